From an optimization exercise on the open Yosys and OpenROAD flow, aimed at small area; shortcuts taken in it are not production practice.
At most, simulation tests tie the RTL to the original design; equivalence was not proved.
Order is by start time. A run may have started before the one above it ended, and the first run may already hold edits.
Not every run is shown, and edits may drop behaviour that the tests do not exercise.
Function not checked in runs 2 to 6 and 9: the RTL went through the layout flow alone.
Power is estimated from default activity; no workload was simulated.

==> flow/design.v <==
module speden_display (
  input  wire        clk,
  input  wire        rst,           
  input  wire        cmd_valid,
  output wire        cmd_ready,
  input  wire [2:0]  cmd,
  input  wire [15:0] score,
  input  wire        high_score,
  output reg  [5:0]  src_addr,
  input  wire [7:0]  src_data,
  output reg         done,
  output reg  [1:0]  status,
  output reg         ovf,
  output reg         irq_hold,
  output reg         sdi,
  output reg         sck,
  output reg         rck,
  output reg         clr,
  output reg         oe
);
  localparam NSEG = 4;
  localparam [2:0] C_INIT = 3'd0, C_SCORE = 3'd1, C_MSG = 3'd2,
                   C_CLRLCD = 3'd3, C_CLRSEG = 3'd4, C_POLL = 3'd5;
  localparam [2:0] OP_PAUSE = 3'd0, OP_CLEAR = 3'd1, OP_ENTRY = 3'd2,
                   OP_DISP = 3'd3, OP_FUNC = 3'd4, OP_WNC = 3'd5,
                   OP_HOME = 3'd6;
  localparam [1:0] M_IMM = 2'd0, M_HOLD = 2'd1, M_FORCE = 2'd2;
  localparam [1:0] ST_OK = 2'd0, ST_NOINIT = 2'd2, ST_BADCMD = 2'd3;
  localparam [7:0] SEG_BLANK = 8'h00;
  localparam [7:0] CW_DATA   = 8'h02;
  localparam [7:0] EN_MASK   = 8'h01;
  localparam [7:0] TOP_MASK  = 8'h80;
  localparam       CLR_LEVEL = 1'b1;
  localparam       OE_LEVEL  = 1'b0;
  function [7:0] seg_lut(input [3:0] d);
    case (d)
      4'd0: seg_lut = 8'hFC;
      4'd1: seg_lut = 8'h60;
      4'd2: seg_lut = 8'hDA;
      4'd3: seg_lut = 8'hF2;
      4'd4: seg_lut = 8'h66;
      4'd5: seg_lut = 8'hB6;
      4'd6: seg_lut = 8'hBE;
      4'd7: seg_lut = 8'hE0;
      4'd8: seg_lut = 8'hFE;
      default: seg_lut = 8'hF6;
    endcase
  endfunction
  function [7:0] ctrl_word(input [2:0] op);
    case (op)
      OP_CLEAR: ctrl_word = 8'h00;
      OP_ENTRY: ctrl_word = 8'h04;
      OP_DISP:  ctrl_word = 8'h18;
      OP_FUNC:  ctrl_word = 8'h70;
      OP_HOME:  ctrl_word = 8'h02;
      default:  ctrl_word = 8'h00;
    endcase
  endfunction
  localparam [4:0] S_IDLE     = 5'd0,
                   S_SCORE    = 5'd1,
                   S_CLRSEG   = 5'd2,
                   S_MSG_CLR  = 5'd3,
                   S_MSG_RD0  = 5'd4,
                   S_MSG_RD1  = 5'd5,
                   S_MSG_FIN  = 5'd6,
                   S_ENQ      = 5'd7,
                   S_POLL     = 5'd8,
                   S_PE       = 5'd9,
                   S_PE_NEXT  = 5'd10,
                   S_POLL_FIN = 5'd11,
                   S_REF_LOAD = 5'd12,
                   S_REF_BIT  = 5'd13,
                   S_REF_CLK  = 5'd14,
                   S_REF_LAT  = 5'd15,
                   S_REF_END  = 5'd16,
                   S_FINISH   = 5'd17;
  reg [4:0]  state;
  reg [4:0]  ref_ret;           
  reg [2:0]  cmd_r;
  reg [15:0] score_r;
  reg        scr_r;
  reg [1:0]  st_r;
  reg        initialized;
  reg [7:0]  seg [0:NSEG-1];    
  reg [7:0]  ctrl;              
  reg [7:0]  data;              
  reg [2:0]  q [0:19];          
  reg        armed;
  reg [7:0]  msg [0:49];        
  reg [5:0]  progress;          
  reg [4:0]  length;            
  reg [4:0]  n;                 
  reg [1:0]  enq_step;
  reg [2:0]  op_r;              
  reg [1:0]  pe_step;
  reg [47:0] sh;                
  reg [5:0]  bitcnt;
  integer k;
  assign cmd_ready = (state == S_IDLE);
  wire [15:0] w   = score_r % 16'd10000;
  wire [15:0] d0w = w / 16'd1000;
  wire [15:0] d1w = (w / 16'd100) % 16'd10;
  wire [15:0] d2w = (w / 16'd10) % 16'd10;
  wire [15:0] d3w = w % 16'd10;
  wire [3:0]  d0  = d0w[3:0];
  wire [3:0]  d1  = d1w[3:0];
  wire [3:0]  d2  = d2w[3:0];
  wire [3:0]  d3  = d3w[3:0];
  wire blank0 = (d0 == 4'd0);
  wire blank1 = blank0 && (d1 == 4'd0);
  wire blank2 = blank1 && (d2 == 4'd0);
  function [5:0] win_pos(input [4:0] idx);
    win_pos = (idx < 5'd16) ? {1'b0, idx} : ({1'b0, idx} + 6'd24);
  endfunction
  wire src_printable = (src_data >= 8'd32) && (src_data <= 8'd127);
  reg [2:0] enq_op;
  reg [1:0] enq_mode;
  reg       enq_last;
  always @(*) begin
    enq_op   = OP_CLEAR;
    enq_mode = M_IMM;
    enq_last = 1'b1;
    if (cmd_r == C_MSG) begin
      case (enq_step)
        2'd0:    begin enq_op = OP_CLEAR; enq_mode = M_IMM;   enq_last = 1'b0; end
        2'd1:    begin enq_op = OP_HOME;  enq_mode = M_HOLD;  enq_last = 1'b0; end
        default: begin enq_op = OP_WNC;   enq_mode = M_FORCE; enq_last = 1'b1; end
      endcase
    end
  end
  reg       q_found;
  reg [4:0] q_free;
  always @(*) begin
    q_found = 1'b0;
    q_free  = 5'd0;
    for (k = 19; k >= 0; k = k - 1) begin
      if (q[k] == OP_PAUSE) begin
        q_found = 1'b1;
        q_free  = k[4:0];
      end
    end
  end
  always @(posedge clk) begin
    done <= 1'b0;
    if (rst) begin
      state       <= S_IDLE;
      ref_ret     <= S_FINISH;
      cmd_r       <= 3'd0;
      st_r        <= ST_OK;
      status      <= ST_OK;
      initialized <= 1'b0;
      ovf         <= 1'b0;
      irq_hold    <= 1'b0;
      armed       <= 1'b0;
      src_addr    <= 6'd0;
      sdi         <= 1'b0;
      sck         <= 1'b0;
      rck         <= 1'b0;
      clr         <= 1'b0;
      oe          <= 1'b1;
    end else begin
      case (state)
        S_IDLE: begin
          irq_hold <= 1'b0;
          if (cmd_valid) begin
            cmd_r   <= cmd;
            score_r <= score;
            scr_r   <= high_score;
            st_r    <= ST_OK;
            if (!initialized && cmd != C_INIT) begin
              st_r  <= ST_NOINIT;
              state <= S_FINISH;
            end else begin
              case (cmd)
                C_INIT: begin
                  sdi <= 1'b0;
                  sck <= 1'b0;
                  rck <= 1'b0;
                  clr <= CLR_LEVEL;
                  oe  <= OE_LEVEL;
                  for (k = 0; k < NSEG; k = k + 1) seg[k] <= 8'h00;
                  ctrl <= 8'h00;
                  data <= 8'h00;
                  for (k = 0; k < 20; k = k + 1) q[k] <= OP_PAUSE;
                  q[0] <= OP_CLEAR;
                  q[1] <= OP_ENTRY;
                  q[2] <= OP_DISP;
                  q[3] <= OP_FUNC;
                  armed <= 1'b1;
                  for (k = 0; k < 50; k = k + 1) msg[k] <= 8'h00;
                  progress    <= 6'd0;
                  length      <= 5'd0;
                  ovf         <= 1'b0;
                  initialized <= 1'b1;
                  state       <= S_FINISH;
                end
                C_SCORE:  state <= S_SCORE;
                C_MSG:    state <= S_MSG_CLR;
                C_CLRLCD: begin
                  enq_step <= 2'd0;
                  state    <= S_ENQ;
                end
                C_CLRSEG: state <= S_CLRSEG;
                C_POLL: begin
                  irq_hold <= 1'b1;
                  state    <= S_POLL;
                end
                default: begin
                  st_r  <= ST_BADCMD;
                  state <= S_FINISH;
                end
              endcase
            end
          end
        end
        S_SCORE: begin
          seg[0]  <= blank0 ? SEG_BLANK : seg_lut(d0);
          seg[1]  <= blank1 ? SEG_BLANK : seg_lut(d1);
          seg[2]  <= blank2 ? SEG_BLANK : seg_lut(d2);
          seg[3]  <= seg_lut(d3);
          ref_ret <= S_FINISH;
          state   <= S_REF_LOAD;
        end
        S_CLRSEG: begin
          for (k = 0; k < NSEG; k = k + 1) seg[k] <= SEG_BLANK;
          ref_ret <= S_FINISH;
          state   <= S_REF_LOAD;
        end
        S_MSG_CLR: begin
          for (k = 0; k < 50; k = k + 1) msg[k] <= 8'h00;
          n        <= 5'd0;
          src_addr <= 6'd0;
          state    <= S_MSG_RD0;
        end
        S_MSG_RD0: begin
          if (n == 5'd26 || src_data == 8'h00) begin
            state <= S_MSG_FIN;
          end else if (src_data == 8'hC3) begin
            src_addr <= src_addr + 6'd1;
            state    <= S_MSG_RD1;
          end else begin
            msg[win_pos(n)] <= src_printable ? src_data : 8'h00;
            n        <= n + 5'd1;
            src_addr <= src_addr + 6'd1;
          end
        end
        S_MSG_RD1: begin
          if (src_data == 8'hA4) begin
            msg[win_pos(n)] <= 8'hE1;
            src_addr <= src_addr + 6'd1;
          end else if (src_data == 8'hB6) begin
            msg[win_pos(n)] <= 8'hEF;
            src_addr <= src_addr + 6'd1;
          end else begin
            msg[win_pos(n)] <= 8'h00;
          end
          n     <= n + 5'd1;
          state <= S_MSG_RD0;
        end
        S_MSG_FIN: begin
          progress <= 6'd0;
          length   <= n;
          if (scr_r) begin
            for (k = 0; k < 25; k = k + 2) msg[k] <= msg[k] | 8'h80;
          end
          enq_step <= 2'd0;
          state    <= S_ENQ;
        end
        S_ENQ: begin
          if (!q_found) begin
            ovf <= 1'b1;
          end else begin
            q[q_free] <= enq_op;
            if (enq_mode == M_FORCE) armed <= 1'b1;
            if (enq_mode == M_IMM && q_free == 5'd0) armed <= 1'b1;
          end
          enq_step <= enq_step + 2'd1;
          if (enq_last) state <= S_FINISH;
        end
        S_POLL: begin
          op_r <= q[0];
          if (!armed) begin
            state <= S_FINISH;
          end else if (q[0] == OP_PAUSE) begin
            armed <= 1'b0;
            for (k = 0; k < 19; k = k + 1) q[k] <= q[k+1];
            q[19] <= OP_PAUSE;
            state <= S_FINISH;
          end else begin
            if (q[0] == OP_WNC) begin
              ctrl <= CW_DATA | (msg[progress][7] ? TOP_MASK : 8'h00);
              data <= {1'b0, msg[progress][6:0]};
            end else begin
              ctrl <= ctrl_word(q[0]);
            end
            pe_step <= 2'd0;
            state   <= S_PE;
          end
        end
        S_PE: begin
          if (pe_step == 2'd1) ctrl <= ctrl | EN_MASK;
          else                 ctrl <= ctrl & ~EN_MASK;
          ref_ret <= S_PE_NEXT;
          state   <= S_REF_LOAD;
        end
        S_PE_NEXT: begin
          if (pe_step == 2'd2) begin
            state <= S_POLL_FIN;
          end else begin
            pe_step <= pe_step + 2'd1;
            state   <= S_PE;
          end
        end
        S_POLL_FIN: begin
          if (op_r == OP_WNC) progress <= progress + 6'd1;
          if (!(op_r == OP_WNC && (progress + 6'd1) < {1'b0, length})) begin
            for (k = 0; k < 19; k = k + 1) q[k] <= q[k+1];
            q[19] <= OP_PAUSE;
          end
          state <= S_FINISH;
        end
        S_REF_LOAD: begin
          sh     <= {seg[0], seg[1], seg[2], seg[3], ctrl, data};
          bitcnt <= 6'd0;
          state  <= S_REF_BIT;
        end
        S_REF_BIT: begin
          sdi   <= sh[0];
          sck   <= 1'b0;
          state <= S_REF_CLK;
        end
        S_REF_CLK: begin
          sck    <= 1'b1;
          sh     <= {1'b0, sh[47:1]};
          bitcnt <= bitcnt + 6'd1;
          if (bitcnt == 6'd47) state <= S_REF_LAT;
          else                 state <= S_REF_BIT;
        end
        S_REF_LAT: begin
          sck   <= 1'b0;
          rck   <= 1'b1;
          state <= S_REF_END;
        end
        S_REF_END: begin
          rck   <= 1'b0;
          state <= ref_ret;
        end
        S_FINISH: begin
          done   <= 1'b1;
          status <= st_r;
          state  <= S_IDLE;
        end
        default: state <= S_IDLE;
      endcase
    end
  end
endmodule
==> flow/run.sh <==
#!/bin/bash
# synth_recipe.tcl (not shown) runs the flow's synth.tcl, then flattens the netlist and writes it again
# the make line also repeats each setting of config.mk as NAME=value (left out here)
make -C /OpenROAD-flow-scripts/flow DESIGN_CONFIG=/design/flow/config.mk WORK_HOME=/design/flow/orfs CLKGATE_MAP_FILE= SYNTH_SCRIPT=/design/flow/synth_recipe.tcl finish
==> flow/config.mk <==
export PLATFORM = sky130hd
export DESIGN_NAME = speden_display
export DESIGN_NICKNAME = speden_display
export VERILOG_FILES = /design/flow/design.v
export SDC_FILE = /design/flow/constraint.sdc
export NUM_CORES = 4
export LEC_CHECK = 0
export CAP_MARGIN = 20
export CORE_MARGIN = 2
export CORE_UTILIZATION = 40
export SLEW_MARGIN = 20
==> flow/constraint.sdc <==
create_clock -name core_clock -period 15.0 [get_ports {clk}]
set_input_delay 3.0000 -clock core_clock [delete_from_list [all_inputs] [get_ports {clk}]]
set_output_delay 3.0000 -clock core_clock [all_outputs]
set_load 0.01 [all_outputs]
==> results of run 1 <==
## tightest hold or removal path, stage by stage (launching register included)
cell,delay (ns)
dfxtp_1,0.30
nand2_1,0.05
a21oi_1,0.05
## synthesized netlist by cell type, types with 27 or more instances
cell / instances
and3_1: 31
nor2_1: 555
o21ai_0: 124
nand3_1: 52
inv_1: 49
nand2_1: 441
mux4_2: 168
a21oi_1: 87
and2_1: 39
xnor2_1: 33
a31oi_1: 27
nor3_1: 55
ha_1: 50
dfxtp_1: 36
clkbuf_1: 149
edfxtp_1: 707
## path summary, 6_finish.rpt
check / start / to / cells past startpoint
worst max-delay path: score_r[6] / seg[2][2] / 34
worst min-delay path: cmd_r[1] / cmd_r[1] / 2
worst max register to register: score_r[6] / seg[2][2] / 34
worst min register to register: cmd_r[1] / cmd_r[1] / 2
## area by class of cell
cell class | instances | area (um^2)
Tap cell | 1254 | 1570
Inverter | 54 | 205
Clock buffer | 99 | 2110
Sequential cell | 743 | 22000
Multi-Input combinational cell | 2133 | 14900
Clock inverter | 47 | 674
Fill cell | 8502 | 51100
Timing Repair Buffer | 87 | 818
## metal layers
layer	global-route usage	share of wire	vias to the layer above	routed length [um]
li1	-	-	11700	-
met1	0.256	0.43	12400	39100
met2	0.308	0.48	733	44000
met3	0.0317	0.062	163	5640
met4	0.0634	0.032	2	2970
met5	0	0.000098	-	9
## flip-flops by register name (all words and copies together), names as in the netlist, 3 cells and up, named ones only
register and count:
msg 512, q 60, sh 48, seg 28
score_r 16, ctrl 7, data 7, bitcnt 6
progress 6, src_addr 6, length 5, n 5
state 5, cmd_r 3, op_r 3
## cell families (layout without fill, tap and decap cells)
group                    after synthesis  after routing  share of synthesized area
AO/OA/AOI/OAI                        490            490                     0.0935
XOR/XNOR                              50             50                     0.0136
adder cells (fa/ha/maj)               57             57                     0.0185
buffers and inverters                248            287                     0.0265
flip-flops                           743            743                      0.582
multiplexers                         208            208                      0.112
AND/OR/NAND/NOR                     1328           1328                      0.154
## stage by stage
step / std cells / utilization / setup slack [ns] / area [um^2] / hold WS, ns
after global placement: 4269 / 0.422 / 4.63 / 39400 / 0.442
after floorplan: 3124 / - / 6.14 / 37700 / 0.432
after global routing: 4417 / 0.452 / 3.39 / 42200 / 0.479
after CTS: 4415 / 0.452 / 4.38 / 42200 / 0.456
final: 4417 / 0.452 / 4.29 / 42200 / 0.452
after detailed placement: 4269 / 0.422 / 4.33 / 39400 / 0.447
==> impl_metrics.json, run 1 <==
{
  "cp_max_fo": 18,
  "cts_tree": "built",
  "r2r_slack_ns": 4.29,
  "hold_viol": 0,
  "ys.flop_type": "edfxtp_1",
  "ys_async_sr_fraction": 0,
  "status": "finished clean",
  "core_area_mm2": 0.0933,
  "cp.arrival_ns": 11.06,
  "clk_path_buf_depth": 3,
  "grt_max_degree": 107,
  "fin_nets": 3180,
  "yosys_register_bits": 743,
  "worst-path-buf-inv": 3,
  "cts_setup_buffers": 0,
  "htreeDepth": 3,
  "syn2layout_area_growth_pct": 11.9,
  "synth_edf_count": 707,
  "clk_pin_slew_worst_paths_ns": 0.06,
  "dr.pass1.iters": 5,
  "cp_slowest_cell": "or4_1",
  "hold_path.class": "flop to flop",
  "worst_slew_pin_slew_ns": 1.05,
  "cts_resized": 0,
  "grt.total_usage": 0.188,
  "synth_cells": 3124,
  "numPortBuffers": 47,
  "gp_congestion": 0.839,
  "drt-total-wl_um": 91700,
  "yosysTopAreaCell": "edfxtp_1",
  "yosysSeqAreaShare": 0.582,
  "synth_cell_types": 125,
  "num_rows": 112,
  "vias_per_cell": 5.64,
  "die_h_um": 311,
  "grt-ovfl-total": 0,
  "drv_slew": 0,
  "die_x_um": 311,
  "layout_commonest_cell": "edfxtp_1",
  "slowest_delay_ns": 0.74,
  "antenna_cells": 0,
  "ant_nets": 0,
  "boundaryPins": 48,
  "vias": 24900,
  "finalCritPeriodShare": 0.714,
  "synth.area.top_cells": "edfxtp_1 (56%), mux4_2 (10%), nor2_1 (5.5%), nand2_1 (4.4%), dfxtp_1 (1.9%)",
  "avgSynthCellArea_um2": 12.1,
  "synth_warnings": 2,
  "numCtsBuffers": 80,
  "clock_latency_ns": 0.66,
  "start_util": 0.404,
  "slew_headroom": 0.299,
  "rsz0062_at_grt": "no",
  "dieArea_mm2": 0.0968,
  "grt_pass1_wl_um": 144000,
  "cts.sinks": 743,
  "worst_clock_skew_ns": 0.0506,
  "drive_gt1_frac": 0.141,
  "hpwl_um": 59600,
  "crit_family": "compound AO/OA/AOI/OAI gates",
  "criticalPathCategory": "flop to flop",
  "start_kind": "flop",
  "final_cell_mix": "edfxtp_1 (707), nor2_1 (551), nand2_1 (439)",
  "maxCapViolCount": 0,
  "wl_per_cell_um": 20.8,
  "synthesis.area_mm2": 0.0377,
  "critPathRequiredTime_ns": 15.35,
  "fmax_mhz": 93.4,
  "drc_errors": 0,
  "finalSetupTns_ns": 0,
  "final-setup-viol-count": 0,
  "synth_top_area_share": 0.563,
  "grt_pass1_vias": 24700,
  "syn_nets": 3205,
  "finalCriticalPeriod_ns": 10.71,
  "cts_hold_buf": 0,
  "end_kind": "flop",
  "cts_root_buf": "clkbuf_16",
  "first_iter_violations": 2279,
  "antenna_found_initial": 2
}
Power of run 1 is left out: the tool's default activity adds up to more than one toggle a clock period on the data nets, which glitch-free logic cannot reach.
==> run 2, diff against run 1 <==
==> flow/design.v (replaced) <==
module speden_display (
  input  wire        clk,
  input  wire        rst,
  input  wire        cmd_valid,
  output wire        cmd_ready,
  input  wire [2:0]  cmd,
  input  wire [15:0] score,
  input  wire        high_score,
  output reg  [5:0]  src_addr,
  input  wire [7:0]  src_data,
  output wire        done,
  output wire [1:0]  status,
  output reg         ovf,
  output reg         irq_hold,
  output wire        sdi,
  output wire        sck,
  output wire        rck,
  output wire        clr,
  output wire        oe
);
  localparam [3:0] S_IDLE = 4'd0, S_DONE = 4'd1, S_DD  = 4'd2, S_REF = 4'd3,
                   S_LAT  = 4'd4, S_ENC  = 4'd5, S_ENQ = 4'd6, S_PF  = 4'd7,
                   S_PM   = 4'd8, S_PFIN = 4'd9;
  reg [3:0]   state;
  reg [1:0]   st;           
  reg         initd;
  reg         armed;
  reg [111:0] mr;
  reg [3:0]   mph;
  reg [4:0]   prog;
  reg [4:0]   len;
  reg         scr;
  reg         c3;
  reg [19:0]  qr;
  reg [4:0]   qp;
  reg [4:0]   nq;           
  reg [2:0]   ic;           
  reg         pfc;          
  reg [15:0]  dg;           
  reg [15:0]  sc;           
  reg [2:0]   kc;           
  reg [6:0]   dat;          
  reg [6:0]   c;            
  reg [1:0]   pe;           
  wire ready  = (state == S_IDLE) || (state == S_DONE);
  wire accept = ready && cmd_valid;
  wire ok     = initd || (cmd == 3'd0);
  assign cmd_ready = ready;
  assign done      = (state == S_DONE);
  assign status    = st;
  assign clr       = initd;
  assign oe        = ~initd;
  assign sck       = (state == S_REF) && c[0];
  assign rck       = (state == S_LAT);
  function [7:0] seg_lut(input [3:0] d);
    case (d)
      4'd0: seg_lut = 8'hFC;
      4'd1: seg_lut = 8'h60;
      4'd2: seg_lut = 8'hDA;
      4'd3: seg_lut = 8'hF2;
      4'd4: seg_lut = 8'h66;
      4'd5: seg_lut = 8'hB6;
      4'd6: seg_lut = 8'hBE;
      4'd7: seg_lut = 8'hE0;
      4'd8: seg_lut = 8'hFE;
      4'd9: seg_lut = 8'hF6;
      default: seg_lut = 8'h00;
    endcase
  endfunction
  wire [5:0] j = c[6:1];
  wire [2:0] b = j[2:0];
  wire z0 = (dg[15:12] == 4'd0);
  wire z1 = z0 && (dg[11:8] == 4'd0);
  wire z2 = z1 && (dg[7:4] == 4'd0);
  wire en = irq_hold && (pe == 2'd1);
  wire [7:0] ctrl = {kc == 3'd7, kc == 3'd3, kc == 3'd3, kc == 3'd2 || kc == 3'd3,
                     kc == 3'd2, kc == 3'd1, kc[2], en};
  reg [3:0] dsel;
  reg       dblank;
  reg       bit_o;
  wire [7:0] datw = {1'b0, dat};
  wire [7:0] segw = seg_lut(dsel);
  always @(*) begin
    case (j[4:3])
      2'd2:    begin dsel = dg[3:0];   dblank = 1'b0; end
      2'd3:    begin dsel = dg[7:4];   dblank = z2;   end
      2'd0:    begin dsel = dg[11:8];  dblank = z1;   end
      default: begin dsel = dg[15:12]; dblank = z0;   end
    endcase
    case (j[5:3])
      3'd0:    bit_o = datw[b];
      3'd1:    bit_o = ctrl[b];
      default: bit_o = segw[b] && !dblank;
    endcase
  end
  assign sdi = initd && bit_o;
  function [3:0] adj(input [3:0] d);
    adj = (d >= 4'd5) ? d + 4'd3 : d;
  endfunction
  wire [3:0] a0 = adj(dg[15:12]);
  wire [3:0] a1 = adj(dg[11:8]);
  wire [3:0] a2 = adj(dg[7:4]);
  wire [3:0] a3 = adj(dg[3:0]);
  wire [15:0] dd_next = {a0[2:0], a1, a2, a3, sc[15]};
  wire [6:0] mtap = mr[111:105];
  wire       printable = !src_data[7] && (src_data[6] || src_data[5]);
  reg        mwr;
  reg  [6:0] mcode;
  wire       mvalid = !prog[4] && (prog < len);
  wire       is_e1  = (mtap == 7'd1);
  wire       is_ef  = (mtap == 7'd2);
  wire [6:0] mlow   = !mvalid ? 7'd0 : is_e1 ? 7'h61 : is_ef ? 7'h6F : mtap;
  wire       mtop   = (mvalid && (is_e1 || is_ef)) ||
                      (scr && !prog[0] && (prog <= 5'd24));
  wire [5:0] prog1  = {1'b0, prog} + 6'd1;
  wire [5:0] qlen   = {1'b0, nq} + 6'd4 - {3'd0, ic};
  wire       qfull  = (qlen == 6'd20);
  wire       qempty = ic[2] && (nq == 5'd0);
  reg        qwr;
  reg        qbit;
  reg        qhold;
  wire       wnc = (kc[2:1] == 2'b11);
  always @(*) begin
    mwr   = 1'b0;
    mcode = 7'd0;
    if (state == S_ENC && mph == len[3:0] && !len[4]) begin
      if (!c3) begin
        mwr   = !(len == 5'd26 || src_data == 8'h00 || src_data == 8'hC3);
        mcode = printable ? src_data[6:0] : 7'd0;
      end else begin
        mwr   = 1'b1;
        mcode = (src_data == 8'hA4) ? 7'd1 : (src_data == 8'hB6) ? 7'd2 : 7'd0;
      end
    end
  end
  always @(*) begin
    qwr   = (state == S_ENQ) && !qfull && (qp == nq);
    qbit  = !pe[1];
    qhold = (state == S_PFIN) && ic[2] &&
            !(wnc && (prog1 < {1'b0, len}));
  end
  always @(posedge clk) begin
    mr <= {mr[104:0], mwr ? mcode : mtap};
    qr <= {qr[18:0], qwr ? qbit : qr[19]};
    if (rst) begin
      mph <= 4'd0;
      qp  <= 5'd0;
    end else begin
      mph <= mph + 4'd1;
      if (!qhold) qp <= (qp == 5'd19) ? 5'd0 : qp + 5'd1;
    end
  end
  always @(posedge clk) begin
    sc <= ready ? score : {sc[14:0], 1'b0};
  end
  always @(posedge clk) begin
    if (rst) begin
      state    <= S_IDLE;
      initd    <= 1'b0;
      ovf      <= 1'b0;
      irq_hold <= 1'b0;
    end else begin
      case (state)
        S_IDLE, S_DONE: begin
          state    <= S_IDLE;
          irq_hold <= 1'b0;
          if (cmd_valid) begin
            st    <= !ok ? 2'd2 : (cmd[2:1] == 2'b11) ? 2'd3 : 2'd0;
            state <= S_DONE;
            if (ok) begin
              case (cmd)
                3'd0: begin
                  dg    <= 16'h000F;
                  kc    <= 3'd0;
                  dat   <= 7'd0;
                  ic    <= 3'd0;
                  nq    <= 5'd0;
                  armed <= 1'b1;
                  ovf   <= 1'b0;
                  initd <= 1'b1;
                end
                3'd1: begin
                  dg    <= 16'h0000;
                  c     <= 7'd0;
                  state <= S_DD;
                end
                3'd2: begin
                  src_addr <= 6'd0;
                  len      <= 5'd0;
                  c3       <= 1'b0;
                  scr      <= high_score;
                  state    <= S_ENC;
                end
                3'd3: begin
                  pe    <= 2'd0;
                  state <= S_ENQ;
                end
                3'd4: begin
                  dg    <= 16'h000F;
                  c     <= 7'd0;
                  state <= S_REF;
                end
                3'd5: begin
                  irq_hold <= 1'b1;
                  if (armed) state <= S_PF;
                end
                default: ;
              endcase
            end
          end
        end
        S_DD: begin
          dg <= dd_next;
          c  <= c + 7'd1;
          if (c[3:0] == 4'd15) begin
            c     <= 7'd0;
            state <= S_REF;
          end
        end
        S_REF: begin
          if (c == 7'd95) state <= S_LAT;
          else            c <= c + 7'd1;
        end
        S_LAT: begin
          if (!irq_hold) begin
            state <= S_DONE;
          end else if (pe == 2'd2) begin
            state <= S_PFIN;
          end else begin
            pe    <= pe + 2'd1;
            c     <= 7'd0;
            state <= S_REF;
          end
        end
        S_ENC: begin
          if (mph == len[3:0]) begin
            if (!c3) begin
              if (len == 5'd26 || src_data == 8'h00) begin
                prog  <= 5'd0;
                pe    <= 2'd1;
                state <= S_ENQ;
              end else if (src_data == 8'hC3) begin
                c3       <= 1'b1;
                src_addr <= src_addr + 6'd1;
              end else begin
                len      <= len + 5'd1;
                src_addr <= src_addr + 6'd1;
              end
            end else begin
              c3  <= 1'b0;
              len <= len + 5'd1;
              if (src_data == 8'hA4 || src_data == 8'hB6)
                src_addr <= src_addr + 6'd1;
            end
          end
        end
        S_ENQ: begin
          if (qfull || qp == nq) begin
            if (qfull) begin
              ovf <= 1'b1;
            end else begin
              nq <= nq + 5'd1;
              if (pe == 2'd3 || (!pe[1] && qempty)) armed <= 1'b1;
            end
            pe <= pe + 2'd1;
            if (pe == 2'd0 || pe == 2'd3) state <= S_DONE;
          end
        end
        S_PF: begin
          pe <= 2'd0;
          c  <= 7'd0;
          if (!ic[2]) begin
            kc    <= {1'b0, ic[1:0]};
            state <= S_REF;
          end else if (nq == 5'd0) begin
            c     <= 7'd95;
            armed <= 1'b0;
            state <= S_DONE;
          end else if (qp == 5'd0) begin
            if (qr[19])   begin kc <= 3'd0; state <= S_REF; end
            else if (pfc) begin kc <= 3'd4; state <= S_REF; end
            else          state <= S_PM;
          end
        end
        S_PM: begin
          if (mph == prog[3:0]) begin
            dat   <= mlow;
            kc    <= mtop ? 3'd7 : 3'd6;
            state <= S_REF;
          end
        end
        S_PFIN: begin
          if (wnc && prog != 5'd31) prog <= prog + 5'd1;
          if (!(wnc && (prog1 < {1'b0, len}))) begin
            if (!ic[2]) begin
              ic <= ic + 3'd1;
            end else begin
              nq  <= nq - 5'd1;
              pfc <= (kc == 3'd0);
            end
          end
          state <= S_DONE;
        end
        default: state <= S_IDLE;
      endcase
    end
  end
endmodule
==> run 2 against run 1 <==
Against the previous run: global-route usage is 3.2 points lower; via count is 74% lower; first-iteration DRC count is 84% lower; hold slack worse by 0.13 ns; final cell count is 71% lower; synthesized cell count is 71% lower; non-clock buffer count is 35 lower; fmax is 61% higher; register-to-register slack better by 7.2 ns; routed wire length is 79% lower; setup slack better by 4.0 ns; die area is 74% lower; critical path type is now flop to output pin.
==> impl_metrics.json, run 2 <==
{
  "first_iter_violations": 361,
  "cts.sinks": 229,
  "grt_max_degree": 25,
  "clk_pin_slew_worst_paths_ns": 0.06,
  "ys_async_sr_fraction": 0,
  "synth_cells": 893,
  "yosysSeqAreaShare": 0.555,
  "num_rows": 56,
  "grt-ovfl-total": 0,
  "synth_cell_types": 69,
  "hold_path.class": "flop to flop",
  "rsz0062_at_grt": "no",
  "drt-total-wl_um": 19000,
  "fmax_mhz": 150,
  "drive_gt1_frac": 0.0721,
  "cp_max_fo": 16,
  "dr.pass1.iters": 5,
  "start_util": 0.405,
  "power.total_uw": 1680,
  "status": "finished clean",
  "hpwl_um": 13300,
  "die_h_um": 158,
  "synth_common_cells": "dfxtp_1 (164), nand2_1 (93), nor2_1 (83), edfxtp_1 (65), inv_1 (56)",
  "top_regs": "mr x112, qr x20",
  "largest_reg_flops": 112,
  "synth_warnings": 1,
  "drv_slew": 0,
  "synth_edf_count": 65,
  "grt_pass1_wl_um": 31200,
  "clkPwrFrac": 0.367,
  "yosys_register_bits": 229,
  "cts_resized": 0,
  "ys.flop_type": "dfxtp_1",
  "p_sw_uw": 487,
  "cp.arrival_ns": 3.66,
  "final_cell_mix": "dfxtp_1 (164), nand2_1 (93), nor2_1 (83)",
  "cts_root_buf": "clkbuf_16",
  "syn2layout_area_growth_pct": 17.2,
  "vias": 6492,
  "cts_tree": "built",
  "synthesis.area_mm2": 0.00944,
  "yosysTopAreaCell": "dfxtp_1",
  "finalCritPeriodShare": 0.444,
  "avgSynthCellArea_um2": 10.6,
  "die_x_um": 158,
  "clock_latency_ns": 0.53,
  "antenna_cells": 0,
  "vias_per_cell": 5.09,
  "slew_headroom": 0.424,
  "worst_hold_slack_ns": 0.322,
  "clk_path_buf_depth": 3,
  "ant_nets": 0,
  "worst_clock_skew_ns": 0.0107,
  "layout_commonest_cell": "dfxtp_1",
  "critPathRequiredTime_ns": 12.00,
  "hold_viol": 0,
  "synth.area.top_cells": "dfxtp_1 (35%), edfxtp_1 (21%), ha_1 (6.6%), nand2_1 (3.7%), nor2_1 (3.3%)",
  "power.leakage_uw": 0.00441,
  "sequentialPowerShare": 0.445,
  "finalCriticalPeriod_ns": 6.66,
  "gp_congestion": 0.887,
  "numCtsBuffers": 25,
  "htreeDepth": 1,
  "grt_pass1_vias": 6234,
  "cts_hold_buf": 0,
  "boundaryPins": 48,
  "fin_nets": 1023,
  "dieArea_mm2": 0.0248,
  "syn_nets": 976,
  "worst_slew_pin_slew_ns": 0.852,
  "p_int_uw": 1190,
  "numPortBuffers": 47,
  "end_kind": "output pin",
  "grt.total_usage": 0.156,
  "core_area_mm2": 0.0233,
  "largest-register": "mr",
  "synth_top_area_share": 0.348,
  "maxCapViolCount": 0,
  "wl_per_cell_um": 14.9,
  "final-setup-viol-count": 0,
  "start_kind": "flop",
  "cts_setup_buffers": 0,
  "criticalPathCategory": "flop to output pin",
  "powerDensity_mw_per_mm2": 151,
  "switching_share": 0.291,
  "yosysMostFrequentCell": "dfxtp_1",
  "hold_depth": 0,
  "antenna_found_initial": 0,
  "drc_errors": 0,
  "fillers": 2143,
  "finalSetupTns_ns": 0,
  "r2r_cells": 10,
  "peakVddDrop_uv": 89.7,
  "p_comb_frac": 0.187
}
==> run 2: cell count changes in the layout (fill, tap and decap cells not counted), sizes merged, moves of 36 or more <==
cell,delta
nor2,-475
dfxtp,+128
buf,-36
edfxtp,-642
nand2,-348
a21oi,-46
clkbuf,-65
o21ai,-107
mux4,-161
==> run 2: critical path: stages, from the launching register on <==
cell and delay, ns:
edfxtp_1 0.75, mux4_2 0.62, ha_1 0.26, mux2_2 0.28, a211o_1 0.30, o31ai_1 0.25
nand3_1 0.10, nand2_1 0.08, clkdlybuf4s50_1 0.53
==> run 2: metal layers <==
layer  track usage  wire length, um  up-vias
met5             0                0        -
met4        0.0541              540        0
met3        0.0252              781       42
met2         0.240             8190      141
met1         0.224             9500     3096
li1              -                -     3213
==> run 2: worst paths after layout <==
check / startpoint / end / slack [ns]
max: c[4] / sdi / 8.34
min: mr[77] / mr[84] / 0.32
max reg2reg: ic[2] / nq[0] / 11.51
min reg2reg: mr[77] / mr[84] / 0.32
==> run 2: cells by family (layout without fill, tap and decap cells) <==
logic type,after synthesis,after routing,share of synthesized area
AND/OR/NAND/NOR,312,312,0.163
flip-flops,229,229,0.555
AO/OA/AOI/OAI,141,141,0.0960
buffers and inverters,88,152,0.0363
adder cells (fa/ha/maj),52,52,0.0705
XOR/XNOR,44,44,0.0408
multiplexers,27,27,0.0388
==> run 2: per-stage QoR <==
| stage | utilization | area, um^2 | setup WS, ns | cells |
|---|---|---|---|---|
| finish | 0.474 | 11100 | 8.34 | 1276 |
| global route | 0.474 | 11100 | 8.15 | 1276 |
| CTS | 0.474 | 11100 | 8.34 | 1276 |
| floorplan | - | 9440 | 9.07 | 893 |
| detailed placement | 0.438 | 10200 | 8.91 | 1232 |
| global placement | 0.438 | 10200 | 8.89 | 1232 |
==> run 2: power groups by stage <==
stage | sequential, uW | clock, uW | combinational [uW]
after floorplan | 729 | 0 | 239
after global placement | 759 | 0 | 309
after detailed placement | 759 | 0 | 313
after CTS | 746 | 631 | 315
after global routing | 754 | 656 | 353
final | 746 | 615 | 314
==> run 2: final cells by class <==
cell class                 instances  area (um^2)  share of cell area
tap                              319          399              0.0361
inverter                          56          210              0.0190
sequential                       229         5240               0.473
clock inverter                    10          104             0.00938
clock buffer                      34          742              0.0671
multi-input combinational        576         3870               0.350
timing repair buffer              52          508              0.0459
==> run 3, diff against run 2 <==
--- a/flow/config.mk
+++ b/flow/config.mk
@@ -5,7 +5,9 @@
 export SDC_FILE = /design/flow/constraint.sdc
 export NUM_CORES = 4
 export LEC_CHECK = 0
+export ABC_AREA = 1
 export CAP_MARGIN = 20
 export CORE_MARGIN = 2
 export CORE_UTILIZATION = 40
+export CTS_BUF_LIST = sky130_fd_sc_hd__clkbuf_4
 export SLEW_MARGIN = 20
==> run 3 against run 2 <==
Against the previous run: non-clock buffer count decreased by 2; total power decreased by 2.9%; synthesized cell count increased by 16%; highest routed layer unchanged; clock power decreased by 18%; final cell count increased by 17%; setup slack improved by 0.28 ns; clock skew increased by 0.058 ns; sequential power increased by 0.5%; critical path depth increased by 8; via count increased by 8.5%; critical path type unchanged.
==> impl_metrics.json, run 3 <==
{
  "synth_cell_types": 50,
  "die_h_um": 158,
  "numPortBuffers": 47,
  "synth.area.top_cells": "dfxtp_1 (35%), edfxtp_1 (21%), nand2_1 (7.0%), ha_1 (6.6%), inv_1 (5.5%)",
  "hpwl_um": 14900,
  "cts_setup_buffers": 0,
  "core_area_mm2": 0.0234,
  "path_depth": 16,
  "final_core_util": 0.472,
  "grt_pass1_wl_um": 32800,
  "grt.total_usage": 0.166,
  "vias_per_cell": 4.71,
  "critPathRequiredTime_ns": 12.00,
  "avgSynthCellArea_um2": 9.14,
  "p_int_uw": 1100,
  "fin_nets": 1214,
  "clock_latency_ns": 0.69,
  "top_regs": "mr x112, qr x20",
  "synth_top_area_share": 0.346,
  "fmax_mhz": 157,
  "start_kind": "flop",
  "yosysSeqAreaShare": 0.552,
  "largest-register": "mr",
  "start_util": 0.405,
  "vias": 7041,
  "synth_edf_count": 65,
  "power.leakage_uw": 0.00497,
  "hold_depth": 0,
  "ant_nets": 0,
  "finalSetupTns_ns": 0,
  "worst_slew_pin_slew_ns": 1.04,
  "min_from": "mr[75]",
  "synth_warnings": 1,
  "syn_nets": 1120,
  "multiInputGateArea_mm2": 0.00359,
  "maxCapViolCount": 0,
  "sequentialPowerShare": 0.461,
  "slowest_delay_ns": 0.58,
  "worst-path-buf-inv": 3,
  "powerDensity_mw_per_mm2": 147,
  "finalCritPeriodShare": 0.426,
  "hold_path.class": "flop to flop",
  "boundaryPins": 48,
  "cp_max_fo": 15,
  "dieArea_mm2": 0.0250,
  "fillers": 2316,
  "cts_hold_buf": 0,
  "cp_slowest_cell": "edfxtp_1",
  "crit_family": "simple AND/OR/NAND/NOR gates",
  "regArea_mm2": 0.00524,
  "grt_pass1_vias": 6747,
  "end_kind": "output pin",
  "cts.sinks": 229,
  "rr_startpoint": "nq[0]",
  "status": "finished clean",
  "p_sw_uw": 530,
  "p_comb_frac": 0.230,
  "whs_endpoint": "mr[82]",
  "yosysMostFrequentCell": "nand2_1",
  "worst_hold_slack_ns": 0.318,
  "criticalPathCategory": "flop to output pin",
  "peakVddDrop_uv": 57.3,
  "ys.flop_type": "dfxtp_1",
  "htreeDepth": 2,
  "worst_path_most_repeated_cell": "nand2_1",
  "grt_max_degree": 25,
  "hold_viol": 0,
  "antenna_found_initial": 1,
  "largest_reg_flops": 112,
  "synth_common_cells": "nand2_1 (176), dfxtp_1 (164), inv_1 (139), nor2_1 (110), edfxtp_1 (65)",
  "switching_share": 0.326,
  "timing.rr.end": "nq[2]",
  "ys_async_sr_fraction": 0,
  "rsz0062_at_grt": "no",
  "cts_root_buf": "clkbuf_4",
  "num_rows": 56,
  "slew_headroom": 0.302,
  "clkPwrFrac": 0.309,
  "drv_slew": 0,
  "crit_chain": "nor2_1 -> nand2_1 -> o211ai_1 -> o21bai_1 -> inv_1 -> ha_1 -> inv_1 -> nand2_1 -> nand3_1 -> nand2_1 -> nand2_1 -> nand3_1 -> nand2_1 -> nand2_1 -> a21oi_1 -> clkdlybuf4s50_1",
  "wl_per_cell_um": 13.3,
  "yosysTopAreaCell": "dfxtp_1",
  "synth_cells": 1037,
  "first_iter_violations": 382,
  "worst_clock_skew_ns": 0.0687,
  "grt-ovfl-total": 0,
  "syn2layout_area_growth_pct": 16.4,
  "drt-total-wl_um": 19900,
  "r2r_slack_ns": 11.87,
  "numCtsBuffers": 57,
  "final-setup-viol-count": 0,
  "gp_congestion": 0.899,
  "synthesis.area_mm2": 0.00948,
  "clk_path_buf_depth": 3,
  "cp.arrival_ns": 3.39,
  "cts_resized": 0,
  "die_x_um": 158,
  "r2r_cells": 13,
  "yosys_register_bits": 229,
  "finalCriticalPeriod_ns": 6.39,
  "final_cell_mix": "nand2_1 (176), dfxtp_1 (164), inv_1 (139)",
  "clk_pin_slew_worst_paths_ns": 0.07,
  "cts_tree": "built",
  "drc_errors": 0,
  "dr.pass1.iters": 5,
  "layout_commonest_cell": "nand2_1",
  "drive_gt1_frac": 0.127
}
run 3: routing by layer:
metal  routed length [um]  up-vias  global-route usage
li1                     -     3632                   -
met1                 9710     3232               0.232
met2                 8940      150               0.253
met3                  906       27              0.0337
met4                  354        0              0.0613
met5                    0        -                   0
run 3: final cells by class:
class / count / share of cell area
clock buffer: 83 / 0.0565
multi-input combinational: 636 / 0.325
timing repair buffer: 50 / 0.0447
tap: 319 / 0.0362
clock inverter: 20 / 0.00964
sequential: 229 / 0.474
antenna: 1 / 0.000227
inverter: 157 / 0.0536
run 3: cell families (layout without fill, tap and decap cells):
| logic type | after synthesis | after routing | share of synthesized area |
|---|---|---|---|
| xor gates and xnor gates | 25 | 25 | 0.0231 |
| DFF | 229 | 229 | 0.552 |
| buffers and inverters | 172 | 310 | 0.0710 |
| and+or+nand+nor | 422 | 422 | 0.199 |
| adders and majority gates | 52 | 52 | 0.0702 |
| AOI/OAI and AO/OA | 137 | 137 | 0.0847 |
| other | 0 | 1 | 0 |
run 3: how the worst max path moves through the flow:
stage / start / endpoint / slack, ns
floorplan: cmd[0] / dg[0] / 9.69
finish: c[5] / sdi / 8.61
global route: c[5] / sdi / 8.25
CTS: c[5] / sdi / 8.55
detailed placement: rst / c[6] / 9.22
global placement: rst / c[3] / 9.31
run 3: metrics by stage:
| step | setup WS, ns | area (um^2) | std cells | power (uW) |
|---|---|---|---|---|
| after CTS | 8.55 | 11000 | 1494 | 1650 |
| after detailed placement | 9.22 | 10300 | 1391 | 1140 |
| final | 8.61 | 11000 | 1495 | 1630 |
| after floorplan | 9.69 | 9480 | 1037 | 1020 |
| after global routing | 8.25 | 11000 | 1495 | 1750 |
| after global placement | 9.31 | 10300 | 1391 | 1130 |
run 3: power groups by stage:
stage,clock network (uW),registers [uW],logic (uW)
after detailed placement,0,763,375
after global routing,558,757,431
after floorplan,0,748,275
final,502,750,374
after global placement,0,763,370
after CTS,525,750,377
==> run 4, diff against run 3 <==
--- a/flow/design.v
+++ b/flow/design.v
@@ -18,17 +18,18 @@
   output wire        clr,
   output wire        oe
 );
-  localparam [3:0] S_IDLE = 4'd0, S_DONE = 4'd1, S_DD  = 4'd2, S_REF = 4'd3,
-                   S_LAT  = 4'd4, S_ENC  = 4'd5, S_ENQ = 4'd6, S_PF  = 4'd7,
-                   S_PM   = 4'd8, S_PFIN = 4'd9;
+  localparam [3:0] S_IDLE = 4'b1101, S_DOK = 4'b1100, S_DNI = 4'b1110,
+                   S_DBAD = 4'b1111,
+                   S_DD   = 4'b0000, S_REF = 4'b0001, S_LAT = 4'b0010,
+                   S_ENC  = 4'b0011, S_ENQ = 4'b0100, S_PF  = 4'b0101,
+                   S_PM   = 4'b0110, S_PFIN = 4'b0111;
   reg [3:0]   state;
-  reg [1:0]   st;           
   reg         initd;
   reg         armed;
   reg [111:0] mr;
   reg [3:0]   mph;
-  reg [4:0]   prog;
-  reg [4:0]   len;
+  reg [4:0]   prog;         
+  reg [4:0]   rem;          
   reg         scr;
   reg         c3;
   reg [19:0]  qr;
@@ -42,12 +43,11 @@
   reg [6:0]   dat;          
   reg [6:0]   c;            
   reg [1:0]   pe;           
-  wire ready  = (state == S_IDLE) || (state == S_DONE);
-  wire accept = ready && cmd_valid;
+  wire ready  = state[3] & state[2];
   wire ok     = initd || (cmd == 3'd0);
   assign cmd_ready = ready;
-  assign done      = (state == S_DONE);
-  assign status    = st;
+  assign done      = ready & (state[1] | ~state[0]);
+  assign status    = state[1:0];
   assign clr       = initd;
   assign oe        = ~initd;
   assign sck       = (state == S_REF) && c[0];
@@ -102,52 +102,37 @@
   wire [3:0] a2 = adj(dg[7:4]);
   wire [3:0] a3 = adj(dg[3:0]);
   wire [15:0] dd_next = {a0[2:0], a1, a2, a3, sc[15]};
-  wire [6:0] mtap = mr[111:105];
+  wire [6:0] mtap   = mr[111:105];
+  wire       mvalid = !prog[4] && (rem != 5'd0);
+  wire       is_e   = !mtap[6] && !mtap[5] && mtap[0];
+  wire [6:0] mlow   = {7{mvalid}} & {mtap[6] | is_e, mtap[5] | is_e, mtap[4:0]};
+  wire       mtop   = (mvalid && is_e) ||
+                      (scr && !prog[0] && (prog <= 5'd24));
+  wire       stay   = (kc[2:1] == 2'b11) && (rem[4:1] != 4'd0);
+  wire       aligned   = (mph == rem[3:0]);
   wire       printable = !src_data[7] && (src_data[6] || src_data[5]);
-  reg        mwr;
-  reg  [6:0] mcode;
-  wire       mvalid = !prog[4] && (prog < len);
-  wire       is_e1  = (mtap == 7'd1);
-  wire       is_ef  = (mtap == 7'd2);
-  wire [6:0] mlow   = !mvalid ? 7'd0 : is_e1 ? 7'h61 : is_ef ? 7'h6F : mtap;
-  wire       mtop   = (mvalid && (is_e1 || is_ef)) ||
-                      (scr && !prog[0] && (prog <= 5'd24));
-  wire [5:0] prog1  = {1'b0, prog} + 6'd1;
-  wire [5:0] qlen   = {1'b0, nq} + 6'd4 - {3'd0, ic};
-  wire       qfull  = (qlen == 6'd20);
-  wire       qempty = ic[2] && (nq == 5'd0);
-  reg        qwr;
-  reg        qbit;
-  reg        qhold;
-  wire       wnc = (kc[2:1] == 2'b11);
-  always @(*) begin
-    mwr   = 1'b0;
-    mcode = 7'd0;
-    if (state == S_ENC && mph == len[3:0] && !len[4]) begin
-      if (!c3) begin
-        mwr   = !(len == 5'd26 || src_data == 8'h00 || src_data == 8'hC3);
-        mcode = printable ? src_data[6:0] : 7'd0;
-      end else begin
-        mwr   = 1'b1;
-        mcode = (src_data == 8'hA4) ? 7'd1 : (src_data == 8'hB6) ? 7'd2 : 7'd0;
-      end
-    end
-  end
-  always @(*) begin
-    qwr   = (state == S_ENQ) && !qfull && (qp == nq);
-    qbit  = !pe[1];
-    qhold = (state == S_PFIN) && ic[2] &&
-            !(wnc && (prog1 < {1'b0, len}));
-  end
+  wire       s_zero    = (src_data == 8'h00);
+  wire       s_c3      = (src_data == 8'hC3);
+  wire       s_a4      = (src_data == 8'hA4);
+  wire       s_b6      = (src_data == 8'hB6);
+  wire       enc_end   = !c3 && (rem == 5'd26 || s_zero);
+  wire       mwr       = (state == S_ENC) && aligned && !rem[4] &&
+                         (c3 || !(enc_end || s_c3));
+  wire [6:0] mcode     = c3 ? {3'b000, s_b6, s_b6, s_b6, s_a4 | s_b6}
+                            : (printable ? src_data[6:0] : 7'd0);
+  wire qfull  = (nq == 5'd20);
+  wire qempty = (nq == 5'd0);
+  wire qwr    = (state == S_ENQ) && !qfull && (qp == nq);
+  wire qdeq   = (state == S_PFIN) && !stay;
   always @(posedge clk) begin
     mr <= {mr[104:0], mwr ? mcode : mtap};
-    qr <= {qr[18:0], qwr ? qbit : qr[19]};
+    qr <= {qr[18:0], qwr ? !pe[1] : qr[19]};
     if (rst) begin
       mph <= 4'd0;
       qp  <= 5'd0;
     end else begin
       mph <= mph + 4'd1;
-      if (!qhold) qp <= (qp == 5'd19) ? 5'd0 : qp + 5'd1;
+      if (!qdeq) qp <= (qp == 5'd19) ? 5'd0 : qp + 5'd1;
     end
   end
   always @(posedge clk) begin
@@ -161,12 +146,11 @@
       irq_hold <= 1'b0;
     end else begin
       case (state)
-        S_IDLE, S_DONE: begin
+        S_IDLE, S_DOK, S_DNI, S_DBAD: begin
           state    <= S_IDLE;
           irq_hold <= 1'b0;
           if (cmd_valid) begin
-            st    <= !ok ? 2'd2 : (cmd[2:1] == 2'b11) ? 2'd3 : 2'd0;
-            state <= S_DONE;
+            state <= !ok ? S_DNI : (cmd[2:1] == 2'b11) ? S_DBAD : S_DOK;
             if (ok) begin
               case (cmd)
                 3'd0: begin
@@ -174,7 +158,7 @@
                   kc    <= 3'd0;
                   dat   <= 7'd0;
                   ic    <= 3'd0;
-                  nq    <= 5'd0;
+                  nq    <= 5'd4;
                   armed <= 1'b1;
                   ovf   <= 1'b0;
                   initd <= 1'b1;
@@ -186,7 +170,8 @@
                 end
                 3'd2: begin
                   src_addr <= 6'd0;
-                  len      <= 5'd0;
+                  rem      <= 5'd0;
+                  prog     <= 5'd0;
                   c3       <= 1'b0;
                   scr      <= high_score;
                   state    <= S_ENC;
@@ -223,7 +208,7 @@
         end
         S_LAT: begin
           if (!irq_hold) begin
-            state <= S_DONE;
+            state <= S_DOK;
           end else if (pe == 2'd2) begin
             state <= S_PFIN;
           end else begin
@@ -233,23 +218,17 @@
           end
         end
         S_ENC: begin
-          if (mph == len[3:0]) begin
-            if (!c3) begin
-              if (len == 5'd26 || src_data == 8'h00) begin
-                prog  <= 5'd0;
-                pe    <= 2'd1;
-                state <= S_ENQ;
-              end else if (src_data == 8'hC3) begin
-                c3       <= 1'b1;
-                src_addr <= src_addr + 6'd1;
-              end else begin
-                len      <= len + 5'd1;
-                src_addr <= src_addr + 6'd1;
-              end
+          if (aligned) begin
+            if (enc_end) begin
+              pe    <= 2'd1;
+              state <= S_ENQ;
+            end else if (!c3 && s_c3) begin
+              c3       <= 1'b1;
+              src_addr <= src_addr + 6'd1;
             end else begin
               c3  <= 1'b0;
-              len <= len + 5'd1;
-              if (src_data == 8'hA4 || src_data == 8'hB6)
+              rem <= rem + 5'd1;
+              if (!c3 || s_a4 || s_b6)
                 src_addr <= src_addr + 6'd1;
             end
           end
@@ -263,20 +242,21 @@
               if (pe == 2'd3 || (!pe[1] && qempty)) armed <= 1'b1;
             end
             pe <= pe + 2'd1;
-            if (pe == 2'd0 || pe == 2'd3) state <= S_DONE;
+            if (pe == 2'd0 || pe == 2'd3) state <= S_DOK;
           end
         end
         S_PF: begin
-          pe <= 2'd0;
-          c  <= 7'd0;
           if (!ic[2]) begin
             kc    <= {1'b0, ic[1:0]};
-            state <= S_REF;
-          end else if (nq == 5'd0) begin
-            c     <= 7'd95;
+            pe    <= 2'd0;
+            c     <= 7'd0;
+            state <= S_REF;
+          end else if (qempty) begin
             armed <= 1'b0;
-            state <= S_DONE;
+            state <= S_DOK;
           end else if (qp == 5'd0) begin
+            pe <= 2'd0;
+            c  <= 7'd0;
             if (qr[19])   begin kc <= 3'd0; state <= S_REF; end
             else if (pfc) begin kc <= 3'd4; state <= S_REF; end
             else          state <= S_PM;
@@ -290,16 +270,16 @@
           end
         end
         S_PFIN: begin
-          if (wnc && prog != 5'd31) prog <= prog + 5'd1;
-          if (!(wnc && (prog1 < {1'b0, len}))) begin
-            if (!ic[2]) begin
-              ic <= ic + 3'd1;
-            end else begin
-              nq  <= nq - 5'd1;
-              pfc <= (kc == 3'd0);
-            end
-          end
-          state <= S_DONE;
+          if (kc[2:1] == 2'b11) begin
+            prog <= prog + 5'd1;
+            if (rem != 5'd0) rem <= rem - 5'd1;
+          end
+          if (!stay) begin
+            nq  <= nq - 5'd1;
+            pfc <= (kc == 3'd0);
+            if (!ic[2]) ic <= ic + 3'd1;
+          end
+          state <= S_DOK;
         end
         default: state <= S_IDLE;
       endcase
==> flow/config.mk (replaced) <==
export PLATFORM = sky130hd
export DESIGN_NAME = speden_display
export DESIGN_NICKNAME = speden_display
export VERILOG_FILES = /design/flow/design.v
export SDC_FILE = /design/flow/constraint.sdc
export NUM_CORES = 4
export LEC_CHECK = 0
export CAP_MARGIN = 20
export CORE_MARGIN = 2
export CORE_UTILIZATION = 65
export CTS_BUF_LIST = sky130_fd_sc_hd__clkbuf_16
export CTS_CLUSTER_DIAMETER = 60
export CTS_CLUSTER_SIZE = 30
export SLEW_MARGIN = 20
==> run 4 against run 3 <==
Against the previous run: still clean; critical endpoint is now cmd_ready; critical path depth fell by 13; first-iteration DRC count rose by 48%; non-clock buffer count rose by 1; clock power fell by about 10%; sequential cell count fell by 2; largest power group unchanged; register-to-register slack got worse by 0.62 ns; total power fell by 18%; cell area fell by 9.2%.
==> impl_metrics.json, run 4 <==
{
  "vias": 6201,
  "finalCriticalPeriod_ns": 6.37,
  "ant_nets": 0,
  "cp_slowest_cell": "inv_1",
  "largest_reg_flops": 112,
  "p_comb_frac": 0.130,
  "end_kind": "output pin",
  "yosysTopAreaCell": "dfxtp_1",
  "maxCapViolCount": 0,
  "cts_resized": 0,
  "final-setup-viol-count": 0,
  "worst_slew_pin_slew_ns": 1.09,
  "synth_common_cells": "dfxtp_1 (164), nand2_1 (100), nor2_1 (84), edfxtp_1 (63), a21oi_1 (43)",
  "criticalPathCategory": "flop to output pin",
  "fin_cells": 1052,
  "dieArea_mm2": 0.0147,
  "p_int_uw": 951,
  "fmax_mhz": 157,
  "place_ws_ns": 9.05,
  "wl_per_cell_um": 17.8,
  "grt_max_degree": 31,
  "peakVddDrop_uv": 115,
  "critPathRequiredTime_ns": 12.00,
  "power.leakage_uw": 0.00389,
  "die_h_um": 121,
  "num_rows": 42,
  "grt-ovfl-total": 0,
  "cts_tree": "built",
  "final_cell_mix": "dfxtp_1 (164), nand2_1 (100), nor2_1 (84)",
  "grt_pass1_vias": 6028,
  "cts_hold_buf": 0,
  "synthesis.area_mm2": 0.00894,
  "switching_share": 0.289,
  "whs_endpoint": "mr[101]",
  "dp.cells": 1026,
  "vias_per_cell": 5.89,
  "synth_top_area_share": 0.367,
  "drt-total-wl_um": 18800,
  "syn_nets": 896,
  "final_core_util": 0.751,
  "top_regs": "mr x112, qr x20",
  "htreeDepth": 1,
  "min_from": "mr[94]",
  "yosysMostFrequentCell": "dfxtp_1",
  "sequentialPowerShare": 0.533,
  "status": "finished clean",
  "drv_slew": 0,
  "cp.arrival_ns": 3.37,
  "dr.pass1.iters": 5,
  "boundaryPins": 48,
  "cp_max_fo": 25,
  "drc_errors": 0,
  "worst_clock_skew_ns": 0.0291,
  "worst_hold_slack_ns": 0.313,
  "timing.rr.end": "nq[4]",
  "largest-register": "mr",
  "r2r_slack_ns": 11.25,
  "crit_family": "buffers and inverters",
  "r2r_cells": 8,
  "hold_viol": 0,
  "synth_edf_count": 63,
  "slowest_delay_ns": 0.77,
  "setup_ws_ns": 8.63,
  "die_x_um": 121,
  "antenna_cells": 0,
  "avgSynthCellArea_um2": 10.8,
  "clkPwrFrac": 0.337,
  "cts_setup_buffers": 0,
  "layout_commonest_cell": "dfxtp_1",
  "synth.area.top_cells": "dfxtp_1 (37%), edfxtp_1 (21%), ha_1 (4.6%), nand2_1 (4.2%), nor2_1 (3.5%)",
  "clock_latency_ns": 0.51,
  "finalSetupTns_ns": 0,
  "finalCritPeriodShare": 0.424,
  "clk_pin_slew_worst_paths_ns": 0.11,
  "slew_headroom": 0.266,
  "synth_warnings": 1,
  "yosysSeqAreaShare": 0.579,
  "synth_cells": 830,
  "rsz0062_at_grt": "no",
  "hold_depth": 0,
  "gp_congestion": 0.921,
  "numPortBuffers": 47,
  "drive_gt1_frac": 0.0662,
  "antenna_found_initial": 0,
  "synth_cell_types": 82,
  "yosys_register_bits": 227,
  "cts.sinks": 227,
  "syn2layout_area_growth_pct": 12.1,
  "grt_pass1_wl_um": 30500,
  "crit_chain": "nand2_1 -> inv_1 -> clkdlybuf4s50_1",
  "core_area_mm2": 0.0133,
  "ys_async_sr_fraction": 0,
  "grt.total_usage": 0.260,
  "fin_nets": 933,
  "start_util": 0.670,
  "p_sw_uw": 387,
  "cts_root_buf": "clkbuf_16",
  "hold_path.class": "flop to flop",
  "clk_path_buf_depth": 3,
  "powerDensity_mw_per_mm2": 133,
  "rr_startpoint": "state[2]",
  "first_iter_violations": 566,
  "worst-path-buf-inv": 2,
  "hpwl_um": 13500,
  "ys.flop_type": "dfxtp_1",
  "start_kind": "flop",
  "numCtsBuffers": 15
}
run 4: cell count changes after synthesis, moves of 10 or more:
cell,previous run,this run
nor2b_1,0,10
nand2_1,176,100
nor2_1,110,84
nand2_2,11,0
xnor2_1,6,16
nand3_1,54,22
inv_1,139,37
o21ai_0,40,27
and2_1,0,11
ha_1,50,33
nand2b_1,0,10
inv_2,15,0
nand4_1,20,7
run 4: layer usage:
layer	up-vias	GRT usage	part of all wire
li1	2967	-	-
met1	2994	0.353	0.43
met2	211	0.447	0.50
met3	29	0.0338	0.058
met4	0	0.0611	0.013
met5	-	0	0
run 4: power groups by stage:
| stage | Combinational (uW) | Sequential [uW] | Clock [uW] |
|---|---|---|---|
| finish | 174 | 713 | 450 |
| global route | 192 | 718 | 481 |
| CTS | 173 | 712 | 455 |
| detailed placement | 171 | 726 | 0 |
| global placement | 164 | 723 | 0 |
| floorplan | 141 | 703 | 0 |
run 4: cells by family (layout without fill, tap and decap cells):
family	after synthesis	count (layout)	synth area share
AND/OR/NAND/NOR	309	309	0.170
buffers and inverters	68	114	0.0369
AO/OA/AOI/OAI	139	139	0.103
multiplexers	11	11	0.0210
flip-flops	227	227	0.579
XOR/XNOR	41	41	0.0401
adder cells (fa/ha/maj)	35	35	0.0506
run 4: cell type report:
| type | instances | area [um^2] |
|---|---|---|
| Multi-Input combinational cell | 535 | 3440 |
| Inverter | 37 | 139 |
| Sequential cell | 227 | 5170 |
| Tap cell | 176 | 220 |
| Clock buffer | 15 | 375 |
| Clock inverter | 11 | 174 |
| Fill cell | 923 | 3320 |
| Timing Repair Buffer | 51 | 500 |
run 4: how the worst max path moves through the flow:
| stage | startpoint | endpoint | slack, ns | cells past startpoint |
|---|---|---|---|---|
| after floorplan | cmd[2] | rem[0] | 9.87 | 6 |
| after global placement | cmd[0] | c[0] | 9.26 | 6 |
| after detailed placement | cmd[2] | c[3] | 9.05 | 6 |
| after CTS | state[2] | cmd_ready | 8.67 | 3 |
| after global routing | state[2] | cmd_ready | 8.44 | 3 |
| final | state[3] | cmd_ready | 8.63 | 3 |
run 4: metrics by stage:
| stage | total power, uW | cell area [um^2] |
|---|---|---|
| 5_1_grt | 1390 | 10000 |
| 6_report | 1340 | 10000 |
| 3_3_place_gp | 888 | 9470 |
| 2_1_floorplan | 844 | 8940 |
| 3_5_place_dp | 897 | 9470 |
| 4_1_cts | 1340 | 10000 |
run 4: worst register-to-register path: cells and delay by family, from the launching register on:
family	cells	cell delay [ns]
XOR/XNOR	1	0.20
AO/OA/AOI/OAI	3	0.45
buffers and inverters	1	0.56
flip-flops	1	0.76
adder cells (fa/ha/maj)	1	0.36
AND/OR/NAND/NOR	2	1.17
==> run 5, diff against run 4 <==
--- a/flow/config.mk
+++ b/flow/config.mk
@@ -8,7 +8,4 @@
 export CAP_MARGIN = 20
 export CORE_MARGIN = 2
 export CORE_UTILIZATION = 65
-export CTS_BUF_LIST = sky130_fd_sc_hd__clkbuf_16
-export CTS_CLUSTER_DIAMETER = 60
-export CTS_CLUSTER_SIZE = 30
 export SLEW_MARGIN = 20
==> run 5 against run 4 <==
Against the previous run: register-to-register slack got worse by 0.02 ns; combinational power barely moved; cell area rose by 2.4%; routed wire length rose by 6.3%; total power rose by 9.4%; clock skew fell by 0.021 ns; critical path type unchanged; highest routed layer unchanged.
==> impl_metrics.json, run 5 <==
{
  "slowest_delay_ns": 0.77,
  "fin_cells": 1067,
  "core_area_mm2": 0.0133,
  "slew_headroom": 0.346,
  "p_sw_uw": 375,
  "cts_tree": "built",
  "wl_met2_um": 10000,
  "vias": 6331,
  "synth_edf_count": 63,
  "finalCriticalPeriod_ns": 6.38,
  "cts_resized": 0,
  "syn_nets": 896,
  "power.total_uw": 1460,
  "dr.pass1.iters": 5,
  "start_util": 0.670,
  "boundaryPins": 48,
  "critPathRequiredTime_ns": 12.00,
  "ys.flop_type": "dfxtp_1",
  "grt_max_degree": 26,
  "syn2layout_area_growth_pct": 14.7,
  "antenna_cells": 0,
  "synthesis.area_mm2": 0.00894,
  "clkPwrFrac": 0.392,
  "final_cell_mix": "dfxtp_1 (164), nand2_1 (100), nor2_1 (84)",
  "crit_family": "buffers and inverters",
  "dieArea_mm2": 0.0147,
  "cts.sinks": 227,
  "cp_max_fo": 25,
  "hold_path.class": "flop to flop",
  "fin_nets": 941,
  "synth_cell_types": 82,
  "grt-ovfl-total": 0,
  "p_comb_frac": 0.119,
  "first_iter_violations": 565,
  "end_kind": "output pin",
  "grt_pass1_vias": 6265,
  "highest_layer": "met4",
  "top_regs": "mr x112, qr x20",
  "yosysTopAreaCell": "dfxtp_1",
  "yosysSeqAreaShare": 0.579,
  "synth_cells": 830,
  "synth_top_area_share": 0.367,
  "ant_nets": 0,
  "die_h_um": 121,
  "criticalPathCategory": "flop to output pin",
  "drv_slew": 0,
  "gp_congestion": 0.921,
  "drc_errors": 0,
  "drt-total-wl_um": 19900,
  "grt.total_usage": 0.275,
  "numCtsBuffers": 22,
  "ys_async_sr_fraction": 0,
  "largest_reg_flops": 112,
  "hpwl_um": 13500,
  "synth.area.top_cells": "dfxtp_1 (37%), edfxtp_1 (21%), ha_1 (4.6%), nand2_1 (4.2%), nor2_1 (3.5%)",
  "finalSetupTns_ns": 0,
  "cp_slowest_cell": "inv_1",
  "numPortBuffers": 47,
  "route.met3.wl_um": 1130,
  "synth_common_cells": "dfxtp_1 (164), nand2_1 (100), nor2_1 (84), edfxtp_1 (63), a21oi_1 (43)",
  "worst_clock_skew_ns": 0.00829,
  "fmax_mhz": 157,
  "layout_commonest_cell": "dfxtp_1",
  "crit_chain": "nand2_1 -> inv_1 -> clkdlybuf4s50_1",
  "cts_root_buf": "clkbuf_16",
  "maxCapViolCount": 0,
  "clock_latency_ns": 0.51,
  "antenna_found_initial": 0,
  "wl_met1_um": 8330,
  "powerDensity_mw_per_mm2": 143,
  "final_core_util": 0.769,
  "wl_per_cell_um": 18.7,
  "switching_share": 0.256,
  "worst_slew_pin_slew_ns": 0.956,
  "num_rows": 42,
  "peakVddDrop_uv": 112,
  "cts_setup_buffers": 0,
  "p_int_uw": 1090,
  "grt_pass1_wl_um": 31800,
  "cts_hold_buf": 0,
  "power.leakage_uw": 0.00401,
  "clk_path_buf_depth": 3,
  "clk_pin_slew_worst_paths_ns": 0.06,
  "dp.cells": 1026,
  "hold_viol": 0,
  "rsz0062_at_grt": "no",
  "status": "finished clean",
  "drive_gt1_frac": 0.0786,
  "synth_warnings": 1,
  "start_kind": "flop",
  "avgSynthCellArea_um2": 10.8,
  "largest-register": "mr",
  "sequentialPowerShare": 0.488,
  "yosys_register_bits": 227,
  "vias_per_cell": 5.93,
  "die_x_um": 121,
  "finalCritPeriodShare": 0.425,
  "yosysMostFrequentCell": "dfxtp_1",
  "worst-path-buf-inv": 2,
  "final-setup-viol-count": 0,
  "cp.arrival_ns": 3.38,
  "htreeDepth": 1
}
==> run 5: cell types whose count changed in the layout (fill, tap and decap cells not counted), moves of 2 or more <==
cell / change
clkbuf_8: +6
inv_12: -2
clkbuf_16: +9
inv_16: -2
clkbuf_1: +5
inv_6: -2
==> run 5: cells by family after synthesis <==
group,count (synthesis),synth area share
simple gates,309,0.170
flops,227,0.579
compound gates,139,0.103
buf+inv,68,0.0369
xor+xnor,41,0.0401
fa+ha+maj,35,0.0506
mux,11,0.0210
==> run 5: stage by stage <==
stage | hold slack (ns) | area [um^2] | setup slack [ns]
final | 0.323 | 10300 | 8.62
after global routing | 0.331 | 10300 | 8.43
after CTS | 0.326 | 10300 | 8.66
after detailed placement | 0.313 | 9470 | 9.05
after global placement | 0.312 | 9470 | 9.26
after floorplan | 0.310 | 8940 | 9.87
==> run 5: layout make-up <==
class | count | area [um^2]
clock inverter | 4 | 72.6
sequential | 227 | 5170
timing repair buffer | 52 | 505
inverter | 37 | 139
fill | 866 | 3090
tap | 176 | 220
multi-input combinational | 535 | 3440
clock buffer | 36 | 709
==> run 5: path summary, 6_finish.rpt <==
path,start,end,slack [ns],cells after the start
max,state[2],cmd_ready,8.62,3
min,mr[58],mr[65],0.32,0
max reg2reg,state[2],nq[4],11.23,8
min reg2reg,mr[58],mr[65],0.32,0
==> run 5: power by group through the flow <==
stage / combinational [uW] / clock [uW] / sequential [uW]
finish: 174 / 574 / 714
global route: 192 / 605 / 718
CTS: 173 / 582 / 713
detailed placement: 171 / 0 / 726
global placement: 164 / 0 / 723
floorplan: 141 / 0 / 703
==> run 5: routing by layer <==
| layer | up-vias | track usage |
|---|---|---|
| li1 | 2992 | - |
| met1 | 3076 | 0.364 |
| met2 | 222 | 0.476 |
| met3 | 41 | 0.0371 |
| met4 | 0 | 0.0783 |
| met5 | - | 0 |
==> run 6, diff against run 5 <==
==> flow/flow/run.sh (new file) <==
#!/bin/bash
# Own layout flow: the standard synthesis, its combinational logic re-mapped for area
# (registers untouched), then the standard ORFS flow with 1x port buffers and a lighter
# clock tree. Each tool's output goes to a log file of its own in this folder.
set -euo pipefail
W=$(pwd)
R=$W/orfs/results/$FLOW_PLATFORM/speden_display/base
# 1. standard synthesis, netlist only
bash standard.sh $R/1_2_yosys.v > $W/log_1_synth.txt 2>&1
cp $R/1_2_yosys.v $W/netlist_standard.v
# 2. area re-mapping of the gates between the registers
bash flow/remap.sh $W/netlist_standard.v $W/netlist_remap.v flow/area.abc > $W/log_2_remap.txt 2>&1
cp $W/netlist_remap.v $R/1_2_yosys.v
touch $R/1_2_yosys.v
# 3. the rest of the standard flow
bash standard.sh \
  "BUFFER_PORTS_ARGS=-buffer_cell sky130_fd_sc_hd__buf_1" \
  "CTS_ARGS=$(cat flow/cts_args.txt)" \
  finish > $W/log_3_layout.txt 2>&1
test -f $W/out/final.def
==> flow/flow/area.abc (new file) <==
strash
&get -n
&fraig -x
&put
scorr
dc2
strash
&get -n
&dch -f
&nf -R 1000
&put
==> flow/flow/cts_args.txt (new file) <==
-sink_clustering_enable -repair_clock_nets -dont_use_dummy_load -sink_clustering_size 20 -sink_clustering_max_diameter 60 -buf_list {sky130_fd_sc_hd__clkbuf_8 sky130_fd_sc_hd__clkbuf_16}
==> flow/flow/remap.sh (new file) <==
#!/bin/bash
# remap.sh IN.v OUT.v ABC_SCRIPT
# Re-maps the combinational logic of the standard synthesis netlist for area with ABC.
# Every register instance keeps its name and cell type; only the gates between them change.
set -euo pipefail
LIB=$FLOW_HOME/platforms/sky130hd/lib/sky130_fd_sc_hd__tt_025C_1v80.lib
IN=$1; OUT=$2; ABCS=$3
DU=""
for c in $(sed -n '/^export DONT_USE_CELLS/,/^$/p' $FLOW_HOME/platforms/sky130hd/config.mk | tr -d '\\' | grep -o 'sky130_fd_sc_hd__[A-Za-z0-9_]*'); do
  DU="$DU -dont_use $c"
done
cat > remap.ys <<EOT
read_liberty -ignore_miss_func $LIB
read_verilog $IN
hierarchy -top $FLOW_TOP
setattr -mod -set keep_hierarchy 1 sky130_fd_sc_hd__df* sky130_fd_sc_hd__edf* sky130_fd_sc_hd__sdf* sky130_fd_sc_hd__sedf* sky130_fd_sc_hd__dl* sky130_fd_sc_hd__conb_1
flatten
opt_clean -purge
stat -liberty $LIB
abc -liberty $LIB $DU -script $ABCS
opt_clean -purge
hilomap -singleton -hicell sky130_fd_sc_hd__conb_1 HI -locell sky130_fd_sc_hd__conb_1 LO
splitnets
opt_clean -purge
insbuf -buf sky130_fd_sc_hd__buf_4 A X
rename -hide w:*.*
select $FLOW_TOP
stat -liberty $LIB
write_verilog -noattr -nohex -nodec -selected $OUT
EOT
Y=$FLOW_HOME/../tools/install/yosys/bin/yosys
[[ -x $Y ]] || Y=yosys
$Y -s remap.ys
==> flow/standard.sh (new file) <==
#!/bin/bash
# synth_recipe.tcl (not shown) runs the flow's synth.tcl, then flattens the netlist and writes it again
# the make line also repeats each setting of config.mk as NAME=value (left out here)
make -C /OpenROAD-flow-scripts/flow DESIGN_CONFIG=/design/flow/config.mk WORK_HOME=/design/flow/orfs CLKGATE_MAP_FILE= SYNTH_SCRIPT=/design/flow/synth_recipe.tcl "${@:-finish}"
--- a/flow/config.mk
+++ b/flow/config.mk
@@ -7,5 +7,5 @@
 export LEC_CHECK = 0
 export CAP_MARGIN = 20
 export CORE_MARGIN = 2
-export CORE_UTILIZATION = 65
+export CORE_UTILIZATION = 60
 export SLEW_MARGIN = 20
removed: flow/run.sh
==> run 6 against run 5 <==
Against the previous run: sequential power down 6.2%; total power down 21%; non-clock buffer count up 1; area after synthesis down 10%; setup slack better by 0.15 ns; highest routed layer unchanged; critical path type unchanged; count of clock-buffer cells in the layout down 19.
==> impl_metrics.json, run 6 <==
{
  "drt-total-wl_um": 16700,
  "layout_commonest_cell": "dfxtp_1",
  "dieArea_mm2": 0.0144,
  "worst_slew_pin_slew_ns": 1.04,
  "antenna_cells": 0,
  "fillers": 1035,
  "synth_warnings": 1,
  "synth_cells": 767,
  "cp.arrival_ns": 3.23,
  "end_kind": "output pin",
  "final_core_util": 0.671,
  "finalCritPeriodShare": 0.415,
  "hold_depth": 0,
  "largest_reg_flops": 112,
  "final_cell_mix": "dfxtp_1 (164), nand2_1 (122), nor2_1 (73)",
  "hold_viol": 0,
  "cts.sinks": 227,
  "syn_nets": 798,
  "clock_latency_ns": 0.48,
  "fmax_mhz": 161,
  "die_h_um": 120,
  "dr.pass1.iters": 5,
  "maxCapViolCount": 0,
  "grt_max_degree": 25,
  "largest-register": "mr",
  "first_iter_violations": 478,
  "start_util": 0.610,
  "grt_pass1_wl_um": 27800,
  "vias_per_cell": 5.78,
  "crit_chain": "clkinv_1 -> nor2_1 -> a22oi_1 -> o21ai_0 -> nand2_1 -> and2_0 -> nor3_1 -> a31oi_1 -> or3_1 -> o311ai_0 -> o22ai_1 -> buf_1",
  "rsz0062_at_grt": "no",
  "worst_clock_skew_ns": 0.0543,
  "cts_tree": "built",
  "status": "finished clean",
  "criticalPathCategory": "flop to output pin",
  "drive_gt1_frac": 0.0277,
  "die_x_um": 120,
  "hold_path.class": "flop to flop",
  "worst-path-buf-inv": 2,
  "path_depth": 12,
  "drc_errors": 0,
  "clk_pin_slew_worst_paths_ns": 0.08,
  "htreeDepth": 1,
  "hpwl_um": 11700,
  "grt-ovfl-total": 0,
  "syn2layout_area_growth_pct": 10.0,
  "ant_nets": 0,
  "cts_resized": 0,
  "grt_pass1_vias": 5586,
  "power.leakage_uw": 0.00322,
  "numCtsBuffers": 17,
  "crit_family": "simple AND/OR/NAND/NOR gates",
  "slowest_delay_ns": 0.52,
  "vias": 5808,
  "cts_hold_buf": 0,
  "synthesis.area_mm2": 0.00805,
  "core_area_mm2": 0.0132,
  "multiInputGateArea_mm2": 0.00277,
  "regArea_mm2": 0.00517,
  "antenna_found_initial": 0,
  "drv_slew": 0,
  "clk_path_buf_depth": 3,
  "gp_congestion": 0.951,
  "finalSetupTns_ns": 0,
  "cp_max_fo": 11,
  "avgSynthCellArea_um2": 10.5,
  "start_kind": "flop",
  "fin_nets": 862,
  "peakVddDrop_uv": 122,
  "wl_per_cell_um": 16.6,
  "cts_root_buf": "clkbuf_16",
  "cts_setup_buffers": 0,
  "critPathRequiredTime_ns": 12.00,
  "powerDensity_mw_per_mm2": 130,
  "slew_headroom": 0.306,
  "top_regs": "mr x112, qr x20",
  "boundaryPins": 48,
  "numPortBuffers": 47,
  "r2r_cells": 10,
  "finalCriticalPeriod_ns": 6.23,
  "grt.total_usage": 0.241,
  "final-setup-viol-count": 0,
  "cp_slowest_cell": "edfxtp_1",
  "num_rows": 42
}
## run 6: power breakdown
part	total, uW	switching, uW	leakage, uW	internal, uW
combinational	93.2	62.1	0.00108	31.1
sequential	670	17.6	0.00194	652
clock	388	187	0.000209	201
## run 6: final cells by class
type / count / share of cell area
inverter: 11 / 0.00466
timing repair buffer: 53 / 0.0250
sequential: 227 / 0.585
clock buffer: 17 / 0.0481
tap: 176 / 0.0249
multi-input combinational: 521 / 0.313
## run 6: worst paths after layout
check / from / end / slack, ns
max reg2reg: state[3] / nq[4] / 12.05
max: c[4] / sdi / 8.77
min: mr[7] / mr[14] / 0.32
min reg2reg: mr[7] / mr[14] / 0.32
## run 6: stage by stage
step	cell area, um^2	std cells	hold WS (ns)	power (uW)	setup WS (ns)
global placement	8430	988	0.311	772	9.53
CTS	8850	1005	0.317	1160	8.80
detailed placement	8430	988	0.312	775	9.33
global route	8850	1005	0.316	1200	8.41
floorplan	8050	767	0.310	742	9.78
finish	8850	1005	0.324	1150	8.77
## run 6: per-layer routing
layer	vias to the layer above	part of all wire	global-route usage	wire length, um
met5	-	0	0	0
met4	0	0.024	0.0772	393
met3	32	0.075	0.0466	1250
met2	222	0.46	0.389	7770
met1	2702	0.44	0.331	7300
li1	2852	-	-	-
==> run 7, diff against run 6 <==
--- a/flow/design.v
+++ b/flow/design.v
@@ -22,7 +22,7 @@
                    S_DBAD = 4'b1111,
                    S_DD   = 4'b0000, S_REF = 4'b0001, S_LAT = 4'b0010,
                    S_ENC  = 4'b0011, S_ENQ = 4'b0100, S_PF  = 4'b0101,
-                   S_PM   = 4'b0110, S_PFIN = 4'b0111;
+                   S_PM   = 4'b0110, S_PFIN = 4'b0111, S_ENC3 = 4'b1000;
   reg [3:0]   state;
   reg         initd;
   reg         armed;
@@ -31,17 +31,16 @@
   reg [4:0]   prog;         
   reg [4:0]   rem;          
   reg         scr;
-  reg         c3;
   reg [19:0]  qr;
   reg [4:0]   qp;
   reg [4:0]   nq;           
   reg [2:0]   ic;           
   reg         pfc;          
   reg [15:0]  dg;           
-  reg [15:0]  sc;           
+  reg [11:0]  sc;           
   reg [2:0]   kc;           
   reg [6:0]   dat;          
-  reg [6:0]   c;            
+  reg [3:0]   r;            
   reg [1:0]   pe;           
   wire ready  = state[3] & state[2];
   wire ok     = initd || (cmd == 3'd0);
@@ -50,7 +49,7 @@
   assign status    = state[1:0];
   assign clr       = initd;
   assign oe        = ~initd;
-  assign sck       = (state == S_REF) && c[0];
+  assign sck       = (state == S_REF) && mph[0] && !r[3];
   assign rck       = (state == S_LAT);
   function [7:0] seg_lut(input [3:0] d);
     case (d)
@@ -67,8 +66,7 @@
       default: seg_lut = 8'h00;
     endcase
   endfunction
-  wire [5:0] j = c[6:1];
-  wire [2:0] b = j[2:0];
+  wire [2:0] b = mph[3:1] | {3{state != S_REF}};
   wire z0 = (dg[15:12] == 4'd0);
   wire z1 = z0 && (dg[11:8] == 4'd0);
   wire z2 = z1 && (dg[7:4] == 4'd0);
@@ -81,13 +79,13 @@
   wire [7:0] datw = {1'b0, dat};
   wire [7:0] segw = seg_lut(dsel);
   always @(*) begin
-    case (j[4:3])
+    case (r[1:0])
       2'd2:    begin dsel = dg[3:0];   dblank = 1'b0; end
       2'd3:    begin dsel = dg[7:4];   dblank = z2;   end
       2'd0:    begin dsel = dg[11:8];  dblank = z1;   end
       default: begin dsel = dg[15:12]; dblank = z0;   end
     endcase
-    case (j[5:3])
+    case (r[2:0])
       3'd0:    bit_o = datw[b];
       3'd1:    bit_o = ctrl[b];
       default: bit_o = segw[b] && !dblank;
@@ -101,7 +99,10 @@
   wire [3:0] a1 = adj(dg[11:8]);
   wire [3:0] a2 = adj(dg[7:4]);
   wire [3:0] a3 = adj(dg[3:0]);
-  wire [15:0] dd_next = {a0[2:0], a1, a2, a3, sc[15]};
+  wire [15:0] dd_next = {a0[2:0], a1, a2, a3, sc[11]};
+  wire [3:0]  s_hi    = score[15:12];
+  wire        s_hi10  = (s_hi >= 4'd10);
+  wire [4:0]  s_hibcd = {s_hi10, s_hi10 ? s_hi - 4'd10 : s_hi};
   wire [6:0] mtap   = mr[111:105];
   wire       mvalid = !prog[4] && (rem != 5'd0);
   wire       is_e   = !mtap[6] && !mtap[5] && mtap[0];
@@ -115,10 +116,10 @@
   wire       s_c3      = (src_data == 8'hC3);
   wire       s_a4      = (src_data == 8'hA4);
   wire       s_b6      = (src_data == 8'hB6);
-  wire       enc_end   = !c3 && (rem == 5'd26 || s_zero);
-  wire       mwr       = (state == S_ENC) && aligned && !rem[4] &&
-                         (c3 || !(enc_end || s_c3));
-  wire [6:0] mcode     = c3 ? {3'b000, s_b6, s_b6, s_b6, s_a4 | s_b6}
+  wire       enc_end   = (rem == 5'd26 || s_zero);
+  wire       mwr       = aligned && !rem[4] &&
+                         ((state == S_ENC3) || ((state == S_ENC) && !(enc_end || s_c3)));
+  wire [6:0] mcode     = (state == S_ENC3) ? {3'b000, s_b6, s_b6, s_b6, s_a4 | s_b6}
                             : (printable ? src_data[6:0] : 7'd0);
   wire qfull  = (nq == 5'd20);
   wire qempty = (nq == 5'd0);
@@ -136,7 +137,7 @@
     end
   end
   always @(posedge clk) begin
-    sc <= ready ? score : {sc[14:0], 1'b0};
+    sc <= ready ? score[11:0] : {sc[10:0], 1'b0};
   end
   always @(posedge clk) begin
     if (rst) begin
@@ -164,15 +165,14 @@
                   initd <= 1'b1;
                 end
                 3'd1: begin
-                  dg    <= 16'h0000;
-                  c     <= 7'd0;
+                  dg    <= {11'd0, s_hibcd};
+                  r     <= 4'd4;
                   state <= S_DD;
                 end
                 3'd2: begin
                   src_addr <= 6'd0;
                   rem      <= 5'd0;
                   prog     <= 5'd0;
-                  c3       <= 1'b0;
                   scr      <= high_score;
                   state    <= S_ENC;
                 end
@@ -182,7 +182,7 @@
                 end
                 3'd4: begin
                   dg    <= 16'h000F;
-                  c     <= 7'd0;
+                  r     <= 4'd15;
                   state <= S_REF;
                 end
                 3'd5: begin
@@ -196,15 +196,14 @@
         end
         S_DD: begin
           dg <= dd_next;
-          c  <= c + 7'd1;
-          if (c[3:0] == 4'd15) begin
-            c     <= 7'd0;
-            state <= S_REF;
-          end
+          if (r == 4'd15) state <= S_REF;
+          else            r <= r + 4'd1;
         end
         S_REF: begin
-          if (c == 7'd95) state <= S_LAT;
-          else            c <= c + 7'd1;
+          if (mph == 4'd15) begin
+            if (r == 4'd5) state <= S_LAT;
+            else           r <= r + 4'd1;
+          end
         end
         S_LAT: begin
           if (!irq_hold) begin
@@ -213,7 +212,7 @@
             state <= S_PFIN;
           end else begin
             pe    <= pe + 2'd1;
-            c     <= 7'd0;
+            r     <= 4'd15;
             state <= S_REF;
           end
         end
@@ -222,15 +221,18 @@
             if (enc_end) begin
               pe    <= 2'd1;
               state <= S_ENQ;
-            end else if (!c3 && s_c3) begin
-              c3       <= 1'b1;
+            end else begin
+              if (s_c3) state <= S_ENC3;
+              else      rem   <= rem + 5'd1;
               src_addr <= src_addr + 6'd1;
-            end else begin
-              c3  <= 1'b0;
-              rem <= rem + 5'd1;
-              if (!c3 || s_a4 || s_b6)
-                src_addr <= src_addr + 6'd1;
             end
+          end
+        end
+        S_ENC3: begin
+          if (aligned) begin
+            state <= S_ENC;
+            rem   <= rem + 5'd1;
+            if (s_a4 || s_b6) src_addr <= src_addr + 6'd1;
           end
         end
         S_ENQ: begin
@@ -249,14 +251,14 @@
           if (!ic[2]) begin
             kc    <= {1'b0, ic[1:0]};
             pe    <= 2'd0;
-            c     <= 7'd0;
+            r     <= 4'd15;
             state <= S_REF;
           end else if (qempty) begin
             armed <= 1'b0;
             state <= S_DOK;
           end else if (qp == 5'd0) begin
             pe <= 2'd0;
-            c  <= 7'd0;
+            r  <= 4'd15;
             if (qr[19])   begin kc <= 3'd0; state <= S_REF; end
             else if (pfc) begin kc <= 3'd4; state <= S_REF; end
             else          state <= S_PM;
@@ -266,6 +268,7 @@
           if (mph == prog[3:0]) begin
             dat   <= mlow;
             kc    <= mtop ? 3'd7 : 3'd6;
+            r     <= 4'd15;
             state <= S_REF;
           end
         end
==> flow/flow/cts_args.txt (replaced) <==
-sink_clustering_enable -repair_clock_nets -dont_use_dummy_load -sink_clustering_size 20 -sink_clustering_max_diameter 60 -buf_list {sky130_fd_sc_hd__clkbuf_8}
--- a/flow/config.mk
+++ b/flow/config.mk
@@ -7,5 +7,5 @@
 export LEC_CHECK = 0
 export CAP_MARGIN = 20
 export CORE_MARGIN = 2
-export CORE_UTILIZATION = 60
+export CORE_UTILIZATION = 70
 export SLEW_MARGIN = 20
==> run 7 against run 6 <==
Against the previous run: register-to-register slack got worse by 0.98 ns; global-route usage increased by 9.9 points; sequential power increased by 4.9%; area after synthesis decreased by 1.0%; sequential share of layout area increased by 0.13 points; total power increased by 2.2%; fmax decreased by 10%; final cell count decreased by 4.5%; via count increased by 9.7%.
==> impl_metrics.json, run 7 <==
{
  "drc_errors": 0,
  "syn2layout_area_growth_pct": 6.63,
  "worst_path_most_repeated_cell": "a21oi_1",
  "cp_slowest_cell": "edfxtp_1",
  "rsz0062_at_grt": "no",
  "synthesis.area_mm2": 0.00796,
  "cp.arrival_ns": 3.95,
  "power.total_uw": 1180,
  "core_area_mm2": 0.0110,
  "dieArea_mm2": 0.0122,
  "dr.pass1.iters": 9,
  "syn_nets": 794,
  "avgSynthCellArea_um2": 10.4,
  "cts_setup_buffers": 0,
  "clk_path_buf_depth": 3,
  "slowest_delay_ns": 0.65,
  "ant_nets": 0,
  "die_h_um": 111,
  "final-setup-viol-count": 0,
  "criticalPathCategory": "flop to output pin",
  "vias": 6370,
  "grt.total_usage": 0.340,
  "htreeDepth": 1,
  "hpwl_um": 15200,
  "drv_slew": 0,
  "cts_hold_buf": 0,
  "p_sw_uw": 364,
  "final_cell_mix": "dfxtp_1 (160), nand2_1 (115), nor2_1 (74)",
  "fin_nets": 853,
  "p_comb_frac": 0.183,
  "die_x_um": 111,
  "slew_headroom": 0.311,
  "num_rows": 38,
  "gp_congestion": 0.994,
  "finalSetupTns_ns": 0,
  "clock_latency_ns": 0.51,
  "hold_viol": 0,
  "switching_share": 0.309,
  "critPathRequiredTime_ns": 12.00,
  "fmax_mhz": 144,
  "top_regs": "mr x112, qr x20, dg x16",
  "numCtsBuffers": 15,
  "clkPwrFrac": 0.220,
  "antenna_cells": 0,
  "worst_clock_skew_ns": 0.0551,
  "wl_per_cell_um": 21.8,
  "power.leakage_uw": 0.00305,
  "cts_root_buf": "clkbuf_8",
  "drive_gt1_frac": 0.0268,
  "peakVddDrop_uv": 129,
  "first_iter_violations": 1046,
  "maxCapViolCount": 0,
  "clk_pin_slew_worst_paths_ns": 0.11,
  "antenna_found_initial": 0,
  "status": "finished clean",
  "drt-total-wl_um": 20900,
  "numPortBuffers": 47,
  "largest_reg_flops": 112,
  "finalCriticalPeriod_ns": 6.95,
  "fillers": 645,
  "cp_max_fo": 14,
  "hold_path.class": "flop to flop",
  "start_kind": "flop",
  "crit_chain": "nor2b_1 -> a21oi_1 -> a32o_1 -> nand2_1 -> nor4b_1 -> nor4_1 -> a21oi_1 -> o21a_1 -> nor3_1 -> a2111oi_0 -> buf_1",
  "sequentialPowerShare": 0.598,
  "powerDensity_mw_per_mm2": 138,
  "hold_depth": 0,
  "synth_warnings": 1,
  "end_kind": "output pin",
  "worst_slew_pin_slew_ns": 1.02,
  "final_core_util": 0.773,
  "layout_commonest_cell": "dfxtp_1",
  "grt_pass1_wl_um": 33300,
  "cts_resized": 0,
  "p_int_uw": 812,
  "synth_cells": 763,
  "cts_tree": "built",
  "r2r_cells": 7,
  "start_util": 0.725,
  "grt_max_degree": 22,
  "grt-ovfl-total": 0,
  "boundaryPins": 48,
  "cts.sinks": 219,
  "largest-register": "mr",
  "vias_per_cell": 6.64,
  "grt_pass1_vias": 6179,
  "finalCritPeriodShare": 0.463
}
-- run 7: cell count changes in the layout (fill, tap and decap cells not counted), sizes merged, moves of 4 or more --
cell | before | now
xnor2 | 14 | 20
nand2 | 122 | 115
a2111oi | 0 | 4
edfxtp | 63 | 59
o211ai | 2 | 6
o21ai | 71 | 56
xor2 | 17 | 12
nor4 | 8 | 12
a21oi | 47 | 55
dfxtp | 164 | 160
nor3 | 33 | 29
-- run 7: worst max-delay path, delay by kind of cell (launching register included) --
family | cells | cell delay [ns]
AOI/OAI and AO/OA | 5 | 1.37
and+or+nand+nor | 5 | 1.22
DFF | 1 | 0.65
buffers and inverters | 1 | 0.20
-- run 7: layout make-up --
class                   count  area, um^2  share of cell area
flip-flops and latches    219        4970               0.586
multi-input cells         523        2890               0.340
clock buffers              15         206              0.0243
repair buffers             50         199              0.0234
well taps                 140         175              0.0206
inverters                  13        48.8             0.00575
-- run 7: metal layers --
metal,track usage,up-vias,wire length [um]
met5,0,-,0
met4,0.128,0,864
met3,0.0492,91,1890
met2,0.577,454,10100
met1,0.448,2973,8030
li1,-,2852,-
-- run 7: path summary, 6_finish.rpt --
| check | slack, ns | end | startpoint |
|---|---|---|---|
| max | 8.05 | sdi | r[0] |
| min | 0.32 | qr[19] | qr[18] |
| max reg2reg | 11.07 | pe[0] | state[2] |
| min reg2reg | 0.32 | qr[19] | qr[18] |
-- run 7: stage by stage --
step                      area, um^2  cells  worst slack (ns)  hold slack (ns)
after floorplan                 7960    763              9.33            0.310
after global placement          8280    945              9.27            0.312
after detailed placement        8280    945              8.86            0.312
after CTS                       8480    960              8.29            0.315
after global routing            8490    960              7.92            0.317
final                           8490    960              8.05            0.319
-- run 7: power by group through the flow --
stage / sequential [uW] / clock (uW) / combinational (uW)
after floorplan: 697 / 0 / 146
after global placement: 708 / 0 / 198
after detailed placement: 712 / 0 / 205
after CTS: 699 / 256 / 207
after global routing: 708 / 273 / 233
final: 703 / 258 / 215
==> run 8, diff against run 7 <==
--- a/flow/design.v
+++ b/flow/design.v
@@ -22,7 +22,7 @@
                    S_DBAD = 4'b1111,
                    S_DD   = 4'b0000, S_REF = 4'b0001, S_LAT = 4'b0010,
                    S_ENC  = 4'b0011, S_ENQ = 4'b0100, S_PF  = 4'b0101,
-                   S_PM   = 4'b0110, S_PFIN = 4'b0111, S_ENC3 = 4'b1000;
+                   S_PM   = 4'b0110, S_ENC3 = 4'b0111;
   reg [3:0]   state;
   reg         initd;
   reg         armed;
@@ -37,10 +37,10 @@
   reg [2:0]   ic;           
   reg         pfc;          
   reg [15:0]  dg;           
-  reg [11:0]  sc;           
+  reg [5:0]   sc;           
   reg [2:0]   kc;           
   reg [6:0]   dat;          
-  reg [3:0]   r;            
+  reg [3:0]   r;
   reg [1:0]   pe;           
   wire ready  = state[3] & state[2];
   wire ok     = initd || (cmd == 3'd0);
@@ -49,7 +49,7 @@
   assign status    = state[1:0];
   assign clr       = initd;
   assign oe        = ~initd;
-  assign sck       = (state == S_REF) && mph[0] && !r[3];
+  assign sck       = (state == S_REF) && mph[0] && (r[2:1] != 2'b11);
   assign rck       = (state == S_LAT);
   function [7:0] seg_lut(input [3:0] d);
     case (d)
@@ -79,10 +79,10 @@
   wire [7:0] datw = {1'b0, dat};
   wire [7:0] segw = seg_lut(dsel);
   always @(*) begin
-    case (r[1:0])
-      2'd2:    begin dsel = dg[3:0];   dblank = 1'b0; end
-      2'd3:    begin dsel = dg[7:4];   dblank = z2;   end
-      2'd0:    begin dsel = dg[11:8];  dblank = z1;   end
+    case (r[2:0])
+      3'd2:    begin dsel = dg[3:0];   dblank = 1'b0; end
+      3'd3:    begin dsel = dg[7:4];   dblank = z2;   end
+      3'd4:    begin dsel = dg[11:8];  dblank = z1;   end
       default: begin dsel = dg[15:12]; dblank = z0;   end
     endcase
     case (r[2:0])
@@ -99,7 +99,7 @@
   wire [3:0] a1 = adj(dg[11:8]);
   wire [3:0] a2 = adj(dg[7:4]);
   wire [3:0] a3 = adj(dg[3:0]);
-  wire [15:0] dd_next = {a0[2:0], a1, a2, a3, sc[11]};
+  wire [15:0] dd_next = {a0[2:0], a1, a2, a3, src_addr[5]};
   wire [3:0]  s_hi    = score[15:12];
   wire        s_hi10  = (s_hi >= 4'd10);
   wire [4:0]  s_hibcd = {s_hi10, s_hi10 ? s_hi - 4'd10 : s_hi};
@@ -124,7 +124,7 @@
   wire qfull  = (nq == 5'd20);
   wire qempty = (nq == 5'd0);
   wire qwr    = (state == S_ENQ) && !qfull && (qp == nq);
-  wire qdeq   = (state == S_PFIN) && !stay;
+  wire qdeq   = (state == S_LAT) && irq_hold && (pe == 2'd2) && !stay;
   always @(posedge clk) begin
     mr <= {mr[104:0], mwr ? mcode : mtap};
     qr <= {qr[18:0], qwr ? !pe[1] : qr[19]};
@@ -137,7 +137,7 @@
     end
   end
   always @(posedge clk) begin
-    sc <= ready ? score[11:0] : {sc[10:0], 1'b0};
+    sc <= ready ? score[5:0] : {sc[4:0], 1'b0};
   end
   always @(posedge clk) begin
     if (rst) begin
@@ -149,6 +149,7 @@
       case (state)
         S_IDLE, S_DOK, S_DNI, S_DBAD: begin
           state    <= S_IDLE;
+          src_addr <= score[11:6];
           irq_hold <= 1'b0;
           if (cmd_valid) begin
             state <= !ok ? S_DNI : (cmd[2:1] == 2'b11) ? S_DBAD : S_DOK;
@@ -163,10 +164,11 @@
                   armed <= 1'b1;
                   ovf   <= 1'b0;
                   initd <= 1'b1;
+                  r     <= 4'd6;
                 end
                 3'd1: begin
                   dg    <= {11'd0, s_hibcd};
-                  r     <= 4'd4;
+                  r     <= 4'd10;
                   state <= S_DD;
                 end
                 3'd2: begin
@@ -182,7 +184,6 @@
                 end
                 3'd4: begin
                   dg    <= 16'h000F;
-                  r     <= 4'd15;
                   state <= S_REF;
                 end
                 3'd5: begin
@@ -196,23 +197,32 @@
         end
         S_DD: begin
           dg <= dd_next;
-          if (r == 4'd15) state <= S_REF;
-          else            r <= r + 4'd1;
+          src_addr <= {src_addr[4:0], sc[5]};
+          r <= r + 4'd1;
+          if (r == 4'd5) state <= S_REF;
         end
         S_REF: begin
           if (mph == 4'd15) begin
-            if (r == 4'd5) state <= S_LAT;
-            else           r <= r + 4'd1;
+            r[2:0] <= r[2:0] + 3'd1;
+            if (r[2:0] == 3'd5) state <= S_LAT;
           end
         end
         S_LAT: begin
           if (!irq_hold) begin
             state <= S_DOK;
           end else if (pe == 2'd2) begin
-            state <= S_PFIN;
+            if (kc[2:1] == 2'b11) begin
+              prog <= prog + 5'd1;
+              if (rem != 5'd0) rem <= rem - 5'd1;
+            end
+            if (!stay) begin
+              nq  <= nq - 5'd1;
+              pfc <= (kc == 3'd0);
+              if (!ic[2]) ic <= ic + 3'd1;
+            end
+            state <= S_DOK;
           end else begin
             pe    <= pe + 2'd1;
-            r     <= 4'd15;
             state <= S_REF;
           end
         end
@@ -251,14 +261,12 @@
           if (!ic[2]) begin
             kc    <= {1'b0, ic[1:0]};
             pe    <= 2'd0;
-            r     <= 4'd15;
             state <= S_REF;
           end else if (qempty) begin
             armed <= 1'b0;
             state <= S_DOK;
           end else if (qp == 5'd0) begin
             pe <= 2'd0;
-            r  <= 4'd15;
             if (qr[19])   begin kc <= 3'd0; state <= S_REF; end
             else if (pfc) begin kc <= 3'd4; state <= S_REF; end
             else          state <= S_PM;
@@ -268,21 +276,8 @@
           if (mph == prog[3:0]) begin
             dat   <= mlow;
             kc    <= mtop ? 3'd7 : 3'd6;
-            r     <= 4'd15;
             state <= S_REF;
           end
-        end
-        S_PFIN: begin
-          if (kc[2:1] == 2'b11) begin
-            prog <= prog + 5'd1;
-            if (rem != 5'd0) rem <= rem - 5'd1;
-          end
-          if (!stay) begin
-            nq  <= nq - 5'd1;
-            pfc <= (kc == 3'd0);
-            if (!ic[2]) ic <= ic + 3'd1;
-          end
-          state <= S_DOK;
         end
         default: state <= S_IDLE;
       endcase
==> flow/flow/cts_args.txt (replaced) <==
-sink_clustering_enable -repair_clock_nets -dont_use_dummy_load -sink_clustering_size 16 -sink_clustering_max_diameter 50 -buf_list {sky130_fd_sc_hd__clkbuf_8}
==> run 8 against run 7 <==
Against the previous run: fmax grew 6.6%; area after synthesis is 2.3% lower; clock power grew 9.7%; via count down 0.88%; cell area is 1.7% lower; first-iteration DRC count fell by 23%; sequential cell count is 6 lower; die area is 2.2% lower; setup slack better by 0.43 ns; routed wire length fell by 6.2%; still clean on timing, DRC and antenna.
==> impl_metrics.json, run 8 <==
{
  "status": "finished clean",
  "grt.total_usage": 0.337,
  "power.total_uw": 982,
  "boundaryPins": 48,
  "cp.arrival_ns": 3.52,
  "hold_viol": 0,
  "finalCritPeriodShare": 0.434,
  "slowest_delay_ns": 0.51,
  "clock_latency_ns": 0.52,
  "grt_max_degree": 23,
  "dp.cells": 924,
  "die_h_um": 109,
  "worst_clock_skew_ns": 0.0845,
  "synthesis.area_mm2": 0.00778,
  "final_cell_mix": "dfxtp_1 (154), nand2_1 (95), nor2_1 (72)",
  "clk_pin_slew_worst_paths_ns": 0.10,
  "synth_warnings": 1,
  "largest_reg_flops": 112,
  "grt_pass1_wl_um": 30900,
  "p_int_uw": 741,
  "fillers": 682,
  "stdcell_area_mm2": 0.00835,
  "drv_slew": 0,
  "worst_slew_pin_slew_ns": 1.04,
  "peakVddDrop_uv": 127,
  "vias_per_cell": 6.70,
  "vias": 6314,
  "antenna_found_initial": 0,
  "hold_path.class": "flop to flop",
  "num_rows": 38,
  "clk_path_buf_depth": 3,
  "maxCapViolCount": 0,
  "numPortBuffers": 47,
  "worst_path_most_repeated_cell": "nor2_1",
  "end_kind": "output pin",
  "dr.pass1.iters": 6,
  "ant_nets": 0,
  "fin_cells": 943,
  "antenna_cells": 0,
  "slew_headroom": 0.305,
  "cts_root_buf": "clkbuf_8",
  "syn2layout_area_growth_pct": 7.30,
  "numCtsBuffers": 19,
  "critPathRequiredTime_ns": 12.00,
  "cts_resized": 0,
  "layout_commonest_cell": "dfxtp_1",
  "powerDensity_mw_per_mm2": 118,
  "synth_cells": 743,
  "largest-register": "mr",
  "start_kind": "flop",
  "start_util": 0.718,
  "core_area_mm2": 0.0108,
  "top_regs": "mr x112, qr x20, dg x16",
  "syn_nets": 774,
  "htreeDepth": 1,
  "first_iter_violations": 803,
  "fmax_mhz": 153,
  "avgSynthCellArea_um2": 10.5,
  "cp_slowest_cell": "edfxtp_1",
  "final-setup-viol-count": 0,
  "dieArea_mm2": 0.0120,
  "crit_family": "simple AND/OR/NAND/NOR gates",
  "cts_tree": "built",
  "p_sw_uw": 240,
  "sequentialPowerShare": 0.632,
  "cts_setup_buffers": 0,
  "hpwl_um": 14000,
  "die_x_um": 109,
  "p_comb_frac": 0.080,
  "finalSetupTns_ns": 0,
  "power.leakage_uw": 0.00294,
  "criticalPathCategory": "flop to output pin",
  "cts.sinks": 213,
  "switching_share": 0.245,
  "worst-path-buf-inv": 1,
  "drt-total-wl_um": 19600,
  "postPlaceCellArea_mm2": 0.00809,
  "cp_max_fo": 10,
  "rsz0062_at_grt": "no",
  "wl_per_cell_um": 20.8,
  "gp_congestion": 0.994,
  "cts_hold_buf": 0,
  "grt-ovfl-total": 0,
  "drive_gt1_frac": 0.0274,
  "crit_chain": "nor2_1 -> nor2_1 -> and3_1 -> a21oi_1 -> and3_1 -> nand2_1 -> nand2_1 -> nor2_1 -> nand3_1 -> o21ai_0 -> a31oi_1 -> a211oi_1 -> o22ai_1 -> o211ai_1 -> o22ai_1 -> buf_1",
  "clkPwrFrac": 0.288,
  "fin_nets": 836,
  "drc_errors": 0,
  "finalCriticalPeriod_ns": 6.52,
  "grt_pass1_vias": 5959
}
run 8: cell types whose count changed in the layout (fill, tap and decap cells not counted), moves of 5 or more:
cell,previous run,this run
a21oi_1,55,49
dfxtp_1,160,154
nand2_1,115,95
nand3_1,17,28
nor4_1,11,6
or3_1,6,1
xor2_1,12,7
run 8: final cells by class:
cell class	count	area, um^2	share of cell area
Sequential cell	213	4850	0.582
Timing Repair Buffer	49	191	0.0229
Clock buffer	19	262	0.0313
Multi-Input combinational cell	505	2800	0.335
Inverter	17	63.8	0.00765
Tap cell	140	175	0.0210
run 8: stage by stage:
step / hold slack, ns / setup slack [ns] / util
after CTS: 0.297 / 8.59 / 0.770
after global routing: 0.302 / 8.21 / 0.770
final: 0.285 / 8.48 / 0.770
after floorplan: 0.310 / 9.60 / -
after detailed placement: 0.312 / 9.12 / 0.746
after global placement: 0.310 / 9.28 / 0.746
run 8: routing by layer:
layer,vias to the layer above,track usage,wire length [um]
met4,0,0.119,818
met2,418,0.575,9450
li1,2826,-,-
met3,102,0.0528,1890
met5,-,0,0
met1,2968,0.438,7450
run 8: path summary, 6_finish.rpt:
| check | start | to | slack (ns) | cells past startpoint |
|---|---|---|---|---|
| max reg2reg | state[2] | rem[1] | 11.12 | 6 |
| min | mr[94] | mr[101] | 0.29 | 0 |
| max | r[2] | sdi | 8.48 | 16 |
| min reg2reg | mr[94] | mr[101] | 0.29 | 0 |
run 8: power by group through the flow:
stage	Clock [uW]	Sequential (uW)	Combinational [uW]
5_1_grt	301	622	84.9
6_report	283	621	78.4
3_5_place_dp	0	633	75.6
2_1_floorplan	0	626	53.2
4_1_cts	283	620	76.3
3_3_place_gp	0	631	72.8
==> run 9, diff against run 8 <==
--- a/flow/design.v
+++ b/flow/design.v
@@ -20,9 +20,7 @@
 );
   localparam [3:0] S_IDLE = 4'b1101, S_DOK = 4'b1100, S_DNI = 4'b1110,
                    S_DBAD = 4'b1111,
-                   S_DD   = 4'b0000, S_REF = 4'b0001, S_LAT = 4'b0010,
-                   S_ENC  = 4'b0011, S_ENQ = 4'b0100, S_PF  = 4'b0101,
-                   S_PM   = 4'b0110, S_ENC3 = 4'b0111;
+                   S_DD = 4'd2, S_REF = 4'd8, S_LAT = 4'd6, S_ENC = 4'd1, S_ENQ = 4'd5, S_PF = 4'd4, S_PM = 4'd10, S_ENC3 = 4'd9;
   reg [3:0]   state;
   reg         initd;
   reg         armed;
==> flow/flow/area.abc (replaced) <==
strash
&get -n
&deepsyn -T 60
&put
strash
&get -n
&dch -f
&nf -R 1000
&put
strash
&get -n
&deepsyn -T 60
&put
strash
&get -n
&dch -f
&nf -R 1000
&put
==> run 9 against run 8 <==
Against the previous run: routed wire length is 16% lower; global-route usage is 4.4 points lower; register-to-register slack gained 0.36 ns; sequential power is 2% lower; count of clock-buffer cells in the layout shrank 1; critical path type unchanged; final cell count shrank 6.6%; synthesized cell count down 7.8%; clock power is 4% lower; non-clock buffer count grew 1; largest power group unchanged; die area is 3.8% lower; clock skew fell by 0.037 ns; sequential cell count is the same.
==> impl_metrics.json, run 9 <==
{
  "status": "finished clean",
  "grt_pass1_wl_um": 26400,
  "end_kind": "output pin",
  "criticalPathCategory": "flop to output pin",
  "gp_congestion": 0.894,
  "synthesis.area_mm2": 0.00747,
  "slew_headroom": 0.462,
  "peakVddDrop_uv": 126,
  "cts_hold_buf": 0,
  "largest_reg_flops": 112,
  "worst_slew_pin_slew_ns": 0.800,
  "drc_errors": 0,
  "synth_cells": 685,
  "rsz0062_at_grt": "no",
  "numCtsBuffers": 18,
  "start_kind": "flop",
  "maxCapViolCount": 0,
  "finalCritPeriodShare": 0.421,
  "antenna_found_initial": 0,
  "clkPwrFrac": 0.296,
  "p_int_uw": 721,
  "antenna_cells": 0,
  "hold_depth": 0,
  "drive_gt1_frac": 0.0309,
  "drt-total-wl_um": 16500,
  "boundaryPins": 48,
  "htreeDepth": 1,
  "clk_path_buf_depth": 3,
  "crit_chain": "nor2_1 -> nor2b_1 -> a22oi_1 -> o21ai_0 -> nand2_1 -> a2111oi_0 -> a221oi_1 -> a2bb2oi_1 -> o32ai_1 -> o311a_1 -> buf_1",
  "final-setup-viol-count": 0,
  "hold_viol": 0,
  "largest-register": "mr",
  "avgSynthCellArea_um2": 10.9,
  "sequentialPowerShare": 0.658,
  "cts.sinks": 213,
  "critPathRequiredTime_ns": 12.00,
  "clock_latency_ns": 0.50,
  "cp_slowest_cell": "edfxtp_1",
  "syn_nets": 716,
  "finalCriticalPeriod_ns": 6.31,
  "dr.pass1.iters": 8,
  "ant_nets": 0,
  "num_rows": 37,
  "r2r_cells": 12,
  "slowest_delay_ns": 0.61,
  "final_cell_mix": "dfxtp_1 (154), nor2_1 (89), edfxtp_1 (59)",
  "vias": 5560,
  "die_h_um": 107,
  "power.leakage_uw": 0.00284,
  "synth_warnings": 1,
  "hpwl_um": 11700,
  "grt_pass1_vias": 5277,
  "drv_slew": 0,
  "cts_resized": 0,
  "fmax_mhz": 158,
  "finalSetupTns_ns": 0,
  "start_util": 0.723,
  "fillers": 613,
  "cp_max_fo": 11,
  "first_iter_violations": 658,
  "syn2layout_area_growth_pct": 7.62,
  "wl_per_cell_um": 18.8,
  "regArea_mm2": 0.00485,
  "numPortBuffers": 47,
  "fin_nets": 778,
  "worst_clock_skew_ns": 0.0477,
  "hold_path.class": "flop to flop",
  "cts_setup_buffers": 0,
  "die_x_um": 107,
  "grt-ovfl-total": 0,
  "cts_root_buf": "clkbuf_8",
  "grt.total_usage": 0.293,
  "dieArea_mm2": 0.0115,
  "powerDensity_mw_per_mm2": 115,
  "p_comb_frac": 0.047,
  "vias_per_cell": 6.31,
  "cp.arrival_ns": 3.31,
  "layout_commonest_cell": "dfxtp_1",
  "multiInputGateArea_mm2": 0.00251,
  "clk_pin_slew_worst_paths_ns": 0.09,
  "grt_max_degree": 29,
  "switching_share": 0.220,
  "core_area_mm2": 0.0103,
  "cts_tree": "built",
  "p_sw_uw": 204,
  "worst_hold_slack_ns": 0.329,
  "top_regs": "mr x112, qr x20, dg x16"
}
-- run 9: routing by layer --
layer | wire length (um) | share of wire | track usage
met4 | 492 | 0.030 | 0.103
met5 | 0 | 0 | 0
met2 | 8000 | 0.48 | 0.487
met3 | 1400 | 0.085 | 0.0478
met1 | 6640 | 0.40 | 0.392
-- run 9: final timing paths --
kind,slack (ns),from,endpoint
worst max-delay path,8.69,r[0],sdi
worst min-delay path,0.33,mr[88],mr[95]
worst max register to register,11.48,state[3],qp[4]
worst min register to register,0.33,mr[88],mr[95]
-- run 9: metrics by stage --
step	setup slack (ns)	total power, uW	cell area, um^2	cells	util
detailed placement	9.27	663	7780	863	0.754
finish	8.69	924	8040	881	0.779
global placement	9.39	660	7780	863	0.754
CTS	8.74	924	8030	881	0.778
global route	8.39	950	8040	881	0.779
floorplan	9.71	646	7470	685	-
-- run 9: area by class of cell --
class | count | share of cell area
Multi-Input combinational cell | 449 | 0.312
Sequential cell | 213 | 0.604
Timing Repair Buffer | 50 | 0.0248
Tap cell | 136 | 0.0212
Inverter | 15 | 0.00700
Clock buffer | 18 | 0.0308
-- run 9: worst max-delay path: cells and delay by family, from the launching register on --
kind	cells	cell delay [ns]
compound gates	7	1.43
flops	1	0.61
simple gates	3	0.62
buf+inv	1	0.15
-- run 9: power by group through the flow --
stage	clock [uW]	sequential [uW]	combinational [uW]
3_5_place_dp	0	620	42.2
2_1_floorplan	0	617	29.0
4_1_cts	274	607	42.6
6_report	273	608	43.2
5_1_grt	294	609	47.7
3_3_place_gp	0	620	39.8
==> run 10, diff against run 9 <==
--- a/flow/design.v
+++ b/flow/design.v
@@ -20,7 +20,9 @@
 );
   localparam [3:0] S_IDLE = 4'b1101, S_DOK = 4'b1100, S_DNI = 4'b1110,
                    S_DBAD = 4'b1111,
-                   S_DD = 4'd2, S_REF = 4'd8, S_LAT = 4'd6, S_ENC = 4'd1, S_ENQ = 4'd5, S_PF = 4'd4, S_PM = 4'd10, S_ENC3 = 4'd9;
+                   S_DD   = 4'b0000, S_REF = 4'b0001, S_LAT = 4'b0010,
+                   S_ENC  = 4'b0011, S_ENQ = 4'b0100, S_PF  = 4'b0101,
+                   S_PM   = 4'b0110, S_ENC3 = 4'b0111;
   reg [3:0]   state;
   reg         initd;
   reg         armed;
==> run 10 against run 9 <==
Against the previous run: sequential power down 0.8%; hold slack worse by 0.0030 ns; fmax down 4.7%; largest cell class unchanged; highest routed layer unchanged.
==> impl_metrics.json, run 10 <==
{
  "grt.total_usage": 0.290,
  "fmax_mhz": 151,
  "power.leakage_uw": 0.00282,
  "status": "finished clean",
  "numCtsBuffers": 18,
  "grt_max_degree": 23,
  "grt-ovfl-total": 0,
  "syn_nets": 699,
  "crit_family": "compound AO/OA/AOI/OAI gates",
  "clk_path_buf_depth": 3,
  "hold_viol": 0,
  "cts_tree": "built",
  "r2r_cells": 6,
  "start_kind": "flop",
  "numPortBuffers": 47,
  "peakVddDrop_uv": 132,
  "htreeDepth": 1,
  "drv_slew": 0,
  "slowest_delay_ns": 0.66,
  "wl_per_cell_um": 19.1,
  "worst_hold_slack_ns": 0.326,
  "hpwl_um": 12000,
  "core_area_mm2": 0.0103,
  "worst_clock_skew_ns": 0.0351,
  "grt_pass1_wl_um": 26200,
  "cp_slowest_cell": "a21boi_0",
  "drc_errors": 0,
  "finalCritPeriodShare": 0.442,
  "cts.sinks": 213,
  "finalCriticalPeriod_ns": 6.63,
  "postPlaceCellArea_mm2": 0.00776,
  "die_x_um": 107,
  "cts_root_buf": "clkbuf_8",
  "boundaryPins": 48,
  "powerDensity_mw_per_mm2": 114,
  "antenna_cells": 0,
  "gp_congestion": 0.956,
  "critPathRequiredTime_ns": 12.00,
  "cts_resized": 0,
  "worst_slew_pin_slew_ns": 0.828,
  "clk_pin_slew_worst_paths_ns": 0.10,
  "busiest_layer": "met2",
  "largest_reg_flops": 112,
  "grt_pass1_vias": 5194,
  "synth_warnings": 1,
  "synthesis.area_mm2": 0.00745,
  "drive_gt1_frac": 0.0302,
  "clock_latency_ns": 0.50,
  "cp_max_fo": 15,
  "top_regs": "mr x112, qr x20, dg x16",
  "antenna_found_initial": 0,
  "dr.pass1.iters": 6,
  "dieArea_mm2": 0.0115,
  "avgSynthCellArea_um2": 11.1,
  "maxCapViolCount": 0,
  "end_kind": "output pin",
  "criticalPathCategory": "flop to output pin",
  "first_iter_violations": 612,
  "use_met2": 0.475,
  "vias_per_cell": 6.28,
  "cts_hold_buf": 0,
  "crit_chain": "nor2_1 -> a222oi_1 -> a21boi_0 -> a22oi_1 -> a311oi_1 -> a311oi_1 -> a2111oi_0 -> a21oi_1 -> nor2_1 -> buf_1",
  "start_util": 0.721,
  "rsz0062_at_grt": "no",
  "hold_depth": 0,
  "final_cell_mix": "dfxtp_1 (154), nor2_1 (69), nand2_1 (60)",
  "num_rows": 37,
  "syn2layout_area_growth_pct": 7.58,
  "ant_nets": 0,
  "layout_commonest_cell": "dfxtp_1",
  "finalSetupTns_ns": 0,
  "fin_nets": 762,
  "largest-register": "mr",
  "cp.arrival_ns": 3.63,
  "path_depth": 10,
  "final-setup-viol-count": 0,
  "vias": 5430,
  "synth_cells": 668,
  "stdcell_area_mm2": 0.00801,
  "cts_setup_buffers": 0,
  "drt-total-wl_um": 16600,
  "grtUsageMet1": 0.398,
  "power.total_uw": 913,
  "die_h_um": 107,
  "grt_use_met3": 0.0438,
  "hold_path.class": "flop to flop",
  "slew_headroom": 0.444,
  "worst-path-buf-inv": 1
}
## run 10: routing by layer
metal | wire (um) | vias to the layer above
met4 | 582 | 0
met2 | 7880 | 285
li1 | - | 2542
met3 | 1290 | 52
met1 | 6810 | 2551
met5 | 0 | -
## run 10: area by class of cell
class                      count  area [um^2]
multi-input combinational    433         2480
tap                          136          170
clock buffer                  18          248
sequential                   213         4850
timing repair buffer          51          206
fill                         638         2310
inverter                      14         52.6
## run 10: worst paths after layout
kind	from	to	slack [ns]
worst max-delay path	r[0]	sdi	8.37
worst min-delay path	mr[19]	mr[26]	0.33
worst max register to register	state[2]	rem[2]	11.48
worst min register to register	mr[19]	mr[26]	0.33
## run 10: through the flow
stage                     setup WS (ns)  utilization  cells
after detailed placement           8.95        0.752    847
after global placement             9.12        0.752    847
after global routing               7.99        0.776    865
after floorplan                    9.54            -    668
final                              8.37        0.776    865
after CTS                          8.45        0.776    865
## run 10: power by group
group	leakage [uW]	internal, uW	total (uW)	switching, uW
Clock	0.000129	108	272	164
Sequential	0.00178	594	603	8.94
Combinational	0.000904	14.3	37.4	23.1
Total	0.00282	717	913	196
## run 10: worst register-to-register path, delay by kind of cell, from the launching register on
kind,cells,cell delay [ns]
AOI/OAI and AO/OA,2,0.97
DFF,1,0.74
and+or+nand+nor,3,0.99
buffers and inverters,1,0.47
==> run 11, diff against run 10 <==
==> flow/design.v (replaced) <==
module speden_display (
  input  wire        clk,
  input  wire        rst,
  input  wire        cmd_valid,
  output wire        cmd_ready,
  input  wire [2:0]  cmd,
  input  wire [15:0] score,
  input  wire        high_score,
  output reg  [5:0]  src_addr,
  input  wire [7:0]  src_data,
  output wire        done,
  output wire [1:0]  status,
  output reg         ovf,
  output reg         irq_hold,
  output wire        sdi,
  output wire        sck,
  output wire        rck,
  output wire        clr,
  output wire        oe
);
  localparam [3:0] S_IDLE = 4'b1101, S_DOK = 4'b1100, S_DNI = 4'b1110,
                   S_DBAD = 4'b1111,
                   S_LAT  = 4'd0, S_DD  = 4'd1, S_ENC  = 4'd2, S_ENQ = 4'd3,
                   S_REF  = 4'd4, S_PF  = 4'd5, S_ENC3 = 4'd6, S_PM  = 4'd7;
  reg [3:0]   state;
  reg         initd;
  reg         armed;
  reg [111:0] mr;
  reg [3:0]   mph;
  reg [4:0]   prog;         
  reg [4:0]   rem;          
  reg         scr;
  reg [19:0]  qr;
  reg [4:0]   qp;
  reg [4:0]   nq;           
  reg         ip;
  reg [15:0]  dg;           
  reg [2:0]   sc;
  reg [2:0]   kc;           
  reg [6:0]   dat;          
  reg [3:0]   r;
  reg [1:0]   pe;           
  wire ready  = state[3] & state[2];
  wire ok     = initd || (cmd == 3'd0);
  assign cmd_ready = ready;
  assign done      = ready & (state[1] | ~state[0]);
  assign status    = state[1:0];
  assign clr       = initd;
  assign oe        = ~initd;
  assign sck       = (state == S_REF) && mph[0] && (r[2:1] != 2'b00);
  assign rck       = (state == S_LAT);
  function [7:0] seg_lut(input [3:0] d);
    case (d)
      4'd0: seg_lut = 8'hFC;
      4'd1: seg_lut = 8'h60;
      4'd2: seg_lut = 8'hDA;
      4'd3: seg_lut = 8'hF2;
      4'd4: seg_lut = 8'h66;
      4'd5: seg_lut = 8'hB6;
      4'd6: seg_lut = 8'hBE;
      4'd7: seg_lut = 8'hE0;
      4'd8: seg_lut = 8'hFE;
      4'd9: seg_lut = 8'hF6;
      default: seg_lut = 8'h00;
    endcase
  endfunction
  wire [2:0] b = mph[3:1] | {3{state != S_REF}};
  wire z0 = (dg[15:12] == 4'd0);
  wire z1 = z0 && (dg[11:8] == 4'd0);
  wire z2 = z1 && (dg[7:4] == 4'd0);
  wire en = irq_hold && (pe == 2'd1);
  wire [7:0] ctrl = {kc == 3'd7, kc == 3'd3, kc == 3'd3, kc == 3'd2 || kc == 3'd3,
                     kc == 3'd2, kc == 3'd1, kc[2] && kc != 3'd5, en};
  reg [3:0] dsel;
  reg       dblank;
  reg       bit_o;
  wire [7:0] datw = {1'b0, dat};
  wire [7:0] segw = seg_lut(dsel);
  always @(*) begin
    case (r[2:0])
      3'd4:    begin dsel = dg[3:0];   dblank = 1'b0; end
      3'd5:    begin dsel = dg[7:4];   dblank = z2;   end
      3'd6:    begin dsel = dg[11:8];  dblank = z1;   end
      default: begin dsel = dg[15:12]; dblank = z0;   end
    endcase
    case (r[2:0])
      3'd2:    bit_o = datw[b];
      3'd3:    bit_o = ctrl[b];
      default: bit_o = segw[b] && !dblank;
    endcase
  end
  assign sdi = initd && bit_o;
  function [3:0] adj(input [3:0] d);
    adj = (d >= 4'd5) ? d + 4'd3 : d;
  endfunction
  wire [3:0] a0 = adj(dg[15:12]);
  wire [3:0] a1 = adj(dg[11:8]);
  wire [3:0] a2 = adj(dg[7:4]);
  wire [3:0] a3 = adj(dg[3:0]);
  wire        dd_last = src_addr[5] && ({src_addr[4:0], sc, r} == 12'd0);
  wire [15:0] dd_next = {a0[2:0], a1, a2, a3, src_addr[5]};
  wire [3:0]  s_hi    = score[15:12];
  wire        s_hi10  = (s_hi >= 4'd10);
  wire [4:0]  s_hibcd = {s_hi10, s_hi10 ? s_hi - 4'd10 : s_hi};
  wire [6:0] mtap   = mr[111:105];
  wire       mvalid = !prog[4] && (rem != 5'd0);
  wire       is_e   = !mtap[6] && !mtap[5] && mtap[0];
  wire [6:0] mlow   = {7{mvalid}} & {mtap[6] | is_e, mtap[5] | is_e, mtap[4:0]};
  wire       mtop   = (mvalid && is_e) ||
                      (scr && !prog[0] && (prog <= 5'd24));
  wire       stay   = (kc[2:1] == 2'b11) && (rem[4:1] != 4'd0);
  wire       aligned   = (mph == rem[3:0]);
  wire       printable = !src_data[7] && (src_data[6] || src_data[5]);
  wire       s_zero    = (src_data == 8'h00);
  wire       s_c3      = (src_data == 8'hC3);
  wire       s_a4      = (src_data == 8'hA4);
  wire       s_b6      = (src_data == 8'hB6);
  wire       enc_end   = (rem == 5'd26 || s_zero);
  wire       mwr       = aligned && !rem[4] &&
                         ((state == S_ENC3) || ((state == S_ENC) && !(enc_end || s_c3)));
  wire [6:0] mcode     = (state == S_ENC3) ? {3'b000, s_b6, s_b6, s_b6, s_a4 | s_b6}
                            : (printable ? src_data[6:0] : 7'd0);
  wire qfull  = (nq == 5'd20);
  wire qempty = (nq == 5'd0);
  wire qwr    = (state == S_ENQ) && !qfull && (qp == nq);
  wire qdeq   = (state == S_LAT) && irq_hold && (pe == 2'd2) && !stay;
  always @(posedge clk) begin
    mr <= {mr[104:0], mwr ? mcode : mtap};
    qr <= {qr[18:0], qwr ? !pe[1] : qr[19]};
    if (rst) begin
      mph <= 4'd0;
      qp  <= 5'd0;
    end else begin
      mph <= mph + 4'd1;
      qp <= (qp == 5'd19 && !qdeq) ? 5'd0 : qp + {4'd0, !qdeq};
    end
  end
  wire acc_ok   = ready && cmd_valid && ok;
  wire msg_acc  = acc_ok && (cmd == 3'd2);
  wire init_acc = acc_ok && (cmd == 3'd0);
  wire wnc_done = (state == S_LAT) && irq_hold && (pe == 2'd2) && (kc[2:1] == 2'b11);
  wire rem_inc  = aligned && (((state == S_ENC) && !enc_end && !s_c3) || (state == S_ENC3));
  wire rem_dec  = wnc_done && (rem != 5'd0);
  wire poll_acc  = acc_ok && (cmd == 3'd5);
  wire arm_set   = init_acc || (qwr && (pe == 2'd3 || (!pe[1] && qempty)));
  wire arm_clr   = (state == S_PF) && !ip && qempty;
  wire ip_clr    = qdeq && (kc[1:0] == 2'd3);
  always @(posedge clk) begin
    initd    <= !rst && (initd || init_acc);
    ovf      <= !rst && !init_acc && (ovf || ((state == S_ENQ) && qfull));
    irq_hold <= !rst && ((ready && poll_acc) || (!ready && irq_hold));
    armed    <= arm_set || (armed && !arm_clr);
    ip       <= init_acc || (ip && !ip_clr);
    scr      <= (msg_acc && high_score) || (!msg_acc && scr);
  end
  wire score_acc = acc_ok && (cmd == 3'd1);
  wire dd_shift  = (state == S_DD) && !dd_last;
  wire ref_inc   = (state == S_REF) && (mph == 4'd15);
  wire src_inc   = aligned && (((state == S_ENC) && !enc_end) ||
                               ((state == S_ENC3) && (s_a4 || s_b6)));
  wire pe_inc    = ((state == S_ENQ) && (qfull || qp == nq)) ||
                   ((state == S_LAT) && irq_hold);
  always @(posedge clk) begin
    src_addr <= ready    ? (msg_acc ? 6'd0 : score[11:6]) :
                dd_shift ? {src_addr[4:0], sc[2]} : src_addr + {5'd0, src_inc};
    r[3]     <= score_acc ? score[2] : dd_shift && r[2];
    r[2:0]   <= init_acc  ? 3'd0 : score_acc ? {score[1:0], 1'b1} :
                dd_shift  ? {r[1:0], 1'b0} : r[2:0] + {2'd0, ref_inc};
    pe       <= (ready || state == S_PF) ? 2'd0 : (state == S_ENC) ? 2'd1 :
                pe + {1'b0, pe_inc};
  end
  always @(posedge clk) begin
    prog <= msg_acc  ? 5'd0 : prog + {4'd0, wnc_done};
    rem  <= msg_acc  ? 5'd0 : rem + {{4{rem_dec}}, rem_inc | rem_dec};
    nq   <= init_acc ? 5'd4 : nq + {{4{qdeq}}, qwr | qdeq};
  end
  always @(posedge clk) begin
    sc <= ready ? score[5:3] : {sc[1:0], r[3]};
  end
  always @(posedge clk) begin
    if (rst) begin
      state    <= S_IDLE;
    end else begin
      case (state)
        S_IDLE, S_DOK, S_DNI, S_DBAD: begin
          state    <= S_IDLE;
          if (cmd_valid) begin
            state <= !ok ? S_DNI : (cmd[2:1] == 2'b11) ? S_DBAD : S_DOK;
            if (ok) begin
              case (cmd)
                3'd0: begin
                  dg    <= 16'h000F;
                  kc    <= 3'd5;
                  dat   <= 7'd0;
                end
                3'd1: begin
                  dg    <= {11'd0, s_hibcd};
                  state <= S_DD;
                end
                3'd2: begin
                  state    <= S_ENC;
                end
                3'd3: begin
                  state <= S_ENQ;
                end
                3'd4: begin
                  dg    <= 16'h000F;
                  state <= S_REF;
                end
                3'd5: begin
                  if (armed) state <= S_PF;
                end
                default: ;
              endcase
            end
          end
        end
        S_DD: begin
          if (dd_last) begin
            state <= S_REF;
          end else begin
            dg       <= dd_next;
          end
        end
        S_REF: begin
          if (mph == 4'd15 && r[2:0] == 3'd7) state <= S_LAT;
        end
        S_LAT: begin
          if (!irq_hold) begin
            state <= S_DOK;
          end else if (pe == 2'd2) begin
            if (kc[2:1] == 2'b11) begin
            end
            if (!stay) begin
            end
            state <= S_DOK;
          end else begin
            state <= S_REF;
          end
        end
        S_ENC: begin
          if (aligned) begin
            if (enc_end)   state <= S_ENQ;
            else if (s_c3) state <= S_ENC3;
          end
        end
        S_ENC3: begin
          if (aligned) begin
            state <= S_ENC;
          end
        end
        S_ENQ: begin
          if ((qfull || qp == nq) && (pe == 2'd0 || pe == 2'd3)) state <= S_DOK;
        end
        S_PF: begin
          if (ip) begin
            kc    <= {1'b0, (kc == 3'd5) ? 2'd0 : kc[1:0] + 2'd1};
            state <= S_REF;
          end else if (qempty) begin
            state <= S_DOK;
          end else if (qp == 5'd0) begin
            if (qr[19])   begin kc <= 3'd0; state <= S_REF; end
            else if (kc == 3'd0) begin kc <= 3'd4; state <= S_REF; end
            else          state <= S_PM;
          end
        end
        S_PM: begin
          if (mph == prog[3:0]) begin
            dat   <= mlow;
            kc    <= mtop ? 3'd7 : 3'd6;
            state <= S_REF;
          end
        end
        default: state <= S_IDLE;
      endcase
    end
  end
endmodule
--- a/flow/flow/run.sh
+++ b/flow/flow/run.sh
@@ -8,8 +8,27 @@
 # 1. standard synthesis, netlist only
 bash standard.sh $R/1_2_yosys.v > $W/log_1_synth.txt 2>&1
 cp $R/1_2_yosys.v $W/netlist_standard.v
-# 2. area re-mapping of the gates between the registers
-bash flow/remap.sh $W/netlist_standard.v $W/netlist_remap.v flow/area.abc > $W/log_2_remap.txt 2>&1
+# 2. area re-mapping of the gates between the registers, with a few ABC seeds in
+#    parallel; the smallest netlist is kept
+SEEDS="1 2 3 4"
+for s in $SEEDS; do
+  mkdir -p $W/remap_s$s
+  sed "s/SEED/$s/g" flow/area.abc > $W/remap_s$s/area.abc
+  ( cd $W/remap_s$s && bash $W/flow/remap.sh $W/netlist_standard.v $W/remap_s$s/netlist.v $W/remap_s$s/area.abc > $W/log_2_remap_s$s.txt 2>&1 ) &
+done
+wait
+best=""; besta=""
+for s in $SEEDS; do
+  a=$(grep "Chip area for module" $W/log_2_remap_s$s.txt | tail -n 1 | awk '{print $NF}' || true)
+  [[ -n "$a" && -f $W/remap_s$s/netlist.v ]] || continue
+  if [[ -z "$besta" ]] || awk -v a="$a" -v b="$besta" 'BEGIN{exit !(a<b)}'; then best=$s; besta=$a; fi
+done
+echo "remap seeds: best $best area $besta" > $W/log_2_remap_pick.txt
+if [[ -n "$best" ]]; then
+  cp $W/remap_s$best/netlist.v $W/netlist_remap.v
+else
+  cp $W/netlist_standard.v $W/netlist_remap.v
+fi
 cp $W/netlist_remap.v $R/1_2_yosys.v
 touch $R/1_2_yosys.v
 # 3. the rest of the standard flow
==> flow/flow/area.abc (replaced) <==
strash
&get -n
&deepsyn -T 60 -S SEED
&put
strash
&get -n
&dch -f
&nf -R 1000
&put
strash
&get -n
&deepsyn -T 60 -S SEED
&put
strash
&get -n
&dch -f
&nf -R 1000
&put
==> run 11 against run 10 <==
Against the previous run: clock power about the same; critical endpoint unchanged; via count down 6.1%; hold slack worse by 0.010 ns.
==> impl_metrics.json, run 11 <==
{
  "largest_reg_flops": 112,
  "hold_path.class": "flop to flop",
  "boundaryPins": 48,
  "ant_nets": 0,
  "antenna_cells": 0,
  "cts_root_buf": "clkbuf_8",
  "grt_pass1_wl_um": 23400,
  "stdcell_area_mm2": 0.00752,
  "peakVddDrop_uv": 120,
  "start_util": 0.716,
  "cp.arrival_ns": 3.24,
  "finalCritPeriodShare": 0.416,
  "syn2layout_area_growth_pct": 7.92,
  "multiInputGateArea_mm2": 0.00243,
  "wl_per_cell_um": 16.5,
  "worst_clock_skew_ns": 0.0445,
  "grt-ovfl-total": 0,
  "start_kind": "flop",
  "grt.total_usage": 0.264,
  "final_cell_mix": "dfxtp_1 (180), nand2_1 (65), nor2_1 (64)",
  "num_rows": 36,
  "final-setup-viol-count": 0,
  "fin_nets": 755,
  "hold_viol": 0,
  "critPathRequiredTime_ns": 12.00,
  "layout_commonest_cell": "dfxtp_1",
  "first_iter_violations": 438,
  "synth_warnings": 1,
  "die_h_um": 104,
  "end_kind": "output pin",
  "grt_pass1_vias": 4878,
  "numCtsBuffers": 18,
  "drive_gt1_frac": 0.0291,
  "status": "finished clean",
  "hpwl_um": 9980,
  "dieArea_mm2": 0.0108,
  "slew_headroom": 0.317,
  "vias": 5100,
  "gp_congestion": 0.915,
  "clk_path_buf_depth": 3,
  "cts_hold_buf": 0,
  "r2r_slack_ns": 11.73,
  "dr.pass1.iters": 6,
  "cts_tree": "built",
  "rr_startpoint": "state[1]",
  "syn_nets": 694,
  "die_x_um": 104,
  "postPlaceCellArea_mm2": 0.00727,
  "cts_setup_buffers": 0,
  "avgSynthCellArea_um2": 10.5,
  "criticalPathCategory": "flop to output pin",
  "dp.cells": 837,
  "rsz0062_at_grt": "no",
  "min_from": "mr[50]",
  "largest-register": "mr",
  "core_area_mm2": 0.00973,
  "regArea_mm2": 0.00441,
  "r2r_cells": 12,
  "clock_latency_ns": 0.50,
  "drc_errors": 0,
  "power.leakage_uw": 0.00276,
  "cts.sinks": 207,
  "cp_max_fo": 8,
  "vias_per_cell": 5.96,
  "drt-total-wl_um": 14100,
  "drv_slew": 0,
  "finalCriticalPeriod_ns": 6.24,
  "finalSetupTns_ns": 0,
  "cts_resized": 0,
  "fillers": 665,
  "synth_cells": 663,
  "antenna_found_initial": 0,
  "startpoint": "state[2]",
  "maxCapViolCount": 0,
  "final_core_util": 0.773,
  "fmax_mhz": 160,
  "powerDensity_mw_per_mm2": 128,
  "hold_depth": 0,
  "top_regs": "mr x112, qr x20, dg x16",
  "numPortBuffers": 47,
  "htreeDepth": 1,
  "clk_pin_slew_worst_paths_ns": 0.10,
  "grt_max_degree": 19,
  "fin_cells": 855,
  "worst_slew_pin_slew_ns": 1.02,
  "synthesis.area_mm2": 0.00697
}
-- run 11: area by class of cell --
cell class / count / share of cell area
inverters: 18 / 0.00899
repair buffers: 49 / 0.0255
clock buffers: 18 / 0.0330
flip-flops and latches: 207 / 0.587
well taps: 133 / 0.0221
multi-input cells: 430 / 0.323
-- run 11: critical path, stage by stage, from the launching register on --
cell and delay [ns]:
dfxtp_1 0.50, nor2b_1 0.32, nand2_1 0.17, or2_0 0.34
a21oi_1 0.36, o21ai_0 0.14, a211oi_1 0.27, a21oi_1 0.06
o21ai_0 0.18, nand2_1 0.07, a21oi_1 0.18, buf_1 0.18
-- run 11: report_power, final --
group	switching (uW)	internal, uW	total (uW)
Clock	161	108	269
Combinational	46.9	36.3	83.2
Sequential	31.5	579	611
Total	239	724	963
-- run 11: layer usage --
metal | part of all wire | global-route usage
met1 | 0.43 | 0.344
met2 | 0.48 | 0.456
met3 | 0.057 | 0.0384
met4 | 0.030 | 0.0907
met5 | 0 | 0
-- run 11: worst paths after layout --
check / end
min reg2reg: mr[57]
max: sdi
max reg2reg: src_addr[5]
min: mr[57]
-- run 11: through the flow --
stage          total power, uW  hold slack [ns]  setup slack [ns]
2_1_floorplan              677            0.310              9.63
3_3_place_gp               697            0.310              9.10
3_5_place_dp               704            0.312              8.97
4_1_cts                    964            0.319              8.82
5_1_grt                    999            0.322              8.57
6_report                   963            0.316              8.76
==> run 12, diff against run 11 <==
--- a/flow/design.v
+++ b/flow/design.v
@@ -109,7 +109,7 @@
   wire       mtop   = (mvalid && is_e) ||
                       (scr && !prog[0] && (prog <= 5'd24));
   wire       stay   = (kc[2:1] == 2'b11) && (rem[4:1] != 4'd0);
-  wire       aligned   = (mph == rem[3:0]);
+  wire       aligned   = (mph == ((state == S_PM) ? prog[3:0] : rem[3:0]));
   wire       printable = !src_data[7] && (src_data[6] || src_data[5]);
   wire       s_zero    = (src_data == 8'h00);
   wire       s_c3      = (src_data == 8'hC3);
@@ -169,6 +169,27 @@
     pe       <= (ready || state == S_PF) ? 2'd0 : (state == S_ENC) ? 2'd1 :
                 pe + {1'b0, pe_inc};
   end
+  wire clrseg_acc = acc_ok && (cmd == 3'd4);
+  wire dg_blank   = init_acc || clrseg_acc;
+  wire dg_hold    = !(dg_blank || score_acc || dd_shift);
+  wire pf_go      = (state == S_PF) && !ip && !qempty && (qp == 5'd0);
+  wire kc_pre     = (state == S_PF) && ip;
+  wire kc_clr     = pf_go && qr[19];
+  wire kc_home    = pf_go && !qr[19] && (kc == 3'd0);
+  wire pm_go      = (state == S_PM) && aligned;
+  wire kc_hold    = !(init_acc || kc_pre || kc_clr || kc_home || pm_go);
+  always @(posedge clk) begin
+    dg  <= ({16{dg_blank}}  & 16'h000F) |
+           ({16{score_acc}} & {11'd0, s_hibcd}) |
+           ({16{dd_shift}}  & dd_next) |
+           ({16{dg_hold}}   & dg);
+    dat <= ({7{pm_go}} & mlow) | ({7{!(pm_go || init_acc)}} & dat);
+    kc  <= ({3{init_acc}} & 3'd5) |
+           ({3{kc_pre}}   & {1'b0, (kc == 3'd5) ? 2'd0 : kc[1:0] + 2'd1}) |
+           ({3{kc_home}}  & 3'd4) |
+           ({3{pm_go}}    & (mtop ? 3'd7 : 3'd6)) |
+           ({3{kc_hold}}  & kc);
+  end
   always @(posedge clk) begin
     prog <= msg_acc  ? 5'd0 : prog + {4'd0, wnc_done};
     rem  <= msg_acc  ? 5'd0 : rem + {{4{rem_dec}}, rem_inc | rem_dec};
@@ -189,12 +210,8 @@
             if (ok) begin
               case (cmd)
                 3'd0: begin
-                  dg    <= 16'h000F;
-                  kc    <= 3'd5;
-                  dat   <= 7'd0;
                 end
                 3'd1: begin
-                  dg    <= {11'd0, s_hibcd};
                   state <= S_DD;
                 end
                 3'd2: begin
@@ -204,7 +221,6 @@
                   state <= S_ENQ;
                 end
                 3'd4: begin
-                  dg    <= 16'h000F;
                   state <= S_REF;
                 end
                 3'd5: begin
@@ -219,7 +235,6 @@
           if (dd_last) begin
             state <= S_REF;
           end else begin
-            dg       <= dd_next;
           end
         end
         S_REF: begin
@@ -254,20 +269,17 @@
         end
         S_PF: begin
           if (ip) begin
-            kc    <= {1'b0, (kc == 3'd5) ? 2'd0 : kc[1:0] + 2'd1};
             state <= S_REF;
           end else if (qempty) begin
             state <= S_DOK;
           end else if (qp == 5'd0) begin
-            if (qr[19])   begin kc <= 3'd0; state <= S_REF; end
-            else if (kc == 3'd0) begin kc <= 3'd4; state <= S_REF; end
+            if (qr[19])   state <= S_REF;
+            else if (kc == 3'd0) state <= S_REF;
             else          state <= S_PM;
           end
         end
         S_PM: begin
-          if (mph == prog[3:0]) begin
-            dat   <= mlow;
-            kc    <= mtop ? 3'd7 : 3'd6;
+          if (aligned) begin
             state <= S_REF;
           end
         end
==> run 12 against run 11 <==
Against the previous run: synthesized cell count up 1.7%; critical endpoint unchanged; clock skew up 0.050 ns; critical path type unchanged; via count up 1.2%; critical path depth up 1; first-iteration DRC count down 11%; still clean; hold slack worse by 0.011 ns.
==> impl_metrics.json, run 12 <==
{
  "status": "finished clean",
  "drv_slew": 0,
  "clock_latency_ns": 0.52,
  "finalCritPeriodShare": 0.406,
  "cp_max_fo": 14,
  "powerDensity_mw_per_mm2": 136,
  "worst_clock_skew_ns": 0.0948,
  "drc_errors": 0,
  "cts_resized": 0,
  "worst-path-buf-inv": 1,
  "cp_slowest_cell": "dfxtp_1",
  "final_cell_mix": "dfxtp_1 (206), nand2_1 (56), nor2_1 (55)",
  "die_x_um": 103,
  "numPortBuffers": 47,
  "die_h_um": 103,
  "hold_viol": 0,
  "drive_gt1_frac": 0.0300,
  "end_kind": "output pin",
  "cts_hold_buf": 0,
  "crit_family": "compound AO/OA/AOI/OAI gates",
  "stdcell_area_mm2": 0.00741,
  "power.total_uw": 1010,
  "grt.total_usage": 0.269,
  "synth_warnings": 1,
  "cts_setup_buffers": 0,
  "vias_per_cell": 5.96,
  "core_area_mm2": 0.00964,
  "largest-register": "mr",
  "layout_commonest_cell": "dfxtp_1",
  "antenna_found_initial": 0,
  "boundaryPins": 48,
  "fmax_mhz": 164,
  "dr.pass1.iters": 5,
  "syn2layout_area_growth_pct": 8.12,
  "grt_max_degree": 18,
  "criticalPathCategory": "flop to output pin",
  "top_regs": "mr x112, qr x20, dg x16",
  "drt-total-wl_um": 14600,
  "critPathRequiredTime_ns": 12.00,
  "rsz0062_at_grt": "no",
  "start_kind": "flop",
  "clk_path_buf_depth": 3,
  "sequentialPowerShare": 0.617,
  "finalCriticalPeriod_ns": 6.09,
  "slowest_delay_ns": 0.60,
  "p_sw_uw": 270,
  "worst_hold_slack_ns": 0.304,
  "synth_cells": 674,
  "grt-ovfl-total": 0,
  "vias": 5160,
  "synthesis.area_mm2": 0.00686,
  "r2r_slack_ns": 10.91,
  "hold_path.class": "flop to flop",
  "antenna_cells": 0,
  "cts_tree": "built",
  "dieArea_mm2": 0.0106,
  "numCtsBuffers": 18,
  "ant_nets": 0,
  "cp.arrival_ns": 3.09,
  "first_iter_violations": 389,
  "grt_pass1_vias": 4776,
  "slew_headroom": 0.333,
  "wl_per_cell_um": 16.9,
  "num_rows": 36,
  "fin_nets": 766,
  "power.leakage_uw": 0.00277,
  "hpwl_um": 10500,
  "p_int_uw": 736,
  "postPlaceCellArea_mm2": 0.00717,
  "peakVddDrop_uv": 114,
  "final_core_util": 0.769,
  "syn_nets": 705,
  "p_comb_frac": 0.117,
  "switching_share": 0.268,
  "htreeDepth": 1,
  "clk_pin_slew_worst_paths_ns": 0.09,
  "cts.sinks": 207,
  "start_util": 0.711,
  "clkPwrFrac": 0.265,
  "crit_chain": "a21boi_0 -> o221ai_1 -> o21ai_0 -> or2_0 -> a21oi_1 -> a21o_1 -> o21ai_0 -> a31oi_1 -> nor2_1 -> a31oi_1 -> nor2_1 -> buf_1",
  "worst_slew_pin_slew_ns": 0.992,
  "avgSynthCellArea_um2": 10.2,
  "maxCapViolCount": 0,
  "largest_reg_flops": 112,
  "finalSetupTns_ns": 0,
  "gp_congestion": 0.958,
  "grt_pass1_wl_um": 22500,
  "cts_root_buf": "clkbuf_8",
  "final-setup-viol-count": 0
}
-- run 12: cell types whose count changed in the layout (fill, tap and decap cells not counted), sizes merged, moves of 6 or more --
| cell | change |
|---|---|
| a21o | +6 |
| dfxtp | +26 |
| nand2 | -9 |
| o21ai | +10 |
| mux2i | +6 |
| nor2 | -9 |
| edfxtp | -26 |
-- run 12: metal layers --
| metal | wire length, um | GRT usage | part of all wire | up-vias |
|---|---|---|---|---|
| met5 | 0 | 0 | 0 | - |
| met1 | 6360 | 0.356 | 0.43 | 2389 |
| met3 | 1010 | 0.0495 | 0.069 | 35 |
| li1 | - | - | - | 2531 |
| met2 | 6900 | 0.452 | 0.47 | 205 |
| met4 | 350 | 0.0820 | 0.024 | 0 |
-- run 12: final cells by class --
type,instances,area [um^2]
repair buffers,49,191
flip-flops and latches,207,4150
inverters,16,60.1
well taps,133,166
multi-input cells,443,2590
clock buffers,18,248
fillers,682,2220
-- run 12: worst paths after layout --
path | depth (start not counted) | to | start
hold reg to reg | 0 | mr[37] | mr[30]
setup / recovery | 12 | sdi | r[0]
hold / removal | 0 | mr[37] | mr[30]
setup reg to reg | 11 | kc[0] | state[1]
-- run 12: power groups by stage --
stage / Clock [uW] / Sequential [uW] / Combinational [uW]
after floorplan: 0 / 619 / 92.1
after global placement: 0 / 630 / 109
after detailed placement: 0 / 632 / 115
after CTS: 271 / 619 / 116
after global routing: 289 / 625 / 131
final: 267 / 621 / 118
-- run 12: stage by stage --
| step | setup slack [ns] | cells |
|---|---|---|
| finish | 8.91 | 866 |
| global route | 8.61 | 866 |
| CTS | 8.96 | 866 |
| detailed placement | 9.19 | 848 |
| global placement | 9.47 | 848 |
| floorplan | 9.81 | 674 |
==> run 13, diff against run 12 <==
--- a/flow/flow/run.sh
+++ b/flow/flow/run.sh
@@ -10,13 +10,15 @@
 cp $R/1_2_yosys.v $W/netlist_standard.v
 # 2. area re-mapping of the gates between the registers, with a few ABC seeds in
 #    parallel; the smallest netlist is kept
-SEEDS="1 2 3 4"
-for s in $SEEDS; do
-  mkdir -p $W/remap_s$s
-  sed "s/SEED/$s/g" flow/area.abc > $W/remap_s$s/area.abc
-  ( cd $W/remap_s$s && bash $W/flow/remap.sh $W/netlist_standard.v $W/remap_s$s/netlist.v $W/remap_s$s/area.abc > $W/log_2_remap_s$s.txt 2>&1 ) &
+SEEDS="1 2 3 4 5 6 7 8"
+for batch in "1 2 3 4" "5 6 7 8"; do
+  for s in $batch; do
+    mkdir -p $W/remap_s$s
+    sed "s/SEED/$s/g" flow/area.abc > $W/remap_s$s/area.abc
+    ( cd $W/remap_s$s && bash $W/flow/remap.sh $W/netlist_standard.v $W/remap_s$s/netlist.v $W/remap_s$s/area.abc > $W/log_2_remap_s$s.txt 2>&1 ) &
+  done
+  wait
 done
-wait
 best=""; besta=""
 for s in $SEEDS; do
   a=$(grep "Chip area for module" $W/log_2_remap_s$s.txt | tail -n 1 | awk '{print $NF}' || true)
==> run 13 against run 12 <==
Against the previous run: first-iteration DRC count unchanged; highest routed layer unchanged; area after synthesis unchanged; critical path type unchanged; setup slack unchanged.
==> impl_metrics.json, run 13 <==
{
  "status": "finished clean",
  "worst-path-buf-inv": 1,
  "hold_path.class": "flop to flop",
  "cts_resized": 0,
  "drive_gt1_frac": 0.0300,
  "dr.pass1.iters": 5,
  "slowest_delay_ns": 0.60,
  "largest-register": "mr",
  "num_rows": 36,
  "final-setup-viol-count": 0,
  "cp.arrival_ns": 3.09,
  "clk_path_buf_depth": 3,
  "final_cell_mix": "dfxtp_1 (206), nand2_1 (56), nor2_1 (55)",
  "drv_slew": 0,
  "start_util": 0.711,
  "worst_clock_skew_ns": 0.0948,
  "slew_headroom": 0.333,
  "grt_pass1_wl_um": 22500,
  "cp_slowest_cell": "dfxtp_1",
  "ant_nets": 0,
  "cts_root_buf": "clkbuf_8",
  "setup_ws_ns": 8.91,
  "drt-total-wl_um": 14600,
  "numPortBuffers": 47,
  "hold_depth": 0,
  "synthesis.area_mm2": 0.00686,
  "grt_pass1_vias": 4776,
  "synth_cells": 674,
  "cts.sinks": 207,
  "boundaryPins": 48,
  "hpwl_um": 10500,
  "gp_congestion": 0.958,
  "top_regs": "mr x112, qr x20, dg x16",
  "first_iter_violations": 389,
  "finalCritPeriodShare": 0.406,
  "wl_met2_um": 6900,
  "grt_max_degree": 18,
  "place_ws_ns": 9.19,
  "power.leakage_uw": 0.00277,
  "peakVddDrop_uv": 114,
  "maxCapViolCount": 0,
  "power.total_uw": 1010,
  "synth_warnings": 1,
  "final_core_util": 0.769,
  "cts_tree": "built",
  "r2r_slack_ns": 10.91,
  "avgSynthCellArea_um2": 10.2,
  "cts_setup_buffers": 0,
  "start_kind": "flop",
  "wl_per_cell_um": 16.9,
  "crit_family": "compound AO/OA/AOI/OAI gates",
  "cts_hold_buf": 0,
  "grt.total_usage": 0.269,
  "die_h_um": 103,
  "vias": 5160,
  "fmax_mhz": 164,
  "grt-ovfl-total": 0,
  "rsz0062_at_grt": "no",
  "syn_nets": 705,
  "drc_errors": 0,
  "clock_latency_ns": 0.52,
  "wl_met1_um": 6360,
  "highest_layer": "met4",
  "htreeDepth": 1,
  "finalCriticalPeriod_ns": 6.09,
  "die_x_um": 103,
  "finalSetupTns_ns": 0,
  "criticalPathCategory": "flop to output pin",
  "worst_slew_pin_slew_ns": 0.992,
  "antenna_found_initial": 0,
  "route.met3.wl_um": 1010,
  "clk_pin_slew_worst_paths_ns": 0.09,
  "dieArea_mm2": 0.0106,
  "numCtsBuffers": 18,
  "hold_viol": 0,
  "syn2layout_area_growth_pct": 8.12,
  "cp_max_fo": 14,
  "antenna_cells": 0,
  "core_area_mm2": 0.00964,
  "powerDensity_mw_per_mm2": 136,
  "vias_per_cell": 5.96,
  "path_depth": 12,
  "layout_commonest_cell": "dfxtp_1",
  "critPathRequiredTime_ns": 12.00,
  "end_kind": "output pin",
  "r2r_cells": 11,
  "largest_reg_flops": 112,
  "crit_chain": "a21boi_0 -> o221ai_1 -> o21ai_0 -> or2_0 -> a21oi_1 -> a21o_1 -> o21ai_0 -> a31oi_1 -> nor2_1 -> a31oi_1 -> nor2_1 -> buf_1",
  "fin_nets": 766
}
==> run 13: cell counts in the layout (fill, tap and decap cells not counted) <==
Identical to the previous run, type by type.
==> run 13: metrics by stage <==
step	hold slack [ns]	instances	instance area, um^2
finish	0.304	866	7410
global route	0.292	866	7410
CTS	0.295	866	7410
detailed placement	0.312	848	7170
global placement	0.310	848	7160
floorplan	0.310	674	6860
==> run 13: power breakdown <==
group	total (uW)	internal (uW)	switching (uW)	leakage (uW)
combinational	118	51.7	66.5	0.000963
clock	267	108	159	0.000129
sequential	621	577	44.0	0.00168
==> run 13: final timing paths <==
kind / end / from
max reg2reg: kc[0] / state[1]
max: sdi / r[0]
min reg2reg: mr[37] / mr[30]
min: mr[37] / mr[30]
==> run 13: final cells by class <==
class | instances | area, um^2
Clock buffer | 18 | 248
Fill cell | 682 | 2220
Inverter | 16 | 60.1
Multi-Input combinational cell | 443 | 2590
Sequential cell | 207 | 4150
Tap cell | 133 | 166
Timing Repair Buffer | 49 | 191
==> run 13: routing by layer <==
metal,global-route usage,vias up
met5,0,-
met4,0.0820,0
met3,0.0495,35
met2,0.452,205
met1,0.356,2389
li1,-,2531
==> run 14, diff against run 13 <==
--- a/flow/flow/run.sh
+++ b/flow/flow/run.sh
@@ -10,8 +10,8 @@
 cp $R/1_2_yosys.v $W/netlist_standard.v
 # 2. area re-mapping of the gates between the registers, with a few ABC seeds in
 #    parallel; the smallest netlist is kept
-SEEDS="1 2 3 4 5 6 7 8"
-for batch in "1 2 3 4" "5 6 7 8"; do
+SEEDS="1 2 3 4"
+for batch in "1 2 3 4"; do
   for s in $batch; do
     mkdir -p $W/remap_s$s
     sed "s/SEED/$s/g" flow/area.abc > $W/remap_s$s/area.abc
--- a/flow/config.mk
+++ b/flow/config.mk
@@ -7,5 +7,5 @@
 export LEC_CHECK = 0
 export CAP_MARGIN = 20
 export CORE_MARGIN = 2
-export CORE_UTILIZATION = 70
+export CORE_UTILIZATION = 60
 export SLEW_MARGIN = 20
==> run 14 against run 13 <==
Against the previous run: cell area grew 0.25%; largest cell class unchanged; clock power about the same; setup slack got worse by 0.054 ns; count of clock-buffer cells in the layout stayed put; combinational power is essentially flat; synthesized cell count unchanged; still clean on timing, DRC and antenna.
==> impl_metrics.json, run 14 <==
{
  "cts_hold_buf": 0,
  "finalCriticalPeriod_ns": 6.15,
  "grt_pass1_wl_um": 23500,
  "clk_path_buf_depth": 3,
  "drv_slew": 0,
  "cts_resized": 0,
  "cp.arrival_ns": 3.15,
  "end_kind": "output pin",
  "num_rows": 39,
  "gp_congestion": 0.918,
  "synth_cells": 674,
  "finalCritPeriodShare": 0.410,
  "timing.rr.end": "kc[0]",
  "cts_setup_buffers": 0,
  "cts_root_buf": "clkbuf_8",
  "grt.total_usage": 0.230,
  "first_iter_violations": 428,
  "fillers": 905,
  "r2r_slack_ns": 11.16,
  "clock_latency_ns": 0.52,
  "cp_max_fo": 14,
  "worstSetupEndpoint": "sdi",
  "grt-ovfl-total": 0,
  "grt_max_degree": 18,
  "regArea_mm2": 0.00415,
  "drt-total-wl_um": 14100,
  "vias": 5127,
  "hold_viol": 0,
  "hpwl_um": 9890,
  "vias_per_cell": 5.85,
  "maxCapViolCount": 0,
  "finalSetupTns_ns": 0,
  "layout_commonest_cell": "dfxtp_1",
  "largest_reg_flops": 112,
  "worst_slew_pin_slew_ns": 0.819,
  "wl_per_cell_um": 16.0,
  "final-setup-viol-count": 0,
  "top_regs": "mr x112, qr x20, dg x16",
  "status": "finished clean",
  "syn_nets": 705,
  "power.total_uw": 1010,
  "largest-register": "mr",
  "fmax_mhz": 163,
  "cts_tree": "built",
  "r2r_cells": 11,
  "critPathRequiredTime_ns": 12.00,
  "rr_startpoint": "state[1]",
  "rsz0062_at_grt": "no",
  "cp_slowest_cell": "dfxtp_1",
  "start_util": 0.608,
  "die_x_um": 111,
  "crit_chain": "a21boi_0 -> o221ai_1 -> o21ai_0 -> or2_0 -> a21oi_1 -> a21o_1 -> nand3_1 -> o21ai_0 -> a31oi_1 -> nor2_1 -> a31oi_1 -> nor2_1 -> buf_1",
  "startpoint": "r[0]",
  "power.leakage_uw": 0.00277,
  "drive_gt1_frac": 0.0314,
  "powerDensity_mw_per_mm2": 135,
  "antenna_found_initial": 0,
  "slowest_delay_ns": 0.58,
  "start_kind": "flop",
  "peakVddDrop_uv": 121,
  "multiInputGateArea_mm2": 0.00260,
  "criticalPathCategory": "flop to output pin",
  "fin_nets": 766,
  "avgSynthCellArea_um2": 10.2,
  "dr.pass1.iters": 6,
  "core_area_mm2": 0.0113,
  "slew_headroom": 0.454,
  "antenna_cells": 0,
  "worst_clock_skew_ns": 0.0811,
  "numCtsBuffers": 18,
  "drc_errors": 0,
  "grt_pass1_vias": 4848,
  "hold_path.class": "flop to flop",
  "final_cell_mix": "dfxtp_1 (206), nand2_1 (56), nor2_1 (55)",
  "htreeDepth": 1,
  "synth_warnings": 1,
  "boundaryPins": 48,
  "die_h_um": 111,
  "clk_pin_slew_worst_paths_ns": 0.09,
  "numPortBuffers": 47,
  "cts.sinks": 207,
  "syn2layout_area_growth_pct": 8.39,
  "ant_nets": 0,
  "synthesis.area_mm2": 0.00686,
  "dieArea_mm2": 0.0123
}
==> run 14: stage by stage <==
step / cell area, um^2 / setup slack, ns / util / cells / hold WS, ns
after floorplan: 6860 / 9.81 / - / 674 / 0.310
after global placement: 7170 / 9.45 / 0.636 / 858 / 0.310
after detailed placement: 7180 / 9.30 / 0.637 / 858 / 0.312
after CTS: 7430 / 8.91 / 0.659 / 876 / 0.286
after global routing: 7430 / 8.55 / 0.659 / 876 / 0.300
final: 7430 / 8.85 / 0.659 / 876 / 0.297
==> run 14: cell type report <==
| cell class | count | share of cell area |
|---|---|---|
| Multi-Input combinational cell | 443 | 0.350 |
| Timing Repair Buffer | 49 | 0.0258 |
| Clock buffer | 18 | 0.0333 |
| Tap cell | 143 | 0.0241 |
| Sequential cell | 207 | 0.559 |
| Inverter | 16 | 0.00808 |
==> run 14: how the worst min path moves through the flow <==
| stage | slack (ns) | start | to | cells past startpoint |
|---|---|---|---|---|
| global route | 0.30 | qr[4] | qr[5] | 0 |
| floorplan | 0.31 | mr[93] | mr[100] | 0 |
| global placement | 0.31 | mr[74] | mr[81] | 0 |
| CTS | 0.29 | qr[6] | qr[7] | 0 |
| finish | 0.30 | qr[6] | qr[7] | 0 |
| detailed placement | 0.31 | mr[16] | mr[23] | 0 |
==> run 14: power by group <==
part           switching [uW]  internal [uW]
clock network             160            108
registers                43.5            577
logic                    65.7           51.9
==> run 14: critical path, delay by kind of cell (launching register included) <==
family | cells | cell delay, ns
flops | 1 | 0.58
compound gates | 8 | 1.41
simple gates | 4 | 0.56
buf+inv | 1 | 0.15
==> run 14: routing by layer <==
| layer | GRT usage | vias up | routed length, um |
|---|---|---|---|
| li1 | - | 2538 | - |
| met2 | 0.364 | 139 | 6280 |
| met4 | 0.0725 | 0 | 350 |
| met5 | 0 | - | 0 |
| met3 | 0.0372 | 33 | 818 |
| met1 | 0.325 | 2417 | 6610 |
==> run 15, diff against run 14 <==
==> flow/flow/cts_args.txt (replaced) <==
-sink_clustering_enable -repair_clock_nets -dont_use_dummy_load -sink_clustering_size 16 -sink_clustering_max_diameter 50 -buf_list {sky130_fd_sc_hd__clkbuf_8} -root_buf sky130_fd_sc_hd__clkbuf_4
--- a/flow/config.mk
+++ b/flow/config.mk
@@ -7,5 +7,5 @@
 export LEC_CHECK = 0
 export CAP_MARGIN = 20
 export CORE_MARGIN = 2
-export CORE_UTILIZATION = 60
+export CORE_UTILIZATION = 70
 export SLEW_MARGIN = 20
==> run 15 against run 14 <==
Against the previous run: critical endpoint unchanged; non-clock buffer count stayed put; first-iteration DRC count decreased by 15%; total power decreased by 0.86%; clock power down 4%; sequential share of layout area rose by 0.28 points; synthesized cell count is the same; register-to-register slack worse by 0.22 ns; largest power group unchanged; fmax is 0.49% lower; critical path type unchanged; sequential power is essentially flat.
==> impl_metrics.json, run 15 <==
{
  "start_util": 0.711,
  "first_iter_violations": 364,
  "p_int_uw": 726,
  "cp_slowest_cell": "dfxtp_1",
  "worst_slew_pin_slew_ns": 0.970,
  "cts_hold_buf": 0,
  "p_comb_frac": 0.119,
  "rsz0062_at_grt": "no",
  "grt_max_degree": 18,
  "layout_commonest_cell": "dfxtp_1",
  "largest-register": "mr",
  "top_regs": "mr x112, qr x20, dg x16",
  "wl_per_cell_um": 17.0,
  "power.leakage_uw": 0.00276,
  "power.total_uw": 997,
  "drive_gt1_frac": 0.0300,
  "cp_max_fo": 14,
  "avgSynthCellArea_um2": 10.2,
  "hpwl_um": 10500,
  "numCtsBuffers": 18,
  "criticalPathCategory": "flop to output pin",
  "die_x_um": 103,
  "synth_warnings": 1,
  "setup_ws_ns": 8.82,
  "drc_errors": 0,
  "fmax_mhz": 162,
  "clkPwrFrac": 0.258,
  "switching_share": 0.271,
  "peakVddDrop_uv": 114,
  "finalSetupTns_ns": 0,
  "antenna_found_initial": 0,
  "hold_viol": 0,
  "largest_reg_flops": 112,
  "finalCritPeriodShare": 0.412,
  "sequentialPowerShare": 0.623,
  "fillers": 681,
  "multiInputGateArea_mm2": 0.00259,
  "final-setup-viol-count": 0,
  "maxCapViolCount": 0,
  "gp_congestion": 0.958,
  "grt-ovfl-total": 0,
  "cts_resized": 0,
  "clk_pin_slew_worst_paths_ns": 0.09,
  "worst_clock_skew_ns": 0.130,
  "crit_chain": "a21boi_0 -> o221ai_1 -> o21ai_0 -> or2_0 -> a21oi_1 -> a21o_1 -> o21ai_0 -> a31oi_1 -> nor2_1 -> a31oi_1 -> nor2_1 -> buf_1",
  "powerDensity_mw_per_mm2": 135,
  "drt-total-wl_um": 14700,
  "slowest_delay_ns": 0.60,
  "regArea_mm2": 0.00415,
  "final_cell_mix": "dfxtp_1 (206), nand2_1 (56), nor2_1 (55)",
  "drv_slew": 0,
  "p_sw_uw": 270,
  "grt.total_usage": 0.269,
  "fin_nets": 766,
  "vias_per_cell": 6.03,
  "synth_cells": 674,
  "slew_headroom": 0.348,
  "synthesis.area_mm2": 0.00686,
  "status": "finished clean",
  "boundaryPins": 48,
  "place_ws_ns": 9.19,
  "die_h_um": 103,
  "cp.arrival_ns": 3.18,
  "grt_pass1_vias": 4773,
  "cts_setup_buffers": 0,
  "ant_nets": 0,
  "finalCriticalPeriod_ns": 6.18,
  "numPortBuffers": 47,
  "critPathRequiredTime_ns": 12.00,
  "cts_tree": "built",
  "cts.sinks": 207,
  "end_kind": "output pin",
  "hold_path.class": "flop to flop",
  "vias": 5224,
  "core_area_mm2": 0.00964,
  "cts_root_buf": "clkbuf_4",
  "dr.pass1.iters": 5,
  "syn2layout_area_growth_pct": 7.85,
  "start_kind": "flop",
  "antenna_cells": 0,
  "clock_latency_ns": 0.63,
  "postPlaceCellArea_mm2": 0.00717,
  "syn_nets": 705,
  "htreeDepth": 1,
  "clk_path_buf_depth": 3,
  "stdcell_area_mm2": 0.00740,
  "num_rows": 36,
  "dieArea_mm2": 0.0106,
  "grt_pass1_wl_um": 22500
}
-- run 15: critical path, delay by kind of cell, from the launching register on --
kind / cells / cell delay, ns
DFF: 1 / 0.60
buffers and inverters: 1 / 0.13
AOI/OAI and AO/OA: 8 / 1.59
and+or+nand+nor: 3 / 0.37
-- run 15: power groups by stage --
| stage | sequential, uW | combinational [uW] | clock [uW] |
|---|---|---|---|
| floorplan | 619 | 92.1 | 0 |
| global placement | 630 | 109 | 0 |
| detailed placement | 632 | 115 | 0 |
| CTS | 619 | 116 | 261 |
| global route | 625 | 131 | 277 |
| finish | 621 | 119 | 257 |
-- run 15: metrics by stage --
stage / utilization / hold WS (ns) / instances
2_1_floorplan: - / 0.310 / 674
3_3_place_gp: 0.743 / 0.310 / 848
3_5_place_dp: 0.744 / 0.312 / 848
4_1_cts: 0.767 / 0.248 / 866
5_1_grt: 0.767 / 0.240 / 866
6_report: 0.767 / 0.272 / 866
-- run 15: layer usage --
metal	share of wire	wire, um	GRT usage
met2	0.47	6890	0.452
met3	0.072	1060	0.0495
met5	0	0	0
met4	0.029	427	0.0789
met1	0.43	6320	0.356
-- run 15: worst paths after layout --
path	start	end	slack (ns)	cells past startpoint
setup / recovery	r[0]	sdi	8.82	12
hold / removal	mr[97]	mr[104]	0.27	0
setup reg to reg	state[2]	state[1]	10.94	13
hold reg to reg	mr[97]	mr[104]	0.27	0
-- run 15: area by class of cell --
class / count / area share
inverters: 16 / 0.00812
repair buffers: 49 / 0.0259
clock buffers: 18 / 0.0310
multi-input cells: 443 / 0.351
flip-flops and latches: 207 / 0.562
well taps: 133 / 0.0225

[separate check: timing with driven ports]
Ports are ideal in the flow. The routed layouts listed here were re-timed in OpenROAD. Step 1 (the two cells are an assumption about what drives the block):
set clk [get_ports {clk}]
set_driving_cell -lib_cell sky130_fd_sc_hd__clkbuf_16 $clk
set_driving_cell -lib_cell sky130_fd_sc_hd__buf_2 [delete_from_list [all_inputs] $clk]
Step 2 times the ports against the registers' clock, not the clock port: input delays grow and output delays shrink by t, the midpoint of the rising clock arrivals with the driver on. Slacks: ideal ports / drivers / drivers and shift; pairs: ideal ports / drivers.
run	shift t [ns]	setup slack, ns	worst data-port slew with drivers (ns)
run 1	0.698	4.291 / 4.291 / 4.291	0.04
run 2	0.567	8.336 / 8.292 / 8.858	0.04
run 3	0.700	8.614 / 8.572 / 9.128	0.04
run 4	0.532	8.635 / 8.592 / 8.974	0.05
run 5	0.548	8.620 / 8.578 / 9.126	0.06
run 6	0.494	8.773 / 8.732 / 9.226	0.05
run 7	0.520	8.051 / 8.014 / 8.535	0.04
run 8	0.511	8.484 / 8.449 / 8.960	0.04
run 9	0.507	8.687 / 8.654 / 9.161	0.05
run 10	0.514	8.374 / 8.339 / 8.853	0.04
run 11	0.508	8.763 / 8.729 / 8.909	0.03
run 12	0.506	8.907 / 8.873 / 9.032	0.04
run 13	0.506	8.907 / 8.873 / 9.032	0.04
run 14	0.513	8.853 / 8.817 / 9.187	0.04
run 15	0.597	8.823 / 8.791 / 9.005	0.04
After both steps every run listed still meets setup and hold.
